This is an optimization exercise on Yosys and OpenROAD, whose aim is small area, not a production implementation. At most, simulation tests tie the RTL to the original design; equivalence was not proved. Order is by start time. A run may have started before the one above it ended, and the first run may already hold edits. Not every run is shown, and edits may drop behaviour that the tests do not exercise. Function not checked in runs 3, 6 and 7: the RTL went through the layout flow alone.

[flow/run.sh]
#!/bin/bash
# synth_recipe.tcl (not shown) runs the flow's synth.tcl, then flattens the netlist and writes it again
# the make line also repeats each setting of config.mk as NAME=value (left out here)
make -C /OpenROAD-flow-scripts/flow DESIGN_CONFIG=/design/flow/config.mk WORK_HOME=/design/flow/orfs CLKGATE_MAP_FILE= SYNTH_SCRIPT=/design/flow/synth_recipe.tcl finish
[flow/design.v]
module fp_i2f16 (
    input  wire [15:0] x,
    output reg  [31:0] f
);
    reg        s;
    reg [15:0] mag;
    reg [4:0]  msb;
    reg [15:0] norm;
    integer i;
    always @* begin
        s   = x[15];
        mag = s ? (~x + 16'd1) : x;
        msb = 5'd0;
        for (i = 0; i < 16; i = i + 1)
            if (mag[i]) msb = i[4:0];
        norm = mag << (5'd15 - msb);
        if (mag == 16'd0)
            f = 32'd0;
        else
            f = {s, 8'd127 + {3'd0, msb}, norm[14:0], 8'd0};
    end
endmodule
module fp_mul (
    input  wire [31:0] a,
    input  wire [31:0] b,
    output reg  [31:0] y
);
    reg        s;
    reg [9:0]  e;
    reg [47:0] p;
    reg [23:0] m;
    reg        g, st;
    reg [24:0] mr;
    always @* begin
        s = a[31] ^ b[31];
        p = {1'b1, a[22:0]} * {1'b1, b[22:0]};
        if (p[47]) begin
            e  = {2'd0, a[30:23]} + {2'd0, b[30:23]} - 10'd126;
            m  = p[47:24];
            g  = p[23];
            st = |p[22:0];
        end else begin
            e  = {2'd0, a[30:23]} + {2'd0, b[30:23]} - 10'd127;
            m  = p[46:23];
            g  = p[22];
            st = |p[21:0];
        end
        mr = {1'b0, m} + {24'd0, g & (st | m[0])};
        if (mr[24]) begin
            e  = e + 10'd1;
            mr = mr >> 1;
        end
        if (a[30:0] == 31'd0 || b[30:0] == 31'd0)
            y = {s, 31'd0};
        else
            y = {s, e[7:0], mr[22:0]};
    end
endmodule
module fp_add (
    input  wire [31:0] a,
    input  wire [31:0] b,
    output reg  [31:0] y
);
    reg [31:0] x, z;           
    reg [7:0]  d;
    reg [26:0] mx, mz;         
    reg [26:0] sh;
    reg        stk;
    reg [27:0] sum;
    reg [9:0]  e;
    reg [4:0]  lz;
    reg [26:0] n;
    reg [24:0] mr;
    integer i;
    always @* begin
        if (a[30:0] >= b[30:0]) begin x = a; z = b; end
        else                    begin x = b; z = a; end
        d  = x[30:23] - z[30:23];
        mx = (x[30:23] == 8'd0) ? 27'd0 : {1'b1, x[22:0], 3'b000};
        mz = (z[30:23] == 8'd0) ? 27'd0 : {1'b1, z[22:0], 3'b000};
        if (d >= 8'd27) begin
            sh  = 27'd0;
            stk = |mz;
        end else begin
            sh  = mz >> d;
            stk = |(mz & ~(27'h7FFFFFF << d));
        end
        sh[0] = sh[0] | stk;
        if (x[31] == z[31]) sum = {1'b0, mx} + {1'b0, sh};
        else                sum = {1'b0, mx} - {1'b0, sh};
        e  = {2'd0, x[30:23]};
        lz = 5'd0;
        if (sum[27]) begin
            n = sum[27:1];
            n[0] = n[0] | sum[0];
            e = e + 10'd1;
        end else begin
            for (i = 0; i < 27; i = i + 1)
                if (sum[i]) lz = 5'd26 - i[4:0];
            n = sum[26:0] << lz;
            e = e - {5'd0, lz};
        end
        mr = {1'b0, n[26:3]} + {24'd0, n[2] & ((|n[1:0]) | n[3])};
        if (mr[24]) begin
            e  = e + 10'd1;
            mr = mr >> 1;
        end
        if (sum == 28'd0)
            y = 32'd0;
        else
            y = {x[31], e[7:0], mr[22:0]};
    end
endmodule
module fp_sqrt (
    input  wire [31:0] a,
    output reg  [31:0] y
);
    reg signed [9:0] eu;        
    reg signed [9:0] er;
    reg [49:0] rad;
    reg [49:0] rem;
    reg [24:0] q;
    reg [26:0] trial;
    reg [24:0] mr;
    integer i;
    always @* begin
        eu = $signed({2'd0, a[30:23]}) - 10'sd127;
        if (eu[0]) rad = {26'd0, 1'b1, a[22:0]} << 26;
        else       rad = {26'd0, 1'b1, a[22:0]} << 25;
        er = eu >>> 1;
        rem = 50'd0;
        q   = 25'd0;
        for (i = 24; i >= 0; i = i - 1) begin
            rem   = {rem[47:0], rad[2*i+1], rad[2*i]};
            trial = {q, 2'b01};
            if (rem >= {23'd0, trial}) begin
                rem = rem - {23'd0, trial};
                q   = {q[23:0], 1'b1};
            end else begin
                q   = {q[23:0], 1'b0};
            end
        end
        mr = {1'b0, q[24:1]} + {24'd0, q[0] & ((rem != 50'd0) | q[1])};
        if (mr[24]) begin
            er = er + 10'sd1;
            mr = mr >> 1;
        end
        if (a[30:0] == 31'd0)
            y = 32'd0;
        else
            y = {1'b0, er[7:0] + 8'd127, mr[22:0]};
    end
endmodule
module fp_div (
    input  wire [31:0] a,
    input  wire [31:0] b,
    output reg  [31:0] y
);
    reg [23:0] ma, mb;
    reg [24:0] r;
    reg [25:0] q;
    reg [9:0]  e;
    reg [23:0] m;
    reg        g, st;
    reg [24:0] mr;
    integer i;
    always @* begin
        ma = {1'b1, a[22:0]};
        mb = {1'b1, b[22:0]};
        r = {1'b0, ma};
        q = 26'd0;
        for (i = 25; i >= 0; i = i - 1) begin
            if (r >= {1'b0, mb}) begin
                r = r - {1'b0, mb};
                q[i] = 1'b1;
            end
            r = {r[23:0], 1'b0};
        end
        if (q[25]) begin
            e  = {2'd0, a[30:23]} - {2'd0, b[30:23]} + 10'd127;
            m  = q[25:2];
            g  = q[1];
            st = q[0] | (r != 25'd0);
        end else begin
            e  = {2'd0, a[30:23]} - {2'd0, b[30:23]} + 10'd126;
            m  = q[24:1];
            g  = q[0];
            st = (r != 25'd0);
        end
        mr = {1'b0, m} + {24'd0, g & (st | m[0])};
        if (mr[24]) begin
            e  = e + 10'd1;
            mr = mr >> 1;
        end
        y = {1'b0, e[7:0], mr[22:0]};
    end
endmodule
module fp_cmp (
    input  wire [31:0] a,
    input  wire [31:0] b,
    output reg         lt,
    output reg         gt
);
    reg nan, bothzero, eqbits, maglt;
    always @* begin
        nan      = (a[30:23] == 8'hFF && a[22:0] != 23'd0) ||
                   (b[30:23] == 8'hFF && b[22:0] != 23'd0);
        bothzero = (a[30:0] == 31'd0) && (b[30:0] == 31'd0);
        eqbits   = (a == b);
        maglt    = a[30:0] < b[30:0];
        if (nan || bothzero || eqbits) begin
            lt = 1'b0;
            gt = 1'b0;
        end else if (a[31] != b[31]) begin
            lt = a[31];
            gt = b[31];
        end else if (a[31] == 1'b0) begin
            lt = maglt;
            gt = ~maglt;
        end else begin
            lt = ~maglt;
            gt = maglt;
        end
    end
endmodule
module fsd_kd (
    input  wire        clk,
    input  wire        rst,
    input  wire        in_valid,
    input  wire [7:0]  in_data,
    input  wire        in_last,
    input  wire        cfg_upper_we,
    input  wire [31:0] cfg_upper_wdata,
    input  wire        cfg_lower_we,
    input  wire [31:0] cfg_lower_wdata,
    input  wire        rearm,
    output reg         smp_valid,
    output reg  [31:0] smp_ax,
    output reg  [31:0] smp_ay,
    output reg  [31:0] smp_az,
    output reg  [31:0] smp_wx,
    output reg  [31:0] smp_wy,
    output reg  [31:0] smp_wz,
    output reg  [31:0] smp_roll,
    output reg  [31:0] smp_pitch,
    output reg  [31:0] smp_yaw,
    output reg  [31:0] smp_mag,
    output reg  [31:0] smp_comp,
    output reg         kick_valid,
    output reg  [31:0] kick_intensity,
    output wire        armed_o,
    output wire [31:0] upper_q,
    output wire [31:0] lower_q
);
    localparam [31:0] ACC_SCALE     = 32'h3A000000;   
    localparam [31:0] GYRO_SCALE    = 32'h3D7A0000;   
    localparam [31:0] ANG_SCALE     = 32'h3BB40000;   
    localparam [31:0] BASELINE      = 32'h4005C28F;   
    localparam [31:0] UPPER_FLOOR   = 32'h3DCCCCCD;   
    localparam [31:0] LOWER_FLOOR   = 32'h3C23D70A;   
    localparam [31:0] UPPER_DEFAULT = 32'h3FC00000;   
    localparam [31:0] LOWER_DEFAULT = 32'h3DCCCCCD;   
    localparam [31:0] INTENSITY_CAP = 32'h40000000;   
    reg [8*19-1:0] win;       
    reg [4:0] cnt;
    reg       armed;
    reg [31:0] upper, lower;
    wire [7:0] fb [0:19];
    genvar gi;
    generate
        for (gi = 0; gi < 19; gi = gi + 1) begin : g_fb
            assign fb[gi] = win[8*gi +: 8];
        end
    endgenerate
    assign fb[19] = in_data;
    wire full_test = in_valid && (cnt == 5'd19);
    wire hdr_ok    = (fb[0] == 8'h55) && (fb[1] == 8'h61);
    wire decode    = full_test && hdr_ok;
    wire [31:0] rawf  [0:8];
    wire [31:0] field [0:8];
    generate
        for (gi = 0; gi < 9; gi = gi + 1) begin : g_field
            fp_i2f16 u_i2f (.x({fb[3 + 2*gi], fb[2 + 2*gi]}), .f(rawf[gi]));
            fp_mul u_scale (
                .a(rawf[gi]),
                .b(gi < 3 ? ACC_SCALE : (gi < 6 ? GYRO_SCALE : ANG_SCALE)),
                .y(field[gi]));
        end
    endgenerate
    wire [31:0] sx, sy, sz, sxy, ssum, mag, d;
    fp_mul  u_sqx (.a(field[0]), .b(field[0]), .y(sx));
    fp_mul  u_sqy (.a(field[1]), .b(field[1]), .y(sy));
    fp_mul  u_sqz (.a(field[2]), .b(field[2]), .y(sz));
    fp_add  u_add1 (.a(sx),  .b(sy), .y(sxy));
    fp_add  u_add2 (.a(sxy), .b(sz), .y(ssum));
    fp_sqrt u_sqrt (.a(ssum), .y(mag));
    fp_add  u_sub  (.a(mag), .b({~BASELINE[31], BASELINE[30:0]}), .y(d));
    wire d_lt0, d_gt0;
    fp_cmp u_cmp_d (.a(d), .b(32'd0), .lt(d_lt0), .gt(d_gt0));
    wire [31:0] comp = d_gt0 ? d : 32'd0;
    wire v_lt_u, v_gt_u, v_lt_l, v_gt_l;
    fp_cmp u_cmp_u (.a(comp), .b(upper), .lt(v_lt_u), .gt(v_gt_u));
    fp_cmp u_cmp_l (.a(comp), .b(lower), .lt(v_lt_l), .gt(v_gt_l));
    wire [31:0] q;
    fp_div u_div (.a(comp), .b(upper), .y(q));
    wire q_lt_cap, q_gt_cap;
    fp_cmp u_cmp_q (.a(q), .b(INTENSITY_CAP), .lt(q_lt_cap), .gt(q_gt_cap));
    wire [31:0] intensity = q_lt_cap ? q : INTENSITY_CAP;
    wire fire  = decode && armed && v_gt_u;
    wire rearm_by_sample = decode && !armed && v_lt_l;
    wire wu_lt, wu_gt, wl_lt, wl_gt;
    fp_cmp u_cmp_wu (.a(cfg_upper_wdata), .b(UPPER_FLOOR), .lt(wu_lt), .gt(wu_gt));
    fp_cmp u_cmp_wl (.a(cfg_lower_wdata), .b(LOWER_FLOOR), .lt(wl_lt), .gt(wl_gt));
    wire wu_nan = (cfg_upper_wdata[30:23] == 8'hFF) && (cfg_upper_wdata[22:0] != 23'd0);
    wire wl_nan = (cfg_lower_wdata[30:23] == 8'hFF) && (cfg_lower_wdata[22:0] != 23'd0);
    wire wu_ge  = !wu_lt && !wu_nan;
    wire wl_ge  = !wl_lt && !wl_nan;
    wire [31:0] upper_next = wu_ge ? cfg_upper_wdata : UPPER_FLOOR;
    wire [31:0] lower_next = wl_ge ? cfg_lower_wdata : LOWER_FLOOR;
    assign armed_o = armed;
    assign upper_q = upper;
    assign lower_q = lower;
    generate
        for (gi = 0; gi < 19; gi = gi + 1) begin : g_win
            always @(posedge clk) begin
                if (in_valid) begin
                    if (cnt == 5'd19)
                        win[8*gi +: 8] <= fb[gi + 1];
                    else if (cnt == gi)
                        win[8*gi +: 8] <= in_data;
                end
            end
        end
    endgenerate
    reg armed_n;
    always @* begin
        armed_n = armed;
        if (fire)            armed_n = 1'b0;
        if (rearm_by_sample) armed_n = 1'b1;
        if (rearm)           armed_n = 1'b1;
    end
    always @(posedge clk) begin
        if (rst) begin
            cnt        <= 5'd0;
            armed      <= 1'b1;
            upper      <= UPPER_DEFAULT;
            lower      <= LOWER_DEFAULT;
            smp_valid  <= 1'b0;
            kick_valid <= 1'b0;
        end else begin
            if (in_valid) begin
                if (in_last || decode)
                    cnt <= 5'd0;
                else if (cnt != 5'd19)
                    cnt <= cnt + 5'd1;
            end
            armed <= armed_n;
            if (cfg_upper_we) upper <= upper_next;
            if (cfg_lower_we) lower <= lower_next;
            smp_valid  <= decode;
            kick_valid <= fire;
        end
        if (decode) begin
            smp_ax    <= field[0];
            smp_ay    <= field[1];
            smp_az    <= field[2];
            smp_wx    <= field[3];
            smp_wy    <= field[4];
            smp_wz    <= field[5];
            smp_roll  <= field[6];
            smp_pitch <= field[7];
            smp_yaw   <= field[8];
            smp_mag   <= mag;
            smp_comp  <= comp;
        end
        if (fire)
            kick_intensity <= intensity;
    end
endmodule
[flow/constraint.sdc]
create_clock -name core_clock -period 400.0 [get_ports {clk}]
set_input_delay 80.0000 -clock core_clock [delete_from_list [all_inputs] [get_ports {clk}]]
set_output_delay 80.0000 -clock core_clock [all_outputs]
set_load 0.01 [all_outputs]
[flow/config.mk]
export PLATFORM = sky130hd
export DESIGN_NAME = fsd_kd
export DESIGN_NICKNAME = fsd_kd
export VERILOG_FILES = /design/flow/design.v
export SDC_FILE = /design/flow/constraint.sdc
export NUM_CORES = 4
export LEC_CHECK = 0
export CAP_MARGIN = 20
export CORE_MARGIN = 2
export CORE_UTILIZATION = 30
export SLEW_MARGIN = 20
==> flow_metrics.tcl, run 1 <==
set metrics [dict create \
    setup_viol 0 \
    vias 184000 \
    viasPerCell 5.75 \
    antenna_found_initial 43 \
    seq_area_mm2 0.0165 \
    worstSetupPathType "reg -> reg" \
    gp_congestion 0.994 \
    regToRegStartpoint "win[32]" \
    port_buffers 494 \
    placed_cells 31800 \
    synth.avg_cell_area_um2 7.82 \
    maxCapViolations 0 \
    ant_nets 0 \
    drv_slew 0 \
    ys.flop_type "edfxtp_1" \
    yosys_warnings 7 \
    syn_to_final_growth_pct 7.85 \
    coreArea_mm2 0.615 \
    crit_path_start_kind "register" \
    ctsResizeCount 0 \
    dp_hpwl_um 588000 \
    grt_max_degree 91 \
    grt_usage 0.222 \
    worst_pin_slew_ps 1290 \
    critPathCapture "kick_intensity[12]" \
    worst_ep_required_time_ps 400540 \
    startpoint "win[32]" \
    tritoncts "done" \
    skew_ps 118 \
    holdBufCountCts 0 \
    overflow 0 \
    grt_setup_unrepaired "no" \
    grt_pass1_vias 175000 \
    drc 0 \
    die_area_mm2 0.623 \
    worstPathArrival_ps 322150 \
    multi_input_area_mm2 0.156 \
    htreeDepth 3 \
    hold_violations 0 \
    cts_setup_buffers 0 \
    path_clk_slew_ps 60 \
    r2r-end "kick_intensity[12]" \
    worstHoldStart "win[12]" \
    fin_crit_ps 321610 \
    ys_types 234 \
    cpPeakStageDelay_ps 920 \
    hold_depth 2 \
    ios 530 \
    layout_common_cells "nor2_1 (2301), nand2_1 (2048), ha_1 (1942)" \
    crit_fanout 69 \
    worstSetupPathDepth 751 \
    ys_async_sr_fraction 0 \
    core.rowCount 288 \
    wire_per_inst_um 22.7 \
    nNetsFinal 26500 \
    crit_top_cell "a21oi_1" \
    cts.path.max_buffers 4 \
    r2r_slack_ps 78390 \
    fin_cells 32000 \
    drt_iter0_markers 18400 \
    die_height_um 789 \
    path_buf_inv 62 \
    min_period_over_period 0.804 \
    dr.pass1.iters 9 \
    syn_area_mm2 0.185 \
    cts_sinks 573 \
    tns_ps 0 \
    synth_edf_count 501 \
    status "timing/DRC/antenna clean" \
    final_common_cell "nor2_1" \
    die_w_um 789 \
    cp-end-kind "register" \
    numCtsBuffers 87 \
    start_util 0.301 \
    hold_end "win[4]" \
    clk_latency_ps 930 \
    cts-root-buf "clkbuf_16" \
    fmax_mhz 3.11 \
    slew_headroom 0.142 \
    grt_pass1_wl_um 1090000 \
    reg2reg_depth 1445 \
    routed_wl_um 727000 \
    ys_ff_latch 573 \
    holdCritPathClass "reg -> reg" \
    slowest_stage "o31ai_1" \
    yosysSeqAreaShare 0.0891 \
    n_fill_cell 65400 \
    fin_util 0.325 \
    drive_above_1_share 0.0900 \
    netlist_instances 23700 \
    critical-path-top-delay-family "compound AO/OA/AOI/OAI gates" \
]
routing by layer:
metal	vias up	track usage	wire length, um	part of all wire
li1	86300	-	-	-
met1	88800	0.295	313000	0.43
met2	7319	0.360	325000	0.45
met3	1388	0.0349	55900	0.077
met4	26	0.0845	32800	0.045
met5	-	0	194	0.00027
cells in the mapped netlist (148+ instances only):
library cell,count,area share
mux2_2,227,0.014
a21o_1,1114,0.045
a21oi_1,1853,0.050
xor2_1,623,0.029
mux2i_1,467,0.025
nor3_1,512,0.014
nor2_1,2326,0.047
and2_1,225,0.0076
buf_6,154,0.0094
fa_1,731,0.079
nand2b_1,232,0.0078
o31ai_1,148,0.0060
o21ai_1,180,0.0049
nand3_1,522,0.014
edfxtp_1,501,0.081
o21a_1,197,0.0080
inv_1,1699,0.034
nand2_1,2048,0.042
nor4_1,240,0.0081
o21ai_0,847,0.023
and3_1,181,0.0061
o21bai_1,321,0.013
a31oi_1,207,0.0070
a211oi_1,196,0.0080
ha_1,1942,0.13
xnor2_1,1141,0.054
clkbuf_1,427,0.0087
o211ai_1,167,0.0068
nand4_1,352,0.012
sequential cells by signal, indices dropped and copies added (netlist names), 30 cells and up:
signal / flops
smp_roll: 30
kick_intensity: 31
smp_mag: 31
smp_pitch: 30
smp_yaw: 30
lower: 32
win: 152
smp_wx: 31
upper: 32
smp_comp: 32
smp_wz: 31
smp_wy: 31
per-stage QoR:
step	hold slack (ps)	setup WS, ps	area (um2)
2_1_floorplan	509	112420	186000
3_3_place_gp	502	90560	197000
3_5_place_dp	526	83650	197000
4_1_cts	545	82510	199000
5_1_grt	561	54950	199000
6_report	540	78390	200000
area by class of cell:
class | count | area share
multi-input cells | 20500 | 0.781
flip-flops and latches | 573 | 0.0826
well taps | 8120 | 0.0509
repair buffers | 792 | 0.0361
inverters | 1772 | 0.0341
clock buffers | 95 | 0.0112
clock inverters | 60 | 0.00327
diodes | 27 | 0.000339
kinds of logic after synthesis:
logic type               share of synthesized area
flip-flops                                  0.0891
XOR/XNOR                                    0.0878
adder cells (fa/ha/maj)                      0.210
other                                    0.0000406
multiplexers                                0.0467
buffers and inverters                       0.0741
AO/OA/AOI/OAI                                0.267
AND/OR/NAND/NOR                              0.224
Power of run 1 is not shown: the default activity estimate is doubtful for this run.
==> inputs of run 2 (changes only) <==
==> flow/design.v (replaced) <==
module rca #(parameter W = 8) (
    input  wire [W-1:0] a,
    input  wire [W-1:0] b,
    input  wire         ci,
    output wire [W-1:0] s,
    output wire         co
);
    assign {co, s} = a + b + ci;
endmodule
module inc #(parameter W = 8) (
    input  wire [W-1:0] a,
    input  wire         ci,
    output wire [W-1:0] s,
    output wire         co
);
    assign {co, s} = a + ci;
endmodule
module geu #(parameter W = 8) (
    input  wire [W-1:0] a,
    input  wire [W-1:0] b,
    output wire         ge
);
    wire [W-1:0] s;
    rca #(W) u (.a(a), .b(~b), .ci(1'b1), .s(s), .co(ge));
endmodule
module rnd24 #(parameter N = 32) (
    input  wire [N-1:0] x,
    output wire [N-1:0] y
);
    localparam L = N - 24;             
    wire [L:0] mask;                    
    genvar j;
    generate
        for (j = 0; j < L; j = j + 1) begin : gm
            assign mask[j] = |x[N-1:j+24];
        end
    endgenerate
    assign mask[L] = 1'b0;
    wire [L-1:0] gpos = mask[L-1:0] & ~mask[L:1];    
    wire g   = |(x[L-1:0] & gpos);
    wire st  = |(x[L-2:0] & mask[L-1:1]);
    wire lsb = |(x[L:1] & gpos);
    wire up  = g & (st | lsb);
    wire [N-1:0] mfull = {{(N-L){1'b0}}, mask[L-1:0]};
    wire [N-1:0] t;
    inc #(N) u (.a(x | mfull), .ci(up), .s(t), .co());
    assign y = t & ~(mfull & {N{~up}});
endmodule
module sqit #(parameter QW = 24) (
    input  wire [QW-1:0] q,
    input  wire [QW:0]   r,
    input  wire [1:0]    b,
    output wire [QW:0]   qo,
    output wire [QW+1:0] ro
);
    wire [QW+2:0] x = {r, b};
    wire [QW+2:0] t = {1'b0, q, 2'b01};
    wire [QW+2:0] d;
    wire co;
    rca #(QW+3) u (.a(x), .b(~t), .ci(1'b1), .s(d), .co(co));
    assign qo = {q, co};
    assign ro = co ? d[QW+1:0] : x[QW+1:0];
endmodule
module dvit (
    input  wire [23:0] r,
    input  wire [23:0] mn,       
    output wire [23:0] ro,
    output wire        qb
);
    wire [24:0] x = {r, 1'b0};
    wire [24:0] d;
    rca #(25) u (.a(x), .b({1'b1, mn}), .ci(1'b1), .s(d), .co(qb));
    assign ro = qb ? d[23:0] : x[23:0];
endmodule
module norm #(parameter W = 16, parameter LW = 4) (
    input  wire [W-1:0]  x,
    output wire [W-1:0]  y,
    output wire [LW-1:0] lz
);
    wire [W-1:0] s [0:LW];
    assign s[LW] = x;
    genvar k;
    generate
        for (k = LW - 1; k >= 0; k = k - 1) begin : g
            localparam SH = 1 << k;
            assign lz[k] = ~|s[k+1][W-1:W-SH];
            assign s[k] = lz[k] ? {s[k+1][W-SH-1:0], {SH{1'b0}}} : s[k+1];
        end
    endgenerate
    assign y = s[0];
endmodule
module sq15 (input wire [14:0] x, output wire [29:0] p);
  wire t1, t2, t3, t4, t5, t6, t7, t8, t9, t10, t11, t12, t13, t14, t15, t16, t17, t18, t19, t20, t21, t22, t23, t24, t25, t26, t27, t28, t29, t30, t31, t32, t33, t34, t35, t36, t37, t38, t39, t40, t41, t42, t43, t44, t45, t46, t47, t48, t49, t50, t51, t52, t53, t54, t55, t56, t57, t58, t59, t60, t61, t62, t63, t64, t65, t66, t67, t68, t69, t70, t71, t72, t73, t74, t75, t76, t77, t78, t79, t80, t81, t82, t83, t84, t85, t86, t87, t88, t89, t90, t91, t92, t93, t94, t95, t96, t97, t98, t99, t100, t101, t102, t103, t104, t105, t106, t107, t108, t109, t110, t111, t112, t113, t114, t115, t116, t117, t118, t119, t120, t121, t122, t123, t124, t125, t126, t127, t128, t129, t130, t131, t132, t133, t134, t135, t136, t137, t138, t139, t140, t141, t142, t143, t144, t145, t146, t147, t148, t149, t150, t151, t152, t153, t154, t155, t156, t157, t158, t159, t160, t161, t162, t163, t164, t165, t166, t167, t168, t169, t170, t171, t172, t173, t174, t175, t176, t177, t178, t179, t180, t181, t182, t183, t184, t185, t186, t187, t188, t189, t190, t191, t192, t193, t194, t195, t196, t197, t198, t199, t200, t201, t202, t203, t204, t205, t206, t207, t208, t209, t210;
  assign t1 = (x[0] & x[3]) ^ (x[1] & x[2]) ^ x[2];
  assign t2 = ((x[0] & x[3]) & (x[1] & x[2])) | ((x[0] & x[3]) & x[2]) | ((x[1] & x[2]) & x[2]);
  assign t3 = (x[0] & x[4]) ^ (x[1] & x[3]) ^ t2;
  assign t4 = ((x[0] & x[4]) & (x[1] & x[3])) | ((x[0] & x[4]) & t2) | ((x[1] & x[3]) & t2);
  assign t5 = (x[0] & x[5]) ^ (x[1] & x[4]) ^ (x[2] & x[3]);
  assign t6 = ((x[0] & x[5]) & (x[1] & x[4])) | ((x[0] & x[5]) & (x[2] & x[3])) | ((x[1] & x[4]) & (x[2] & x[3]));
  assign t7 = x[3] ^ t4 ^ t5;
  assign t8 = (x[3] & t4) | (x[3] & t5) | (t4 & t5);
  assign t9 = (x[0] & x[6]) ^ (x[1] & x[5]) ^ (x[2] & x[4]);
  assign t10 = ((x[0] & x[6]) & (x[1] & x[5])) | ((x[0] & x[6]) & (x[2] & x[4])) | ((x[1] & x[5]) & (x[2] & x[4]));
  assign t11 = t6 ^ t8 ^ t9;
  assign t12 = (t6 & t8) | (t6 & t9) | (t8 & t9);
  assign t13 = (x[0] & x[7]) ^ (x[1] & x[6]) ^ (x[2] & x[5]);
  assign t14 = ((x[0] & x[7]) & (x[1] & x[6])) | ((x[0] & x[7]) & (x[2] & x[5])) | ((x[1] & x[6]) & (x[2] & x[5]));
  assign t15 = (x[3] & x[4]) ^ x[4] ^ t10;
  assign t16 = ((x[3] & x[4]) & x[4]) | ((x[3] & x[4]) & t10) | (x[4] & t10);
  assign t17 = t12 ^ t13 ^ t15;
  assign t18 = (t12 & t13) | (t12 & t15) | (t13 & t15);
  assign t19 = (x[0] & x[8]) ^ (x[1] & x[7]) ^ (x[2] & x[6]);
  assign t20 = ((x[0] & x[8]) & (x[1] & x[7])) | ((x[0] & x[8]) & (x[2] & x[6])) | ((x[1] & x[7]) & (x[2] & x[6]));
  assign t21 = (x[3] & x[5]) ^ t14 ^ t16;
  assign t22 = ((x[3] & x[5]) & t14) | ((x[3] & x[5]) & t16) | (t14 & t16);
  assign t23 = t18 ^ t19 ^ t21;
  assign t24 = (t18 & t19) | (t18 & t21) | (t19 & t21);
  assign t25 = (x[0] & x[9]) ^ (x[1] & x[8]) ^ (x[2] & x[7]);
  assign t26 = ((x[0] & x[9]) & (x[1] & x[8])) | ((x[0] & x[9]) & (x[2] & x[7])) | ((x[1] & x[8]) & (x[2] & x[7]));
  assign t27 = (x[3] & x[6]) ^ (x[4] & x[5]) ^ x[5];
  assign t28 = ((x[3] & x[6]) & (x[4] & x[5])) | ((x[3] & x[6]) & x[5]) | ((x[4] & x[5]) & x[5]);
  assign t29 = t20 ^ t22 ^ t24;
  assign t30 = (t20 & t22) | (t20 & t24) | (t22 & t24);
  assign t31 = t25 ^ t27 ^ t29;
  assign t32 = (t25 & t27) | (t25 & t29) | (t27 & t29);
  assign t33 = (x[0] & x[10]) ^ (x[1] & x[9]) ^ (x[2] & x[8]);
  assign t34 = ((x[0] & x[10]) & (x[1] & x[9])) | ((x[0] & x[10]) & (x[2] & x[8])) | ((x[1] & x[9]) & (x[2] & x[8]));
  assign t35 = (x[3] & x[7]) ^ (x[4] & x[6]) ^ t26;
  assign t36 = ((x[3] & x[7]) & (x[4] & x[6])) | ((x[3] & x[7]) & t26) | ((x[4] & x[6]) & t26);
  assign t37 = t28 ^ t30 ^ t32;
  assign t38 = (t28 & t30) | (t28 & t32) | (t30 & t32);
  assign t39 = t33 ^ t35 ^ t37;
  assign t40 = (t33 & t35) | (t33 & t37) | (t35 & t37);
  assign t41 = (x[0] & x[11]) ^ (x[1] & x[10]) ^ (x[2] & x[9]);
  assign t42 = ((x[0] & x[11]) & (x[1] & x[10])) | ((x[0] & x[11]) & (x[2] & x[9])) | ((x[1] & x[10]) & (x[2] & x[9]));
  assign t43 = (x[3] & x[8]) ^ (x[4] & x[7]) ^ (x[5] & x[6]);
  assign t44 = ((x[3] & x[8]) & (x[4] & x[7])) | ((x[3] & x[8]) & (x[5] & x[6])) | ((x[4] & x[7]) & (x[5] & x[6]));
  assign t45 = x[6] ^ t34 ^ t36;
  assign t46 = (x[6] & t34) | (x[6] & t36) | (t34 & t36);
  assign t47 = t38 ^ t40 ^ t41;
  assign t48 = (t38 & t40) | (t38 & t41) | (t40 & t41);
  assign t49 = t43 ^ t45 ^ t47;
  assign t50 = (t43 & t45) | (t43 & t47) | (t45 & t47);
  assign t51 = (x[0] & x[12]) ^ (x[1] & x[11]) ^ (x[2] & x[10]);
  assign t52 = ((x[0] & x[12]) & (x[1] & x[11])) | ((x[0] & x[12]) & (x[2] & x[10])) | ((x[1] & x[11]) & (x[2] & x[10]));
  assign t53 = (x[3] & x[9]) ^ (x[4] & x[8]) ^ (x[5] & x[7]);
  assign t54 = ((x[3] & x[9]) & (x[4] & x[8])) | ((x[3] & x[9]) & (x[5] & x[7])) | ((x[4] & x[8]) & (x[5] & x[7]));
  assign t55 = t42 ^ t44 ^ t46;
  assign t56 = (t42 & t44) | (t42 & t46) | (t44 & t46);
  assign t57 = t48 ^ t50 ^ t51;
  assign t58 = (t48 & t50) | (t48 & t51) | (t50 & t51);
  assign t59 = t53 ^ t55 ^ t57;
  assign t60 = (t53 & t55) | (t53 & t57) | (t55 & t57);
  assign t61 = (x[0] & x[13]) ^ (x[1] & x[12]) ^ (x[2] & x[11]);
  assign t62 = ((x[0] & x[13]) & (x[1] & x[12])) | ((x[0] & x[13]) & (x[2] & x[11])) | ((x[1] & x[12]) & (x[2] & x[11]));
  assign t63 = (x[3] & x[10]) ^ (x[4] & x[9]) ^ (x[5] & x[8]);
  assign t64 = ((x[3] & x[10]) & (x[4] & x[9])) | ((x[3] & x[10]) & (x[5] & x[8])) | ((x[4] & x[9]) & (x[5] & x[8]));
  assign t65 = (x[6] & x[7]) ^ x[7] ^ t52;
  assign t66 = ((x[6] & x[7]) & x[7]) | ((x[6] & x[7]) & t52) | (x[7] & t52);
  assign t67 = t54 ^ t56 ^ t58;
  assign t68 = (t54 & t56) | (t54 & t58) | (t56 & t58);
  assign t69 = t60 ^ t61 ^ t63;
  assign t70 = (t60 & t61) | (t60 & t63) | (t61 & t63);
  assign t71 = t65 ^ t67 ^ t69;
  assign t72 = (t65 & t67) | (t65 & t69) | (t67 & t69);
  assign t73 = (x[0] & x[14]) ^ (x[1] & x[13]) ^ (x[2] & x[12]);
  assign t74 = ((x[0] & x[14]) & (x[1] & x[13])) | ((x[0] & x[14]) & (x[2] & x[12])) | ((x[1] & x[13]) & (x[2] & x[12]));
  assign t75 = (x[3] & x[11]) ^ (x[4] & x[10]) ^ (x[5] & x[9]);
  assign t76 = ((x[3] & x[11]) & (x[4] & x[10])) | ((x[3] & x[11]) & (x[5] & x[9])) | ((x[4] & x[10]) & (x[5] & x[9]));
  assign t77 = (x[6] & x[8]) ^ t62 ^ t64;
  assign t78 = ((x[6] & x[8]) & t62) | ((x[6] & x[8]) & t64) | (t62 & t64);
  assign t79 = t66 ^ t68 ^ t70;
  assign t80 = (t66 & t68) | (t66 & t70) | (t68 & t70);
  assign t81 = t72 ^ t73 ^ t75;
  assign t82 = (t72 & t73) | (t72 & t75) | (t73 & t75);
  assign t83 = t77 ^ t79 ^ t81;
  assign t84 = (t77 & t79) | (t77 & t81) | (t79 & t81);
  assign t85 = (x[1] & x[14]) ^ (x[2] & x[13]) ^ (x[3] & x[12]);
  assign t86 = ((x[1] & x[14]) & (x[2] & x[13])) | ((x[1] & x[14]) & (x[3] & x[12])) | ((x[2] & x[13]) & (x[3] & x[12]));
  assign t87 = (x[4] & x[11]) ^ (x[5] & x[10]) ^ (x[6] & x[9]);
  assign t88 = ((x[4] & x[11]) & (x[5] & x[10])) | ((x[4] & x[11]) & (x[6] & x[9])) | ((x[5] & x[10]) & (x[6] & x[9]));
  assign t89 = (x[7] & x[8]) ^ x[8] ^ t74;
  assign t90 = ((x[7] & x[8]) & x[8]) | ((x[7] & x[8]) & t74) | (x[8] & t74);
  assign t91 = t76 ^ t78 ^ t80;
  assign t92 = (t76 & t78) | (t76 & t80) | (t78 & t80);
  assign t93 = t82 ^ t84 ^ t85;
  assign t94 = (t82 & t84) | (t82 & t85) | (t84 & t85);
  assign t95 = t87 ^ t89 ^ t91;
  assign t96 = (t87 & t89) | (t87 & t91) | (t89 & t91);
  assign t97 = (x[2] & x[14]) ^ (x[3] & x[13]) ^ (x[4] & x[12]);
  assign t98 = ((x[2] & x[14]) & (x[3] & x[13])) | ((x[2] & x[14]) & (x[4] & x[12])) | ((x[3] & x[13]) & (x[4] & x[12]));
  assign t99 = (x[5] & x[11]) ^ (x[6] & x[10]) ^ (x[7] & x[9]);
  assign t100 = ((x[5] & x[11]) & (x[6] & x[10])) | ((x[5] & x[11]) & (x[7] & x[9])) | ((x[6] & x[10]) & (x[7] & x[9]));
  assign t101 = t86 ^ t88 ^ t90;
  assign t102 = (t86 & t88) | (t86 & t90) | (t88 & t90);
  assign t103 = t92 ^ t94 ^ t96;
  assign t104 = (t92 & t94) | (t92 & t96) | (t94 & t96);
  assign t105 = t97 ^ t99 ^ t101;
  assign t106 = (t97 & t99) | (t97 & t101) | (t99 & t101);
  assign t107 = (x[3] & x[14]) ^ (x[4] & x[13]) ^ (x[5] & x[12]);
  assign t108 = ((x[3] & x[14]) & (x[4] & x[13])) | ((x[3] & x[14]) & (x[5] & x[12])) | ((x[4] & x[13]) & (x[5] & x[12]));
  assign t109 = (x[6] & x[11]) ^ (x[7] & x[10]) ^ (x[8] & x[9]);
  assign t110 = ((x[6] & x[11]) & (x[7] & x[10])) | ((x[6] & x[11]) & (x[8] & x[9])) | ((x[7] & x[10]) & (x[8] & x[9]));
  assign t111 = x[9] ^ t98 ^ t100;
  assign t112 = (x[9] & t98) | (x[9] & t100) | (t98 & t100);
  assign t113 = t102 ^ t104 ^ t106;
  assign t114 = (t102 & t104) | (t102 & t106) | (t104 & t106);
  assign t115 = t107 ^ t109 ^ t111;
  assign t116 = (t107 & t109) | (t107 & t111) | (t109 & t111);
  assign t117 = (x[4] & x[14]) ^ (x[5] & x[13]) ^ (x[6] & x[12]);
  assign t118 = ((x[4] & x[14]) & (x[5] & x[13])) | ((x[4] & x[14]) & (x[6] & x[12])) | ((x[5] & x[13]) & (x[6] & x[12]));
  assign t119 = (x[7] & x[11]) ^ (x[8] & x[10]) ^ t108;
  assign t120 = ((x[7] & x[11]) & (x[8] & x[10])) | ((x[7] & x[11]) & t108) | ((x[8] & x[10]) & t108);
  assign t121 = t110 ^ t112 ^ t114;
  assign t122 = (t110 & t112) | (t110 & t114) | (t112 & t114);
  assign t123 = t116 ^ t117 ^ t119;
  assign t124 = (t116 & t117) | (t116 & t119) | (t117 & t119);
  assign t125 = (x[5] & x[14]) ^ (x[6] & x[13]) ^ (x[7] & x[12]);
  assign t126 = ((x[5] & x[14]) & (x[6] & x[13])) | ((x[5] & x[14]) & (x[7] & x[12])) | ((x[6] & x[13]) & (x[7] & x[12]));
  assign t127 = (x[8] & x[11]) ^ (x[9] & x[10]) ^ x[10];
  assign t128 = ((x[8] & x[11]) & (x[9] & x[10])) | ((x[8] & x[11]) & x[10]) | ((x[9] & x[10]) & x[10]);
  assign t129 = t118 ^ t120 ^ t122;
  assign t130 = (t118 & t120) | (t118 & t122) | (t120 & t122);
  assign t131 = t124 ^ t125 ^ t127;
  assign t132 = (t124 & t125) | (t124 & t127) | (t125 & t127);
  assign t133 = (x[6] & x[14]) ^ (x[7] & x[13]) ^ (x[8] & x[12]);
  assign t134 = ((x[6] & x[14]) & (x[7] & x[13])) | ((x[6] & x[14]) & (x[8] & x[12])) | ((x[7] & x[13]) & (x[8] & x[12]));
  assign t135 = (x[9] & x[11]) ^ t126 ^ t128;
  assign t136 = ((x[9] & x[11]) & t126) | ((x[9] & x[11]) & t128) | (t126 & t128);
  assign t137 = t130 ^ t132 ^ t133;
  assign t138 = (t130 & t132) | (t130 & t133) | (t132 & t133);
  assign t139 = (x[7] & x[14]) ^ (x[8] & x[13]) ^ (x[9] & x[12]);
  assign t140 = ((x[7] & x[14]) & (x[8] & x[13])) | ((x[7] & x[14]) & (x[9] & x[12])) | ((x[8] & x[13]) & (x[9] & x[12]));
  assign t141 = (x[10] & x[11]) ^ x[11] ^ t134;
  assign t142 = ((x[10] & x[11]) & x[11]) | ((x[10] & x[11]) & t134) | (x[11] & t134);
  assign t143 = t136 ^ t138 ^ t139;
  assign t144 = (t136 & t138) | (t136 & t139) | (t138 & t139);
  assign t145 = (x[8] & x[14]) ^ (x[9] & x[13]) ^ (x[10] & x[12]);
  assign t146 = ((x[8] & x[14]) & (x[9] & x[13])) | ((x[8] & x[14]) & (x[10] & x[12])) | ((x[9] & x[13]) & (x[10] & x[12]));
  assign t147 = t140 ^ t142 ^ t144;
  assign t148 = (t140 & t142) | (t140 & t144) | (t142 & t144);
  assign t149 = (x[9] & x[14]) ^ (x[10] & x[13]) ^ (x[11] & x[12]);
  assign t150 = ((x[9] & x[14]) & (x[10] & x[13])) | ((x[9] & x[14]) & (x[11] & x[12])) | ((x[10] & x[13]) & (x[11] & x[12]));
  assign t151 = x[12] ^ t146 ^ t148;
  assign t152 = (x[12] & t146) | (x[12] & t148) | (t146 & t148);
  assign t153 = (x[10] & x[14]) ^ (x[11] & x[13]) ^ t150;
  assign t154 = ((x[10] & x[14]) & (x[11] & x[13])) | ((x[10] & x[14]) & t150) | ((x[11] & x[13]) & t150);
  assign t155 = (x[11] & x[14]) ^ (x[12] & x[13]) ^ x[13];
  assign t156 = ((x[11] & x[14]) & (x[12] & x[13])) | ((x[11] & x[14]) & x[13]) | ((x[12] & x[13]) & x[13]);
  assign t157 = (x[0] & x[1]) ^ x[1];
  assign t158 = (x[0] & x[1]) & x[1];
  assign t159 = (x[0] & x[2]) ^ t158;
  assign t160 = (x[0] & x[2]) & t158;
  assign t161 = t1 ^ t160;
  assign t162 = t1 & t160;
  assign t163 = t3 ^ t162;
  assign t164 = t3 & t162;
  assign t165 = t7 ^ t164;
  assign t166 = t7 & t164;
  assign t167 = t11 ^ t166;
  assign t168 = t11 & t166;
  assign t169 = t17 ^ t168;
  assign t170 = t17 & t168;
  assign t171 = t23 ^ t170;
  assign t172 = t23 & t170;
  assign t173 = t31 ^ t172;
  assign t174 = t31 & t172;
  assign t175 = t39 ^ t174;
  assign t176 = t39 & t174;
  assign t177 = t49 ^ t176;
  assign t178 = t49 & t176;
  assign t179 = t59 ^ t178;
  assign t180 = t59 & t178;
  assign t181 = t71 ^ t180;
  assign t182 = t71 & t180;
  assign t183 = t83 ^ t182;
  assign t184 = t83 & t182;
  assign t185 = t93 ^ t95 ^ t184;
  assign t186 = (t93 & t95) | (t93 & t184) | (t95 & t184);
  assign t187 = t103 ^ t105 ^ t186;
  assign t188 = (t103 & t105) | (t103 & t186) | (t105 & t186);
  assign t189 = t113 ^ t115 ^ t188;
  assign t190 = (t113 & t115) | (t113 & t188) | (t115 & t188);
  assign t191 = t121 ^ t123 ^ t190;
  assign t192 = (t121 & t123) | (t121 & t190) | (t123 & t190);
  assign t193 = t129 ^ t131 ^ t192;
  assign t194 = (t129 & t131) | (t129 & t192) | (t131 & t192);
  assign t195 = t135 ^ t137 ^ t194;
  assign t196 = (t135 & t137) | (t135 & t194) | (t137 & t194);
  assign t197 = t141 ^ t143 ^ t196;
  assign t198 = (t141 & t143) | (t141 & t196) | (t143 & t196);
  assign t199 = t145 ^ t147 ^ t198;
  assign t200 = (t145 & t147) | (t145 & t198) | (t147 & t198);
  assign t201 = t149 ^ t151 ^ t200;
  assign t202 = (t149 & t151) | (t149 & t200) | (t151 & t200);
  assign t203 = t152 ^ t153 ^ t202;
  assign t204 = (t152 & t153) | (t152 & t202) | (t153 & t202);
  assign t205 = t154 ^ t155 ^ t204;
  assign t206 = (t154 & t155) | (t154 & t204) | (t155 & t204);
  assign t207 = (x[12] & x[14]) ^ t156 ^ t206;
  assign t208 = ((x[12] & x[14]) & t156) | ((x[12] & x[14]) & t206) | (t156 & t206);
  assign t209 = (x[13] & x[14]) ^ x[14] ^ t208;
  assign t210 = ((x[13] & x[14]) & x[14]) | ((x[13] & x[14]) & t208) | (x[14] & t208);
  assign p = {t210, t209, t207, t205, t203, t201, t199, t197, t195, t193, t191, t189, t187, t185, t183, t181, t179, t177, t175, t173, t171, t169, t167, t165, t163, t161, t159, t157, 1'b0, x[0]};
endmodule
module fsd_kd (
    input  wire        clk,
    input  wire        rst,
    input  wire        in_valid,
    input  wire [7:0]  in_data,
    input  wire        in_last,
    input  wire        cfg_upper_we,
    input  wire [31:0] cfg_upper_wdata,
    input  wire        cfg_lower_we,
    input  wire [31:0] cfg_lower_wdata,
    input  wire        rearm,
    output reg         smp_valid,
    output wire [31:0] smp_ax,
    output wire [31:0] smp_ay,
    output wire [31:0] smp_az,
    output wire [31:0] smp_wx,
    output wire [31:0] smp_wy,
    output wire [31:0] smp_wz,
    output wire [31:0] smp_roll,
    output wire [31:0] smp_pitch,
    output wire [31:0] smp_yaw,
    output wire [31:0] smp_mag,
    output wire [31:0] smp_comp,
    output reg         kick_valid,
    output wire [31:0] kick_intensity,
    output wire        armed_o,
    output wire [31:0] upper_q,
    output wire [31:0] lower_q
);
    localparam [30:0] UPPER_FLOOR   = 31'h3DCCCCCD;   
    localparam [30:0] LOWER_FLOOR   = 31'h3C23D70A;   
    localparam [31:0] UPPER_DEFAULT = 32'h3FC00000;   
    localparam [31:0] LOWER_DEFAULT = 32'h3DCCCCCD;   
    localparam [26:0] BASE_FIX      = 27'h085C28F;    
    reg       lock;       
    reg       p55;        
    reg [4:0] idx;        
    wire decode = in_valid & lock & (idx == 5'd19);
    wire hi_ev  = in_valid & lock & idx[0];
    always @(posedge clk) begin
        if (rst) begin
            lock <= 1'b0;
            p55  <= 1'b0;
        end else if (in_valid) begin
            if (in_last || decode) begin
                lock <= 1'b0;
                p55  <= 1'b0;
            end else if (lock) begin
                idx <= idx + 5'd1;
            end else begin
                if (p55 && in_data == 8'h61) begin
                    lock <= 1'b1;
                    idx  <= 5'd2;
                end
                p55 <= (in_data == 8'h55);
            end
        end
    end
    reg [7:0] lo_b;                         
    reg [7:0] ya_hi;                        
    always @(posedge clk) begin
        if (in_valid & lock & ~idx[0]) lo_b <= in_data;
        if (decode) ya_hi <= in_data;
    end
    wire [15:0] rw  = {smp_valid ? ya_hi : in_data, lo_b};
    wire        sgn = rw[15];
    wire [15:0] a;                          
    inc #(16) u_abs (.a(rw ^ {16{sgn}}), .ci(sgn), .s(a), .co());
    wire        nz  = |a;
    wire [15:0] n;                          
    wire [3:0]  lz;
    norm #(16, 4) u_nrm (.x(a), .y(n), .lz(lz));
    wire [17:0] n3;
    rca #(17) u_n3 (.a({1'b0, n}), .b({n, 1'b0}), .ci(1'b0), .s(n3[16:0]), .co(n3[17]));
    wire        grp_w = (idx[4:2] == 3'b010) || (idx == 5'd13);    
    wire [22:0] px = grp_w ? {n, 7'd0} : {1'b0, n3, 4'd0};
    wire [22:0] p;
    rca #(23) u_pk (.a(px), .b(~{5'd0, n3}), .ci(1'b1), .s(p), .co());
    wire [7:0] ea = 8'd131 - {4'd0, lz};
    wire [7:0] ew = (p[22] ? 8'd138 : 8'd137) - {4'd0, lz};
    wire [7:0] eg = (p[21] ? 8'd135 : 8'd134) - {4'd0, lz};
    wire [7:0]  eaz = nz ? ea : 8'd0;
    wire [7:0]  ewz = nz ? ew : 8'd0;
    wire [7:0]  egz = nz ? eg : 8'd0;
    wire [21:0] fa = {sgn, eaz[7], eaz[4:0], n[14:0]};
    wire [27:0] fw = {sgn, ewz[7], ewz[4:0], p[22] ? p[21:1] : p[20:0]};
    wire [26:0] fg = {sgn, egz[7], egz[4:0], p[21] ? p[20:1] : p[19:0]};
    function automatic [31:0] xa(input [21:0] v);
        xa = {v[21:20], {2{v[19]}}, v[19:0], 8'd0};
    endfunction
    function automatic [31:0] xw(input [27:0] v);
        xw = {v[27:26], {2{v[25]}}, v[25:0], 2'd0};
    endfunction
    function automatic [31:0] xg(input [26:0] v);
        xg = {v[26:25], {2{v[24]}}, v[24:0], 3'd0};
    endfunction
    reg [21:0] r_ax, r_ay, r_az;
    reg [27:0] r_wx, r_wy, r_wz;
    reg [26:0] r_ro, r_pi;
    always @(posedge clk) begin
        if (hi_ev) begin
            case (idx)
                5'd3:  r_ax <= fa;
                5'd5:  r_ay <= fa;
                5'd7:  r_az <= fa;
                5'd9:  r_wx <= fw;
                5'd11: r_wy <= fw;
                5'd13: r_wz <= fw;
                5'd15: r_ro <= fg;
                5'd17: r_pi <= fg;
                default: ;
            endcase
        end
    end
    assign smp_ax    = xa(r_ax);
    assign smp_ay    = xa(r_ay);
    assign smp_az    = xa(r_az);
    assign smp_wx    = xw(r_wx);
    assign smp_wy    = xw(r_wy);
    assign smp_wz    = xw(r_wz);
    assign smp_roll  = xg(r_ro);
    assign smp_pitch = xg(r_pi);
    assign smp_yaw   = xg(fg);
    wire [29:0] sq;
    sq15 u_sq (.x(a[14:0]), .p(sq));
    wire [30:0] pr;
    rnd24 #(31) u_r1 (.x({a[15], sq}), .y(pr));
    reg  [31:0] acc;
    reg         pre;                        
    wire [31:0] addend = (idx == 5'd3) ? 32'd0 : acc;
    wire [31:0] sum;
    rca #(32) u_acc (.a(addend), .b({1'b0, pr}), .ci(1'b0), .s(sum), .co());
    wire [31:0] ssum;
    rnd24 #(32) u_r2 (.x(sum), .y(ssum));
    wire        acc_sm = ~|ssum[31:16];
    reg  [3:0]  sc;                         
    wire [23:0] sq_q;
    wire [24:0] sq_r;
    wire        sq_start = hi_ev & (idx == 5'd7);
    wire        sq_busy  = (sc != 4'd0);
    wire [24:0] q1; wire [25:0] r1;
    wire [25:0] q2; wire [26:0] r2;
    wire [26:0] q3; wire [27:0] r3;
    wire [27:0] q4; wire [28:0] r4;
    sqit #(24) u_s1 (.q(sq_q), .r(sq_r), .b(acc[31:30]), .qo(q1), .ro(r1));
    sqit #(25) u_s2 (.q(q1),   .r(r1),   .b(acc[29:28]), .qo(q2), .ro(r2));
    sqit #(26) u_s3 (.q(q2),   .r(r2),   .b(acc[27:26]), .qo(q3), .ro(r3));
    sqit #(27) u_s4 (.q(q3),   .r(r3),   .b(acc[25:24]), .qo(q4), .ro(r4));
    wire root_done = (|q4[27:24]) | (sc == 4'd8);
    reg  [24:0] win;
    reg         rst_b;
    reg  [1:0]  msb_o;
    always @* begin
        if (q4[27])      begin win = q4[27:3]; rst_b = |q4[2:0]; msb_o = 2'd3; end
        else if (q4[26]) begin win = q4[26:2]; rst_b = |q4[1:0]; msb_o = 2'd2; end
        else if (q4[25]) begin win = q4[25:1]; rst_b = q4[0];    msb_o = 2'd1; end
        else             begin win = q4[24:0]; rst_b = 1'b0;     msb_o = 2'd0; end
    end
    wire        m_st = rst_b | (|r4);
    wire        m_up = win[0] & (m_st | win[1]);
    wire [23:0] m_man;
    wire        m_ovf;
    inc #(24) u_mr (.a(win[24:1]), .ci(m_up), .s(m_man), .co(m_ovf));
    wire [7:0]  m_exp = (sc[0] ? 8'd128 : 8'd124) - {4'd0, pre, 3'd0}
                        + {6'd0, msb_o} + {7'd0, m_ovf};
    wire [30:0] mag_n = (q4 == 28'd0) ? 31'd0 : {m_exp, m_man[22:0]};
    wire [28:0] mag_r = acc[28:0];
    assign smp_mag = {1'b0, mag_r[28], {2{mag_r[27]}}, mag_r[27:0]};
    wire [1:0]  me   = mag_r[24:23];        
    wire        mge2 = mag_r[28];           
    reg  [26:0] cs;
    always @* begin
        case (me)
            2'd0:    cs = 27'h42E1478;
            2'd1:    cs = 27'h2170A3C;
            2'd2:    cs = 27'h10B851E;
            default: cs = 27'h085C28F;
        endcase
    end
    wire [26:0] dd;
    wire        d_nb;                       
    rca #(27) u_sub (.a({1'b1, mag_r[22:0], 3'd0}), .b(~cs), .ci(1'b1), .s(dd), .co(d_nb));
    wire        d_pos = mge2 & d_nb & (|dd);
    wire [26:0] dn;
    wire [4:0]  dlz;
    norm #(27, 5) u_dn (.x(dd), .y(dn), .lz(dlz));
    wire        c_up = dn[2] & ((|dn[1:0]) | dn[3]);
    wire [22:0] c_man;
    wire        c_ovf;
    inc #(23) u_cr (.a(dn[25:3]), .ci(c_up), .s(c_man), .co(c_ovf));
    wire [7:0]  c_exp = 8'd128 + {6'd0, me} - {3'd0, dlz} + {7'd0, c_ovf};
    wire [30:0] comp_r = d_pos ? {c_exp, c_man} : 31'd0;
    assign smp_comp = {1'b0, comp_r};
    wire v_load = sq_busy & root_done & (sc[3] | (sc == 4'd7));
    always @(posedge clk) begin
        if (hi_ev && (idx == 5'd3 || idx == 5'd5))
            acc <= ssum;
        else if (hi_ev && idx == 5'd7)
            acc <= acc_sm ? {ssum[15:0], 16'd0} : ssum;
        else if (v_load)
            acc <= {3'd0, mag_n[30], mag_n[27:0]};
        else if (sq_busy)
            acc <= {acc[23:0], 8'd0};
        if (hi_ev && idx == 5'd7)
            pre <= acc_sm;
        if (rst || !lock)
            sc <= 4'd0;
        else if (hi_ev && idx == 5'd7)
            sc <= 4'd1;
        else if (v_load)
            sc <= 4'd0;
        else if (sq_busy)
            sc <= sc + 4'd1;
    end
    reg [31:0] upper, lower;
    assign upper_q = upper;
    assign lower_q = lower;
    function automatic ge_const(input [30:0] x, input [30:0] c);
        integer i;
        reg r;
        begin
            r = 1'b1;
            for (i = 0; i < 31; i = i + 1)
                r = c[i] ? (x[i] & r) : (x[i] | r);
            ge_const = r;
        end
    endfunction
    wire u_ok = ~cfg_upper_wdata[31] & ge_const(cfg_upper_wdata[30:0], UPPER_FLOOR)
              & ~ge_const(cfg_upper_wdata[30:0], 31'h7F800001);
    wire l_ok = ~cfg_lower_wdata[31] & ge_const(cfg_lower_wdata[30:0], LOWER_FLOOR)
              & ~ge_const(cfg_lower_wdata[30:0], 31'h7F800001);
    wire [31:0] upper_w = u_ok ? cfg_upper_wdata : {1'b0, UPPER_FLOOR};
    wire [31:0] lower_w = l_ok ? cfg_lower_wdata : {1'b0, LOWER_FLOOR};
    wire [31:0] upper_nx = cfg_upper_we ? upper_w : upper;
    always @(posedge clk) begin
        if (rst) begin
            upper <= UPPER_DEFAULT;
            lower <= LOWER_DEFAULT;
        end else begin
            if (cfg_upper_we) upper <= upper_w;
            if (cfg_lower_we) lower <= lower_w;
        end
    end
    reg  armed;
    assign armed_o = armed;
    wire u_ge_v, v_ge_l;
    geu #(31) u_cu (.a(upper[30:0]), .b(comp_r), .ge(u_ge_v));
    geu #(31) u_cl (.a(comp_r), .b(lower[30:0]), .ge(v_ge_l));
    wire fire = decode & armed & ~u_ge_v;
    wire rearm_s = decode & ~armed & ~v_ge_l;
    always @(posedge clk) begin
        if (rst) begin
            armed      <= 1'b1;
            smp_valid  <= 1'b0;
            kick_valid <= 1'b0;
        end else begin
            armed      <= rearm | rearm_s | (armed & ~fire);
            smp_valid  <= decode;
            kick_valid <= fire;
        end
    end
    reg         pend;                       
    reg  [1:0]  ds;                         
    reg  [23:0] dr;                         
    reg  [15:0] dq;                         
    reg  [23:0] dm;                         
    reg         dcap;                       
    wire [23:0] mv  = {1'b1, comp_r[22:0]};
    wire [23:0] mun = {1'b1, upper_nx[22:0]};
    wire [7:0]  ediff;
    wire        e_nb;
    rca #(8) u_ed (.a(comp_r[30:23]), .b(~upper_nx[30:23]), .ci(1'b1), .s(ediff), .co(e_nb));
    wire        dsh = e_nb & (ediff == 8'd1);
    wire        v_ge_u;
    geu #(24) u_mg (.a(mv), .b(mun), .ge(v_ge_u));
    wire        cap_n = e_nb & ((ediff[7:1] != 7'd0) | v_ge_u & ediff[0]);
    wire [24:0] r0;
    rca #(25) u_r0 (.a(dsh ? {mv, 1'b0} : {1'b0, mv}), .b(~{1'b0, mun}), .ci(1'b1), .s(r0), .co());
    wire want    = pend | cfg_upper_we;
    wire restart = want & ~fire & ~kick_valid & ~sq_busy & ~sq_start;
    wire [23:0] dmi  = restart ? mun : dm;
    wire [23:0] dmn  = ~dmi;
    wire [23:0] dri  = restart ? r0[23:0] : dr;
    wire [23:0] rr [0:8];
    wire [7:0]  qb;
    assign rr[0] = dri;
    genvar gi;
    generate
        for (gi = 0; gi < 8; gi = gi + 1) begin : g_dv
            dvit u_d (.r(rr[gi]), .mn(dmn), .ro(rr[gi+1]), .qb(qb[7-gi]));
        end
    endgenerate
    assign sq_q = dm;
    assign sq_r = {dq[0], dr};
    always @(posedge clk) begin
        if (rst) begin
            pend <= 1'b1;
            ds   <= 2'd0;
        end else begin
            pend <= (want & ~restart) | v_load;
            if (sq_start)
                ds <= 2'd0;
            else if (restart)
                ds <= 2'd1;
            else if (ds == 2'd1)
                ds <= 2'd2;
        end
        if (sq_start) begin
            dm    <= 24'd0;
            dr    <= 24'd0;
            dq[0] <= 1'b0;
        end else if (sq_busy) begin
            dm    <= q4[23:0];
            dr    <= r4[23:0];
            dq[0] <= r4[24];
        end else if (restart) begin
            dr   <= rr[8];
            dq[15:8] <= qb;
            dm   <= mun;
            dcap <= cap_n;
        end else if (ds == 2'd1) begin
            dr   <= rr[8];
            dq[7:0] <= qb;
        end
    end
    wire        k_g   = qb[0];
    wire        k_st  = |rr[8];
    wire [22:0] k_f   = {dq, qb[7:1]};
    wire        k_up  = k_g & (k_st | k_f[0]);
    wire [22:0] k_fr;
    wire        k_ovf;
    inc #(23) u_kr (.a(k_f), .ci(k_up), .s(k_fr), .co(k_ovf));
    assign kick_intensity = (dcap | k_ovf) ? 32'h40000000 : {9'h07F, k_fr};
endmodule
==> flow_metrics.tcl, run 2 <==
set metrics [dict create \
    ys_async_sr_fraction 0 \
    ios 530 \
    vias 52400 \
    nNetsFinal 7664 \
    drt_iter0_markers 4348 \
    drive_above_1_share 0.0633 \
    reg.largest.list "acc (32), lower (32), upper (32)" \
    die_height_um 421 \
    numCtsBuffers 49 \
    setup_viol 0 \
    grt_pass1_vias 50100 \
    path_clk_slew_ps 60 \
    fin_crit_ps 199130 \
    dr.pass1.iters 6 \
    fmax_mhz 5.02 \
    synth_top_area_cell "edfxtp_1" \
    cts-root-buf "clkbuf_16" \
    cts_setup_buffers 0 \
    worst_pin_slew_ps 1130 \
    worst_ep_required_time_ps 320000 \
    syn_area_mm2 0.0522 \
    crit_fanout 46 \
    hold_violations 0 \
    synth_edf_count 274 \
    wire_per_inst_um 23.6 \
    start_util 0.301 \
    holdBufCountCts 0 \
    coreArea_mm2 0.173 \
    skew_ps 59.8 \
    netlist_instances 6602 \
    overflow 0 \
    antenna_found_initial 10 \
    yosysSeqAreaShare 0.206 \
    htreeDepth 2 \
    grt_pass1_wl_um 326000 \
    maxCapViolations 0 \
    worstSetupPathType "in -> out" \
    cts_sinks 399 \
    grt_max_degree 74 \
    dp_hpwl_um 176000 \
    synth_top_area_share 0.158 \
    slew_headroom 0.244 \
    syn_to_final_growth_pct 17.4 \
    drc 0 \
    synth.most_common_cell "nor2_1" \
    status "timing/DRC/antenna clean" \
    ctsResizeCount 0 \
    clk_latency_ps 690 \
    worstPathArrival_ps 119130 \
    tns_ps 0 \
    gp_congestion 1.03 \
    n_fill_cell 18100 \
    synth_common_cells "nor2_1 (679), nand2_1 (578), a21oi_1 (545), ha_1 (537), inv_1 (397)" \
    cts.path.max_buffers 3 \
    ys_ff_latch 399 \
    cpPeakStageDelay_ps 840 \
    final_common_cell "nor2_1" \
    die_area_mm2 0.177 \
    port_buffers 487 \
    holdCritPathClass "reg -> reg" \
    routed_wl_um 220000 \
    viasPerCell 5.62 \
    tritoncts "done" \
    crit_path_start_kind "primary input" \
    synth.avg_cell_area_um2 7.90 \
    ys.flop_type "edfxtp_1" \
    core.rowCount 153 \
    slowest_stage "nor2_1" \
    ys_types 118 \
    grt_usage 0.238 \
    cp-end-kind "primary output" \
    grt_setup_unrepaired "no" \
    synth_area_leaders "edfxtp_1 (16%), ha_1 (13%), xnor2_1 (5.5%)" \
    die_w_um 421 \
    yosys_warnings 3 \
    crit_top_cell "a21oi_1" \
    min_period_over_period 0.498 \
    layout_common_cells "nor2_1 (675), nand2_1 (577), a21oi_1 (543)" \
    drv_slew 0 \
    ant_nets 0 \
]
==> run 2: critical path, delay by kind of cell <==
family	cells	cell delay, ps
adders and majority gates	11	3400
muxes	6	2100
and+or+nand+nor	36	7490
AOI/OAI and AO/OA	91	20250
buffers and inverters	17	5600
xor gates and xnor gates	1	150
==> run 2: cell families (layout without fill, tap and decap cells) <==
logic type,Yosys count,count (layout),share of synthesized area
adders and majority gates,626,626,0.163
and+or+nand+nor,2169,2169,0.198
xor gates and xnor gates,495,495,0.0832
muxes,236,236,0.0480
other,1,50,0.0000719
buffers and inverters,765,1122,0.0630
DFF,399,399,0.206
AOI/OAI and AO/OA,1911,1911,0.239
==> run 2: cell type report <==
cell class	count	area (um2)	area share
Clock inverter	35	453	0.00739
Clock buffer	57	1330	0.0217
Inverter	413	1550	0.0253
Sequential cell	399	10700	0.175
Antenna cell	8	20.0	0.000327
Multi-Input combinational cell	5479	38400	0.627
Timing Repair Buffer	617	5860	0.0956
Tap cell	2325	2910	0.0475
==> run 2: metrics by stage <==
| stage | hold WS, ps | instance area, um2 | cells | worst slack [ps] | util |
|---|---|---|---|---|---|
| 2_1_floorplan | 436 | 52300 | 6643 | 207250 | - |
| 3_3_place_gp | 451 | 59400 | 9232 | 202180 | 0.343 |
| 3_5_place_dp | 451 | 59400 | 9232 | 201590 | 0.343 |
| 4_1_cts | 462 | 61200 | 9324 | 201430 | 0.353 |
| 5_1_grt | 497 | 61300 | 9326 | 197920 | 0.354 |
| 6_report | 464 | 61300 | 9333 | 200870 | 0.354 |
==> run 2: final timing paths <==
path	slack (ps)	endpoint	start	depth (start not counted)
min reg2reg	460	p55	p55	2
max	200870	kick_intensity[0]	cfg_upper_wdata[5]	162
max reg2reg	355170	dr[22]	acc[24]	182
min	460	p55	p55	2
==> run 2: layer usage <==
metal	track usage	vias up	share of wire
met5	0	-	0.00016
met4	0.147	6	0.074
met3	0.0324	560	0.064
met2	0.401	2168	0.47
met1	0.287	25100	0.39
li1	-	24600	-
Power of run 2 is not shown: default switching activity piles up to over one toggle a cycle in this logic, so the estimate is an artifact.
==> inputs of run 3 (changes only) <==
--- a/flow/design.v
+++ b/flow/design.v
@@ -7,3 +7,12 @@
 );
-    assign {co, s} = a + b + ci;
+    wire [W:0] c;
+    assign c[0] = ci;
+    genvar i;
+    generate
+        for (i = 0; i < W; i = i + 1) begin : g
+            assign s[i]   = a[i] ^ b[i] ^ c[i];
+            assign c[i+1] = (a[i] & b[i]) | (a[i] & c[i]) | (b[i] & c[i]);
+        end
+    endgenerate
+    assign co = c[W];
 endmodule
@@ -15,3 +24,12 @@
 );
-    assign {co, s} = a + ci;
+    wire [W:0] c;
+    assign c[0] = ci;
+    genvar i;
+    generate
+        for (i = 0; i < W; i = i + 1) begin : g
+            assign s[i]   = a[i] ^ c[i];
+            assign c[i+1] = a[i] & c[i];
+        end
+    endgenerate
+    assign co = c[W];
 endmodule
@@ -61,3 +79,3 @@
     assign qo = {q, co};
-    assign ro = co ? d[QW+1:0] : x[QW+1:0];
+    assign ro = (d[QW+1:0] & {(QW+2){co}}) | (x[QW+1:0] & {(QW+2){~co}});
 endmodule
@@ -72,3 +90,3 @@
     rca #(25) u (.a(x), .b({1'b1, mn}), .ci(1'b1), .s(d), .co(qb));
-    assign ro = qb ? d[23:0] : x[23:0];
+    assign ro = (d[23:0] & {24{qb}}) | (x[23:0] & {24{~qb}});
 endmodule
@@ -86,3 +104,3 @@
             assign lz[k] = ~|s[k+1][W-1:W-SH];
-            assign s[k] = lz[k] ? {s[k+1][W-SH-1:0], {SH{1'b0}}} : s[k+1];
+            assign s[k] = ({s[k+1][W-SH-1:0], {SH{1'b0}}} & {W{lz[k]}}) | (s[k+1] & {W{~lz[k]}});
         end
@@ -339,2 +357,5 @@
     localparam [26:0] BASE_FIX      = 27'h085C28F;    
+    function automatic [31:0] sel(input c, input [31:0] a, input [31:0] b);
+        sel = (a & {32{c}}) | (b & {32{~c}});
+    endfunction
     reg       lock;       
@@ -369,3 +390,4 @@
     end
-    wire [15:0] rw  = {smp_valid ? ya_hi : in_data, lo_b};
+    wire [7:0]  rwh = sel(smp_valid, {24'd0, ya_hi}, {24'd0, in_data});
+    wire [15:0] rw  = {rwh, lo_b};
     wire        sgn = rw[15];
@@ -380,3 +402,3 @@
     wire        grp_w = (idx[4:2] == 3'b010) || (idx == 5'd13);    
-    wire [22:0] px = grp_w ? {n, 7'd0} : {1'b0, n3, 4'd0};
+    wire [22:0] px = sel(grp_w, {9'd0, n, 7'd0}, {10'd0, n3, 4'd0});
     wire [22:0] p;
@@ -384,10 +406,12 @@
     wire [7:0] ea = 8'd131 - {4'd0, lz};
-    wire [7:0] ew = (p[22] ? 8'd138 : 8'd137) - {4'd0, lz};
-    wire [7:0] eg = (p[21] ? 8'd135 : 8'd134) - {4'd0, lz};
-    wire [7:0]  eaz = nz ? ea : 8'd0;
-    wire [7:0]  ewz = nz ? ew : 8'd0;
-    wire [7:0]  egz = nz ? eg : 8'd0;
+    wire [7:0] ew = 8'd137 + {7'd0, p[22]} - {4'd0, lz};
+    wire [7:0] eg = {7'b1000011, p[21]} - {4'd0, lz};
+    wire [7:0]  eaz = ea & {8{nz}};
+    wire [7:0]  ewz = ew & {8{nz}};
+    wire [7:0]  egz = eg & {8{nz}};
     wire [21:0] fa = {sgn, eaz[7], eaz[4:0], n[14:0]};
-    wire [27:0] fw = {sgn, ewz[7], ewz[4:0], p[22] ? p[21:1] : p[20:0]};
-    wire [26:0] fg = {sgn, egz[7], egz[4:0], p[21] ? p[20:1] : p[19:0]};
+    wire [20:0] mw = sel(p[22], {11'd0, p[21:1]}, {11'd0, p[20:0]});
+    wire [27:0] fw = {sgn, ewz[7], ewz[4:0], mw};
+    wire [19:0] mg = sel(p[21], {12'd0, p[20:1]}, {12'd0, p[19:0]});
+    wire [26:0] fg = {sgn, egz[7], egz[4:0], mg};
     function automatic [31:0] xa(input [21:0] v);
@@ -434,3 +458,3 @@
     reg         pre;                        
-    wire [31:0] addend = (idx == 5'd3) ? 32'd0 : acc;
+    wire [31:0] addend = acc & {32{idx != 5'd3}};
     wire [31:0] sum;
@@ -454,11 +478,7 @@
     wire root_done = (|q4[27:24]) | (sc == 4'd8);
-    reg  [24:0] win;
-    reg         rst_b;
-    reg  [1:0]  msb_o;
-    always @* begin
-        if (q4[27])      begin win = q4[27:3]; rst_b = |q4[2:0]; msb_o = 2'd3; end
-        else if (q4[26]) begin win = q4[26:2]; rst_b = |q4[1:0]; msb_o = 2'd2; end
-        else if (q4[25]) begin win = q4[25:1]; rst_b = q4[0];    msb_o = 2'd1; end
-        else             begin win = q4[24:0]; rst_b = 1'b0;     msb_o = 2'd0; end
-    end
+    wire [2:0]  mo = {q4[27], ~q4[27] & q4[26], ~q4[27] & ~q4[26] & q4[25]};
+    wire [24:0] win = (q4[27:3] & {25{mo[2]}}) | (q4[26:2] & {25{mo[1]}})
+                    | (q4[25:1] & {25{mo[0]}}) | (q4[24:0] & {25{~|mo}});
+    wire        rst_b = (mo[2] & |q4[2:0]) | (mo[1] & |q4[1:0]) | (mo[0] & q4[0]);
+    wire [1:0]  msb_o = {mo[2] | mo[1], mo[2] | mo[0]};
     wire        m_st = rst_b | (|r4);
@@ -468,5 +488,5 @@
     inc #(24) u_mr (.a(win[24:1]), .ci(m_up), .s(m_man), .co(m_ovf));
-    wire [7:0]  m_exp = (sc[0] ? 8'd128 : 8'd124) - {4'd0, pre, 3'd0}
+    wire [7:0]  m_exp = 8'd124 + {5'd0, sc[0], 2'd0} - {4'd0, pre, 3'd0}
                         + {6'd0, msb_o} + {7'd0, m_ovf};
-    wire [30:0] mag_n = (q4 == 28'd0) ? 31'd0 : {m_exp, m_man[22:0]};
+    wire [30:0] mag_n = {m_exp, m_man[22:0]} & {31{q4 != 28'd0}};
     wire [28:0] mag_r = acc[28:0];
@@ -475,11 +495,4 @@
     wire        mge2 = mag_r[28];           
-    reg  [26:0] cs;
-    always @* begin
-        case (me)
-            2'd0:    cs = 27'h42E1478;
-            2'd1:    cs = 27'h2170A3C;
-            2'd2:    cs = 27'h10B851E;
-            default: cs = 27'h085C28F;
-        endcase
-    end
+    wire [26:0] cs = (27'h42E1478 & {27{me == 2'd0}}) | (27'h2170A3C & {27{me == 2'd1}})
+                   | (27'h10B851E & {27{me == 2'd2}}) | (27'h085C28F & {27{me == 2'd3}});
     wire [26:0] dd;
@@ -496,3 +509,3 @@
     wire [7:0]  c_exp = 8'd128 + {6'd0, me} - {3'd0, dlz} + {7'd0, c_ovf};
-    wire [30:0] comp_r = d_pos ? {c_exp, c_man} : 31'd0;
+    wire [30:0] comp_r = {c_exp, c_man} & {31{d_pos}};
     assign smp_comp = {1'b0, comp_r};
@@ -503,3 +516,3 @@
         else if (hi_ev && idx == 5'd7)
-            acc <= acc_sm ? {ssum[15:0], 16'd0} : ssum;
+            acc <= sel(acc_sm, {ssum[15:0], 16'd0}, ssum);
         else if (v_load)
@@ -536,5 +549,5 @@
               & ~ge_const(cfg_lower_wdata[30:0], 31'h7F800001);
-    wire [31:0] upper_w = u_ok ? cfg_upper_wdata : {1'b0, UPPER_FLOOR};
-    wire [31:0] lower_w = l_ok ? cfg_lower_wdata : {1'b0, LOWER_FLOOR};
-    wire [31:0] upper_nx = cfg_upper_we ? upper_w : upper;
+    wire [31:0] upper_w = sel(u_ok, cfg_upper_wdata, {1'b0, UPPER_FLOOR});
+    wire [31:0] lower_w = sel(l_ok, cfg_lower_wdata, {1'b0, LOWER_FLOOR});
+    wire [31:0] upper_nx = sel(cfg_upper_we, upper_w, upper);
     always @(posedge clk) begin
@@ -582,8 +595,9 @@
     wire [24:0] r0;
-    rca #(25) u_r0 (.a(dsh ? {mv, 1'b0} : {1'b0, mv}), .b(~{1'b0, mun}), .ci(1'b1), .s(r0), .co());
+    wire [24:0] dvd = sel(dsh, {7'd0, mv, 1'b0}, {8'd0, mv});
+    rca #(25) u_r0 (.a(dvd), .b(~{1'b0, mun}), .ci(1'b1), .s(r0), .co());
     wire want    = pend | cfg_upper_we;
     wire restart = want & ~fire & ~kick_valid & ~sq_busy & ~sq_start;
-    wire [23:0] dmi  = restart ? mun : dm;
+    wire [23:0] dmi  = sel(restart, {8'd0, mun}, {8'd0, dm});
     wire [23:0] dmn  = ~dmi;
-    wire [23:0] dri  = restart ? r0[23:0] : dr;
+    wire [23:0] dri  = sel(restart, {8'd0, r0[23:0]}, {8'd0, dr});
     wire [23:0] rr [0:8];
@@ -637,3 +651,3 @@
     inc #(23) u_kr (.a(k_f), .ci(k_up), .s(k_fr), .co(k_ovf));
-    assign kick_intensity = (dcap | k_ovf) ? 32'h40000000 : {9'h07F, k_fr};
+    assign kick_intensity = sel(dcap | k_ovf, 32'h40000000, {9'h07F, k_fr});
 endmodule
==> flow/flow/run.sh (new file) <==
#!/bin/bash
set -e
cp standard.sh standard_sh.log
export BUFFER_PORTS_ARGS="-buffer_cell sky130_fd_sc_hd__buf_1"
bash standard.sh > standard.log 2>&1
==> flow/standard.sh (new file) <==
#!/bin/bash
# synth_recipe.tcl (not shown) runs the flow's synth.tcl, then flattens the netlist and writes it again
# the make line also repeats each setting of config.mk as NAME=value (left out here)
make -C /OpenROAD-flow-scripts/flow DESIGN_CONFIG=/design/flow/config.mk WORK_HOME=/design/flow/orfs CLKGATE_MAP_FILE= SYNTH_SCRIPT=/design/flow/synth_recipe.tcl "${@:-finish}"
--- a/flow/config.mk
+++ b/flow/config.mk
@@ -9,3 +9,3 @@
 export CORE_MARGIN = 2
-export CORE_UTILIZATION = 30
+export CORE_UTILIZATION = 50
 export SLEW_MARGIN = 20
removed: flow/run.sh
==> flow_metrics.tcl, run 3 <==
set metrics [dict create \
    cts_sinks 399 \
    clk_latency_ps 620 \
    drt_iter0_markers 3569 \
    synth_common_cells "fa_1 (469), inv_1 (451), nand2_1 (414), nor2_1 (320), edfxtp_1 (274)" \
    drv_slew 0 \
    dp_hpwl_um 109000 \
    startpoint "cfg_upper_wdata[0]" \
    grt_usage 0.332 \
    synth_edf_count 274 \
    start_util 0.506 \
    port_buffers 487 \
    synth_top_area_share 0.234 \
    worstSetupPathType "in -> out" \
    fin_crit_ps 237290 \
    grt_pass1_vias 32200 \
    synth.most_common_cell "fa_1" \
    worst_ep_required_time_ps 320000 \
    reg2reg_depth 397 \
    slowest_stage "and2_1" \
    critPathCapture "kick_intensity[0]" \
    grt_max_degree 62 \
    syn_to_final_growth_pct 9.88 \
    finalInstanceArea_mm2 0.0441 \
    core.rowCount 103 \
    r2r-end "dr[21]" \
    tritoncts "done" \
    n_fill_cell 7419 \
    nNetsFinal 5270 \
    synth.avg_cell_area_um2 9.65 \
    hold_slack_ps 463 \
    reg.largest.list "acc (32), lower (32), upper (32)" \
    overflow 0 \
    syn_area_mm2 0.0401 \
    crit_top_cell "fa_1" \
    yosys_warnings 3 \
    ys_ff_latch 399 \
    viasPerCell 5.93 \
    cpPeakStageDelay_ps 800 \
    die_height_um 287 \
    cts_setup_buffers 0 \
    regToRegStartpoint "acc[24]" \
    die_area_mm2 0.0825 \
    wire_per_inst_um 24.6 \
    netlist_instances 4157 \
    numCtsBuffers 45 \
    final_common_cell "buf_1" \
    tns_ps 0 \
    synth_top_area_cell "fa_1" \
    grt_pass1_wl_um 207000 \
    fmax_mhz 4.21 \
    coreArea_mm2 0.0793 \
    layout_common_cells "buf_1 (486), fa_1 (469), inv_1 (450)" \
    cp-end-kind "primary output" \
    worst_pin_slew_ps 1140 \
    worstPathArrival_ps 157290 \
    r2r_slack_ps 311970 \
    drive_above_1_share 0.0635 \
    status "timing/DRC/antenna clean" \
    crit_fanout 43 \
    path_clk_slew_ps 60 \
    setup_ws_ps 162710 \
    crit_path_start_kind "primary input" \
    slew_headroom 0.241 \
    setup_viol 0 \
    ys.flop_type "edfxtp_1" \
    ys_types 106 \
    gp_congestion 1.02 \
    holdCritPathClass "reg -> reg" \
    cts.path.max_buffers 3 \
    hold_violations 0 \
    ys_async_sr_fraction 0 \
    path_buf_inv 101 \
    dpl_cell_area_mm2 0.0426 \
    worstSetupPathDepth 350 \
    holdBufCountCts 0 \
    drc 0 \
    dr.pass1.iters 13 \
    cts-root-buf "clkbuf_16" \
    die_w_um 287 \
    yosysSeqAreaShare 0.267 \
    critical-path-top-delay-family "adder cells" \
    dpl_worst_slack_ps 163190 \
    synth_area_leaders "fa_1 (23%), edfxtp_1 (21%), ha_1 (6.5%)" \
    ctsResizeCount 0 \
    ios 530 \
    ant_nets 0 \
    grt_setup_unrepaired "no" \
    htreeDepth 2 \
    maxCapViolations 0 \
    skew_ps 49.3 \
    vias 33200 \
    antenna_found_initial 1 \
    routed_wl_um 138000 \
    min_period_over_period 0.593 \
]
run 3: changes by cell type in the layout (fill, tap and decap cells not counted), moves of 164 or more:
cell / change
clkdlybuf4s50_1: -486
ha_1: -329
xnor2_1: -293
buf_1: +486
a21oi_1: -348
nor2_1: -360
nand2_1: -164
fa_1: +380
run 3: worst min-delay path by stage:
stage / depth (start not counted) / end / startpoint
2_1_floorplan: 2 / p55 / p55
3_3_place_gp: 1 / lower[31] / lower[31]
3_5_place_dp: 2 / p55 / p55
4_1_cts: 2 / p55 / p55
5_1_grt: 2 / p55 / p55
6_report: 2 / p55 / p55
run 3: per-stage QoR:
stage                     cells  utilization
after floorplan            4198            -
after global placement     5516        0.537
after detailed placement   5517        0.537
after CTS                  5598        0.556
after global routing       5598        0.556
final                      5599        0.556
run 3: area by class of cell:
| cell class | instances | area [um2] | share of cell area |
|---|---|---|---|
| antenna | 1 | 2.50 | 0.0000568 |
| clock buffer | 58 | 1230 | 0.0278 |
| clock inverter | 23 | 253 | 0.00573 |
| inverter | 463 | 1740 | 0.0395 |
| multi-input combinational | 3033 | 26400 | 0.598 |
| sequential | 399 | 10700 | 0.243 |
| tap | 1050 | 1310 | 0.0298 |
| timing repair buffer | 572 | 2460 | 0.0559 |
run 3: routing by layer:
metal  track usage  wire (um)
met5       0.00581         62
met4         0.109       5180
met3        0.0532      11300
met2         0.511      62600
met1         0.479      58700
run 3: cell families after synthesis:
| family | count (synthesis) | synth area share |
|---|---|---|
| other | 2 | 0.000187 |
| xor gates and xnor gates | 54 | 0.0118 |
| adders and majority gates | 689 | 0.302 |
| AOI/OAI and AO/OA | 832 | 0.136 |
| DFF | 399 | 0.267 |
| and+or+nand+nor | 1157 | 0.133 |
| muxes | 258 | 0.0671 |
| buffers and inverters | 766 | 0.0821 |
run 3: worst register-to-register path, delay by kind of cell, from the launching register on:
kind / cells / cell delay (ps)
AO/OA/AOI/OAI: 18 / 4980
adder cells (fa/ha/maj): 234 / 64010
buffers and inverters: 117 / 10830
flip-flops: 1 / 680
multiplexers: 4 / 1440
AND/OR/NAND/NOR: 24 / 6000
Power of run 3 is left out for the same reason.
==> inputs of run 4 (changes only) <==
--- a/flow/design.v
+++ b/flow/design.v
@@ -66,16 +66,43 @@
 endmodule
-module sqit #(parameter QW = 24) (
-    input  wire [QW-1:0] q,
-    input  wire [QW:0]   r,
+module rnd24op #(parameter N = 31) (
+    input  wire [N-1:0] x,
+    output wire [N-1:0] op,
+    output wire         up
+);
+    localparam L = N - 24;
+    wire [L:0] mask;
+    genvar j;
+    generate
+        for (j = 0; j < L; j = j + 1) begin : gm
+            assign mask[j] = |x[N-1:j+24];
+        end
+    endgenerate
+    assign mask[L] = 1'b0;
+    wire [L-1:0] gpos = mask[L-1:0] & ~mask[L:1];
+    wire g   = |(x[L-1:0] & gpos);
+    wire st  = |(x[L-2:0] & mask[L-1:1]);
+    wire lsb = |(x[L:1] & gpos);
+    assign up = g & (st | lsb);
+    wire [N-1:0] mfull = {{(N-L){1'b0}}, mask[L-1:0]};
+    assign op = (x & ~mfull) | (mfull & {N{up}});
+endmodule
+module ust #(parameter K = 0) (
+    input  wire          sq,
+    input  wire [24+K:0] ri,
+    input  wire [23+K:0] q,
+    input  wire [23:0]   m,
     input  wire [1:0]    b,
-    output wire [QW:0]   qo,
-    output wire [QW+1:0] ro
+    output wire [25+K:0] ro,
+    output wire          co
 );
-    wire [QW+2:0] x = {r, b};
-    wire [QW+2:0] t = {1'b0, q, 2'b01};
-    wire [QW+2:0] d;
-    wire co;
-    rca #(QW+3) u (.a(x), .b(~t), .ci(1'b1), .s(d), .co(co));
-    assign qo = {q, co};
-    assign ro = (d[QW+1:0] & {(QW+2){co}}) | (x[QW+1:0] & {(QW+2){~co}});
+    localparam XW = 27 + K;
+    wire [XW-1:0] xs = {ri, b};                           
+    wire [XW-1:0] xd = {{(XW-25){1'b0}}, ri[23:0], 1'b0};  
+    wire [XW-1:0] ts = {1'b0, q, 2'b01};                  
+    wire [XW-1:0] td = {{(XW-24){1'b0}}, m};              
+    wire [XW-1:0] x = (xs & {XW{sq}}) | (xd & {XW{~sq}});
+    wire [XW-1:0] t = (ts & {XW{sq}}) | (td & {XW{~sq}});
+    wire [XW-1:0] d;
+    rca #(XW) u (.a(x), .b(~t), .ci(1'b1), .s(d), .co(co));
+    assign ro = (d[25+K:0] & {(26+K){co}}) | (x[25+K:0] & {(26+K){~co}});
 endmodule
@@ -97,13 +124,11 @@
 );
-    wire [W-1:0] s [0:LW];
-    assign s[LW] = x;
-    genvar k;
-    generate
-        for (k = LW - 1; k >= 0; k = k - 1) begin : g
-            localparam SH = 1 << k;
-            assign lz[k] = ~|s[k+1][W-1:W-SH];
-            assign s[k] = ({s[k+1][W-SH-1:0], {SH{1'b0}}} & {W{lz[k]}}) | (s[k+1] & {W{~lz[k]}});
-        end
-    endgenerate
-    assign y = s[0];
+    reg [LW-1:0] z;
+    integer i;
+    always @* begin
+        z = {LW{1'b0}};
+        for (i = 0; i < W; i = i + 1)
+            if (x[i]) z = W - 1 - i;
+    end
+    assign lz = z;
+    assign y  = x << z;
 endmodule
@@ -454,4 +479,5 @@
     sq15 u_sq (.x(a[14:0]), .p(sq));
-    wire [30:0] pr;
-    rnd24 #(31) u_r1 (.x({a[15], sq}), .y(pr));
+    wire [30:0] pr;                         
+    wire        pr_up;
+    rnd24op #(31) u_r1 (.x({a[15], sq}), .op(pr), .up(pr_up));
     reg  [31:0] acc;
@@ -460,3 +486,3 @@
     wire [31:0] sum;
-    rca #(32) u_acc (.a(addend), .b({1'b0, pr}), .ci(1'b0), .s(sum), .co());
+    rca #(32) u_acc (.a(addend), .b({1'b0, pr}), .ci(pr_up), .s(sum), .co());
     wire [31:0] ssum;
@@ -469,10 +495,4 @@
     wire        sq_busy  = (sc != 4'd0);
-    wire [24:0] q1; wire [25:0] r1;
-    wire [25:0] q2; wire [26:0] r2;
-    wire [26:0] q3; wire [27:0] r3;
-    wire [27:0] q4; wire [28:0] r4;
-    sqit #(24) u_s1 (.q(sq_q), .r(sq_r), .b(acc[31:30]), .qo(q1), .ro(r1));
-    sqit #(25) u_s2 (.q(q1),   .r(r1),   .b(acc[29:28]), .qo(q2), .ro(r2));
-    sqit #(26) u_s3 (.q(q2),   .r(r2),   .b(acc[27:26]), .qo(q3), .ro(r3));
-    sqit #(27) u_s4 (.q(q3),   .r(r3),   .b(acc[25:24]), .qo(q4), .ro(r4));
+    wire [27:0] q4;
+    wire [28:0] r4;
     wire root_done = (|q4[27:24]) | (sc == 4'd8);
@@ -604,6 +624,17 @@
     wire [7:0]  qb;
-    assign rr[0] = dri;
+    wire [25:0] ro0; wire [26:0] ro1; wire [27:0] ro2; wire [28:0] ro3;
+    ust #(0) u_u0 (.sq(sq_busy), .ri({sq_busy & sq_r[24], dri}), .q(sq_q),
+                   .m(dmi), .b(acc[31:30]), .ro(ro0), .co(qb[7]));
+    ust #(1) u_u1 (.sq(sq_busy), .ri(ro0), .q({sq_q, qb[7]}),
+                   .m(dmi), .b(acc[29:28]), .ro(ro1), .co(qb[6]));
+    ust #(2) u_u2 (.sq(sq_busy), .ri(ro1), .q({sq_q, qb[7:6]}),
+                   .m(dmi), .b(acc[27:26]), .ro(ro2), .co(qb[5]));
+    ust #(3) u_u3 (.sq(sq_busy), .ri(ro2), .q({sq_q, qb[7:5]}),
+                   .m(dmi), .b(acc[25:24]), .ro(ro3), .co(qb[4]));
+    assign q4    = {sq_q, qb[7:4]};
+    assign r4    = ro3;
+    assign rr[4] = ro3[23:0];
     genvar gi;
     generate
-        for (gi = 0; gi < 8; gi = gi + 1) begin : g_dv
+        for (gi = 4; gi < 8; gi = gi + 1) begin : g_dv
             dvit u_d (.r(rr[gi]), .mn(dmn), .ro(rr[gi+1]), .qb(qb[7-gi]));
==> flow_metrics.tcl, run 4 <==
set metrics [dict create \
    status "timing/DRC/antenna clean" \
    synth_top_area_cell "edfxtp_1" \
    cp-end-kind "primary output" \
    syn_area_mm2 0.0392 \
    worst_ep_required_time_ps 320000 \
    setup_viol 0 \
    ys_types 106 \
    tns_ps 0 \
    holdCritPathClass "reg -> reg" \
    grt_max_degree 141 \
    ios 530 \
    drc 0 \
    core.rowCount 102 \
    overflow 0 \
    yosysSeqAreaShare 0.274 \
    wl_met2_um 62700 \
    ctsResizeCount 0 \
    hold_violations 0 \
    ant_nets 0 \
    synth_top_area_share 0.210 \
    min_period_over_period 0.619 \
    htreeDepth 2 \
    coreArea_mm2 0.0775 \
    worstSetupPathType "in -> out" \
    cpPeakStageDelay_ps 640 \
    drv_slew 0 \
    slew_headroom 0.230 \
    numCtsBuffers 47 \
    tritoncts "done" \
    reg.largest.list "acc (32), lower (32), upper (32)" \
    grt_usage 0.348 \
    skew_ps 38.5 \
    die_w_um 284 \
    dpl_worst_slack_ps 153660 \
    routed_wl_um 143000 \
    crit_fanout 45 \
    highest_layer "met4" \
    worst_pin_slew_ps 1140 \
    synth_area_leaders "edfxtp_1 (21%), fa_1 (20%), dfxtp_1 (6.4%)" \
    cts.path.max_buffers 3 \
    wl_met3_um 13600 \
    nNetsFinal 5196 \
    ys_async_sr_fraction 0 \
    crit_top_cell "fa_1" \
    maxCapViolations 0 \
    cts_sinks 399 \
    synth_common_cells "nand2_1 (425), nor2_1 (398), fa_1 (386), inv_1 (382), a21oi_1 (284)" \
    clk_latency_ps 630 \
    path_clk_slew_ps 60 \
    slowest_stage "or3_1" \
    worstPathArrival_ps 167660 \
    vias 34300 \
    antenna_found_initial 2 \
    setup_ws_ps 152340 \
    port_buffers 487 \
    viasPerCell 6.08 \
    synth.most_common_cell "nand2_1" \
    gp_congestion 0.977 \
    die_height_um 284 \
    met1Wirelength_um 60000 \
    ys.flop_type "edfxtp_1" \
    dr.pass1.iters 6 \
    crit_path_start_kind "primary input" \
    layout_common_cells "buf_1 (486), nand2_1 (425), nor2_1 (390)" \
    fmax_mhz 4.04 \
    die_area_mm2 0.0806 \
    final_common_cell "buf_1" \
    start_util 0.505 \
    netlist_instances 4228 \
    synth.avg_cell_area_um2 9.26 \
    holdBufCountCts 0 \
    cts-root-buf "clkbuf_16" \
    dp_hpwl_um 113000 \
    ys_ff_latch 399 \
    wire_per_inst_um 25.4 \
    cts_setup_buffers 0 \
    grt_pass1_vias 32700 \
    yosys_warnings 3 \
    grt_pass1_wl_um 213000 \
    drive_above_1_share 0.0731 \
    drt_iter0_markers 3671 \
    syn_to_final_growth_pct 9.86 \
    grt_setup_unrepaired "no" \
    synth_edf_count 274 \
    fin_crit_ps 247670 \
]
==> run 4: path summary, 6_finish.rpt <==
check                           from            endpoint  slack [ps]  cells past startpoint
hold / removal             lower[31]           lower[31]         460                      1
setup / recovery  cfg_upper_wdata[4]  kick_intensity[19]      152340                    334
setup reg to reg             acc[23]               dr[3]      301930                    382
hold reg to reg            lower[31]           lower[31]         460                      1
==> run 4: cell families (layout without fill, tap and decap cells) <==
group,count (synthesis),after routing,synth area share
simple gates,1242,1242,0.145
other cells,2,44,0.000192
mux,227,227,0.0655
compound gates,1004,1004,0.166
xor+xnor,44,44,0.00984
flops,399,399,0.274
buf+inv,738,1065,0.0840
fa+ha+maj,572,572,0.256
==> run 4: layer usage <==
| layer | GRT usage | vias to the layer above |
|---|---|---|
| met4 | 0.146 | 0 |
| met2 | 0.526 | 1833 |
| li1 | - | 15300 |
| met3 | 0.0657 | 337 |
| met1 | 0.490 | 16800 |
| met5 | 0 | - |
==> run 4: through the flow <==
step / instances / hold WS [ps] / cell area, um2 / util
after floorplan: 4269 / 449 / 39300 / -
after global placement: 5548 / 446 / 41500 / 0.535
after detailed placement: 5548 / 446 / 41500 / 0.535
after CTS: 5636 / 460 / 43000 / 0.555
after global routing: 5636 / 492 / 43000 / 0.555
final: 5637 / 457 / 43000 / 0.555
==> run 4: area by class of cell <==
type                    count  area, um2
clock inverters            28        288
inverters                 395       1490
flip-flops and latches    399      10700
multi-input cells        3132      25400
well taps                1040       1300
clock buffers              60       1240
repair buffers            582       2550
diodes                      1       2.50
fillers                  7245      34500
==> run 4: worst max-delay path, delay by kind of cell <==
family / cells / cell delay, ps
adders and majority gates: 225 / 71990
buffers and inverters: 69 / 7010
and+or+nand+nor: 18 / 4120
AOI/OAI and AO/OA: 17 / 2930
muxes: 5 / 1450
Power of run 4 is left out for the same reason.
==> inputs of run 5 (changes only) <==
==> flow/run.sh (new file) <==
#!/bin/bash
# synth_recipe.tcl (not shown) runs the flow's synth.tcl, then flattens the netlist and writes it again
# the make line also repeats each setting of config.mk as NAME=value (left out here)
make -C /OpenROAD-flow-scripts/flow DESIGN_CONFIG=/design/flow/config.mk WORK_HOME=/design/flow/orfs CLKGATE_MAP_FILE= SYNTH_SCRIPT=/design/flow/synth_recipe.tcl finish
removed: flow/flow/run.sh
removed: flow/standard.sh
==> flow_metrics.tcl, run 5 <==
set metrics [dict create \
    drc 0 \
    ys_types 106 \
    cpPeakStageDelay_ps 680 \
    worstPathArrival_ps 168200 \
    syn_area_mm2 0.0392 \
    viasPerCell 6.13 \
    synth_top_area_share 0.210 \
    overflow 0 \
    hold_violations 0 \
    core.rowCount 102 \
    path_clk_slew_ps 60 \
    final_common_cell "clkdlybuf4s50_1" \
    clk_latency_ps 620 \
    holdCritPathClass "reg -> reg" \
    maxCapViolations 0 \
    fin_crit_ps 248200 \
    die_w_um 284 \
    fin_util 0.595 \
    slowest_stage "or3_1" \
    wire_per_inst_um 26.2 \
    crit_fanout 45 \
    hold_depth 1 \
    start_util 0.505 \
    gp_congestion 1.01 \
    worst_pin_slew_ps 1190 \
    worstSetupPathType "in -> out" \
    nNetsFinal 5191 \
    crit_top_cell "fa_1" \
    synth.avg_cell_area_um2 9.26 \
    ctsResizeCount 0 \
    dr.pass1.iters 6 \
    dp_hpwl_um 117000 \
    die_height_um 284 \
    netlist_instances 4228 \
    ys_async_sr_fraction 0 \
    synth_common_cells "nand2_1 (425), nor2_1 (398), fa_1 (386), inv_1 (382), a21oi_1 (284)" \
    tritoncts "done" \
    htreeDepth 2 \
    reg2reg_depth 382 \
    n_fill_cell 6996 \
    ys.flop_type "edfxtp_1" \
    ys_ff_latch 399 \
    grt_pass1_wl_um 218000 \
    synth_edf_count 274 \
    yosys_warnings 3 \
    drive_above_1_share 0.0717 \
    tns_ps 0 \
    cts-root-buf "clkbuf_16" \
    layout_common_cells "clkdlybuf4s50_1 (486), nand2_1 (425), nor2_1 (391)" \
    drt_iter0_markers 4121 \
    holdBufCountCts 0 \
    cts_setup_buffers 0 \
    cts.path.max_buffers 3 \
    coreArea_mm2 0.0775 \
    numCtsBuffers 47 \
    skew_ps 44.3 \
    ios 530 \
    worst_ep_required_time_ps 320000 \
    min_period_over_period 0.620 \
    grt_pass1_vias 32800 \
    ant_nets 0 \
    synth_area_leaders "edfxtp_1 (21%), fa_1 (20%), dfxtp_1 (6.4%)" \
    grt_setup_unrepaired "no" \
    vias 34500 \
    status "timing/DRC/antenna clean" \
    setup_viol 0 \
    die_area_mm2 0.0806 \
    yosysSeqAreaShare 0.274 \
    r2r_slack_ps 302100 \
    fmax_mhz 4.03 \
    reg.largest.list "acc (32), lower (32), upper (32)" \
    drv_slew 0 \
    synth.most_common_cell "nand2_1" \
    synth_top_area_cell "edfxtp_1" \
    grt_usage 0.359 \
    slew_headroom 0.199 \
    syn_to_final_growth_pct 17.7 \
    crit_path_start_kind "primary input" \
    port_buffers 487 \
    cts_sinks 399 \
    antenna_found_initial 0 \
    routed_wl_um 148000 \
    grt_max_degree 73 \
    cp-end-kind "primary output" \
]
## run 5: final timing paths
path,endpoint,start
max reg2reg,dr[3],acc[23]
min reg2reg,lower[31],lower[31]
max,kick_intensity[5],cfg_upper_wdata[4]
min,lower[31],lower[31]
## run 5: worst max-delay path, delay by kind of cell
kind                       cells  cell delay [ps]
adders and majority gates    222            71140
buffers and inverters         70             8230
and+or+nand+nor               16             3690
AOI/OAI and AO/OA             19             3440
muxes                          6             1570
## run 5: stage by stage
step / hold WS [ps] / instances / worst slack (ps) / area (um2)
5_1_grt: 494 / 5630 / 148070 / 46100
6_report: 468 / 5631 / 151800 / 46100
3_5_place_dp: 461 / 5543 / 153010 / 44400
4_1_cts: 475 / 5630 / 152770 / 46100
2_1_floorplan: 449 / 4269 / 158860 / 39300
3_3_place_gp: 446 / 5543 / 153970 / 44400
## run 5: final cells by class
class	count	area, um2	area share
repair buffers	577	5550	0.120
clock inverters	28	325	0.00706
clock buffers	59	1290	0.0281
well taps	1040	1300	0.0282
diodes	1	2.50	0.0000543
inverters	395	1490	0.0322
multi-input cells	3132	25400	0.551
flip-flops and latches	399	10700	0.233
## run 5: cell families (layout without fill, tap and decap cells)
family | count (synthesis) | after routing | synth area share
AO/OA/AOI/OAI | 1004 | 1004 | 0.166
XOR/XNOR | 44 | 44 | 0.00984
adder cells (fa/ha/maj) | 572 | 572 | 0.256
buffers and inverters | 738 | 1059 | 0.0840
flip-flops | 399 | 399 | 0.274
multiplexers | 227 | 227 | 0.0655
other | 2 | 44 | 0.000192
AND/OR/NAND/NOR | 1242 | 1242 | 0.145
## run 5: routing by layer
layer / global-route usage / vias to the layer above / routed length, um
met1: 0.502 / 16900 / 60200
li1: - / 15300 / -
met2: 0.554 / 1966 / 66100
met3: 0.0622 / 356 / 14100
met4: 0.149 / 0 / 7050
met5: 0 / - / 0
Power of run 5 is left out for the same reason.
==> inputs of run 6 (changes only) <==
--- a/flow/design.v
+++ b/flow/design.v
@@ -483,3 +483,2 @@
     reg  [31:0] acc;
-    reg         pre;                        
     wire [31:0] addend = acc & {32{idx != 5'd3}};
@@ -489,3 +488,2 @@
     rnd24 #(32) u_r2 (.x(sum), .y(ssum));
-    wire        acc_sm = ~|ssum[31:16];
     reg  [3:0]  sc;                         
@@ -497,3 +495,3 @@
     wire [28:0] r4;
-    wire root_done = (|q4[27:24]) | (sc == 4'd8);
+    wire root_done = (|q4[27:24]) | (sc == 4'd10);
     wire [2:0]  mo = {q4[27], ~q4[27] & q4[26], ~q4[27] & ~q4[26] & q4[25]};
@@ -508,3 +506,3 @@
     inc #(24) u_mr (.a(win[24:1]), .ci(m_up), .s(m_man), .co(m_ovf));
-    wire [7:0]  m_exp = 8'd124 + {5'd0, sc[0], 2'd0} - {4'd0, pre, 3'd0}
+    wire [7:0]  m_exp = 8'd156 - {2'd0, sc, 2'd0}
                         + {6'd0, msb_o} + {7'd0, m_ovf};
@@ -531,8 +529,6 @@
     assign smp_comp = {1'b0, comp_r};
-    wire v_load = sq_busy & root_done & (sc[3] | (sc == 4'd7));
+    wire v_load = sq_busy & root_done;
     always @(posedge clk) begin
-        if (hi_ev && (idx == 5'd3 || idx == 5'd5))
+        if (hi_ev && (idx == 5'd3 || idx == 5'd5 || idx == 5'd7))
             acc <= ssum;
-        else if (hi_ev && idx == 5'd7)
-            acc <= sel(acc_sm, {ssum[15:0], 16'd0}, ssum);
         else if (v_load)
@@ -541,4 +537,2 @@
             acc <= {acc[23:0], 8'd0};
-        if (hi_ev && idx == 5'd7)
-            pre <= acc_sm;
         if (rst || !lock)
@@ -583,6 +577,5 @@
     assign armed_o = armed;
-    wire u_ge_v, v_ge_l;
-    geu #(31) u_cu (.a(upper[30:0]), .b(comp_r), .ge(u_ge_v));
+    wire v_ge_l;
     geu #(31) u_cl (.a(comp_r), .b(lower[30:0]), .ge(v_ge_l));
-    wire fire = decode & armed & ~u_ge_v;
+    wire fire = decode & armed & dgt;      
     wire rearm_s = decode & ~armed & ~v_ge_l;
@@ -605,2 +598,3 @@
     reg         dcap;                       
+    reg         dgt;                        
     wire [23:0] mv  = {1'b1, comp_r[22:0]};
@@ -616,3 +610,5 @@
     wire [24:0] dvd = sel(dsh, {7'd0, mv, 1'b0}, {8'd0, mv});
-    rca #(25) u_r0 (.a(dvd), .b(~{1'b0, mun}), .ci(1'b1), .s(r0), .co());
+    wire        r0_nb;
+    rca #(25) u_r0 (.a(dvd), .b(~{1'b0, mun}), .ci(1'b1), .s(r0), .co(r0_nb));
+    wire        gt_n = e_nb & ((ediff != 8'd0) | (r0_nb & (|r0)));
     wire want    = pend | cfg_upper_we;
@@ -670,2 +666,3 @@
             dcap <= cap_n;
+            dgt  <= gt_n;
         end else if (ds == 2'd1) begin
==> flow/flow/run.sh (new file) <==
#!/bin/bash
set -e
cp standard.sh standard_sh.log
export BUFFER_PORTS_ARGS="-buffer_cell sky130_fd_sc_hd__buf_1"
bash standard.sh > standard.log 2>&1
==> flow/standard.sh (new file) <==
#!/bin/bash
# synth_recipe.tcl (not shown) runs the flow's synth.tcl, then flattens the netlist and writes it again
# the make line also repeats each setting of config.mk as NAME=value (left out here)
make -C /OpenROAD-flow-scripts/flow DESIGN_CONFIG=/design/flow/config.mk WORK_HOME=/design/flow/orfs CLKGATE_MAP_FILE= SYNTH_SCRIPT=/design/flow/synth_recipe.tcl "${@:-finish}"
--- a/flow/config.mk
+++ b/flow/config.mk
@@ -7,2 +7,3 @@
 export LEC_CHECK = 0
+export ABC_AREA = 1
 export CAP_MARGIN = 20
@@ -10,2 +11,5 @@
 export CORE_UTILIZATION = 50
+export CTS_BUF_LIST = sky130_fd_sc_hd__clkbuf_8
+export CTS_CLUSTER_DIAMETER = 80
+export CTS_CLUSTER_SIZE = 12
 export SLEW_MARGIN = 20
removed: flow/run.sh
==> flow_metrics.tcl, run 6 <==
set metrics [dict create \
    dr.pass1.iters 7 \
    drv_slew 0 \
    synth_top_area_cell "edfxtp_1" \
    gp_congestion 0.997 \
    port_buffers 487 \
    yosysSeqAreaShare 0.284 \
    synth_top_area_share 0.218 \
    path_clk_slew_ps 90 \
    skew_ps 42.0 \
    crit_top_cell "fa_1" \
    tritoncts "done" \
    fmax_mhz 3.96 \
    crit_fanout 46 \
    holdBufCountCts 0 \
    worst_ep_required_time_ps 320000 \
    synth.avg_cell_area_um2 7.97 \
    drc 0 \
    dp_hpwl_um 106000 \
    ys_ff_latch 399 \
    layout_common_cells "nand2_1 (1213), inv_1 (708), buf_1 (485)" \
    synth_common_cells "nand2_1 (1214), inv_1 (700), o21ai_0 (405), fa_1 (380), nor2_1 (312)" \
    syn_to_final_growth_pct 8.22 \
    cp-end-kind "primary output" \
    path_buf_inv 39 \
    drive_above_1_share 0.0485 \
    crit_path_start_kind "primary input" \
    drt_iter0_markers 3598 \
    tns_ps 0 \
    antenna_found_initial 1 \
    die_w_um 279 \
    hold_violations 0 \
    core.rowCount 100 \
    grt_usage 0.333 \
    cts_setup_buffers 0 \
    slew_headroom 0.322 \
    routed_wl_um 131000 \
    ios 530 \
    grt_setup_unrepaired "no" \
    final_common_cell "nand2_1" \
    seq_area_mm2 0.0107 \
    ys_async_sr_fraction 0 \
    syn_area_mm2 0.0378 \
    cts.path.max_buffers 3 \
    ys.flop_type "edfxtp_1" \
    worstSetupPathType "in -> out" \
    yosys_warnings 3 \
    overflow 0 \
    numCtsBuffers 46 \
    multi_input_area_mm2 0.0230 \
    worst_pin_slew_ps 1010 \
    start_util 0.506 \
    grt_pass1_vias 32100 \
    slowest_stage "fa_1" \
    n_fill_cell 7345 \
    setup_viol 0 \
    viasPerCell 5.54 \
    grt_max_degree 65 \
    nNetsFinal 5725 \
    synth.most_common_cell "nand2_1" \
    die_area_mm2 0.0779 \
    htreeDepth 2 \
    ctsResizeCount 0 \
    min_period_over_period 0.631 \
    coreArea_mm2 0.0747 \
    clk_latency_ps 690 \
    holdCritPathClass "reg -> reg" \
    cts-root-buf "clkbuf_8" \
    synth_edf_count 274 \
    vias 33700 \
    fin_crit_ps 252440 \
    ys_types 72 \
    reg.largest.list "acc (32), lower (32), upper (32)" \
    die_height_um 279 \
    ant_nets 0 \
    grt_pass1_wl_um 197000 \
    cpPeakStageDelay_ps 520 \
    cts_sinks 399 \
    netlist_instances 4743 \
    synth_area_leaders "edfxtp_1 (22%), fa_1 (20%), nand2_1 (12%)" \
    status "timing/DRC/antenna clean" \
    wire_per_inst_um 21.5 \
    critical-path-top-delay-family "adder cells" \
    maxCapViolations 0 \
    worstPathArrival_ps 172440 \
]
run 6: cell count changes after synthesis, moves of 48 or more:
cell     previous run  this run
and2_1            101         7
mux2_2             68         0
inv_1             382       700
nand3_1            58       174
a21oi_1           284       171
nor2_1            398       312
mux2i_1           138        45
o21ai_0           252       405
a22oi_1            54         6
nand2_1           425      1214
run 6: metal layers:
metal  vias up  track usage  part of all wire  routed length [um]
li1      15800            -                 -                   -
met1     16200        0.469              0.43               55900
met2      1534        0.522              0.45               59200
met3       253       0.0571             0.084               11000
met4         0        0.115             0.038                4950
met5         -            0                 0                   0
run 6: worst paths after layout:
| path | cells after the start | endpoint | slack (ps) | start |
|---|---|---|---|---|
| hold reg to reg | 2 | lower[31] | 450 | lower[31] |
| hold / removal | 2 | lower[31] | 450 | lower[31] |
| setup / recovery | 317 | kick_intensity[2] | 147560 | cfg_upper_wdata[1] |
| setup reg to reg | 351 | dr[2] | 297560 | acc[24] |
run 6: cell families after synthesis:
family	synth area share
AO/OA/AOI/OAI	0.117
multiplexers	0.0119
XOR/XNOR	0.00764
other	0.000199
flip-flops	0.284
adder cells (fa/ha/maj)	0.261
AND/OR/NAND/NOR	0.205
buffers and inverters	0.114
run 6: final cells by class:
class / instances / share of cell area
multi-input cells: 3355 / 0.562
flip-flops and latches: 399 / 0.262
inverters: 720 / 0.0661
repair buffers: 562 / 0.0590
well taps: 969 / 0.0296
clock buffers: 46 / 0.0155
clock inverters: 29 / 0.00590
diodes: 1 / 0.0000611
run 6: per-stage QoR:
step	instances	hold WS, ps	worst slack, ps	util	area (um2)
after floorplan	4784	439	151990	-	38000
after global placement	6004	428	149480	0.536	40000
after detailed placement	6004	432	148160	0.536	40000
after CTS	6079	446	148020	0.548	40900
after global routing	6081	463	143620	0.548	40900
final	6081	445	147560	0.548	40900
run 6: worst min-delay path: stages, from the launching register on:
cell and delay, ps:
dfxtp_1 320, nand2_1 60, nor2_1 30
Power of run 6 is left out for the same reason.
==> inputs of run 7 (changes only) <==
--- a/flow/config.mk
+++ b/flow/config.mk
@@ -11,5 +11,5 @@
 export CORE_UTILIZATION = 50
-export CTS_BUF_LIST = sky130_fd_sc_hd__clkbuf_8
-export CTS_CLUSTER_DIAMETER = 80
-export CTS_CLUSTER_SIZE = 12
+export CTS_BUF_LIST = sky130_fd_sc_hd__clkbuf_16
+export CTS_CLUSTER_DIAMETER = 120
+export CTS_CLUSTER_SIZE = 24
 export SLEW_MARGIN = 20
==> flow_metrics.tcl, run 7 <==
set metrics [dict create \
    synth.most_common_cell "nand2_1" \
    worst_pin_slew_ps 994 \
    synth_area_leaders "edfxtp_1 (22%), fa_1 (20%), nand2_1 (12%)" \
    r2r-end "dr[2]" \
    nNetsFinal 5702 \
    die_w_um 279 \
    setup_ws_ps 147600 \
    vias 33600 \
    syn_area_mm2 0.0378 \
    clk_latency_ps 630 \
    core.rowCount 100 \
    slowest_stage "fa_1" \
    crit_top_cell "fa_1" \
    critPathCapture "kick_intensity[2]" \
    yosys_warnings 3 \
    synth.avg_cell_area_um2 7.97 \
    startpoint "cfg_upper_wdata[1]" \
    holdCritPathClass "reg -> reg" \
    synth_top_area_share 0.218 \
    routed_wl_um 131000 \
    grt_max_degree 65 \
    grt_setup_unrepaired "no" \
    final_common_cell "nand2_1" \
    tritoncts "done" \
    setup_viol 0 \
    n_fill_cell 7336 \
    ys_async_sr_fraction 0 \
    cts-root-buf "clkbuf_16" \
    overflow 0 \
    slew_headroom 0.331 \
    crit_fanout 46 \
    fin_cells 6046 \
    yosysSeqAreaShare 0.284 \
    syn_to_final_growth_pct 7.89 \
    netlist_instances 4743 \
    cts_sinks 399 \
    die_height_um 279 \
    grt_usage 0.331 \
    synth_common_cells "nand2_1 (1214), inv_1 (700), o21ai_0 (405), fa_1 (380), nor2_1 (312)" \
    viasPerCell 5.55 \
    ys_types 72 \
    gp_congestion 0.997 \
    placed_cells 6004 \
    antenna_found_initial 1 \
    r2r_slack_ps 297590 \
    holdBufCountCts 0 \
    synth_edf_count 274 \
    skew_ps 40.1 \
    worstPathArrival_ps 172400 \
    dp_hpwl_um 106000 \
    tns_ps 0 \
    coreArea_mm2 0.0747 \
    cpPeakStageDelay_ps 530 \
    cts.path.max_buffers 3 \
    cp-end-kind "primary output" \
    reg2reg_depth 351 \
    drc 0 \
    cts_setup_buffers 0 \
    ios 530 \
    port_buffers 487 \
    start_util 0.506 \
    wire_per_inst_um 21.6 \
    grt_pass1_wl_um 197000 \
    dr.pass1.iters 6 \
    ant_nets 0 \
    drive_above_1_share 0.0422 \
    htreeDepth 1 \
    worst_ep_required_time_ps 320000 \
    fmax_mhz 3.96 \
    dpl_worst_slack_ps 148160 \
    hold_violations 0 \
    status "timing/DRC/antenna clean" \
    ys.flop_type "edfxtp_1" \
    path_clk_slew_ps 110 \
    numCtsBuffers 23 \
    worstSetupPathType "in -> out" \
    drt_iter0_markers 3499 \
    crit_path_start_kind "primary input" \
    fin_crit_ps 252400 \
    regToRegStartpoint "acc[24]" \
    grt_pass1_vias 31800 \
    reg.largest.list "acc (32), lower (32), upper (32)" \
    maxCapViolations 0 \
    die_area_mm2 0.0779 \
    synth_top_area_cell "edfxtp_1" \
    drv_slew 0 \
    diodes 0 \
    min_period_over_period 0.631 \
    ctsResizeCount 0 \
    ys_ff_latch 399 \
    layout_common_cells "nand2_1 (1213), inv_1 (708), buf_1 (485)" \
]
==> run 7: cell count changes in the layout (fill, tap and decap cells not counted) <==
| cell | change |
|---|---|
| inv_8 | -2 |
| inv_6 | -6 |
| clkinv_4 | -2 |
| clkinv_2 | -3 |
| inv_2 | +1 |
| clkbuf_16 | +23 |
| inv_12 | +3 |
| diode_2 | -1 |
| inv_16 | +2 |
| clkbuf_8 | -46 |
| bufinv_16 | -1 |
| clkinvlp_4 | -1 |
| inv_4 | -2 |
==> run 7: per-stage QoR <==
step | util | cell area, um2 | hold WS [ps]
final | 0.546 | 40800 | 449
after global routing | 0.546 | 40800 | 465
after CTS | 0.546 | 40800 | 448
after detailed placement | 0.536 | 40000 | 432
after global placement | 0.536 | 40000 | 428
after floorplan | - | 38000 | 439
==> run 7: how the worst min path moves through the flow <==
stage | start | cells past startpoint | endpoint | slack (ps)
after floorplan | p55 | 2 | p55 | 440
after global placement | lower[31] | 2 | lower[31] | 430
after detailed placement | lower[31] | 2 | lower[31] | 430
after CTS | lower[31] | 2 | lower[31] | 450
after global routing | lower[31] | 2 | lower[31] | 460
final | lower[31] | 2 | lower[31] | 450
==> run 7: cell type report <==
cell class	count	area [um2]	share of cell area
clock buffer	23	576	0.0141
clock inverter	18	176	0.00432
inverter	720	2710	0.0663
multi-input combinational	3355	23000	0.563
sequential	399	10700	0.263
tap	969	1210	0.0297
timing repair buffer	562	2410	0.0591
==> run 7: logic make-up after synthesis <==
logic type                 after synthesis  share of synthesized area
other                                    2                   0.000199
AOI/OAI and AO/OA                      799                      0.117
DFF                                    399                      0.284
xor gates and xnor gates                33                    0.00764
and+or+nand+nor                       1873                      0.205
adders and majority gates              562                      0.261
muxes                                   45                     0.0119
buffers and inverters                 1030                      0.114
==> run 7: critical path, delay by kind of cell <==
kind                     cells  cell delay (ps)
AO/OA/AOI/OAI               23             3170
adder cells (fa/ha/maj)    222            78800
buffers and inverters       39             4900
AND/OR/NAND/NOR             33             5340
==> run 7: per-layer routing <==
metal / part of all wire / vias up / global-route usage
met4: 0.035 / 2 / 0.105
met1: 0.43 / 16200 / 0.471
met2: 0.46 / 1480 / 0.522
met3: 0.080 / 226 / 0.0495
li1: - / 15700 / -
met5: 0.00011 / - / 0
Power of run 7 is left out for the same reason.
==> inputs of run 8 (changes only) <==
--- a/flow/design.v
+++ b/flow/design.v
@@ -137,157 +137,157 @@
   assign t1 = (x[0] & x[3]) ^ (x[1] & x[2]) ^ x[2];
-  assign t2 = ((x[0] & x[3]) & (x[1] & x[2])) | ((x[0] & x[3]) & x[2]) | ((x[1] & x[2]) & x[2]);
+  assign t2 = ((x[0] & x[3]) & (x[1] & x[2])) | (x[2] & ((x[0] & x[3]) ^ (x[1] & x[2])));
   assign t3 = (x[0] & x[4]) ^ (x[1] & x[3]) ^ t2;
-  assign t4 = ((x[0] & x[4]) & (x[1] & x[3])) | ((x[0] & x[4]) & t2) | ((x[1] & x[3]) & t2);
+  assign t4 = ((x[0] & x[4]) & (x[1] & x[3])) | (t2 & ((x[0] & x[4]) ^ (x[1] & x[3])));
   assign t5 = (x[0] & x[5]) ^ (x[1] & x[4]) ^ (x[2] & x[3]);
-  assign t6 = ((x[0] & x[5]) & (x[1] & x[4])) | ((x[0] & x[5]) & (x[2] & x[3])) | ((x[1] & x[4]) & (x[2] & x[3]));
+  assign t6 = ((x[0] & x[5]) & (x[1] & x[4])) | ((x[2] & x[3]) & ((x[0] & x[5]) ^ (x[1] & x[4])));
   assign t7 = x[3] ^ t4 ^ t5;
-  assign t8 = (x[3] & t4) | (x[3] & t5) | (t4 & t5);
+  assign t8 = (x[3] & t4) | (t5 & (x[3] ^ t4));
   assign t9 = (x[0] & x[6]) ^ (x[1] & x[5]) ^ (x[2] & x[4]);
-  assign t10 = ((x[0] & x[6]) & (x[1] & x[5])) | ((x[0] & x[6]) & (x[2] & x[4])) | ((x[1] & x[5]) & (x[2] & x[4]));
+  assign t10 = ((x[0] & x[6]) & (x[1] & x[5])) | ((x[2] & x[4]) & ((x[0] & x[6]) ^ (x[1] & x[5])));
   assign t11 = t6 ^ t8 ^ t9;
-  assign t12 = (t6 & t8) | (t6 & t9) | (t8 & t9);
+  assign t12 = (t6 & t8) | (t9 & (t6 ^ t8));
   assign t13 = (x[0] & x[7]) ^ (x[1] & x[6]) ^ (x[2] & x[5]);
-  assign t14 = ((x[0] & x[7]) & (x[1] & x[6])) | ((x[0] & x[7]) & (x[2] & x[5])) | ((x[1] & x[6]) & (x[2] & x[5]));
+  assign t14 = ((x[0] & x[7]) & (x[1] & x[6])) | ((x[2] & x[5]) & ((x[0] & x[7]) ^ (x[1] & x[6])));
   assign t15 = (x[3] & x[4]) ^ x[4] ^ t10;
-  assign t16 = ((x[3] & x[4]) & x[4]) | ((x[3] & x[4]) & t10) | (x[4] & t10);
+  assign t16 = ((x[3] & x[4]) & x[4]) | (t10 & ((x[3] & x[4]) ^ x[4]));
   assign t17 = t12 ^ t13 ^ t15;
-  assign t18 = (t12 & t13) | (t12 & t15) | (t13 & t15);
+  assign t18 = (t12 & t13) | (t15 & (t12 ^ t13));
   assign t19 = (x[0] & x[8]) ^ (x[1] & x[7]) ^ (x[2] & x[6]);
-  assign t20 = ((x[0] & x[8]) & (x[1] & x[7])) | ((x[0] & x[8]) & (x[2] & x[6])) | ((x[1] & x[7]) & (x[2] & x[6]));
+  assign t20 = ((x[0] & x[8]) & (x[1] & x[7])) | ((x[2] & x[6]) & ((x[0] & x[8]) ^ (x[1] & x[7])));
   assign t21 = (x[3] & x[5]) ^ t14 ^ t16;
-  assign t22 = ((x[3] & x[5]) & t14) | ((x[3] & x[5]) & t16) | (t14 & t16);
+  assign t22 = ((x[3] & x[5]) & t14) | (t16 & ((x[3] & x[5]) ^ t14));
   assign t23 = t18 ^ t19 ^ t21;
-  assign t24 = (t18 & t19) | (t18 & t21) | (t19 & t21);
+  assign t24 = (t18 & t19) | (t21 & (t18 ^ t19));
   assign t25 = (x[0] & x[9]) ^ (x[1] & x[8]) ^ (x[2] & x[7]);
-  assign t26 = ((x[0] & x[9]) & (x[1] & x[8])) | ((x[0] & x[9]) & (x[2] & x[7])) | ((x[1] & x[8]) & (x[2] & x[7]));
+  assign t26 = ((x[0] & x[9]) & (x[1] & x[8])) | ((x[2] & x[7]) & ((x[0] & x[9]) ^ (x[1] & x[8])));
   assign t27 = (x[3] & x[6]) ^ (x[4] & x[5]) ^ x[5];
-  assign t28 = ((x[3] & x[6]) & (x[4] & x[5])) | ((x[3] & x[6]) & x[5]) | ((x[4] & x[5]) & x[5]);
+  assign t28 = ((x[3] & x[6]) & (x[4] & x[5])) | (x[5] & ((x[3] & x[6]) ^ (x[4] & x[5])));
   assign t29 = t20 ^ t22 ^ t24;
-  assign t30 = (t20 & t22) | (t20 & t24) | (t22 & t24);
+  assign t30 = (t20 & t22) | (t24 & (t20 ^ t22));
   assign t31 = t25 ^ t27 ^ t29;
-  assign t32 = (t25 & t27) | (t25 & t29) | (t27 & t29);
+  assign t32 = (t25 & t27) | (t29 & (t25 ^ t27));
   assign t33 = (x[0] & x[10]) ^ (x[1] & x[9]) ^ (x[2] & x[8]);
-  assign t34 = ((x[0] & x[10]) & (x[1] & x[9])) | ((x[0] & x[10]) & (x[2] & x[8])) | ((x[1] & x[9]) & (x[2] & x[8]));
+  assign t34 = ((x[0] & x[10]) & (x[1] & x[9])) | ((x[2] & x[8]) & ((x[0] & x[10]) ^ (x[1] & x[9])));
   assign t35 = (x[3] & x[7]) ^ (x[4] & x[6]) ^ t26;
-  assign t36 = ((x[3] & x[7]) & (x[4] & x[6])) | ((x[3] & x[7]) & t26) | ((x[4] & x[6]) & t26);
+  assign t36 = ((x[3] & x[7]) & (x[4] & x[6])) | (t26 & ((x[3] & x[7]) ^ (x[4] & x[6])));
   assign t37 = t28 ^ t30 ^ t32;
-  assign t38 = (t28 & t30) | (t28 & t32) | (t30 & t32);
+  assign t38 = (t28 & t30) | (t32 & (t28 ^ t30));
   assign t39 = t33 ^ t35 ^ t37;
-  assign t40 = (t33 & t35) | (t33 & t37) | (t35 & t37);
+  assign t40 = (t33 & t35) | (t37 & (t33 ^ t35));
   assign t41 = (x[0] & x[11]) ^ (x[1] & x[10]) ^ (x[2] & x[9]);
-  assign t42 = ((x[0] & x[11]) & (x[1] & x[10])) | ((x[0] & x[11]) & (x[2] & x[9])) | ((x[1] & x[10]) & (x[2] & x[9]));
+  assign t42 = ((x[0] & x[11]) & (x[1] & x[10])) | ((x[2] & x[9]) & ((x[0] & x[11]) ^ (x[1] & x[10])));
   assign t43 = (x[3] & x[8]) ^ (x[4] & x[7]) ^ (x[5] & x[6]);
-  assign t44 = ((x[3] & x[8]) & (x[4] & x[7])) | ((x[3] & x[8]) & (x[5] & x[6])) | ((x[4] & x[7]) & (x[5] & x[6]));
+  assign t44 = ((x[3] & x[8]) & (x[4] & x[7])) | ((x[5] & x[6]) & ((x[3] & x[8]) ^ (x[4] & x[7])));
   assign t45 = x[6] ^ t34 ^ t36;
-  assign t46 = (x[6] & t34) | (x[6] & t36) | (t34 & t36);
+  assign t46 = (x[6] & t34) | (t36 & (x[6] ^ t34));
   assign t47 = t38 ^ t40 ^ t41;
-  assign t48 = (t38 & t40) | (t38 & t41) | (t40 & t41);
+  assign t48 = (t38 & t40) | (t41 & (t38 ^ t40));
   assign t49 = t43 ^ t45 ^ t47;
-  assign t50 = (t43 & t45) | (t43 & t47) | (t45 & t47);
+  assign t50 = (t43 & t45) | (t47 & (t43 ^ t45));
   assign t51 = (x[0] & x[12]) ^ (x[1] & x[11]) ^ (x[2] & x[10]);
-  assign t52 = ((x[0] & x[12]) & (x[1] & x[11])) | ((x[0] & x[12]) & (x[2] & x[10])) | ((x[1] & x[11]) & (x[2] & x[10]));
+  assign t52 = ((x[0] & x[12]) & (x[1] & x[11])) | ((x[2] & x[10]) & ((x[0] & x[12]) ^ (x[1] & x[11])));
   assign t53 = (x[3] & x[9]) ^ (x[4] & x[8]) ^ (x[5] & x[7]);
-  assign t54 = ((x[3] & x[9]) & (x[4] & x[8])) | ((x[3] & x[9]) & (x[5] & x[7])) | ((x[4] & x[8]) & (x[5] & x[7]));
+  assign t54 = ((x[3] & x[9]) & (x[4] & x[8])) | ((x[5] & x[7]) & ((x[3] & x[9]) ^ (x[4] & x[8])));
   assign t55 = t42 ^ t44 ^ t46;
-  assign t56 = (t42 & t44) | (t42 & t46) | (t44 & t46);
+  assign t56 = (t42 & t44) | (t46 & (t42 ^ t44));
   assign t57 = t48 ^ t50 ^ t51;
-  assign t58 = (t48 & t50) | (t48 & t51) | (t50 & t51);
+  assign t58 = (t48 & t50) | (t51 & (t48 ^ t50));
   assign t59 = t53 ^ t55 ^ t57;
-  assign t60 = (t53 & t55) | (t53 & t57) | (t55 & t57);
+  assign t60 = (t53 & t55) | (t57 & (t53 ^ t55));
   assign t61 = (x[0] & x[13]) ^ (x[1] & x[12]) ^ (x[2] & x[11]);
-  assign t62 = ((x[0] & x[13]) & (x[1] & x[12])) | ((x[0] & x[13]) & (x[2] & x[11])) | ((x[1] & x[12]) & (x[2] & x[11]));
+  assign t62 = ((x[0] & x[13]) & (x[1] & x[12])) | ((x[2] & x[11]) & ((x[0] & x[13]) ^ (x[1] & x[12])));
   assign t63 = (x[3] & x[10]) ^ (x[4] & x[9]) ^ (x[5] & x[8]);
-  assign t64 = ((x[3] & x[10]) & (x[4] & x[9])) | ((x[3] & x[10]) & (x[5] & x[8])) | ((x[4] & x[9]) & (x[5] & x[8]));
+  assign t64 = ((x[3] & x[10]) & (x[4] & x[9])) | ((x[5] & x[8]) & ((x[3] & x[10]) ^ (x[4] & x[9])));
   assign t65 = (x[6] & x[7]) ^ x[7] ^ t52;
-  assign t66 = ((x[6] & x[7]) & x[7]) | ((x[6] & x[7]) & t52) | (x[7] & t52);
+  assign t66 = ((x[6] & x[7]) & x[7]) | (t52 & ((x[6] & x[7]) ^ x[7]));
   assign t67 = t54 ^ t56 ^ t58;
-  assign t68 = (t54 & t56) | (t54 & t58) | (t56 & t58);
+  assign t68 = (t54 & t56) | (t58 & (t54 ^ t56));
   assign t69 = t60 ^ t61 ^ t63;
-  assign t70 = (t60 & t61) | (t60 & t63) | (t61 & t63);
+  assign t70 = (t60 & t61) | (t63 & (t60 ^ t61));
   assign t71 = t65 ^ t67 ^ t69;
-  assign t72 = (t65 & t67) | (t65 & t69) | (t67 & t69);
+  assign t72 = (t65 & t67) | (t69 & (t65 ^ t67));
   assign t73 = (x[0] & x[14]) ^ (x[1] & x[13]) ^ (x[2] & x[12]);
-  assign t74 = ((x[0] & x[14]) & (x[1] & x[13])) | ((x[0] & x[14]) & (x[2] & x[12])) | ((x[1] & x[13]) & (x[2] & x[12]));
+  assign t74 = ((x[0] & x[14]) & (x[1] & x[13])) | ((x[2] & x[12]) & ((x[0] & x[14]) ^ (x[1] & x[13])));
   assign t75 = (x[3] & x[11]) ^ (x[4] & x[10]) ^ (x[5] & x[9]);
-  assign t76 = ((x[3] & x[11]) & (x[4] & x[10])) | ((x[3] & x[11]) & (x[5] & x[9])) | ((x[4] & x[10]) & (x[5] & x[9]));
+  assign t76 = ((x[3] & x[11]) & (x[4] & x[10])) | ((x[5] & x[9]) & ((x[3] & x[11]) ^ (x[4] & x[10])));
   assign t77 = (x[6] & x[8]) ^ t62 ^ t64;
-  assign t78 = ((x[6] & x[8]) & t62) | ((x[6] & x[8]) & t64) | (t62 & t64);
+  assign t78 = ((x[6] & x[8]) & t62) | (t64 & ((x[6] & x[8]) ^ t62));
   assign t79 = t66 ^ t68 ^ t70;
-  assign t80 = (t66 & t68) | (t66 & t70) | (t68 & t70);
+  assign t80 = (t66 & t68) | (t70 & (t66 ^ t68));
   assign t81 = t72 ^ t73 ^ t75;
-  assign t82 = (t72 & t73) | (t72 & t75) | (t73 & t75);
+  assign t82 = (t72 & t73) | (t75 & (t72 ^ t73));
   assign t83 = t77 ^ t79 ^ t81;
-  assign t84 = (t77 & t79) | (t77 & t81) | (t79 & t81);
+  assign t84 = (t77 & t79) | (t81 & (t77 ^ t79));
   assign t85 = (x[1] & x[14]) ^ (x[2] & x[13]) ^ (x[3] & x[12]);
-  assign t86 = ((x[1] & x[14]) & (x[2] & x[13])) | ((x[1] & x[14]) & (x[3] & x[12])) | ((x[2] & x[13]) & (x[3] & x[12]));
+  assign t86 = ((x[1] & x[14]) & (x[2] & x[13])) | ((x[3] & x[12]) & ((x[1] & x[14]) ^ (x[2] & x[13])));
   assign t87 = (x[4] & x[11]) ^ (x[5] & x[10]) ^ (x[6] & x[9]);
-  assign t88 = ((x[4] & x[11]) & (x[5] & x[10])) | ((x[4] & x[11]) & (x[6] & x[9])) | ((x[5] & x[10]) & (x[6] & x[9]));
+  assign t88 = ((x[4] & x[11]) & (x[5] & x[10])) | ((x[6] & x[9]) & ((x[4] & x[11]) ^ (x[5] & x[10])));
   assign t89 = (x[7] & x[8]) ^ x[8] ^ t74;
-  assign t90 = ((x[7] & x[8]) & x[8]) | ((x[7] & x[8]) & t74) | (x[8] & t74);
+  assign t90 = ((x[7] & x[8]) & x[8]) | (t74 & ((x[7] & x[8]) ^ x[8]));
   assign t91 = t76 ^ t78 ^ t80;
-  assign t92 = (t76 & t78) | (t76 & t80) | (t78 & t80);
+  assign t92 = (t76 & t78) | (t80 & (t76 ^ t78));
   assign t93 = t82 ^ t84 ^ t85;
-  assign t94 = (t82 & t84) | (t82 & t85) | (t84 & t85);
+  assign t94 = (t82 & t84) | (t85 & (t82 ^ t84));
   assign t95 = t87 ^ t89 ^ t91;
-  assign t96 = (t87 & t89) | (t87 & t91) | (t89 & t91);
+  assign t96 = (t87 & t89) | (t91 & (t87 ^ t89));
   assign t97 = (x[2] & x[14]) ^ (x[3] & x[13]) ^ (x[4] & x[12]);
-  assign t98 = ((x[2] & x[14]) & (x[3] & x[13])) | ((x[2] & x[14]) & (x[4] & x[12])) | ((x[3] & x[13]) & (x[4] & x[12]));
+  assign t98 = ((x[2] & x[14]) & (x[3] & x[13])) | ((x[4] & x[12]) & ((x[2] & x[14]) ^ (x[3] & x[13])));
   assign t99 = (x[5] & x[11]) ^ (x[6] & x[10]) ^ (x[7] & x[9]);
-  assign t100 = ((x[5] & x[11]) & (x[6] & x[10])) | ((x[5] & x[11]) & (x[7] & x[9])) | ((x[6] & x[10]) & (x[7] & x[9]));
+  assign t100 = ((x[5] & x[11]) & (x[6] & x[10])) | ((x[7] & x[9]) & ((x[5] & x[11]) ^ (x[6] & x[10])));
   assign t101 = t86 ^ t88 ^ t90;
-  assign t102 = (t86 & t88) | (t86 & t90) | (t88 & t90);
+  assign t102 = (t86 & t88) | (t90 & (t86 ^ t88));
   assign t103 = t92 ^ t94 ^ t96;
-  assign t104 = (t92 & t94) | (t92 & t96) | (t94 & t96);
+  assign t104 = (t92 & t94) | (t96 & (t92 ^ t94));
   assign t105 = t97 ^ t99 ^ t101;
-  assign t106 = (t97 & t99) | (t97 & t101) | (t99 & t101);
+  assign t106 = (t97 & t99) | (t101 & (t97 ^ t99));
   assign t107 = (x[3] & x[14]) ^ (x[4] & x[13]) ^ (x[5] & x[12]);
-  assign t108 = ((x[3] & x[14]) & (x[4] & x[13])) | ((x[3] & x[14]) & (x[5] & x[12])) | ((x[4] & x[13]) & (x[5] & x[12]));
+  assign t108 = ((x[3] & x[14]) & (x[4] & x[13])) | ((x[5] & x[12]) & ((x[3] & x[14]) ^ (x[4] & x[13])));
   assign t109 = (x[6] & x[11]) ^ (x[7] & x[10]) ^ (x[8] & x[9]);
-  assign t110 = ((x[6] & x[11]) & (x[7] & x[10])) | ((x[6] & x[11]) & (x[8] & x[9])) | ((x[7] & x[10]) & (x[8] & x[9]));
+  assign t110 = ((x[6] & x[11]) & (x[7] & x[10])) | ((x[8] & x[9]) & ((x[6] & x[11]) ^ (x[7] & x[10])));
   assign t111 = x[9] ^ t98 ^ t100;
-  assign t112 = (x[9] & t98) | (x[9] & t100) | (t98 & t100);
+  assign t112 = (x[9] & t98) | (t100 & (x[9] ^ t98));
   assign t113 = t102 ^ t104 ^ t106;
-  assign t114 = (t102 & t104) | (t102 & t106) | (t104 & t106);
+  assign t114 = (t102 & t104) | (t106 & (t102 ^ t104));
   assign t115 = t107 ^ t109 ^ t111;
-  assign t116 = (t107 & t109) | (t107 & t111) | (t109 & t111);
+  assign t116 = (t107 & t109) | (t111 & (t107 ^ t109));
   assign t117 = (x[4] & x[14]) ^ (x[5] & x[13]) ^ (x[6] & x[12]);
-  assign t118 = ((x[4] & x[14]) & (x[5] & x[13])) | ((x[4] & x[14]) & (x[6] & x[12])) | ((x[5] & x[13]) & (x[6] & x[12]));
+  assign t118 = ((x[4] & x[14]) & (x[5] & x[13])) | ((x[6] & x[12]) & ((x[4] & x[14]) ^ (x[5] & x[13])));
   assign t119 = (x[7] & x[11]) ^ (x[8] & x[10]) ^ t108;
-  assign t120 = ((x[7] & x[11]) & (x[8] & x[10])) | ((x[7] & x[11]) & t108) | ((x[8] & x[10]) & t108);
+  assign t120 = ((x[7] & x[11]) & (x[8] & x[10])) | (t108 & ((x[7] & x[11]) ^ (x[8] & x[10])));
   assign t121 = t110 ^ t112 ^ t114;
-  assign t122 = (t110 & t112) | (t110 & t114) | (t112 & t114);
+  assign t122 = (t110 & t112) | (t114 & (t110 ^ t112));
   assign t123 = t116 ^ t117 ^ t119;
-  assign t124 = (t116 & t117) | (t116 & t119) | (t117 & t119);
+  assign t124 = (t116 & t117) | (t119 & (t116 ^ t117));
   assign t125 = (x[5] & x[14]) ^ (x[6] & x[13]) ^ (x[7] & x[12]);
-  assign t126 = ((x[5] & x[14]) & (x[6] & x[13])) | ((x[5] & x[14]) & (x[7] & x[12])) | ((x[6] & x[13]) & (x[7] & x[12]));
+  assign t126 = ((x[5] & x[14]) & (x[6] & x[13])) | ((x[7] & x[12]) & ((x[5] & x[14]) ^ (x[6] & x[13])));
   assign t127 = (x[8] & x[11]) ^ (x[9] & x[10]) ^ x[10];
-  assign t128 = ((x[8] & x[11]) & (x[9] & x[10])) | ((x[8] & x[11]) & x[10]) | ((x[9] & x[10]) & x[10]);
+  assign t128 = ((x[8] & x[11]) & (x[9] & x[10])) | (x[10] & ((x[8] & x[11]) ^ (x[9] & x[10])));
   assign t129 = t118 ^ t120 ^ t122;
-  assign t130 = (t118 & t120) | (t118 & t122) | (t120 & t122);
+  assign t130 = (t118 & t120) | (t122 & (t118 ^ t120));
   assign t131 = t124 ^ t125 ^ t127;
-  assign t132 = (t124 & t125) | (t124 & t127) | (t125 & t127);
+  assign t132 = (t124 & t125) | (t127 & (t124 ^ t125));
   assign t133 = (x[6] & x[14]) ^ (x[7] & x[13]) ^ (x[8] & x[12]);
-  assign t134 = ((x[6] & x[14]) & (x[7] & x[13])) | ((x[6] & x[14]) & (x[8] & x[12])) | ((x[7] & x[13]) & (x[8] & x[12]));
+  assign t134 = ((x[6] & x[14]) & (x[7] & x[13])) | ((x[8] & x[12]) & ((x[6] & x[14]) ^ (x[7] & x[13])));
   assign t135 = (x[9] & x[11]) ^ t126 ^ t128;
-  assign t136 = ((x[9] & x[11]) & t126) | ((x[9] & x[11]) & t128) | (t126 & t128);
+  assign t136 = ((x[9] & x[11]) & t126) | (t128 & ((x[9] & x[11]) ^ t126));
   assign t137 = t130 ^ t132 ^ t133;
-  assign t138 = (t130 & t132) | (t130 & t133) | (t132 & t133);
+  assign t138 = (t130 & t132) | (t133 & (t130 ^ t132));
   assign t139 = (x[7] & x[14]) ^ (x[8] & x[13]) ^ (x[9] & x[12]);
-  assign t140 = ((x[7] & x[14]) & (x[8] & x[13])) | ((x[7] & x[14]) & (x[9] & x[12])) | ((x[8] & x[13]) & (x[9] & x[12]));
+  assign t140 = ((x[7] & x[14]) & (x[8] & x[13])) | ((x[9] & x[12]) & ((x[7] & x[14]) ^ (x[8] & x[13])));
   assign t141 = (x[10] & x[11]) ^ x[11] ^ t134;
-  assign t142 = ((x[10] & x[11]) & x[11]) | ((x[10] & x[11]) & t134) | (x[11] & t134);
+  assign t142 = ((x[10] & x[11]) & x[11]) | (t134 & ((x[10] & x[11]) ^ x[11]));
   assign t143 = t136 ^ t138 ^ t139;
-  assign t144 = (t136 & t138) | (t136 & t139) | (t138 & t139);
+  assign t144 = (t136 & t138) | (t139 & (t136 ^ t138));
   assign t145 = (x[8] & x[14]) ^ (x[9] & x[13]) ^ (x[10] & x[12]);
-  assign t146 = ((x[8] & x[14]) & (x[9] & x[13])) | ((x[8] & x[14]) & (x[10] & x[12])) | ((x[9] & x[13]) & (x[10] & x[12]));
+  assign t146 = ((x[8] & x[14]) & (x[9] & x[13])) | ((x[10] & x[12]) & ((x[8] & x[14]) ^ (x[9] & x[13])));
   assign t147 = t140 ^ t142 ^ t144;
-  assign t148 = (t140 & t142) | (t140 & t144) | (t142 & t144);
+  assign t148 = (t140 & t142) | (t144 & (t140 ^ t142));
   assign t149 = (x[9] & x[14]) ^ (x[10] & x[13]) ^ (x[11] & x[12]);
-  assign t150 = ((x[9] & x[14]) & (x[10] & x[13])) | ((x[9] & x[14]) & (x[11] & x[12])) | ((x[10] & x[13]) & (x[11] & x[12]));
+  assign t150 = ((x[9] & x[14]) & (x[10] & x[13])) | ((x[11] & x[12]) & ((x[9] & x[14]) ^ (x[10] & x[13])));
   assign t151 = x[12] ^ t146 ^ t148;
-  assign t152 = (x[12] & t146) | (x[12] & t148) | (t146 & t148);
+  assign t152 = (x[12] & t146) | (t148 & (x[12] ^ t146));
   assign t153 = (x[10] & x[14]) ^ (x[11] & x[13]) ^ t150;
-  assign t154 = ((x[10] & x[14]) & (x[11] & x[13])) | ((x[10] & x[14]) & t150) | ((x[11] & x[13]) & t150);
+  assign t154 = ((x[10] & x[14]) & (x[11] & x[13])) | (t150 & ((x[10] & x[14]) ^ (x[11] & x[13])));
   assign t155 = (x[11] & x[14]) ^ (x[12] & x[13]) ^ x[13];
-  assign t156 = ((x[11] & x[14]) & (x[12] & x[13])) | ((x[11] & x[14]) & x[13]) | ((x[12] & x[13]) & x[13]);
+  assign t156 = ((x[11] & x[14]) & (x[12] & x[13])) | (x[13] & ((x[11] & x[14]) ^ (x[12] & x[13])));
   assign t157 = (x[0] & x[1]) ^ x[1];
@@ -321,27 +321,27 @@
   assign t185 = t93 ^ t95 ^ t184;
-  assign t186 = (t93 & t95) | (t93 & t184) | (t95 & t184);
+  assign t186 = (t93 & t95) | (t184 & (t93 ^ t95));
   assign t187 = t103 ^ t105 ^ t186;
-  assign t188 = (t103 & t105) | (t103 & t186) | (t105 & t186);
+  assign t188 = (t103 & t105) | (t186 & (t103 ^ t105));
   assign t189 = t113 ^ t115 ^ t188;
-  assign t190 = (t113 & t115) | (t113 & t188) | (t115 & t188);
+  assign t190 = (t113 & t115) | (t188 & (t113 ^ t115));
   assign t191 = t121 ^ t123 ^ t190;
-  assign t192 = (t121 & t123) | (t121 & t190) | (t123 & t190);
+  assign t192 = (t121 & t123) | (t190 & (t121 ^ t123));
   assign t193 = t129 ^ t131 ^ t192;
-  assign t194 = (t129 & t131) | (t129 & t192) | (t131 & t192);
+  assign t194 = (t129 & t131) | (t192 & (t129 ^ t131));
   assign t195 = t135 ^ t137 ^ t194;
-  assign t196 = (t135 & t137) | (t135 & t194) | (t137 & t194);
+  assign t196 = (t135 & t137) | (t194 & (t135 ^ t137));
   assign t197 = t141 ^ t143 ^ t196;
-  assign t198 = (t141 & t143) | (t141 & t196) | (t143 & t196);
+  assign t198 = (t141 & t143) | (t196 & (t141 ^ t143));
   assign t199 = t145 ^ t147 ^ t198;
-  assign t200 = (t145 & t147) | (t145 & t198) | (t147 & t198);
+  assign t200 = (t145 & t147) | (t198 & (t145 ^ t147));
   assign t201 = t149 ^ t151 ^ t200;
-  assign t202 = (t149 & t151) | (t149 & t200) | (t151 & t200);
+  assign t202 = (t149 & t151) | (t200 & (t149 ^ t151));
   assign t203 = t152 ^ t153 ^ t202;
-  assign t204 = (t152 & t153) | (t152 & t202) | (t153 & t202);
+  assign t204 = (t152 & t153) | (t202 & (t152 ^ t153));
   assign t205 = t154 ^ t155 ^ t204;
-  assign t206 = (t154 & t155) | (t154 & t204) | (t155 & t204);
+  assign t206 = (t154 & t155) | (t204 & (t154 ^ t155));
   assign t207 = (x[12] & x[14]) ^ t156 ^ t206;
-  assign t208 = ((x[12] & x[14]) & t156) | ((x[12] & x[14]) & t206) | (t156 & t206);
+  assign t208 = ((x[12] & x[14]) & t156) | (t206 & ((x[12] & x[14]) ^ t156));
   assign t209 = (x[13] & x[14]) ^ x[14] ^ t208;
-  assign t210 = ((x[13] & x[14]) & x[14]) | ((x[13] & x[14]) & t208) | (x[14] & t208);
+  assign t210 = ((x[13] & x[14]) & x[14]) | (t208 & ((x[13] & x[14]) ^ x[14]));
   assign p = {t210, t209, t207, t205, t203, t201, t199, t197, t195, t193, t191, t189, t187, t185, t183, t181, t179, t177, t175, t173, t171, t169, t167, t165, t163, t161, t159, t157, 1'b0, x[0]};
--- a/flow/config.mk
+++ b/flow/config.mk
@@ -11,5 +11,5 @@
 export CORE_UTILIZATION = 50
-export CTS_BUF_LIST = sky130_fd_sc_hd__clkbuf_16
-export CTS_CLUSTER_DIAMETER = 120
-export CTS_CLUSTER_SIZE = 24
+export CTS_BUF_LIST = sky130_fd_sc_hd__clkbuf_8
+export CTS_CLUSTER_DIAMETER = 80
+export CTS_CLUSTER_SIZE = 12
 export SLEW_MARGIN = 20
==> flow_metrics.tcl, run 8 <==
set metrics [dict create \
    reg.largest.list "acc (32), lower (32), upper (32)" \
    crit_fanout 46 \
    ys.flop_type "edfxtp_1" \
    ctsResizeCount 0 \
    hold_slack_ps 447 \
    hold_violations 0 \
    viasPerCell 5.50 \
    cpPeakStageDelay_ps 520 \
    die_height_um 278 \
    worstSetupPathType "in -> out" \
    tns_ps 0 \
    syn_to_final_growth_pct 8.00 \
    die_area_mm2 0.0772 \
    numCtsBuffers 45 \
    routed_wl_um 127000 \
    overflow 0 \
    grt_setup_unrepaired "no" \
    slowest_stage "fa_1" \
    holdBufCountCts 0 \
    synth_area_leaders "edfxtp_1 (22%), fa_1 (21%), nand2_1 (12%)" \
    worstSetupPathDepth 322 \
    path_buf_inv 45 \
    gp_congestion 1.01 \
    setup_viol 0 \
    synth_edf_count 274 \
    ys_types 69 \
    fmax_mhz 3.96 \
    worst_pin_slew_ps 1170 \
    vias 33000 \
    core.rowCount 100 \
    yosysSeqAreaShare 0.286 \
    cp-end-kind "primary output" \
    layout_common_cells "nand2_1 (1192), inv_1 (712), buf_1 (486)" \
    syn_area_mm2 0.0375 \
    cts_sinks 399 \
    seq_area_mm2 0.0107 \
    grt_pass1_vias 30900 \
    dr.pass1.iters 6 \
    antenna_found_initial 3 \
    skew_ps 56.7 \
    synth.most_common_cell "nand2_1" \
    maxCapViolations 0 \
    grt_usage 0.325 \
    final_common_cell "nand2_1" \
    cts-root-buf "clkbuf_8" \
    worst_ep_required_time_ps 320000 \
    reg2reg_depth 358 \
    start_util 0.504 \
    drive_above_1_share 0.0426 \
    cts_setup_buffers 0 \
    synth_top_area_cell "edfxtp_1" \
    status "timing/DRC/antenna clean" \
    grt_pass1_wl_um 191000 \
    drv_slew 0 \
    wire_per_inst_um 21.1 \
    holdCritPathClass "reg -> reg" \
    yosys_warnings 3 \
    fin_util 0.545 \
    drt_iter0_markers 3407 \
    slew_headroom 0.209 \
    hold_depth 2 \
    min_period_over_period 0.632 \
    ant_nets 0 \
    port_buffers 487 \
    crit_top_cell "fa_1" \
    ios 530 \
    netlist_instances 4674 \
    die_w_um 278 \
    ys_ff_latch 399 \
    fin_crit_ps 252790 \
    critical-path-top-delay-family "adder cells" \
    multi_input_area_mm2 0.0227 \
    nNetsFinal 5651 \
    ys_async_sr_fraction 0 \
    synth_common_cells "nand2_1 (1193), inv_1 (704), o21ai_0 (394), fa_1 (387), nor2_1 (349)" \
    grt_max_degree 68 \
    crit_path_start_kind "primary input" \
    coreArea_mm2 0.0743 \
    synth_top_area_share 0.219 \
    cts.path.max_buffers 3 \
    clk_latency_ps 690 \
    tritoncts "done" \
    htreeDepth 2 \
    path_clk_slew_ps 90 \
    synth.avg_cell_area_um2 8.02 \
    drc 0 \
    n_fill_cell 7412 \
    worstPathArrival_ps 172790 \
    dp_hpwl_um 102000 \
]
-- run 8: metrics by stage --
step | std cells | worst slack (ps) | instance area, um2
floorplan | 4715 | 151930 | 37600
global placement | 5927 | 149020 | 39600
detailed placement | 5927 | 147710 | 39600
CTS | 5997 | 147670 | 40500
global route | 5998 | 143530 | 40500
finish | 5998 | 147210 | 40500
-- run 8: cell type report --
class,count,area share
tap,969,0.0299
timing repair buffer,541,0.0552
sequential,399,0.265
inverter,728,0.0679
multi-input combinational,3290,0.560
antenna,1,0.0000618
clock buffer,46,0.0156
clock inverter,24,0.00618
-- run 8: worst reg2reg max path: cells and delay by family, from the launching register on --
| kind | cells | cell delay (ps) |
|---|---|---|
| AOI/OAI and AO/OA | 20 | 3290 |
| adders and majority gates | 246 | 86010 |
| buffers and inverters | 57 | 6720 |
| DFF | 1 | 590 |
| and+or+nand+nor | 35 | 6500 |
-- run 8: worst paths after layout --
kind | slack, ps | end | startpoint
min reg2reg | 450 | upper[31] | upper[31]
min | 450 | upper[31] | upper[31]
max | 147210 | kick_intensity[12] | cfg_upper_wdata[3]
max reg2reg | 296800 | dr[7] | acc[24]
-- run 8: metal layers --
layer | track usage | up-vias | part of all wire
li1 | - | 15500 | -
met1 | 0.470 | 15900 | 0.44
met2 | 0.502 | 1415 | 0.45
met3 | 0.0532 | 215 | 0.083
met4 | 0.0931 | 2 | 0.034
met5 | 0 | - | 0.000071
-- run 8: cell families (layout without fill, tap and decap cells) --
| kind of cell | Yosys count | count (layout) | share of synthesized area |
|---|---|---|---|
| multiplexers | 40 | 40 | 0.0107 |
| buffers and inverters | 1026 | 1339 | 0.114 |
| AND/OR/NAND/NOR | 1820 | 1820 | 0.197 |
| other | 2 | 44 | 0.000200 |
| adder cells (fa/ha/maj) | 567 | 567 | 0.267 |
| flip-flops | 399 | 399 | 0.286 |
| XOR/XNOR | 25 | 25 | 0.00584 |
| AO/OA/AOI/OAI | 795 | 795 | 0.119 |
Power of run 8 is left out for the same reason.
==> inputs of run 9 (changes only) <==
--- a/flow/config.mk
+++ b/flow/config.mk
@@ -10,3 +10,3 @@
 export CORE_MARGIN = 2
-export CORE_UTILIZATION = 50
+export CORE_UTILIZATION = 70
 export CTS_BUF_LIST = sky130_fd_sc_hd__clkbuf_8
==> flow_metrics.tcl, run 9 <==
set metrics [dict create \
    status "timing/DRC/antenna clean" \
    antenna_found_initial 1 \
    worstSetupPathType "in -> out" \
    synth_common_cells "nand2_1 (1193), inv_1 (704), o21ai_0 (394), fa_1 (387), nor2_1 (349)" \
    synth_edf_count 274 \
    drive_above_1_share 0.0392 \
    cts.path.max_buffers 3 \
    seq_area_mm2 0.0107 \
    crit_fanout 46 \
    tns_ps 0 \
    cpPeakStageDelay_ps 530 \
    die_w_um 235 \
    hold_end "lower[31]" \
    dp_hpwl_um 99100 \
    worst_pin_slew_ps 1120 \
    syn_to_final_growth_pct 6.65 \
    setup_viol 0 \
    slew_headroom 0.245 \
    synth_area_leaders "edfxtp_1 (22%), fa_1 (21%), nand2_1 (12%)" \
    grt_setup_unrepaired "no" \
    synth.avg_cell_area_um2 8.02 \
    tritoncts "done" \
    cts_sinks 399 \
    routed_wl_um 126000 \
    reg.largest.list "acc (32), lower (32), upper (32)" \
    n_fill_cell 4074 \
    ios 530 \
    grt_max_degree 85 \
    yosys_warnings 3 \
    cts_setup_buffers 0 \
    final_common_cell "nand2_1" \
    worst_ep_required_time_ps 320000 \
    overflow 0 \
    viasPerCell 6.13 \
    regToRegStartpoint "acc[24]" \
    grt_pass1_vias 32900 \
    grt_usage 0.448 \
    skew_ps 32.2 \
    fin_crit_ps 254200 \
    start_util 0.711 \
    cp-end-kind "primary output" \
    slowest_stage "inv_2" \
    path_clk_slew_ps 80 \
    ys_ff_latch 399 \
    dr.pass1.iters 9 \
    synth_top_area_cell "edfxtp_1" \
    hold_depth 2 \
    synth.most_common_cell "nand2_1" \
    yosysSeqAreaShare 0.286 \
    maxCapViolations 0 \
    coreArea_mm2 0.0528 \
    core.rowCount 84 \
    wire_per_inst_um 22.0 \
    die_height_um 235 \
    ys_types 69 \
    worstHoldStart "lower[31]" \
    ys_async_sr_fraction 0 \
    ctsResizeCount 0 \
    drt_iter0_markers 5137 \
    reg2reg_depth 356 \
    port_buffers 487 \
    cts-root-buf "clkbuf_8" \
    layout_common_cells "nand2_1 (1192), inv_1 (728), buf_1 (486)" \
    gp_congestion 1.15 \
    ant_nets 0 \
    holdBufCountCts 0 \
    crit_top_cell "fa_1" \
    numCtsBuffers 42 \
    fmax_mhz 3.93 \
    drc 0 \
    r2r_slack_ps 295520 \
    grt_pass1_wl_um 191000 \
    vias 35100 \
    multi_input_area_mm2 0.0227 \
    synth_top_area_share 0.219 \
    die_area_mm2 0.0554 \
    ys.flop_type "edfxtp_1" \
    holdCritPathClass "reg -> reg" \
    nNetsFinal 5642 \
    clk_latency_ps 670 \
    r2r-end "dr[7]" \
    htreeDepth 2 \
    syn_area_mm2 0.0375 \
    hold_violations 0 \
    netlist_instances 4674 \
    min_period_over_period 0.635 \
    drv_slew 0 \
    worstPathArrival_ps 174200 \
    crit_path_start_kind "primary input" \
]
[run 9: cell counts after synthesis]
No cell type changed its count.
[run 9: worst max-delay path: cells and delay by family]
family / cells / cell delay (ps)
AND/OR/NAND/NOR: 35 / 5340
buffers and inverters: 45 / 5860
AO/OA/AOI/OAI: 21 / 3320
adder cells (fa/ha/maj): 221 / 79500
[run 9: logic make-up after synthesis]
group	after synthesis	share of synthesized area
AND/OR/NAND/NOR	1820	0.197
buffers and inverters	1026	0.114
AO/OA/AOI/OAI	795	0.119
adder cells (fa/ha/maj)	567	0.267
flip-flops	399	0.286
multiplexers	40	0.0107
XOR/XNOR	25	0.00584
other	2	0.000200
[run 9: routing by layer]
metal  part of all wire  track usage  wire (um)
met1               0.36        0.605      45300
met2               0.45        0.686      56200
met3               0.14        0.120      17800
met4              0.052        0.193       6510
met5            0.00010            0         13
[run 9: area by class of cell]
cell class,instances,area share
tap,688,0.0215
sequential,399,0.268
clock buffer,43,0.0148
clock inverter,33,0.00460
multi-input combinational,3290,0.567
timing repair buffer,535,0.0548
inverter,728,0.0687
antenna,2,0.000125
[run 9: how the worst max path moves through the flow]
stage                       start                 end  slack [ps]  depth (start not counted)
2_1_floorplan  cfg_upper_wdata[3]  kick_intensity[13]      151930                        326
3_3_place_gp   cfg_upper_wdata[3]   kick_intensity[8]      149540                        320
3_5_place_dp   cfg_upper_wdata[3]   kick_intensity[4]      147120                        320
4_1_cts        cfg_upper_wdata[3]   kick_intensity[4]      147000                        322
5_1_grt        cfg_upper_wdata[3]   kick_intensity[4]      142410                        323
6_report       cfg_upper_wdata[3]   kick_intensity[4]      145800                        322
[run 9: per-stage QoR]
stage / area [um2] / util / worst slack (ps) / hold WS (ps) / instances
finish: 40000 / 0.758 / 145800 / 452 / 5718
global route: 40000 / 0.758 / 142410 / 476 / 5716
CTS: 40000 / 0.758 / 147000 / 451 / 5716
detailed placement: 39200 / 0.743 / 147120 / 439 / 5640
global placement: 39200 / 0.743 / 149540 / 426 / 5640
floorplan: 37600 / - / 151930 / 439 / 4715
Power of run 9 is left out for the same reason.
==> inputs of run 10 (changes only) <==
--- a/flow/design.v
+++ b/flow/design.v
@@ -92,3 +92,3 @@
     input  wire [23+K:0] q,
-    input  wire [23:0]   m,
+    input  wire [23:0]   mn,                  
     input  wire [1:0]    b,
@@ -100,8 +100,8 @@
     wire [XW-1:0] xd = {{(XW-25){1'b0}}, ri[23:0], 1'b0};  
-    wire [XW-1:0] ts = {1'b0, q, 2'b01};                  
-    wire [XW-1:0] td = {{(XW-24){1'b0}}, m};              
-    wire [XW-1:0] x = (xs & {XW{sq}}) | (xd & {XW{~sq}});
-    wire [XW-1:0] t = (ts & {XW{sq}}) | (td & {XW{~sq}});
+    wire [XW-1:0] tsn = {1'b1, ~q, 2'b10};                
+    wire [XW-1:0] tdn = {{(XW-24){1'b1}}, mn};            
+    wire [XW-1:0] x  = (xs & {XW{sq}}) | (xd & {XW{~sq}});
+    wire [XW-1:0] tn = (tsn & {XW{sq}}) | (tdn & {XW{~sq}});
     wire [XW-1:0] d;
-    rca #(XW) u (.a(x), .b(~t), .ci(1'b1), .s(d), .co(co));
+    rca #(XW) u (.a(x), .b(tn), .ci(1'b1), .s(d), .co(co));
     assign ro = (d[25+K:0] & {(26+K){co}}) | (x[25+K:0] & {(26+K){~co}});
@@ -517,3 +517,4 @@
     wire        d_nb;                       
-    rca #(27) u_sub (.a({1'b1, mag_r[22:0], 3'd0}), .b(~cs), .ci(1'b1), .s(dd), .co(d_nb));
+    wire [26:0] csn = ~cs;
+    rca #(27) u_sub (.a({1'b1, mag_r[22:0], 3'd0}), .b(csn), .ci(1'b1), .s(dd), .co(d_nb));
     wire        d_pos = mge2 & d_nb & (|dd);
@@ -566,2 +567,3 @@
     wire [31:0] upper_nx = sel(cfg_upper_we, upper_w, upper);
+    wire [31:0] upper_nxn = sel(cfg_upper_we, ~upper_w, ~upper);    
     always @(posedge clk) begin
@@ -577,6 +579,8 @@
     assign armed_o = armed;
-    wire v_ge_l;
-    geu #(31) u_cl (.a(comp_r), .b(lower[30:0]), .ge(v_ge_l));
+    wire [30:0] lt_s;
+    wire        v_lt_l;
+    wire [30:0] comp_rn = ~{c_exp, c_man} | {31{~d_pos}};    
+    rca #(31) u_cl (.a(lower[30:0]), .b(comp_rn), .ci(1'b0), .s(lt_s), .co(v_lt_l));
     wire fire = decode & armed & dgt;      
-    wire rearm_s = decode & ~armed & ~v_ge_l;
+    wire rearm_s = decode & ~armed & v_lt_l;
     always @(posedge clk) begin
@@ -603,6 +607,8 @@
     wire        e_nb;
-    rca #(8) u_ed (.a(comp_r[30:23]), .b(~upper_nx[30:23]), .ci(1'b1), .s(ediff), .co(e_nb));
+    rca #(8) u_ed (.a(comp_r[30:23]), .b(upper_nxn[30:23]), .ci(1'b1), .s(ediff), .co(e_nb));
     wire        dsh = e_nb & (ediff == 8'd1);
     wire        v_ge_u;
-    geu #(24) u_mg (.a(mv), .b(mun), .ge(v_ge_u));
+    wire [23:0] mun_n = {1'b0, upper_nxn[22:0]};      
+    wire [23:0] mg_s;
+    rca #(24) u_mg (.a(mv), .b(mun_n), .ci(1'b1), .s(mg_s), .co(v_ge_u));
     wire        cap_n = e_nb & ((ediff[7:1] != 7'd0) | v_ge_u & ediff[0]);
@@ -611,3 +617,3 @@
     wire        r0_nb;
-    rca #(25) u_r0 (.a(dvd), .b(~{1'b0, mun}), .ci(1'b1), .s(r0), .co(r0_nb));
+    rca #(25) u_r0 (.a(dvd), .b({1'b1, mun_n}), .ci(1'b1), .s(r0), .co(r0_nb));
     wire        gt_n = e_nb & ((ediff != 8'd0) | (r0_nb & (|r0)));
@@ -616,3 +622,3 @@
     wire [23:0] dmi  = sel(restart, {8'd0, mun}, {8'd0, dm});
-    wire [23:0] dmn  = ~dmi;
+    wire [23:0] dmn  = sel(restart, {8'd0, mun_n}, {8'd0, ~dm});    
     wire [23:0] dri  = sel(restart, {8'd0, r0[23:0]}, {8'd0, dr});
@@ -622,9 +628,9 @@
     ust #(0) u_u0 (.sq(sq_busy), .ri({sq_busy & sq_r[24], dri}), .q(sq_q),
-                   .m(dmi), .b(acc[31:30]), .ro(ro0), .co(qb[7]));
+                   .mn(dmn), .b(acc[31:30]), .ro(ro0), .co(qb[7]));
     ust #(1) u_u1 (.sq(sq_busy), .ri(ro0), .q({sq_q, qb[7]}),
-                   .m(dmi), .b(acc[29:28]), .ro(ro1), .co(qb[6]));
+                   .mn(dmn), .b(acc[29:28]), .ro(ro1), .co(qb[6]));
     ust #(2) u_u2 (.sq(sq_busy), .ri(ro1), .q({sq_q, qb[7:6]}),
-                   .m(dmi), .b(acc[27:26]), .ro(ro2), .co(qb[5]));
+                   .mn(dmn), .b(acc[27:26]), .ro(ro2), .co(qb[5]));
     ust #(3) u_u3 (.sq(sq_busy), .ri(ro2), .q({sq_q, qb[7:5]}),
-                   .m(dmi), .b(acc[25:24]), .ro(ro3), .co(qb[4]));
+                   .mn(dmn), .b(acc[25:24]), .ro(ro3), .co(qb[4]));
     assign q4    = {sq_q, qb[7:4]};
--- a/flow/config.mk
+++ b/flow/config.mk
@@ -10,3 +10,3 @@
 export CORE_MARGIN = 2
-export CORE_UTILIZATION = 70
+export CORE_UTILIZATION = 50
 export CTS_BUF_LIST = sky130_fd_sc_hd__clkbuf_8
==> flow_metrics.tcl, run 10 <==
set metrics [dict create \
    layout_common_cells "nand2_1 (1098), inv_1 (705), buf_1 (485)" \
    drc 0 \
    synth_edf_count 274 \
    fin_crit_ps 254870 \
    cts_setup_buffers 0 \
    synth_top_area_cell "edfxtp_1" \
    fmax_mhz 3.92 \
    antenna_found_initial 2 \
    synth.most_common_cell "nand2_1" \
    wire_per_inst_um 21.3 \
    drive_above_1_share 0.0456 \
    dp_hpwl_um 102000 \
    grt_pass1_vias 31300 \
    grt_usage 0.326 \
    drv_slew 0 \
    worst_ep_required_time_ps 320000 \
    ctsResizeCount 0 \
    cts_sinks 399 \
    gp_congestion 1.02 \
    worstPathArrival_ps 174870 \
    grt_max_degree 78 \
    syn_area_mm2 0.0374 \
    numCtsBuffers 46 \
    viasPerCell 5.55 \
    yosys_warnings 3 \
    cts-root-buf "clkbuf_8" \
    grt_setup_unrepaired "no" \
    status "timing/DRC/antenna clean" \
    worst_pin_slew_ps 1070 \
    drt_iter0_markers 3624 \
    die_w_um 278 \
    dpl_worst_slack_ps 145750 \
    core.rowCount 100 \
    htreeDepth 2 \
    vias 33000 \
    yosysSeqAreaShare 0.287 \
    finalInstanceArea_mm2 0.0405 \
    grt_pass1_wl_um 193000 \
    dr.pass1.iters 8 \
    ys_types 72 \
    dpl_cell_area_mm2 0.0396 \
    regToRegStartpoint "acc[24]" \
    setup_viol 0 \
    ant_nets 0 \
    synth_area_leaders "edfxtp_1 (22%), fa_1 (21%), nand2_1 (11%)" \
    tns_ps 0 \
    synth_common_cells "nand2_1 (1099), inv_1 (698), o21ai_0 (420), fa_1 (388), nor2_1 (347)" \
    routed_wl_um 127000 \
    hold_slack_ps 450 \
    cpPeakStageDelay_ps 490 \
    die_area_mm2 0.0771 \
    ios 530 \
    overflow 0 \
    reg.largest.list "acc (32), lower (32), upper (32)" \
    skew_ps 62.4 \
    worstHoldStart "upper[31]" \
    cp-end-kind "primary output" \
    ys_async_sr_fraction 0 \
    min_period_over_period 0.637 \
    synth.avg_cell_area_um2 8.10 \
    port_buffers 487 \
    clk_latency_ps 690 \
    path_clk_slew_ps 90 \
    netlist_instances 4621 \
    maxCapViolations 0 \
    die_height_um 278 \
    setup_ws_ps 145130 \
    ys_ff_latch 399 \
    startpoint "cfg_upper_wdata[16]" \
    hold_violations 0 \
    synth_top_area_share 0.220 \
    final_common_cell "nand2_1" \
    slew_headroom 0.283 \
    worstSetupPathType "in -> out" \
    nNetsFinal 5609 \
    start_util 0.504 \
    crit_fanout 44 \
    syn_to_final_growth_pct 8.06 \
    holdCritPathClass "reg -> reg" \
    tritoncts "done" \
    slowest_stage "fa_1" \
    cts.path.max_buffers 3 \
    holdBufCountCts 0 \
    ys.flop_type "edfxtp_1" \
    coreArea_mm2 0.0743 \
    crit_path_start_kind "primary input" \
    crit_top_cell "fa_1" \
]
[run 10: cell count changes in the layout (fill, tap and decap cells not counted), moves of 5 or more]
cell       delta
o2111ai_1     +5
o21ai_0      +21
inv_1        -23
o211ai_1      +7
nand4_1       +8
o22ai_1       -6
a22oi_1       +7
buf_4        +11
nand3_1      -11
a31oi_1      -17
nand2_4       +5
o21ai_1      +22
nand2_1      -94
[run 10: final cells by class]
| class | instances | area, um2 |
|---|---|---|
| sequential | 399 | 10700 |
| timing repair buffer | 546 | 2270 |
| fill | 7291 | 33900 |
| antenna | 2 | 5.00 |
| clock inverter | 23 | 210 |
| multi-input combinational | 3245 | 22700 |
| tap | 969 | 1210 |
| inverter | 722 | 2720 |
| clock buffer | 46 | 633 |
[run 10: critical path: cells and delay by family]
family | cells | cell delay [ps]
and+or+nand+nor | 24 | 4440
adders and majority gates | 224 | 82490
AOI/OAI and AO/OA | 18 | 3140
buffers and inverters | 25 | 4660
[run 10: final timing paths]
kind,end,slack [ps],depth (start not counted)
max reg2reg,dr[14],294980,333
max,kick_intensity[19],145130,291
min,upper[31],450,2
min reg2reg,upper[31],450,2
[run 10: stage by stage]
step / std cells / utilization
5_1_grt: 5952 / 0.544
3_5_place_dp: 5881 / 0.533
4_1_cts: 5950 / 0.544
3_3_place_gp: 5881 / 0.533
6_report: 5952 / 0.544
2_1_floorplan: 4662 / -
[run 10: routing by layer]
metal  wire (um)  track usage
met1       54900        0.474
met2       57100        0.509
met3       10300       0.0430
met4        4320        0.101
met5           0            0
[run 10: cells by family after synthesis]
kind of cell | count (synthesis) | share of synthesized area
AO/OA/AOI/OAI | 842 | 0.127
XOR/XNOR | 25 | 0.00585
adder cells (fa/ha/maj) | 570 | 0.268
buffers and inverters | 1018 | 0.113
flip-flops | 399 | 0.287
multiplexers | 39 | 0.0104
other | 2 | 0.000201
AND/OR/NAND/NOR | 1726 | 0.188
Power of run 10 is left out for the same reason.
==> inputs of run 11 (changes only) <==
--- a/flow/config.mk
+++ b/flow/config.mk
@@ -10,3 +10,3 @@
 export CORE_MARGIN = 2
-export CORE_UTILIZATION = 50
+export CORE_UTILIZATION = 70
 export CTS_BUF_LIST = sky130_fd_sc_hd__clkbuf_8
==> flow_metrics.tcl, run 11 <==
set metrics [dict create \
    syn_area_mm2 0.0374 \
    tritoncts "done" \
    n_fill_cell 4135 \
    cpPeakStageDelay_ps 530 \
    min_period_over_period 0.639 \
    ys_types 72 \
    ys.flop_type "edfxtp_1" \
    synth.avg_cell_area_um2 8.10 \
    cts.path.max_buffers 3 \
    cts_setup_buffers 0 \
    synth.most_common_cell "nand2_1" \
    htreeDepth 2 \
    yosys_warnings 3 \
    dpl_worst_slack_ps 145650 \
    synth_common_cells "nand2_1 (1099), inv_1 (698), o21ai_0 (420), fa_1 (388), nor2_1 (347)" \
    clk_latency_ps 710 \
    crit_fanout 44 \
    ctsResizeCount 0 \
    slew_headroom 0.229 \
    skew_ps 59.7 \
    ios 530 \
    layout_common_cells "nand2_1 (1098), inv_1 (721), buf_1 (485)" \
    worstHoldStart "lower[31]" \
    cp-end-kind "primary output" \
    numCtsBuffers 42 \
    hold_violations 0 \
    cts_sinks 399 \
    worstSetupPathType "in -> out" \
    nNetsFinal 5594 \
    dpl_cell_area_mm2 0.0392 \
    wire_per_inst_um 21.3 \
    antenna_found_initial 2 \
    grt_pass1_vias 32500 \
    worst_ep_required_time_ps 320000 \
    gp_congestion 1.11 \
    seq_area_mm2 0.0107 \
    reg.largest.list "acc (32), lower (32), upper (32)" \
    fin_crit_ps 255520 \
    worst_pin_slew_ps 1150 \
    synth_top_area_cell "edfxtp_1" \
    holdCritPathClass "reg -> reg" \
    worstPathArrival_ps 175520 \
    path_buf_inv 26 \
    syn_to_final_growth_pct 6.76 \
    hold_depth 2 \
    path_clk_slew_ps 60 \
    die_height_um 235 \
    reg2reg_depth 333 \
    core.rowCount 84 \
    tns_ps 0 \
    start_util 0.710 \
    netlist_instances 4621 \
    synth_edf_count 274 \
    synth_area_leaders "edfxtp_1 (22%), fa_1 (21%), nand2_1 (11%)" \
    critical-path-top-delay-family "adder cells" \
    cts-root-buf "clkbuf_8" \
    r2r_slack_ps 293800 \
    hold_end "lower[31]" \
    die_area_mm2 0.0554 \
    crit_top_cell "fa_1" \
    routed_wl_um 121000 \
    status "timing/DRC/antenna clean" \
    dr.pass1.iters 8 \
    drt_iter0_markers 4719 \
    drc 0 \
    grt_pass1_wl_um 185000 \
    setup_viol 0 \
    ys_ff_latch 399 \
    overflow 0 \
    ys_async_sr_fraction 0 \
    port_buffers 487 \
    crit_path_start_kind "primary input" \
    dp_hpwl_um 95700 \
    holdBufCountCts 0 \
    final_common_cell "nand2_1" \
    die_w_um 235 \
    grt_max_degree 68 \
    grt_usage 0.431 \
    fmax_mhz 3.91 \
    viasPerCell 6.08 \
    slowest_stage "fa_1" \
    r2r-end "dr[14]" \
    coreArea_mm2 0.0528 \
    maxCapViolations 0 \
    hold_slack_ps 442 \
    finalInstanceArea_mm2 0.0400 \
    drive_above_1_share 0.0416 \
    regToRegStartpoint "acc[23]" \
    synth_top_area_share 0.220 \
    vias 34500 \
    setup_ws_ps 144480 \
    yosysSeqAreaShare 0.287 \
    drv_slew 0 \
    ant_nets 0 \
    multi_input_area_mm2 0.0227 \
    grt_setup_unrepaired "no" \
]
[run 11: cell counts after synthesis]
No cell type changed its count.
[run 11: area by class of cell]
type / count / share of cell area
Multi-Input combinational cell: 3245 / 0.567
Sequential cell: 399 / 0.268
Inverter: 722 / 0.0680
Timing Repair Buffer: 535 / 0.0548
Tap cell: 688 / 0.0215
Clock buffer: 42 / 0.0145
Clock inverter: 33 / 0.00526
Antenna cell: 3 / 0.000188
[run 11: worst max path at each step]
stage / startpoint / endpoint / cells after the start
after floorplan: cfg_upper_wdata[3] / kick_intensity[13] / 302
after global placement: cfg_upper_wdata[3] / kick_intensity[22] / 296
after detailed placement: cfg_upper_wdata[3] / kick_intensity[3] / 295
after CTS: cfg_upper_wdata[2] / kick_intensity[3] / 296
after global routing: cfg_upper_wdata[3] / kick_intensity[3] / 294
final: cfg_upper_wdata[2] / kick_intensity[3] / 297
[run 11: worst reg2reg max path, delay by kind of cell (launching register included)]
kind	cells	cell delay (ps)
compound gates	21	4060
fa+ha+maj	248	91010
flops	1	580
buf+inv	36	5060
simple gates	28	5490
[run 11: through the flow]
| stage | cells | util |
|---|---|---|
| after floorplan | 4662 | - |
| after global placement | 5589 | 0.743 |
| after detailed placement | 5589 | 0.743 |
| after CTS | 5664 | 0.758 |
| after global routing | 5665 | 0.758 |
| final | 5667 | 0.758 |
[run 11: routing by layer]
metal / vias up / track usage / share of wire
met3: 409 / 0.0924 / 0.13
met4: 4 / 0.209 / 0.056
met2: 2370 / 0.657 / 0.44
li1: 15400 / - / -
met5: - / 0.00866 / 0.00065
met1: 16300 / 0.593 / 0.37
[run 11: kinds of logic (layout without fill, tap and decap cells)]
family          Yosys count  after routing  synth area share
fa+ha+maj               570            570             0.268
xor+xnor                 25             25           0.00585
flops                   399            399             0.287
other cells               2             46          0.000201
simple gates           1726           1726             0.188
compound gates          842            842             0.127
buf+inv                1018           1332             0.113
mux                      39             39            0.0104
Power of run 11 is left out for the same reason.
==> inputs of run 12 (changes only) <==
--- a/flow/config.mk
+++ b/flow/config.mk
@@ -8,8 +8,9 @@
 export ABC_AREA = 1
-export CAP_MARGIN = 20
+export CAP_MARGIN = 0
 export CORE_MARGIN = 2
-export CORE_UTILIZATION = 70
+export CORE_UTILIZATION = 60
 export CTS_BUF_LIST = sky130_fd_sc_hd__clkbuf_8
 export CTS_CLUSTER_DIAMETER = 80
-export CTS_CLUSTER_SIZE = 12
-export SLEW_MARGIN = 20
+export CTS_CLUSTER_SIZE = 14
+export GPL_TIMING_DRIVEN = 0
+export SLEW_MARGIN = 0
==> flow_metrics.tcl, run 12 <==
set metrics [dict create \
    tns_ps 0 \
    grt_max_degree 33 \
    skew_ps 52.4 \
    clk_latency_ps 680 \
    syn_area_mm2 0.0374 \
    grtUsageMet2 0.585 \
    synth_common_cells "nand2_1 (1099), inv_1 (698), o21ai_0 (420), fa_1 (388), nor2_1 (347)" \
    min_period_over_period 0.653 \
    hold_violations 0 \
    ys_async_sr_fraction 0 \
    antenna_found_initial 3 \
    worstSetupPathType "in -> out" \
    die_w_um 254 \
    holdBufCountCts 0 \
    grt_util_met3 0.0778 \
    port_buffers 486 \
    cts.path.max_buffers 3 \
    worst_ep_required_time_ps 320000 \
    setup_viol 0 \
    crit_path_start_kind "primary input" \
    path_clk_slew_ps 100 \
    start_util 0.607 \
    status "timing/DRC/antenna clean" \
    worstPathArrival_ps 181220 \
    synth.most_common_cell "nand2_1" \
    core.rowCount 91 \
    ys.flop_type "edfxtp_1" \
    nNetsFinal 5850 \
    drt_iter0_markers 4215 \
    cpPeakStageDelay_ps 880 \
    synth_top_area_cell "edfxtp_1" \
    cts_setup_buffers 0 \
    n_fill_cell 5486 \
    netlist_instances 4621 \
    synth_edf_count 274 \
    drv_slew 0 \
    drive_above_1_share 0.0550 \
    maxCapViolations 0 \
    ctsResizeCount 0 \
    slowest_stage "o21ai_0" \
    dr.pass1.iters 8 \
    ios 530 \
    wire_per_inst_um 20.7 \
    coreArea_mm2 0.0617 \
    cp-end-kind "primary output" \
    grt_pass1_wl_um 189000 \
    holdCritPathClass "reg -> reg" \
    use_met1 0.542 \
    worst_pin_slew_ps 1350 \
    die_area_mm2 0.0644 \
    ant_nets 0 \
    htreeDepth 2 \
    reg2reg_depth 339 \
    synth_area_leaders "edfxtp_1 (22%), fa_1 (21%), nand2_1 (11%)" \
    fin_crit_ps 261230 \
    synth_top_area_share 0.220 \
    cts-root-buf "clkbuf_8" \
    viasPerCell 5.72 \
    vias 34600 \
    final_common_cell "nand2_1" \
    grt_pass1_vias 32300 \
    reg.largest.list "acc (32), lower (32), upper (32)" \
    crit_top_cell "fa_1" \
    routed_wl_um 125000 \
    synth.avg_cell_area_um2 8.10 \
    crit_fanout 12 \
    overflow 0 \
    gp_congestion 1.05 \
    fmax_mhz 3.83 \
    slew_headroom 0.0882 \
    dp_hpwl_um 104000 \
    drc 0 \
    numCtsBuffers 37 \
    tritoncts "done" \
    layout_common_cells "nand2_1 (1098), inv_1 (707), buf_1 (513)" \
    ys_ff_latch 399 \
    syn_to_final_growth_pct 10.5 \
    die_height_um 254 \
    hold_depth 2 \
    yosys_warnings 3 \
    cts_sinks 399 \
    yosysSeqAreaShare 0.287 \
    grt_setup_unrepaired "no" \
    ys_types 72 \
    grt_busiest_layer "met2" \
    r2r_slack_ps 289040 \
    grt_usage 0.386 \
]
run 12: cell families (layout without fill, tap and decap cells):
kind of cell	count (synthesis)	after routing	synth area share
other	2	45	0.000201
adders and majority gates	570	570	0.268
and+or+nand+nor	1726	1726	0.188
AOI/OAI and AO/OA	842	842	0.127
xor gates and xnor gates	25	25	0.00585
muxes	39	39	0.0104
DFF	399	399	0.287
buffers and inverters	1018	1574	0.113
run 12: area by class of cell:
cell class / count / area, um2 / share of cell area
clock inverter: 18 / 159 / 0.00384
antenna: 2 / 5.00 / 0.000121
tap: 837 / 1050 / 0.0253
inverter: 722 / 2720 / 0.0657
multi-input combinational: 3245 / 22700 / 0.548
timing repair buffer: 500 / 1980 / 0.0480
buffer: 296 / 1530 / 0.0369
clock buffer: 38 / 523 / 0.0126
sequential: 399 / 10700 / 0.259
run 12: final timing paths:
kind / start / end
setup / recovery: cfg_upper_wdata[3] / kick_intensity[8]
hold / removal: upper[31] / upper[31]
setup reg to reg: acc[24] / dr[10]
hold reg to reg: upper[31] / upper[31]
run 12: metal layers:
layer  share of wire  wire [um]  vias to the layer above
met5         0.00010         13                        -
met4           0.048       6010                        2
li1                -          -                    15900
met3            0.11      13400                      295
met2            0.44      55200                     1907
met1            0.41      50900                    16500
run 12: worst max-delay path: cells and delay by family:
| kind | cells | cell delay [ps] |
|---|---|---|
| AOI/OAI and AO/OA | 22 | 4700 |
| and+or+nand+nor | 25 | 4100 |
| adders and majority gates | 223 | 83900 |
| buffers and inverters | 35 | 8170 |
| xor gates and xnor gates | 1 | 190 |
run 12: stage by stage:
step                      cell area [um2]   util  setup slack [ps]  cells  hold slack, ps
after floorplan                     37600      -            149720   4662             439
after global placement              40500  0.656            141010   5985             429
after detailed placement            40700  0.659            140170   5999             428
after CTS                           41400  0.670            139950   6055             444
after global routing                41400  0.670            135850   6056             457
final                               41400  0.670            138780   6057             443
Power of run 12 is left out for the same reason.
==> inputs of run 13 (changes only) <==
--- a/flow/config.mk
+++ b/flow/config.mk
@@ -10,6 +10,6 @@
 export CORE_MARGIN = 2
-export CORE_UTILIZATION = 60
+export CORE_UTILIZATION = 70
 export CTS_BUF_LIST = sky130_fd_sc_hd__clkbuf_8
 export CTS_CLUSTER_DIAMETER = 80
-export CTS_CLUSTER_SIZE = 14
+export CTS_CLUSTER_SIZE = 12
 export GPL_TIMING_DRIVEN = 0
==> flow_metrics.tcl, run 13 <==
set metrics [dict create \
    synth_compound_area_frac 0.127 \
    fin_cells 5924 \
    holdCritPathClass "reg -> reg" \
    synth_common_cells "nand2_1 (1099), inv_1 (698), o21ai_0 (420), fa_1 (388), nor2_1 (347)" \
    dp_hpwl_um 110000 \
    grt_pass1_vias 36300 \
    skew_ps 66.6 \
    grt_pass1_wl_um 209000 \
    holdBufCountCts 0 \
    tns_ps 0 \
    syn_area_mm2 0.0374 \
    cp-end-kind "primary output" \
    yosys_warnings 3 \
    synth_edf_count 274 \
    ctsResizeCount 0 \
    worstHoldStart "upper[31]" \
    layout_common_cells "nand2_1 (1099), inv_1 (719), buf_1 (513)" \
    cts_setup_buffers 0 \
    ys_types 72 \
    port_buffers 486 \
    wire_per_inst_um 23.5 \
    hold_end "upper[31]" \
    hold_depth 2 \
    nNetsFinal 5852 \
    cpPeakStageDelay_ps 870 \
    cts-root-buf "clkbuf_8" \
    worst_pin_slew_ps 1490 \
    cts.path.max_buffers 3 \
    crit_fanout 12 \
    hold_violations 0 \
    htreeDepth 2 \
    r2r-end "dr[8]" \
    die_height_um 235 \
    regToRegStartpoint "acc[24]" \
    so_faults "capacitance limit, slew limit" \
    ys_ff_latch 399 \
    worst_ep_required_time_ps 320000 \
    grt_setup_unrepaired "no" \
    gp_congestion 1.06 \
    fin_crit_ps 262040 \
    worstSetupPathType "in -> out" \
    path_clk_slew_ps 90 \
    maxCapViolations 1 \
    drv_slew 1 \
    die_area_mm2 0.0554 \
    synth.avg_cell_area_um2 8.10 \
    yosysSeqAreaShare 0.287 \
    ant_nets 0 \
    numCtsBuffers 43 \
    wl_met2_um 60400 \
    n_fill_cell 3624 \
    coreArea_mm2 0.0528 \
    drive_above_1_share 0.0554 \
    status "complete, but fails checks" \
    final_common_cell "nand2_1" \
    synth_xor_area_frac 0.00585 \
    placed_cells 5844 \
    drc 0 \
    synth_top_area_cell "edfxtp_1" \
    slowest_stage "clkbuf_1" \
    dr.pass1.iters 12 \
    netlist_instances 4621 \
    synth_area_leaders "edfxtp_1 (22%), fa_1 (21%), nand2_1 (11%)" \
    wl_met3_um 21000 \
    min_period_over_period 0.655 \
    vias 37600 \
    routed_wl_um 139000 \
    highest_layer "met5" \
    grt_usage 0.497 \
    synth.mux.area_fraction 0.0104 \
    met1Wirelength_um 46400 \
    drt_iter0_markers 6097 \
    synth.most_common_cell "nand2_1" \
    syn_to_final_growth_pct 10.4 \
    core.rowCount 84 \
    worstPathArrival_ps 182040 \
    r2r_slack_ps 288040 \
    tritoncts "done" \
    cts_sinks 399 \
    crit_path_start_kind "primary input" \
    clk_latency_ps 700 \
    slew_headroom -0.00654 \
    ys.flop_type "edfxtp_1" \
    grt_max_degree 33 \
    synth_top_area_share 0.220 \
    start_util 0.710 \
    reg.largest.list "acc (32), lower (32), upper (32)" \
    synthSimpleGateAreaFrac 0.188 \
    crit_top_cell "fa_1" \
    die_w_um 235 \
    setup_viol 0 \
    antenna_found_initial 4 \
    fmax_mhz 3.82 \
    reg2reg_depth 340 \
    viasPerCell 6.34 \
    ys_async_sr_fraction 0 \
    synth_fa_ha_area_frac 0.268 \
    ios 530 \
    overflow 0 \
    synth_comb_area_leader "adder cells" \
]
run 13: metal layers:
layer,vias to the layer above,GRT usage
met5,-,0
met2,3463,0.759
met3,963,0.153
met4,2,0.308
li1,15900,-
met1,17200,0.623
run 13: cell families (layout without fill, tap and decap cells):
logic type,Yosys count,count (layout)
and+or+nand+nor,1726,1726
buffers and inverters,1018,1590
AOI/OAI and AO/OA,842,842
adders and majority gates,570,570
DFF,399,399
muxes,39,39
xor gates and xnor gates,25,25
other,2,45
run 13: cell type report:
cell class | count | area (um2) | area share
multi-input combinational | 3245 | 22700 | 0.549
timing repair buffer | 496 | 1990 | 0.0482
buffer | 296 | 1530 | 0.0369
clock buffer | 43 | 592 | 0.0143
antenna | 2 | 5.00 | 0.000121
clock inverter | 33 | 236 | 0.00572
sequential | 399 | 10700 | 0.260
inverter | 722 | 2720 | 0.0657
tap | 688 | 861 | 0.0208
run 13: stage by stage:
stage,area (um2),setup WS [ps],utilization,hold slack (ps)
floorplan,37600,149720,-,439
global placement,40300,141510,0.764,427
detailed placement,40500,140180,0.767,434
CTS,41300,139700,0.783,451
global route,41300,135470,0.783,478
finish,41300,137960,0.784,454
run 13: worst max-delay path: cells and delay by family:
kind            cells  cell delay, ps
fa+ha+maj         223           84410
buf+inv            35            8590
compound gates     23            4980
simple gates       25            3910
run 13: how the worst max path moves through the flow:
stage | from | endpoint | slack [ps] | cells past startpoint
5_1_grt | cfg_upper_wdata[3] | kick_intensity[8] | 135470 | 306
6_report | cfg_upper_wdata[3] | kick_intensity[8] | 137960 | 306
4_1_cts | cfg_upper_wdata[3] | kick_intensity[8] | 139700 | 308
2_1_floorplan | cfg_upper_wdata[3] | kick_intensity[13] | 149720 | 302
3_3_place_gp | cfg_upper_wdata[3] | kick_intensity[14] | 141510 | 308
3_5_place_dp | cfg_upper_wdata[3] | kick_intensity[8] | 140180 | 308
Power of run 13 is left out for the same reason.

-- what the ideal ports hide --
The flow's constraints put no driver on any port. The routed layouts listed below were extracted and timed again, unchanged, in two steps. Step 1 assumes that a clkbuf_16 drives the clock port and a buf_2 every other input. Step 2 moves the port delays by t, midway between the first and last clock arrival at a register: inputs arrive t later, outputs are due t later. That takes back most of the time a late clock gives input paths. Three values: ideal ports, drivers, drivers and shift; two values: the first two.
| run | shift t [ns] | setup slack, ns | hold WS [ns] | worst data-port slew with drivers (ns) | cell pins on the clock port's net |
|---|---|---|---|---|---|
| run 1 | 0.985 | 78.390 / 78.390 / 78.390 | 0.540 / 0.540 / 0.540 | 0.18 | 1 |
| run 2 | 0.730 | 200.873 / 200.815 / 200.815 | 0.464 / 0.464 / 0.464 | 0.12 | 1 |
| run 3 | 0.660 | 162.707 / 162.677 / 162.677 | 0.463 / 0.463 / 0.463 | 0.06 | 1 |
| run 4 | 0.675 | 152.335 / 152.314 / 152.314 | 0.457 / 0.457 / 0.457 | 0.06 | 1 |
| run 5 | 0.669 | 151.803 / 151.773 / 151.773 | 0.468 / 0.468 / 0.468 | 0.07 | 1 |
| run 6 | 0.718 | 147.564 / 147.540 / 147.540 | 0.445 / 0.445 / 0.445 | 0.06 | 1 |
| run 7 | 0.669 | 147.604 / 147.581 / 147.581 | 0.449 / 0.449 / 0.449 | 0.06 | 1 |
| run 8 | 0.729 | 147.213 / 147.188 / 147.188 | 0.447 / 0.447 / 0.447 | 0.05 | 1 |
| run 9 | 0.721 | 145.801 / 145.777 / 145.777 | 0.452 / 0.452 / 0.452 | 0.06 | 1 |
| run 10 | 0.708 | 145.132 / 145.113 / 145.113 | 0.450 / 0.450 / 0.450 | 0.08 | 1 |
| run 11 | 0.738 | 144.477 / 144.453 / 144.453 | 0.442 / 0.442 / 0.442 | 0.08 | 1 |
| run 12 | 0.713 | 138.775 / 138.745 / 138.745 | 0.443 / 0.443 / 0.443 | 0.04 | 1 |
| run 13 | 0.733 | 137.963 / 137.941 / 137.941 | 0.454 / 0.454 / 0.454 | 0.07 | 1 |
The setup slack of run 2, which loses most, moves by -0.058 ns with the drivers and by -0.058 ns with both steps.
